Background: an optimization exercise with open tools, aiming at small area, a short achievable clock period and few clock cycles. Do not read the settings as production practice.
RTL that was checked went through simulation tests only; none was proved equivalent to the original.
The runs stand in the order in which they began. Some may have run side by side, so a run need not build on the results above it, and the first need not be the original design.
Some runs may be left out. An edit can pass the tests and still lose a function that they never use.
Only the layout flow was run in runs 2 and 3; the RTL was not checked for function there.

==> flow/design.v <==
module proc_alu (
    input  wire [3:0]  op,
    input  wire [2:0]  shamt,
    input  wire [15:0] a,
    input  wire [15:0] b,
    output reg  [15:0] r,
    output reg         c,
    output reg         v
);
    wire [16:0] sum  = {1'b0, a} + {1'b0, b};
    wire [15:0] diff = a - b;
    wire [31:0] prod = a * b;
    always @* begin
        r = 16'h0000;
        c = 1'b0;
        v = 1'b0;
        case (op)
            4'h0, 4'h5: begin  
                r = diff;
                c = (a >= b);
                v = (a[15] != b[15]) && (diff[15] != a[15]);
            end
            4'h4: begin  
                r = sum[15:0];
                c = sum[16];
                v = (a[15] == b[15]) && (sum[15] != a[15]);
            end
            4'h6: begin  
                r = prod[15:0];
                c = |prod[31:16];
                v = |prod[31:16];
            end
            4'h7: r = a & b;
            4'h8: r = a | b;
            4'h9: r = ~a;
            4'hA: r = a ^ b;
            4'hB: r = a >> shamt;
            4'hC: r = a << shamt;
            4'hD: r = {a[0], a[15:1]};
            4'hE: r = {a[14:0], a[15]};
            default: r = 16'h0000;
        endcase
    end
endmodule
module proc_core (
    input  wire         clk,
    input  wire         rst,
    input  wire         load_valid,
    input  wire [15:0]  load_addr,
    input  wire [15:0]  load_word,
    input  wire         start,
    output wire [9:0]   imem_addr,
    input  wire [15:0]  imem_rdata,
    output reg  [9:0]   dmem_addr,
    output reg          dmem_we,
    output reg  [15:0]  dmem_wdata,
    input  wire [15:0]  dmem_rdata,
    output reg  [7:0]   stk_addr,
    output reg          stk_we,
    output reg  [15:0]  stk_wdata,
    input  wire [15:0]  stk_rdata,
    output reg  [2:0]   run_state,
    output reg          evt_valid,
    output reg  [3:0]   evt_code,
    output reg  [15:0]  evt_data,
    output wire [15:0]  obs_pc,
    output wire [15:0]  obs_ir,
    output wire [15:0]  obs_sp,
    output wire [3:0]   obs_flags,    
    output wire [127:0] obs_regs      
);
    localparam [2:0] S_IDLE = 3'd0, S_RUNNING = 3'd1, S_HALTED = 3'd2,
                     S_FAULTED = 3'd3, S_LOAD_FAILED = 3'd4;
    localparam [3:0] E_REPORT = 4'd1, E_MEM_WARN = 4'd2, E_STACK_OVF = 4'd3,
                     E_STACK_UNF = 4'd4, E_DECODE_FATAL = 4'd5,
                     E_HALT_SENTINEL = 4'd6, E_HALT_PC_RANGE = 4'd7,
                     E_LOAD_BAD_ADDR = 4'd8, E_LOAD_EMPTY = 4'd9;
    reg [15:0] pc, ir, sp;
    reg        fz, fs, fc, fv;
    reg [15:0] regs [0:7];
    reg        accepted;    
    assign obs_pc    = pc;
    assign obs_ir    = ir;
    assign obs_sp    = sp;
    assign obs_flags = {fz, fs, fc, fv};
    assign obs_regs  = {regs[7], regs[6], regs[5], regs[4],
                        regs[3], regs[2], regs[1], regs[0]};
    assign imem_addr = pc[10:1];
    wire [15:0] w   = imem_rdata;
    wire [3:0]  op  = w[15:12];
    wire        imm = w[11];
    wire [2:0]  rd  = w[10:8];
    wire [2:0]  rm  = w[7:5];
    wire [2:0]  rn  = w[4:2];
    wire [1:0]  sel = w[1:0];
    wire [15:0] xd = regs[rd];
    wire [15:0] xm = regs[rm];
    wire [15:0] xn = regs[rn];
    wire pc_ok   = (pc < 16'h0800);
    wire is_halt = (w == 16'hFFFF);
    reg legal;
    always @* begin
        case (op)
            4'h0:    legal = imm || (sel != 2'd0) || (w == 16'h0000);
            4'h1, 4'h2, 4'hB, 4'hC: legal = 1'b1;
            4'h3, 4'h4, 4'h5, 4'h6, 4'h7, 4'h8, 4'h9, 4'hA, 4'hD, 4'hE:
                     legal = !imm;
            default: legal = 1'b0;
        endcase
    end
    wire is_nop   = (w == 16'h0000);
    wire is_jump  = (op == 4'h0) && imm;
    wire is_push  = (op == 4'h0) && !imm && (sel == 2'd1);
    wire is_pop   = (op == 4'h0) && !imm && (sel == 2'd2);
    wire is_cmp   = (op == 4'h0) && !imm && (sel == 2'd3);
    wire is_mov   = (op == 4'h1) && !imm;
    wire is_movi  = (op == 4'h1) && imm;
    wire is_store = (op == 4'h2) && !imm;
    wire is_stori = (op == 4'h2) && imm;
    wire is_load  = (op == 4'h3);
    wire is_alu   = (op >= 4'h4) && (op <= 4'hE);
    wire [15:0] alu_r;
    wire        alu_c, alu_v;
    proc_alu u_alu (
        .op    (op),
        .shamt (imm ? w[2:0] : 3'd1),
        .a     (xm),
        .b     (xn),
        .r     (alu_r),
        .c     (alu_c),
        .v     (alu_v)
    );
    wire [15:0] disp = {{7{w[10]}}, w[10:2]};
    reg taken;
    always @* begin
        case (sel)
            2'd0: taken = 1'b1;
            2'd1: taken = fz && !fs;
            2'd2: taken = fs && !fz;
            default: taken = !fz && !fs;
        endcase
    end
    wire [15:0] pc_next = (is_jump && taken) ? (pc + disp) : (pc + 16'd2);
    wire [15:0] maddr    = is_stori ? xd : xm;
    wire        maddr_ok = !maddr[0] && (maddr < 16'h0800);
    wire        ld_ok    = !load_addr[0] && (load_addr < 16'h0800);
    wire        stk_full  = (sp == 16'h8000);
    wire        stk_empty = (sp >= 16'h8200);
    wire [15:0] depth2    = 16'h8200 - sp;    
    wire step = (run_state == S_RUNNING) && pc_ok && !is_halt && legal;
    always @* begin
        dmem_addr  = maddr[10:1];
        dmem_we    = 1'b0;
        dmem_wdata = is_stori ? {8'h00, w[7:0]} : xn;
        if (run_state == S_IDLE) begin
            dmem_addr  = load_addr[10:1];
            dmem_wdata = load_word;
            dmem_we    = load_valid && ld_ok;
        end else if (step && (is_store || is_stori)) begin
            dmem_we    = maddr_ok;
        end
    end
    always @* begin
        stk_wdata = xn;
        if (is_push) begin
            stk_addr = depth2[8:1];            
            stk_we   = step && !stk_full;
        end else begin
            stk_addr = depth2[8:1] - 8'd1;     
            stk_we   = 1'b0;
        end
    end
    integer k;
    always @(posedge clk) begin
        if (rst) begin
            run_state <= S_IDLE;
            pc        <= 16'h0000;
            ir        <= 16'h0000;
            sp        <= 16'h8200;
            fz        <= 1'b0;
            fs        <= 1'b0;
            fc        <= 1'b0;
            fv        <= 1'b0;
            accepted  <= 1'b0;
            evt_valid <= 1'b0;
            evt_code  <= 4'd0;
            evt_data  <= 16'h0000;
            for (k = 0; k < 8; k = k + 1)
                regs[k] <= 16'h0000;
        end else begin
            evt_valid <= 1'b0;
            evt_code  <= 4'd0;
            evt_data  <= 16'h0000;
            case (run_state)
                S_IDLE: begin
                    if (load_valid) begin
                        if (ld_ok) begin
                            accepted <= 1'b1;
                        end else begin
                            run_state <= S_LOAD_FAILED;
                            evt_valid <= 1'b1;
                            evt_code  <= E_LOAD_BAD_ADDR;
                            evt_data  <= load_addr;
                        end
                    end else if (start) begin
                        if (accepted) begin
                            run_state <= S_RUNNING;
                        end else begin
                            run_state <= S_LOAD_FAILED;
                            evt_valid <= 1'b1;
                            evt_code  <= E_LOAD_EMPTY;
                        end
                    end
                end
                S_RUNNING: begin
                    if (!pc_ok) begin
                        run_state <= S_HALTED;
                        evt_valid <= 1'b1;
                        evt_code  <= E_HALT_PC_RANGE;
                        evt_data  <= pc;
                    end else if (is_halt) begin
                        run_state <= S_HALTED;
                        evt_valid <= 1'b1;
                        evt_code  <= E_HALT_SENTINEL;
                        evt_data  <= pc;
                    end else if (!legal) begin
                        ir        <= w;
                        run_state <= S_FAULTED;
                        evt_valid <= 1'b1;
                        evt_code  <= E_DECODE_FATAL;
                        evt_data  <= w;
                    end else begin
                        ir <= w;
                        pc <= pc_next;
                        if (is_nop) begin
                            evt_valid <= 1'b1;
                            evt_code  <= E_REPORT;
                            evt_data  <= pc;
                        end
                        if (is_push) begin
                            if (stk_full) begin
                                evt_valid <= 1'b1;
                                evt_code  <= E_STACK_OVF;
                                evt_data  <= sp;
                            end else begin
                                sp <= sp - 16'd2;
                            end
                        end
                        if (is_pop) begin
                            if (stk_empty) begin
                                evt_valid <= 1'b1;
                                evt_code  <= E_STACK_UNF;
                                evt_data  <= sp;
                                regs[rd]  <= 16'h0000;
                            end else begin
                                sp       <= sp + 16'd2;
                                regs[rd] <= stk_rdata;
                            end
                        end
                        if (is_mov)
                            regs[rd] <= xm;
                        if (is_movi)
                            regs[rd] <= {8'h00, w[7:0]};
                        if (is_load || is_store || is_stori) begin
                            if (!maddr_ok) begin
                                evt_valid <= 1'b1;
                                evt_code  <= E_MEM_WARN;
                                evt_data  <= maddr;
                            end else if (is_load) begin
                                regs[rd] <= dmem_rdata;
                            end
                        end
                        if (is_alu)
                            regs[rd] <= alu_r;
                        if (is_alu || is_cmp) begin
                            fz <= (alu_r == 16'h0000);
                            fs <= alu_r[15];
                            fc <= alu_c;
                            fv <= alu_v;
                        end
                    end
                end
                default: ;  
            endcase
        end
    end
endmodule
==> flow/run.sh <==
#!/bin/bash
# synth_recipe.tcl (not shown) runs the flow's synth.tcl, then flattens the netlist and writes it again
# the make line also repeats each setting of config.mk as NAME=value (left out here)
make -C /OpenROAD-flow-scripts/flow DESIGN_CONFIG=/design/flow/config.mk WORK_HOME=/design/flow/orfs CLKGATE_MAP_FILE= SYNTH_SCRIPT=/design/flow/synth_recipe.tcl finish
==> flow/config.mk <==
export PLATFORM = sky130hd
export DESIGN_NAME = proc_core
export DESIGN_NICKNAME = proc_core
export VERILOG_FILES = /design/flow/design.v
export SDC_FILE = /design/flow/constraint.sdc
export NUM_CORES = 4
export LEC_CHECK = 0
export CAP_MARGIN = 20
export CORE_MARGIN = 2
export CORE_UTILIZATION = 40
export SLEW_MARGIN = 20
==> flow/constraint.sdc <==
create_clock -name core_clock -period 15.0 [get_ports {clk}]
set_input_delay 3.0000 -clock core_clock [delete_from_list [all_inputs] [get_ports {clk}]]
set_output_delay 3.0000 -clock core_clock [all_outputs]
set_load 0.01 [all_outputs]
==> results.yml, run 1 <==
yosys:
  yosysSeqAreaShare_pct: 20.6
  ys_types: 93
  synth_edf_count: 128
  ys_warn_count: 2
  async_reset_ff_share_pct: 0
  synthFlopType: "edfxtp_1"
  syn-cell-area_um2: 26000
  synthTopCellsByArea: "fa_1, edfxtp_1, ha_1"
  synth_largest_area_cell: "fa_1"
  ys_ff_latch: 204
  yosysTopAreaCellShare_pct: 15.2
  syn_inst: 2995
  synth.avg_cell_area_um2: 8.68
setup_path:
  path_max_fanout: 25
  startpoint: "imem_rdata[2]"
  critical_path_class: "input pin to flop"
  required_ns: 15.39
  worstPathArrival_ns: 12.70
  r2r-start: "regs[5][6]$_SDFFCE_PN0P_"
  end_kind: "flop"
  worstSetupStartpointType: "input pin"
sta:
  clock_skew_ns: 0.0405
  tns_ns: 0
  final-max-slew-violation-count: 0
  max_freq_mhz: 81.2
  min_period_ns: 12.31
  rsz0062_at_grt: "no"
  setup_viol: 0
  worstMarginPinSlew_ns: 1.29
  period_share_pct: 82.1
  relSlewSlack_pct: 12.6
  hold_viol: 0
clocking:
  cts_root_buffer: "clkbuf_16"
  clk_pin_slew_worst_paths_ns: 0.06
  clock-sinks: 204
  cts_setup_buffers: 0
  cts_hold_buf: 0
  h-tree-depth: 1
  cts_tree: "done"
  insertion_delay_ns: 0.59
  cts_buffer_depth: 3
  cts_buffers: 24
  cts_resized: 0
run_status:
  outcome: "complete, no violations"
floorplan:
  placementRows: 93
  initial_utilization_pct: 40.4
  die_h_um: 259
  ioPinCount: 350
  core_um2: 64300
  dieArea_um2: 67100
  die_w_um: 259
grt:
  antenna_found_initial: 3
  grt-ovfl-total: 0
  grt_max_degree: 62
  globalRouteTotalUtil_pct: 33.7
  grt_pass1_wl_mm: 170
  first_global_vias: 25800
route:
  drc: 0
  viasPerCell: 6.37
  avgRoutedWirePerCell_um: 28.2
  vias: 26200
  detail-route-antenna-nets: 0
  dr.first_iter.drc_count: 3613
  wirelength_mm: 116
  firstDrtPassIters: 7
worst_hold_path:
  hold_class: "flop to flop"
  worstHoldStart: "ir[15]$_SDFFE_PP0P_"
finish:
  layout_common_cells: "nor2_1, clkdlybuf4s50_1, nand2_1, inv_1, fa_1"
  synthToLayoutAreaGrowth_pct: 19.4
  instances_no_fill: 4110
  mostFrequentLayoutCell: "nor2_1"
  fill_cells: 6143
  fin_nets: 3685
  drive_gt1_share_pct: 9.14
placement:
  routabilityCongestion: 1.01
  hpwlAfterDp_mm: 88.4
  io_buffers: 348
  dp_cells: 4063
job:
  cap_violations: 0
## state kept, by name (all words and copies together), names as in the netlist
signal and flops:
fc 1, evt_data 16, evt_valid 1, ir 16, regs 128, fs 1, pc 16, run_state 3
evt_code 4, fv 1, accepted 1, sp 15, fz 1
## path summary, 6_finish.rpt
path	endpoint	slack, ns	cells after the start
setup reg to reg	fc$_SDFFE_PP0P_	5.76	25
hold reg to reg	ir[15]$_SDFFE_PP0P_	0.49	2
hold / removal	ir[15]$_SDFFE_PP0P_	0.49	2
setup / recovery	fc$_SDFFE_PP0P_	2.69	26
## layer usage
metal / GRT usage (%) / vias to the layer above / share of wire, %
met5: 0 / - / 0
met4: 14.4 / 0 / 4.5
met3: 5.97 / 290 / 10
met2: 52.8 / 1798 / 45
met1: 45.7 / 13000 / 40
li1: - / 11100 / -
## cell families (layout without fill, tap and decap cells)
| kind of cell | Yosys count | count (layout) | share of synthesized area, % |
|---|---|---|---|
| muxes | 194 | 194 | 12.1 |
| adders and majority gates | 367 | 367 | 23.4 |
| DFF | 204 | 204 | 20.6 |
| xor gates and xnor gates | 55 | 55 | 1.85 |
| and+or+nand+nor | 1020 | 1020 | 17.5 |
| AOI/OAI and AO/OA | 641 | 641 | 16.7 |
| other | 1 | 5 | 0.0144 |
| buffers and inverters | 513 | 769 | 7.85 |
## per-stage QoR
step / hold slack, ns / cell area, um^2 / util, % / setup WS [ns]
6_report: 0.493 / 31000 / 48.2 / 2.69
5_1_grt: 0.521 / 31000 / 48.2 / 2.28
4_1_cts: 0.496 / 31000 / 48.2 / 2.85
3_5_place_dp: 0.482 / 30200 / 47.0 / 2.30
3_3_place_gp: 0.479 / 30200 / 47.0 / 2.46
2_1_floorplan: 0.468 / 26000 / - / 3.54
## critical path, stage by stage
cell and delay, ns:
buf_2 0.68, buf_4 0.48, mux4_2 0.55, mux2i_1 0.23, buf_4 0.30, clkinv_1 0.48
ha_1 0.46, inv_1 0.10, fa_1 0.44, fa_1 0.51, fa_1 0.57, fa_1 0.43
fa_1 0.40, fa_1 0.51, inv_1 0.04, ha_1 0.42, inv_1 0.12, nor3_1 0.48
o21ai_0 0.27, a31o_2 0.31, nor2_1 0.19, a31oi_1 0.13, xnor2_1 0.14, or4_1 0.41
nor4_1 0.80, a21oi_1 0.18
## cell usage after synthesis (76+ instances only)
cell / n
mux4_2: 88
dfxtp_1: 76
nand2_1: 300
ha_1: 170
a21oi_1: 107
nor2_1: 413
fa_1: 197
clkbuf_1: 148
o21ai_0: 160
inv_1: 284
edfxtp_1: 128
mux2i_1: 81
## cell type report
cell class | instances | area [um^2] | share of cell area [%]
antenna | 4 | 10.0 | 0.0323
clock buffer | 28 | 616 | 1.98
sequential | 204 | 5370 | 17.3
tap | 855 | 1070 | 3.45
multi-input combinational | 2278 | 18700 | 60.1
timing repair buffer | 420 | 3980 | 12.8
clock inverter | 15 | 181 | 0.585
inverter | 306 | 1150 | 3.70
Testbench counts, summed over its fixed seeds: cycles 87,775.
Power of run 1 is not shown: the default activity estimate is doubtful for this run.
==> run 2, diff against run 1 <==
==> flow/design.v (replaced) <==
module proc_alu (
    input  wire        o_add,     
    input  wire        o_sub,     
    input  wire        o_mul,     
    input  wire        o_and,
    input  wire        o_or,
    input  wire        o_not,
    input  wire        o_xor,
    input  wire        o_shr,
    input  wire        o_shl,
    input  wire        o_ror,
    input  wire        o_rol,
    input  wire [2:0]  shamt,
    input  wire [15:0] a,
    input  wire [15:0] b,
    output wire [15:0] r,
    output wire        c,
    output wire        v
);
    wire [15:0] bb  = o_sub ? ~b : b;
    wire [16:0] sum = {1'b0, a} + {1'b0, bb} + {16'd0, o_sub};
    wire        av  = (a[15] == bb[15]) && (sum[15] != a[15]);
    wire [15:0] prod;
    wire        povf;
    proc_mul u_mul (.a(a), .b(b), .p(prod), .ovf(povf));
    wire [15:0] shr = a >> shamt;
    wire [15:0] shl = a << shamt;
    assign r = ({16{o_add | o_sub}} & sum[15:0])
             | ({16{o_mul}} & prod)
             | ({16{o_and}} & (a & b))
             | ({16{o_or }} & (a | b))
             | ({16{o_not}} & ~a)
             | ({16{o_xor}} & (a ^ b))
             | ({16{o_shr}} & shr)
             | ({16{o_shl}} & shl)
             | ({16{o_ror}} & {a[0], a[15:1]})
             | ({16{o_rol}} & {a[14:0], a[15]});
    assign c = ((o_add | o_sub) & sum[16]) | (o_mul & povf);
    assign v = ((o_add | o_sub) & av) | (o_mul & povf);
endmodule
module proc_mul (
    input  wire [15:0] a,
    input  wire [15:0] b,
    output wire [15:0] p,
    output wire        ovf
);
    wire [16:0] p17 = {1'b0, a} * {1'b0, b};
    assign p = p17[15:0];
    wire [15:0] ga, gb;    
    genvar i;
    generate
        for (i = 0; i < 16; i = i + 1) begin : g_ge
            assign ga[i] = |a[15:i];
            assign gb[i] = |b[15:i];
        end
    endgenerate
    wire [14:0] big;
    generate
        for (i = 1; i < 16; i = i + 1) begin : g_big
            assign big[i-1] = ga[i] & gb[16-i];
        end
    endgenerate
    assign ovf = p17[16] | (|big);
endmodule
module proc_core (
    input  wire         clk,
    input  wire         rst,
    input  wire         load_valid,
    input  wire [15:0]  load_addr,
    input  wire [15:0]  load_word,
    input  wire         start,
    output wire [9:0]   imem_addr,
    input  wire [15:0]  imem_rdata,
    output reg  [9:0]   dmem_addr,
    output reg          dmem_we,
    output reg  [15:0]  dmem_wdata,
    input  wire [15:0]  dmem_rdata,
    output wire [7:0]   stk_addr,
    output wire         stk_we,
    output wire [15:0]  stk_wdata,
    input  wire [15:0]  stk_rdata,
    output reg  [2:0]   run_state,
    output reg          evt_valid,
    output reg  [3:0]   evt_code,
    output reg  [15:0]  evt_data,
    output wire [15:0]  obs_pc,
    output wire [15:0]  obs_ir,
    output wire [15:0]  obs_sp,
    output wire [3:0]   obs_flags,    
    output wire [127:0] obs_regs      
);
    localparam [2:0] S_IDLE = 3'd0, S_RUNNING = 3'd1, S_HALTED = 3'd2,
                     S_FAULTED = 3'd3, S_LOAD_FAILED = 3'd4;
    localparam [3:0] E_REPORT = 4'd1, E_MEM_WARN = 4'd2, E_STACK_OVF = 4'd3,
                     E_STACK_UNF = 4'd4, E_DECODE_FATAL = 4'd5,
                     E_HALT_SENTINEL = 4'd6, E_HALT_PC_RANGE = 4'd7,
                     E_LOAD_BAD_ADDR = 4'd8, E_LOAD_EMPTY = 4'd9;
    reg [15:0] pc, ir;
    reg [8:0]  sw;          
    reg        fz, fs, fc, fv;
    reg [15:0] regs [0:7];
    reg        accepted;    
    reg        pend;        
    assign obs_pc    = pc;
    assign obs_ir    = ir;
    assign obs_sp    = {1'b1, 5'b00000, sw, 1'b0};
    assign obs_flags = {fz, fs, fc, fv};
    assign obs_regs  = {regs[7], regs[6], regs[5], regs[4],
                        regs[3], regs[2], regs[1], regs[0]};
    wire idle    = (run_state == S_IDLE);
    wire running = (run_state == S_RUNNING);
    wire [15:0] w   = ir;
    wire [3:0]  op  = w[15:12];
    wire        imm = w[11];
    wire [2:0]  rd  = w[10:8];
    wire [2:0]  rm  = w[7:5];
    wire [2:0]  rn  = w[4:2];
    wire [1:0]  sel = w[1:0];
    reg legal;
    always @* begin
        case (op)
            4'h0:    legal = imm || (sel != 2'd0) || (w == 16'h0000);
            4'h1, 4'h2, 4'hB, 4'hC: legal = 1'b1;
            4'h3, 4'h4, 4'h5, 4'h6, 4'h7, 4'h8, 4'h9, 4'hA, 4'hD, 4'hE:
                     legal = !imm;
            default: legal = 1'b0;
        endcase
    end
    wire is_nop   = (w == 16'h0000);
    wire is_jump  = (op == 4'h0) && imm;
    wire is_push  = (op == 4'h0) && !imm && (sel == 2'd1);
    wire is_pop   = (op == 4'h0) && !imm && (sel == 2'd2);
    wire is_cmp   = (op == 4'h0) && !imm && (sel == 2'd3);
    wire is_mov   = (op == 4'h1) && !imm;
    wire is_movi  = (op == 4'h1) && imm;
    wire is_store = (op == 4'h2) && !imm;
    wire is_stori = (op == 4'h2) && imm;
    wire is_load  = (op == 4'h3);
    wire is_alu   = (op >= 4'h4) && (op <= 4'hE);
    wire step = running && !pend && legal;
    wire [2:0]  ra = is_stori ? rd : rm;
    wire [15:0] xa = regs[ra];
    wire [15:0] xn = regs[rn];
    wire [15:0] alu_r;
    wire        alu_c, alu_v;
    proc_alu u_alu (
        .o_add (op == 4'h4),
        .o_sub (op == 4'h5 || op == 4'h0),
        .o_mul (op == 4'h6),
        .o_and (op == 4'h7),
        .o_or  (op == 4'h8),
        .o_not (op == 4'h9),
        .o_xor (op == 4'hA),
        .o_shr (op == 4'hB),
        .o_shl (op == 4'hC),
        .o_ror (op == 4'hD),
        .o_rol (op == 4'hE),
        .shamt (imm ? w[2:0] : 3'd1),
        .a     (xa),
        .b     (xn),
        .r     (alu_r),
        .c     (alu_c),
        .v     (alu_v)
    );
    reg taken;
    always @* begin
        case (sel)
            2'd0: taken = 1'b1;
            2'd1: taken = fz && !fs;
            2'd2: taken = fs && !fz;
            default: taken = !fz && !fs;
        endcase
    end
    wire [15:0] pc_inc  = (is_jump && taken) ? {{7{w[10]}}, w[10:2]} : 16'd2;
    wire [15:0] pc_next = pc + pc_inc;
    assign imem_addr = idle ? 10'd0 : pc_next[10:1];
    wire [15:0] maddr    = xa;
    wire        maddr_ok = !maddr[0] && (maddr[15:11] == 5'd0);
    wire        ld_ok    = !load_addr[0] && (load_addr[15:11] == 5'd0);
    wire        mem_op   = is_load || is_store || is_stori;
    wire        st_we    = step && (is_store || is_stori) && maddr_ok;
    wire [15:0] st_data  = is_stori ? {8'h00, w[7:0]} : xn;
    always @* begin
        if (idle) begin
            dmem_addr  = load_addr[10:1];
            dmem_wdata = load_word;
            dmem_we    = load_valid && ld_ok;
        end else begin
            dmem_addr  = maddr[10:1];
            dmem_wdata = st_data;
            dmem_we    = st_we;
        end
    end
    wire [15:0] fetched = (st_we && (maddr[10:1] == pc_next[10:1])) ? st_data : imem_rdata;
    wire        f_halt  = (fetched == 16'hFFFF) || (pc_next[15:11] != 5'd0);
    wire        stk_full  = (sw == 9'd0);
    wire        stk_empty = sw[8];
    wire [8:0]  sw_dec    = sw - 9'd1;
    assign stk_addr  = is_push ? ~sw_dec[7:0] : ~sw[7:0];
    assign stk_we    = step && is_push && !stk_full;
    assign stk_wdata = xn;
    always @* begin
        evt_valid = 1'b0;
        evt_code  = 4'd0;
        evt_data  = 16'h0000;
        if (idle) begin
            if (load_valid) begin
                if (!ld_ok) begin
                    evt_valid = 1'b1;
                    evt_code  = E_LOAD_BAD_ADDR;
                    evt_data  = load_addr;
                end
            end else if (start && !accepted) begin
                evt_valid = 1'b1;
                evt_code  = E_LOAD_EMPTY;
            end
        end else if (running) begin
            if (pend) begin
                evt_valid = 1'b1;
                evt_code  = (pc[15:11] != 5'd0) ? E_HALT_PC_RANGE : E_HALT_SENTINEL;
                evt_data  = pc;
            end else if (!legal) begin
                evt_valid = 1'b1;
                evt_code  = E_DECODE_FATAL;
                evt_data  = w;
            end else if (is_nop) begin
                evt_valid = 1'b1;
                evt_code  = E_REPORT;
                evt_data  = pc;
            end else if (is_push && stk_full) begin
                evt_valid = 1'b1;
                evt_code  = E_STACK_OVF;
                evt_data  = 16'h8000;
            end else if (is_pop && stk_empty) begin
                evt_valid = 1'b1;
                evt_code  = E_STACK_UNF;
                evt_data  = 16'h8200;
            end else if (mem_op && !maddr_ok) begin
                evt_valid = 1'b1;
                evt_code  = E_MEM_WARN;
                evt_data  = maddr;
            end
        end
    end
    reg        rf_we;
    reg [15:0] rf_wd;
    always @* begin
        rf_we = 1'b0;
        rf_wd = alu_r;
        if (is_pop) begin
            rf_we = 1'b1;
            rf_wd = stk_empty ? 16'h0000 : stk_rdata;
        end
        if (is_mov) begin
            rf_we = 1'b1;
            rf_wd = xa;
        end
        if (is_movi) begin
            rf_we = 1'b1;
            rf_wd = {8'h00, w[7:0]};
        end
        if (is_load) begin
            rf_we = maddr_ok;
            rf_wd = dmem_rdata;
        end
        if (is_alu)
            rf_we = 1'b1;
    end
    integer k;
    always @(posedge clk) begin
        if (rst) begin
            run_state <= S_IDLE;
            pc        <= 16'h0000;
            ir        <= 16'h0000;
            sw        <= 9'h100;
            fz        <= 1'b0;
            fs        <= 1'b0;
            fc        <= 1'b0;
            fv        <= 1'b0;
            accepted  <= 1'b0;
            pend      <= 1'b0;
            for (k = 0; k < 8; k = k + 1)
                regs[k] <= 16'h0000;
        end else begin
            case (run_state)
                S_IDLE: begin
                    if (load_valid) begin
                        if (ld_ok)
                            accepted <= 1'b1;
                        else
                            run_state <= S_LOAD_FAILED;
                    end else if (start) begin
                        if (accepted) begin
                            run_state <= S_RUNNING;
                            if (imem_rdata == 16'hFFFF)
                                pend <= 1'b1;
                            else
                                ir <= imem_rdata;
                        end else begin
                            run_state <= S_LOAD_FAILED;
                        end
                    end
                end
                S_RUNNING: begin
                    if (pend) begin
                        run_state <= S_HALTED;
                    end else if (!legal) begin
                        run_state <= S_FAULTED;
                    end else begin
                        pc <= pc_next;
                        if (f_halt)
                            pend <= 1'b1;
                        else
                            ir <= fetched;
                        if (is_push && !stk_full)
                            sw <= sw_dec;
                        if (is_pop && !stk_empty)
                            sw <= sw + 9'd1;
                        if (rf_we)
                            regs[rd] <= rf_wd;
                        if (is_alu || is_cmp) begin
                            fz <= (alu_r == 16'h0000);
                            fs <= alu_r[15];
                            fc <= alu_c;
                            fv <= alu_v;
                        end
                    end
                end
                default: ;  
            endcase
        end
    end
endmodule
==> run 2 against run 1 <==
Effect of this change:
- design area fell by 16%
- via count is 13% lower
- largest cell class unchanged
- core utilization rose by 1.4 points
- highest routed layer unchanged
- synthesized area fell by 17%
- die area is 17% lower
- sequential share of layout area increased by 1.5 points
- register-to-register slack got worse by 1.2 ns
- synthesized cell count fell by 12%
- wire length decreased by 9.0%
- flip-flop and latch count decreased by 23
==> results.yml, run 2 <==
floorplan:
  core_um2: 52800
  die_h_um: 236
  die_w_um: 236
  initial_utilization_pct: 40.7
  placementRows: 84
  dieArea_um2: 55500
  ioPinCount: 350
yosys:
  ys_ff_latch: 181
  synthFlopType: "edfxtp_1"
  synthTopCellsByArea: "edfxtp_1, fa_1, nor2_1"
  synth_largest_area_cell: "edfxtp_1"
  yosysMostFrequentCell: "nor2_1"
  yosysTopAreaCellShare_pct: 17.9
  syn-cell-area_um2: 21500
  syn_inst: 2649
  yosysSeqAreaShare_pct: 22.8
  async_reset_ff_share_pct: 0
  synth_commonest_cells: "nor2_1, nand2_1, inv_1"
  ys_types: 99
  ys_warn_count: 1
  synth.avg_cell_area_um2: 8.10
  synth_edf_count: 128
sta:
  relSlewSlack_pct: 23.0
  max_freq_mhz: 95.5
  period_share_pct: 69.8
  min_period_ns: 10.48
  worstMarginPinSlew_ns: 1.15
  final-max-slew-violation-count: 0
  clock_skew_ns: 0.0206
  rsz0062_at_grt: "no"
  setup_viol: 0
  hold_viol: 0
  tns_ns: 0
finish:
  multiInputGateArea_um2: 15100
  final_cell_area_um2: 26200
  fill_cells: 5143
  regArea_um2: 4910
  largest_register_ffs: 128
  regMostFlops: "regs"
  layout_common_cells: "nor2_1, clkdlybuf4s50_1, nand2_1, inv_1, a21oi_1"
  mostFrequentLayoutCell: "nor2_1"
  finalCoreUtilization_pct: 49.6
  synthToLayoutAreaGrowth_pct: 21.9
  fin_nets: 3183
  drive_gt1_share_pct: 7.68
  top_regs: "regs: 128 flops, ir: 16 flops, pc: 16 flops"
route:
  dr.first_iter.drc_count: 2729
  firstDrtPassIters: 5
  detail-route-antenna-nets: 0
  vias: 22900
  wirelength_mm: 105
  avgRoutedWirePerCell_um: 29.3
  viasPerCell: 6.37
  drc: 0
grt:
  grt-ovfl-total: 0
  antenna_found_initial: 2
  globalRouteTotalUtil_pct: 37.2
  first_global_vias: 22300
  grt_pass1_wl_mm: 152
  grt_max_degree: 79
clocking:
  cts_buffer_depth: 2
  cts_setup_buffers: 0
  cts_tree: "done"
  cts_hold_buf: 0
  insertion_delay_ns: 0.51
  clk_pin_slew_worst_paths_ns: 0.08
  cts_resized: 0
  clock-sinks: 181
  cts_root_buffer: "clkbuf_16"
  cts_buffers: 17
  h-tree-depth: 4
setup_path:
  cp_common_cell: "fa_1"
  crit_slowest_cell: "dfxtp_1"
  worstSetupStartpointType: "flop"
  r2r-start: "ir[13]$_SDFFE_PP0P_"
  required_ns: 15.20
  end_kind: "flop"
  worstPathArrival_ns: 10.68
  path_max_fanout: 54
  critical_path_class: "flop to flop"
  r2r_slack_ns: 4.52
  critical-path-max-stage-delay_ns: 0.73
  reg2regPathDepth: 29
  r2r-end: "regs[4][15]$_SDFFCE_PN0P_"
run_status:
  outcome: "complete, no violations"
placement:
  routabilityCongestion: 1.00
  dpl_cell_area_um2: 25500
  hpwlAfterDp_mm: 76.5
  io_buffers: 342
worst_hold_path:
  hold_class: "flop to flop"
  whs_path_depth: 2
  min_to: "accepted$_SDFFE_PP0P_"
  worstHoldStart: "accepted$_SDFFE_PP0P_"
job:
  cap_violations: 0
==> run 2: changes by cell type after synthesis, moves of 43 or more <==
| cell | previous run | this run |
|---|---|---|
| fa_1 | 197 | 96 |
| ha_1 | 170 | 114 |
| inv_1 | 284 | 168 |
| mux2i_1 | 81 | 38 |
| mux4_2 | 88 | 44 |
| nand2b_1 | 27 | 105 |
| o21ai_0 | 160 | 101 |
==> run 2: metal layers <==
metal	global-route usage [%]	routed length, um	share of wire [%]
met5	0	0	0
met4	18.8	5580	5.3
met1	48.4	42200	40
met3	9.65	11200	11
met2	57.0	46300	44
==> run 2: worst max-delay path by stage <==
| stage | from | endpoint | cells past startpoint |
|---|---|---|---|
| 4_1_cts | ir[13]$_SDFFE_PP0P_ | regs[4][15]$_SDFFCE_PN0P_ | 29 |
| 6_report | ir[13]$_SDFFE_PP0P_ | regs[4][15]$_SDFFCE_PN0P_ | 29 |
| 5_1_grt | ir[13]$_SDFFE_PP0P_ | regs[0][15]$_SDFFCE_PN0P_ | 29 |
| 2_1_floorplan | ir[13]$_SDFFE_PP0P_ | regs[0][12]$_SDFFCE_PN0P_ | 33 |
| 3_5_place_dp | ir[13]$_SDFFE_PP0P_ | regs[6][15]$_SDFFCE_PN0P_ | 29 |
| 3_3_place_gp | ir[13]$_SDFFE_PP0P_ | regs[7][15]$_SDFFCE_PN0P_ | 29 |
==> run 2: metrics by stage <==
| stage | worst slack (ns) | hold slack, ns | std cells |
|---|---|---|---|
| 3_5_place_dp | 4.77 | 0.478 | 3557 |
| 2_1_floorplan | 7.00 | 0.452 | 2654 |
| 5_1_grt | 4.02 | 0.561 | 3590 |
| 6_report | 4.52 | 0.500 | 3591 |
| 4_1_cts | 4.71 | 0.498 | 3589 |
| 3_3_place_gp | 4.96 | 0.470 | 3557 |
==> run 2: final cells by class <==
cell class | count | area share [%]
Antenna cell | 1 | 0.00956
Clock buffer | 17 | 1.63
Clock inverter | 15 | 0.765
Inverter | 178 | 2.55
Multi-Input combinational cell | 2095 | 57.8
Sequential cell | 181 | 18.8
Tap cell | 688 | 3.29
Timing Repair Buffer | 416 | 15.2
==> run 2: critical path: cells and delay by family, from the launching register on <==
kind	cells	cell delay, ns
AND/OR/NAND/NOR	7	2.80
adder cells (fa/ha/maj)	7	3.04
XOR/XNOR	1	0.19
buffers and inverters	7	1.52
flip-flops	1	0.73
AO/OA/AOI/OAI	7	1.83
==> run 2: cells by family (layout without fill, tap and decap cells) <==
| logic type | Yosys count | in the layout | share of synthesized area, % |
|---|---|---|---|
| adder cells (fa/ha/maj) | 210 | 210 | 15.6 |
| AND/OR/NAND/NOR | 1057 | 1057 | 22.5 |
| buffers and inverters | 378 | 626 | 7.04 |
| multiplexers | 109 | 109 | 8.00 |
| XOR/XNOR | 96 | 96 | 4.24 |
| other | 2 | 8 | 0.0350 |
| AO/OA/AOI/OAI | 616 | 616 | 19.7 |
| flip-flops | 181 | 181 | 22.8 |
Power of run 2 is not shown: the default activity estimate is doubtful for this run.
==> run 3, diff against run 2 <==
--- a/flow/design.v
+++ b/flow/design.v
@@ -44,7 +44,384 @@
     output wire [15:0] p,
     output wire        ovf
 );
-    wire [16:0] p17 = {1'b0, a} * {1'b0, b};
+    wire pp0_0 = a[0] & b[0];
+    wire pp0_1 = a[1] & b[0];
+    wire pp0_2 = a[2] & b[0];
+    wire pp0_3 = a[3] & b[0];
+    wire pp0_4 = a[4] & b[0];
+    wire pp0_5 = a[5] & b[0];
+    wire pp0_6 = a[6] & b[0];
+    wire pp0_7 = a[7] & b[0];
+    wire pp0_8 = a[8] & b[0];
+    wire pp0_9 = a[9] & b[0];
+    wire pp0_10 = a[10] & b[0];
+    wire pp0_11 = a[11] & b[0];
+    wire pp0_12 = a[12] & b[0];
+    wire pp0_13 = a[13] & b[0];
+    wire pp0_14 = a[14] & b[0];
+    wire pp0_15 = a[15] & b[0];
+    wire pp1_0 = a[0] & b[1];
+    wire pp1_1 = a[1] & b[1];
+    wire pp1_2 = a[2] & b[1];
+    wire pp1_3 = a[3] & b[1];
+    wire pp1_4 = a[4] & b[1];
+    wire pp1_5 = a[5] & b[1];
+    wire pp1_6 = a[6] & b[1];
+    wire pp1_7 = a[7] & b[1];
+    wire pp1_8 = a[8] & b[1];
+    wire pp1_9 = a[9] & b[1];
+    wire pp1_10 = a[10] & b[1];
+    wire pp1_11 = a[11] & b[1];
+    wire pp1_12 = a[12] & b[1];
+    wire pp1_13 = a[13] & b[1];
+    wire pp1_14 = a[14] & b[1];
+    wire pp1_15 = a[15] & b[1];
+    wire pp2_0 = a[0] & b[2];
+    wire pp2_1 = a[1] & b[2];
+    wire pp2_2 = a[2] & b[2];
+    wire pp2_3 = a[3] & b[2];
+    wire pp2_4 = a[4] & b[2];
+    wire pp2_5 = a[5] & b[2];
+    wire pp2_6 = a[6] & b[2];
+    wire pp2_7 = a[7] & b[2];
+    wire pp2_8 = a[8] & b[2];
+    wire pp2_9 = a[9] & b[2];
+    wire pp2_10 = a[10] & b[2];
+    wire pp2_11 = a[11] & b[2];
+    wire pp2_12 = a[12] & b[2];
+    wire pp2_13 = a[13] & b[2];
+    wire pp2_14 = a[14] & b[2];
+    wire pp3_0 = a[0] & b[3];
+    wire pp3_1 = a[1] & b[3];
+    wire pp3_2 = a[2] & b[3];
+    wire pp3_3 = a[3] & b[3];
+    wire pp3_4 = a[4] & b[3];
+    wire pp3_5 = a[5] & b[3];
+    wire pp3_6 = a[6] & b[3];
+    wire pp3_7 = a[7] & b[3];
+    wire pp3_8 = a[8] & b[3];
+    wire pp3_9 = a[9] & b[3];
+    wire pp3_10 = a[10] & b[3];
+    wire pp3_11 = a[11] & b[3];
+    wire pp3_12 = a[12] & b[3];
+    wire pp3_13 = a[13] & b[3];
+    wire pp4_0 = a[0] & b[4];
+    wire pp4_1 = a[1] & b[4];
+    wire pp4_2 = a[2] & b[4];
+    wire pp4_3 = a[3] & b[4];
+    wire pp4_4 = a[4] & b[4];
+    wire pp4_5 = a[5] & b[4];
+    wire pp4_6 = a[6] & b[4];
+    wire pp4_7 = a[7] & b[4];
+    wire pp4_8 = a[8] & b[4];
+    wire pp4_9 = a[9] & b[4];
+    wire pp4_10 = a[10] & b[4];
+    wire pp4_11 = a[11] & b[4];
+    wire pp4_12 = a[12] & b[4];
+    wire pp5_0 = a[0] & b[5];
+    wire pp5_1 = a[1] & b[5];
+    wire pp5_2 = a[2] & b[5];
+    wire pp5_3 = a[3] & b[5];
+    wire pp5_4 = a[4] & b[5];
+    wire pp5_5 = a[5] & b[5];
+    wire pp5_6 = a[6] & b[5];
+    wire pp5_7 = a[7] & b[5];
+    wire pp5_8 = a[8] & b[5];
+    wire pp5_9 = a[9] & b[5];
+    wire pp5_10 = a[10] & b[5];
+    wire pp5_11 = a[11] & b[5];
+    wire pp6_0 = a[0] & b[6];
+    wire pp6_1 = a[1] & b[6];
+    wire pp6_2 = a[2] & b[6];
+    wire pp6_3 = a[3] & b[6];
+    wire pp6_4 = a[4] & b[6];
+    wire pp6_5 = a[5] & b[6];
+    wire pp6_6 = a[6] & b[6];
+    wire pp6_7 = a[7] & b[6];
+    wire pp6_8 = a[8] & b[6];
+    wire pp6_9 = a[9] & b[6];
+    wire pp6_10 = a[10] & b[6];
+    wire pp7_0 = a[0] & b[7];
+    wire pp7_1 = a[1] & b[7];
+    wire pp7_2 = a[2] & b[7];
+    wire pp7_3 = a[3] & b[7];
+    wire pp7_4 = a[4] & b[7];
+    wire pp7_5 = a[5] & b[7];
+    wire pp7_6 = a[6] & b[7];
+    wire pp7_7 = a[7] & b[7];
+    wire pp7_8 = a[8] & b[7];
+    wire pp7_9 = a[9] & b[7];
+    wire pp8_0 = a[0] & b[8];
+    wire pp8_1 = a[1] & b[8];
+    wire pp8_2 = a[2] & b[8];
+    wire pp8_3 = a[3] & b[8];
+    wire pp8_4 = a[4] & b[8];
+    wire pp8_5 = a[5] & b[8];
+    wire pp8_6 = a[6] & b[8];
+    wire pp8_7 = a[7] & b[8];
+    wire pp8_8 = a[8] & b[8];
+    wire pp9_0 = a[0] & b[9];
+    wire pp9_1 = a[1] & b[9];
+    wire pp9_2 = a[2] & b[9];
+    wire pp9_3 = a[3] & b[9];
+    wire pp9_4 = a[4] & b[9];
+    wire pp9_5 = a[5] & b[9];
+    wire pp9_6 = a[6] & b[9];
+    wire pp9_7 = a[7] & b[9];
+    wire pp10_0 = a[0] & b[10];
+    wire pp10_1 = a[1] & b[10];
+    wire pp10_2 = a[2] & b[10];
+    wire pp10_3 = a[3] & b[10];
+    wire pp10_4 = a[4] & b[10];
+    wire pp10_5 = a[5] & b[10];
+    wire pp10_6 = a[6] & b[10];
+    wire pp11_0 = a[0] & b[11];
+    wire pp11_1 = a[1] & b[11];
+    wire pp11_2 = a[2] & b[11];
+    wire pp11_3 = a[3] & b[11];
+    wire pp11_4 = a[4] & b[11];
+    wire pp11_5 = a[5] & b[11];
+    wire pp12_0 = a[0] & b[12];
+    wire pp12_1 = a[1] & b[12];
+    wire pp12_2 = a[2] & b[12];
+    wire pp12_3 = a[3] & b[12];
+    wire pp12_4 = a[4] & b[12];
+    wire pp13_0 = a[0] & b[13];
+    wire pp13_1 = a[1] & b[13];
+    wire pp13_2 = a[2] & b[13];
+    wire pp13_3 = a[3] & b[13];
+    wire pp14_0 = a[0] & b[14];
+    wire pp14_1 = a[1] & b[14];
+    wire pp14_2 = a[2] & b[14];
+    wire pp15_0 = a[0] & b[15];
+    wire pp15_1 = a[1] & b[15];
+    wire s0 = pp0_13 ^ pp1_12;
+    wire c0 = pp0_13 & pp1_12;
+    wire s1 = pp0_14 ^ pp1_13 ^ pp2_12;
+    wire c1 = (pp0_14 & pp1_13) | (pp0_14 & pp2_12) | (pp1_13 & pp2_12);
+    wire s2 = pp3_11 ^ pp4_10;
+    wire c2 = pp3_11 & pp4_10;
+    wire s3 = pp0_15 ^ pp1_14 ^ pp2_13;
+    wire c3 = (pp0_15 & pp1_14) | (pp0_15 & pp2_13) | (pp1_14 & pp2_13);
+    wire s4 = pp3_12 ^ pp4_11 ^ pp5_10;
+    wire c4 = (pp3_12 & pp4_11) | (pp3_12 & pp5_10) | (pp4_11 & pp5_10);
+    wire s5 = pp6_9 ^ pp7_8;
+    wire c5 = pp6_9 & pp7_8;
+    wire s6 = pp1_15 ^ pp2_14 ^ pp3_13;
+    wire s7 = pp4_12 ^ pp5_11 ^ pp6_10;
+    wire s8 = pp7_9 ^ pp8_8;
+    wire s9 = pp0_9 ^ pp1_8;
+    wire c9 = pp0_9 & pp1_8;
+    wire s10 = pp0_10 ^ pp1_9 ^ pp2_8;
+    wire c10 = (pp0_10 & pp1_9) | (pp0_10 & pp2_8) | (pp1_9 & pp2_8);
+    wire s11 = pp3_7 ^ pp4_6;
+    wire c11 = pp3_7 & pp4_6;
+    wire s12 = pp0_11 ^ pp1_10 ^ pp2_9;
+    wire c12 = (pp0_11 & pp1_10) | (pp0_11 & pp2_9) | (pp1_10 & pp2_9);
+    wire s13 = pp3_8 ^ pp4_7 ^ pp5_6;
+    wire c13 = (pp3_8 & pp4_7) | (pp3_8 & pp5_6) | (pp4_7 & pp5_6);
+    wire s14 = pp6_5 ^ pp7_4;
+    wire c14 = pp6_5 & pp7_4;
+    wire s15 = pp0_12 ^ pp1_11 ^ pp2_10;
+    wire c15 = (pp0_12 & pp1_11) | (pp0_12 & pp2_10) | (pp1_11 & pp2_10);
+    wire s16 = pp3_9 ^ pp4_8 ^ pp5_7;
+    wire c16 = (pp3_9 & pp4_8) | (pp3_9 & pp5_7) | (pp4_8 & pp5_7);
+    wire s17 = pp6_6 ^ pp7_5 ^ pp8_4;
+    wire c17 = (pp6_6 & pp7_5) | (pp6_6 & pp8_4) | (pp7_5 & pp8_4);
+    wire s18 = pp9_3 ^ pp10_2;
+    wire c18 = pp9_3 & pp10_2;
+    wire s19 = s0 ^ pp2_11 ^ pp3_10;
+    wire c19 = (s0 & pp2_11) | (s0 & pp3_10) | (pp2_11 & pp3_10);
+    wire s20 = pp4_9 ^ pp5_8 ^ pp6_7;
+    wire c20 = (pp4_9 & pp5_8) | (pp4_9 & pp6_7) | (pp5_8 & pp6_7);
+    wire s21 = pp7_6 ^ pp8_5 ^ pp9_4;
+    wire c21 = (pp7_6 & pp8_5) | (pp7_6 & pp9_4) | (pp8_5 & pp9_4);
+    wire s22 = pp10_3 ^ pp11_2 ^ pp12_1;
+    wire c22 = (pp10_3 & pp11_2) | (pp10_3 & pp12_1) | (pp11_2 & pp12_1);
+    wire s23 = c0 ^ s1 ^ s2;
+    wire c23 = (c0 & s1) | (c0 & s2) | (s1 & s2);
+    wire s24 = pp5_9 ^ pp6_8 ^ pp7_7;
+    wire c24 = (pp5_9 & pp6_8) | (pp5_9 & pp7_7) | (pp6_8 & pp7_7);
+    wire s25 = pp8_6 ^ pp9_5 ^ pp10_4;
+    wire c25 = (pp8_6 & pp9_5) | (pp8_6 & pp10_4) | (pp9_5 & pp10_4);
+    wire s26 = pp11_3 ^ pp12_2 ^ pp13_1;
+    wire c26 = (pp11_3 & pp12_2) | (pp11_3 & pp13_1) | (pp12_2 & pp13_1);
+    wire s27 = c1 ^ c2 ^ s3;
+    wire c27 = (c1 & c2) | (c1 & s3) | (c2 & s3);
+    wire s28 = s4 ^ s5 ^ pp8_7;
+    wire c28 = (s4 & s5) | (s4 & pp8_7) | (s5 & pp8_7);
+    wire s29 = pp9_6 ^ pp10_5 ^ pp11_4;
+    wire c29 = (pp9_6 & pp10_5) | (pp9_6 & pp11_4) | (pp10_5 & pp11_4);
+    wire s30 = pp12_3 ^ pp13_2 ^ pp14_1;
+    wire c30 = (pp12_3 & pp13_2) | (pp12_3 & pp14_1) | (pp13_2 & pp14_1);
+    wire s31 = c3 ^ c4 ^ c5;
+    wire s32 = s6 ^ s7 ^ s8;
+    wire s33 = pp9_7 ^ pp10_6 ^ pp11_5;
+    wire s34 = pp12_4 ^ pp13_3 ^ pp14_2;
+    wire s35 = pp0_6 ^ pp1_5;
+    wire c35 = pp0_6 & pp1_5;
+    wire s36 = pp0_7 ^ pp1_6 ^ pp2_5;
+    wire c36 = (pp0_7 & pp1_6) | (pp0_7 & pp2_5) | (pp1_6 & pp2_5);
+    wire s37 = pp3_4 ^ pp4_3;
+    wire c37 = pp3_4 & pp4_3;
+    wire s38 = pp0_8 ^ pp1_7 ^ pp2_6;
+    wire c38 = (pp0_8 & pp1_7) | (pp0_8 & pp2_6) | (pp1_7 & pp2_6);
+    wire s39 = pp3_5 ^ pp4_4 ^ pp5_3;
+    wire c39 = (pp3_5 & pp4_4) | (pp3_5 & pp5_3) | (pp4_4 & pp5_3);
+    wire s40 = pp6_2 ^ pp7_1;
+    wire c40 = pp6_2 & pp7_1;
+    wire s41 = s9 ^ pp2_7 ^ pp3_6;
+    wire c41 = (s9 & pp2_7) | (s9 & pp3_6) | (pp2_7 & pp3_6);
+    wire s42 = pp4_5 ^ pp5_4 ^ pp6_3;
+    wire c42 = (pp4_5 & pp5_4) | (pp4_5 & pp6_3) | (pp5_4 & pp6_3);
+    wire s43 = pp7_2 ^ pp8_1 ^ pp9_0;
+    wire c43 = (pp7_2 & pp8_1) | (pp7_2 & pp9_0) | (pp8_1 & pp9_0);
+    wire s44 = c9 ^ s10 ^ s11;
+    wire c44 = (c9 & s10) | (c9 & s11) | (s10 & s11);
+    wire s45 = pp5_5 ^ pp6_4 ^ pp7_3;
+    wire c45 = (pp5_5 & pp6_4) | (pp5_5 & pp7_3) | (pp6_4 & pp7_3);
+    wire s46 = pp8_2 ^ pp9_1 ^ pp10_0;
+    wire c46 = (pp8_2 & pp9_1) | (pp8_2 & pp10_0) | (pp9_1 & pp10_0);
+    wire s47 = c10 ^ c11 ^ s12;
+    wire c47 = (c10 & c11) | (c10 & s12) | (c11 & s12);
+    wire s48 = s13 ^ s14 ^ pp8_3;
+    wire c48 = (s13 & s14) | (s13 & pp8_3) | (s14 & pp8_3);
+    wire s49 = pp9_2 ^ pp10_1 ^ pp11_0;
+    wire c49 = (pp9_2 & pp10_1) | (pp9_2 & pp11_0) | (pp10_1 & pp11_0);
+    wire s50 = c12 ^ c13 ^ c14;
+    wire c50 = (c12 & c13) | (c12 & c14) | (c13 & c14);
+    wire s51 = s15 ^ s16 ^ s17;
+    wire c51 = (s15 & s16) | (s15 & s17) | (s16 & s17);
+    wire s52 = s18 ^ pp11_1 ^ pp12_0;
+    wire c52 = (s18 & pp11_1) | (s18 & pp12_0) | (pp11_1 & pp12_0);
+    wire s53 = c15 ^ c16 ^ c17;
+    wire c53 = (c15 & c16) | (c15 & c17) | (c16 & c17);
+    wire s54 = c18 ^ s19 ^ s20;
+    wire c54 = (c18 & s19) | (c18 & s20) | (s19 & s20);
+    wire s55 = s21 ^ s22 ^ pp13_0;
+    wire c55 = (s21 & s22) | (s21 & pp13_0) | (s22 & pp13_0);
+    wire s56 = c19 ^ c20 ^ c21;
+    wire c56 = (c19 & c20) | (c19 & c21) | (c20 & c21);
+    wire s57 = c22 ^ s23 ^ s24;
+    wire c57 = (c22 & s23) | (c22 & s24) | (s23 & s24);
+    wire s58 = s25 ^ s26 ^ pp14_0;
+    wire c58 = (s25 & s26) | (s25 & pp14_0) | (s26 & pp14_0);
+    wire s59 = c23 ^ c24 ^ c25;
+    wire c59 = (c23 & c24) | (c23 & c25) | (c24 & c25);
+    wire s60 = c26 ^ s27 ^ s28;
+    wire c60 = (c26 & s27) | (c26 & s28) | (s27 & s28);
+    wire s61 = s29 ^ s30 ^ pp15_0;
+    wire c61 = (s29 & s30) | (s29 & pp15_0) | (s30 & pp15_0);
+    wire s62 = c27 ^ c28 ^ c29;
+    wire s63 = c30 ^ s31 ^ s32;
+    wire s64 = s33 ^ s34 ^ pp15_1;
+    wire s65 = pp0_4 ^ pp1_3;
+    wire c65 = pp0_4 & pp1_3;
+    wire s66 = pp0_5 ^ pp1_4 ^ pp2_3;
+    wire c66 = (pp0_5 & pp1_4) | (pp0_5 & pp2_3) | (pp1_4 & pp2_3);
+    wire s67 = pp3_2 ^ pp4_1;
+    wire c67 = pp3_2 & pp4_1;
+    wire s68 = s35 ^ pp2_4 ^ pp3_3;
+    wire c68 = (s35 & pp2_4) | (s35 & pp3_3) | (pp2_4 & pp3_3);
+    wire s69 = pp4_2 ^ pp5_1 ^ pp6_0;
+    wire c69 = (pp4_2 & pp5_1) | (pp4_2 & pp6_0) | (pp5_1 & pp6_0);
+    wire s70 = c35 ^ s36 ^ s37;
+    wire c70 = (c35 & s36) | (c35 & s37) | (s36 & s37);
+    wire s71 = pp5_2 ^ pp6_1 ^ pp7_0;
+    wire c71 = (pp5_2 & pp6_1) | (pp5_2 & pp7_0) | (pp6_1 & pp7_0);
+    wire s72 = c36 ^ c37 ^ s38;
+    wire c72 = (c36 & c37) | (c36 & s38) | (c37 & s38);
+    wire s73 = s39 ^ s40 ^ pp8_0;
+    wire c73 = (s39 & s40) | (s39 & pp8_0) | (s40 & pp8_0);
+    wire s74 = c38 ^ c39 ^ c40;
+    wire c74 = (c38 & c39) | (c38 & c40) | (c39 & c40);
+    wire s75 = s41 ^ s42 ^ s43;
+    wire c75 = (s41 & s42) | (s41 & s43) | (s42 & s43);
+    wire s76 = c41 ^ c42 ^ c43;
+    wire c76 = (c41 & c42) | (c41 & c43) | (c42 & c43);
+    wire s77 = s44 ^ s45 ^ s46;
+    wire c77 = (s44 & s45) | (s44 & s46) | (s45 & s46);
+    wire s78 = c44 ^ c45 ^ c46;
+    wire c78 = (c44 & c45) | (c44 & c46) | (c45 & c46);
+    wire s79 = s47 ^ s48 ^ s49;
+    wire c79 = (s47 & s48) | (s47 & s49) | (s48 & s49);
+    wire s80 = c47 ^ c48 ^ c49;
+    wire c80 = (c47 & c48) | (c47 & c49) | (c48 & c49);
+    wire s81 = s50 ^ s51 ^ s52;
+    wire c81 = (s50 & s51) | (s50 & s52) | (s51 & s52);
+    wire s82 = c50 ^ c51 ^ c52;
+    wire c82 = (c50 & c51) | (c50 & c52) | (c51 & c52);
+    wire s83 = s53 ^ s54 ^ s55;
+    wire c83 = (s53 & s54) | (s53 & s55) | (s54 & s55);
+    wire s84 = c53 ^ c54 ^ c55;
+    wire c84 = (c53 & c54) | (c53 & c55) | (c54 & c55);
+    wire s85 = s56 ^ s57 ^ s58;
+    wire c85 = (s56 & s57) | (s56 & s58) | (s57 & s58);
+    wire s86 = c56 ^ c57 ^ c58;
+    wire c86 = (c56 & c57) | (c56 & c58) | (c57 & c58);
+    wire s87 = s59 ^ s60 ^ s61;
+    wire c87 = (s59 & s60) | (s59 & s61) | (s60 & s61);
+    wire s88 = c59 ^ c60 ^ c61;
+    wire s89 = s62 ^ s63 ^ s64;
+    wire s90 = pp0_3 ^ pp1_2;
+    wire c90 = pp0_3 & pp1_2;
+    wire s91 = s65 ^ pp2_2 ^ pp3_1;
+    wire c91 = (s65 & pp2_2) | (s65 & pp3_1) | (pp2_2 & pp3_1);
+    wire s92 = c65 ^ s66 ^ s67;
+    wire c92 = (c65 & s66) | (c65 & s67) | (s66 & s67);
+    wire s93 = c66 ^ c67 ^ s68;
+    wire c93 = (c66 & c67) | (c66 & s68) | (c67 & s68);
+    wire s94 = c68 ^ c69 ^ s70;
+    wire c94 = (c68 & c69) | (c68 & s70) | (c69 & s70);
+    wire s95 = c70 ^ c71 ^ s72;
+    wire c95 = (c70 & c71) | (c70 & s72) | (c71 & s72);
+    wire s96 = c72 ^ c73 ^ s74;
+    wire c96 = (c72 & c73) | (c72 & s74) | (c73 & s74);
+    wire s97 = c74 ^ c75 ^ s76;
+    wire c97 = (c74 & c75) | (c74 & s76) | (c75 & s76);
+    wire s98 = c76 ^ c77 ^ s78;
+    wire c98 = (c76 & c77) | (c76 & s78) | (c77 & s78);
+    wire s99 = c78 ^ c79 ^ s80;
+    wire c99 = (c78 & c79) | (c78 & s80) | (c79 & s80);
+    wire s100 = c80 ^ c81 ^ s82;
+    wire c100 = (c80 & c81) | (c80 & s82) | (c81 & s82);
+    wire s101 = c82 ^ c83 ^ s84;
+    wire c101 = (c82 & c83) | (c82 & s84) | (c83 & s84);
+    wire s102 = c84 ^ c85 ^ s86;
+    wire c102 = (c84 & c85) | (c84 & s86) | (c85 & s86);
+    wire s103 = c86 ^ c87 ^ s88;
+    wire s104 = pp0_2 ^ pp1_1;
+    wire c104 = pp0_2 & pp1_1;
+    wire s105 = s90 ^ pp2_1 ^ pp3_0;
+    wire c105 = (s90 & pp2_1) | (s90 & pp3_0) | (pp2_1 & pp3_0);
+    wire s106 = c90 ^ s91 ^ pp4_0;
+    wire c106 = (c90 & s91) | (c90 & pp4_0) | (s91 & pp4_0);
+    wire s107 = c91 ^ s92 ^ pp5_0;
+    wire c107 = (c91 & s92) | (c91 & pp5_0) | (s92 & pp5_0);
+    wire s108 = c92 ^ s93 ^ s69;
+    wire c108 = (c92 & s93) | (c92 & s69) | (s93 & s69);
+    wire s109 = c93 ^ s94 ^ s71;
+    wire c109 = (c93 & s94) | (c93 & s71) | (s94 & s71);
+    wire s110 = c94 ^ s95 ^ s73;
+    wire c110 = (c94 & s95) | (c94 & s73) | (s95 & s73);
+    wire s111 = c95 ^ s96 ^ s75;
+    wire c111 = (c95 & s96) | (c95 & s75) | (s96 & s75);
+    wire s112 = c96 ^ s97 ^ s77;
+    wire c112 = (c96 & s97) | (c96 & s77) | (s97 & s77);
+    wire s113 = c97 ^ s98 ^ s79;
+    wire c113 = (c97 & s98) | (c97 & s79) | (s98 & s79);
+    wire s114 = c98 ^ s99 ^ s81;
+    wire c114 = (c98 & s99) | (c98 & s81) | (s99 & s81);
+    wire s115 = c99 ^ s100 ^ s83;
+    wire c115 = (c99 & s100) | (c99 & s83) | (s100 & s83);
+    wire s116 = c100 ^ s101 ^ s85;
+    wire c116 = (c100 & s101) | (c100 & s85) | (s101 & s85);
+    wire s117 = c101 ^ s102 ^ s87;
+    wire c117 = (c101 & s102) | (c101 & s87) | (s102 & s87);
+    wire s118 = c102 ^ s103 ^ s89;
+    wire [16:0] row_a = {c117, c116, c115, c114, c113, c112, c111, c110, c109, c108, c107, c106, c105, c104, s104, pp0_1, pp0_0};
+    wire [16:0] row_b = {s118, s117, s116, s115, s114, s113, s112, s111, s110, s109, s108, s107, s106, s105, pp2_0, pp1_0, 1'b0};
+    wire [16:0] p17 = row_a + row_b;
     assign p = p17[15:0];
     wire [15:0] ga, gb;    
     genvar i;
@@ -101,6 +478,7 @@
     reg [15:0] regs [0:7];
     reg        accepted;    
     reg        pend;        
+    reg [7:0]  sa, sb;      
     assign obs_pc    = pc;
     assign obs_ir    = ir;
     assign obs_sp    = {1'b1, 5'b00000, sw, 1'b0};
@@ -138,9 +516,16 @@
     wire is_load  = (op == 4'h3);
     wire is_alu   = (op >= 4'h4) && (op <= 4'hE);
     wire step = running && !pend && legal;
-    wire [2:0]  ra = is_stori ? rd : rm;
-    wire [15:0] xa = regs[ra];
-    wire [15:0] xn = regs[rn];
+    reg [15:0] xa, xn;
+    integer j;
+    always @* begin
+        xa = 16'h0000;
+        xn = 16'h0000;
+        for (j = 0; j < 8; j = j + 1) begin
+            xa = xa | ({16{sa[j]}} & regs[j]);
+            xn = xn | ({16{sb[j]}} & regs[j]);
+        end
+    end
     wire [15:0] alu_r;
     wire        alu_c, alu_v;
     proc_alu u_alu (
@@ -171,8 +556,9 @@
             default: taken = !fz && !fs;
         endcase
     end
-    wire [15:0] pc_inc  = (is_jump && taken) ? {{7{w[10]}}, w[10:2]} : 16'd2;
-    wire [15:0] pc_next = pc + pc_inc;
+    wire [15:0] pc_seq  = pc + 16'd2;
+    wire [15:0] pc_jmp  = pc + {{7{w[10]}}, w[10:2]};
+    wire [15:0] pc_next = (is_jump && taken) ? pc_jmp : pc_seq;
     assign imem_addr = idle ? 10'd0 : pc_next[10:1];
     wire [15:0] maddr    = xa;
     wire        maddr_ok = !maddr[0] && (maddr[15:11] == 5'd0);
@@ -193,53 +579,56 @@
     end
     wire [15:0] fetched = (st_we && (maddr[10:1] == pc_next[10:1])) ? st_data : imem_rdata;
     wire        f_halt  = (fetched == 16'hFFFF) || (pc_next[15:11] != 5'd0);
+    wire [15:0] fw     = idle ? imem_rdata : fetched;
+    wire [2:0]  fw_ra  = (fw[15:11] == 5'b00101) ? fw[10:8] : fw[7:5];
+    wire [7:0]  fw_sa  = 8'd1 << fw_ra;
+    wire [7:0]  fw_sb  = 8'd1 << fw[4:2];
     wire        stk_full  = (sw == 9'd0);
     wire        stk_empty = sw[8];
     wire [8:0]  sw_dec    = sw - 9'd1;
     assign stk_addr  = is_push ? ~sw_dec[7:0] : ~sw[7:0];
     assign stk_we    = step && is_push && !stk_full;
     assign stk_wdata = xn;
+    reg        rv;
+    reg [3:0]  rc;
+    reg [15:0] rdat;
+    always @* begin
+        rv   = 1'b0;
+        rc   = 4'd0;
+        rdat = pc;
+        if (pend) begin
+            rv   = 1'b1;
+            rc   = (pc[15:11] != 5'd0) ? E_HALT_PC_RANGE : E_HALT_SENTINEL;
+        end else if (!legal) begin
+            rv   = 1'b1;
+            rc   = E_DECODE_FATAL;
+            rdat = w;
+        end else if (is_nop) begin
+            rv   = 1'b1;
+            rc   = E_REPORT;
+        end else if (is_push && stk_full) begin
+            rv   = 1'b1;
+            rc   = E_STACK_OVF;
+            rdat = 16'h8000;
+        end else if (is_pop && stk_empty) begin
+            rv   = 1'b1;
+            rc   = E_STACK_UNF;
+            rdat = 16'h8200;
+        end else if (mem_op && !maddr_ok) begin
+            rv   = 1'b1;
+            rc   = E_MEM_WARN;
+            rdat = maddr;
+        end
+    end
     always @* begin
-        evt_valid = 1'b0;
-        evt_code  = 4'd0;
-        evt_data  = 16'h0000;
         if (idle) begin
-            if (load_valid) begin
-                if (!ld_ok) begin
-                    evt_valid = 1'b1;
-                    evt_code  = E_LOAD_BAD_ADDR;
-                    evt_data  = load_addr;
-                end
-            end else if (start && !accepted) begin
-                evt_valid = 1'b1;
-                evt_code  = E_LOAD_EMPTY;
-            end
-        end else if (running) begin
-            if (pend) begin
-                evt_valid = 1'b1;
-                evt_code  = (pc[15:11] != 5'd0) ? E_HALT_PC_RANGE : E_HALT_SENTINEL;
-                evt_data  = pc;
-            end else if (!legal) begin
-                evt_valid = 1'b1;
-                evt_code  = E_DECODE_FATAL;
-                evt_data  = w;
-            end else if (is_nop) begin
-                evt_valid = 1'b1;
-                evt_code  = E_REPORT;
-                evt_data  = pc;
-            end else if (is_push && stk_full) begin
-                evt_valid = 1'b1;
-                evt_code  = E_STACK_OVF;
-                evt_data  = 16'h8000;
-            end else if (is_pop && stk_empty) begin
-                evt_valid = 1'b1;
-                evt_code  = E_STACK_UNF;
-                evt_data  = 16'h8200;
-            end else if (mem_op && !maddr_ok) begin
-                evt_valid = 1'b1;
-                evt_code  = E_MEM_WARN;
-                evt_data  = maddr;
-            end
+            evt_valid = load_valid ? !ld_ok : (start && !accepted);
+            evt_code  = load_valid ? E_LOAD_BAD_ADDR : E_LOAD_EMPTY;
+            evt_data  = load_valid ? load_addr : 16'h0000;
+        end else begin
+            evt_valid = running && rv;
+            evt_code  = rc;
+            evt_data  = rdat;
         end
     end
     reg        rf_we;
@@ -294,8 +683,11 @@
                             run_state <= S_RUNNING;
                             if (imem_rdata == 16'hFFFF)
                                 pend <= 1'b1;
-                            else
+                            else begin
                                 ir <= imem_rdata;
+                                sa <= fw_sa;
+                                sb <= fw_sb;
+                            end
                         end else begin
                             run_state <= S_LOAD_FAILED;
                         end
@@ -310,8 +702,11 @@
                         pc <= pc_next;
                         if (f_halt)
                             pend <= 1'b1;
-                        else
+                        else begin
                             ir <= fetched;
+                            sa <= fw_sa;
+                            sb <= fw_sb;
+                        end
                         if (is_push && !stk_full)
                             sw <= sw_dec;
                         if (is_pop && !stk_empty)
==> flow/flow/run.sh (new file) <==
#!/bin/bash
# Layout flow: the standard flow, with the input and output ports
# buffered by sky130_fd_sc_hd__buf_1 cells instead of the resizer's default
# pick (clkdlybuf4s50_1, a delay cell of nearly three times the area).
# Each tool's output goes to a log file of its own in this folder.
set -o pipefail
cp standard.sh standard.sh.log
export BUFFER_PORTS_ARGS="-buffer_cell sky130_fd_sc_hd__buf_1"
bash standard.sh > standard_flow.log 2>&1
rc=$?
tail -40 standard_flow.log
exit $rc
==> flow/standard.sh (new file) <==
#!/bin/bash
# synth_recipe.tcl (not shown) runs the flow's synth.tcl, then flattens the netlist and writes it again
# the make line also repeats each setting of config.mk as NAME=value (left out here)
make -C /OpenROAD-flow-scripts/flow DESIGN_CONFIG=/design/flow/config.mk WORK_HOME=/design/flow/orfs CLKGATE_MAP_FILE= SYNTH_SCRIPT=/design/flow/synth_recipe.tcl "${@:-finish}"
removed: flow/run.sh
==> run 3 against run 2 <==
Effect of this change:
- wire length is 7.4% lower
- global-route usage decreased by 0.90 points
- critical endpoint is now evt_data[4]
- synthesized area shrank 6.5%
- clock-buffer cell count unchanged
- clock skew shrank 0.0025 ns
- sequential share of layout area is 5.0 points higher
- worst hold slack gained 0.0042 ns
- design area is 14% lower
- die area down 6.4%
- critical path depth down 17
- setup slack gained 2.0 ns
==> results.yml, run 3 <==
grt:
  grt_pass1_wl_mm: 140
  grt-ovfl-total: 0
  globalRouteTotalUtil_pct: 36.3
  antenna_found_initial: 1
  grt_max_degree: 67
  first_global_vias: 20800
finish:
  layout_common_cells: "nor2_1, buf_1, nand2_1, inv_1, edfxtp_1"
  regMostFlops: "regs"
  top_regs: "regs: 128 flops, ir: 16 flops, pc: 16 flops"
  n_antenna_cell: 0
  synthToLayoutAreaGrowth_pct: 11.9
  largest_register_ffs: 128
  fin_nets: 2957
  mostFrequentLayoutCell: "nor2_1"
  drive_gt1_share_pct: 6.19
clocking:
  cts_root_buffer: "clkbuf_16"
  clk_pin_slew_worst_paths_ns: 0.09
  h-tree-depth: 4
  cts_setup_buffers: 0
  cts_hold_buf: 0
  cts_resized: 0
  cts_buffer_depth: 2
  cts_tree: "done"
  clock-sinks: 194
  cts_buffers: 17
  insertion_delay_ns: 0.50
setup_path:
  end_kind: "output port"
  crit_family: "simple AND/OR/NAND/NOR gates"
  path_max_fanout: 18
  required_ns: 12.00
  crit_slowest_cell: "or4_1"
  critical_path_class: "flop to output port"
  crit_buf_inv: 1
  worstSetupStartpointType: "flop"
  worstPathCellList: "a22o_1, or4_1, nor3_2, nand2_1, and3_1, a21o_1, nor2_1, a221oi_1, nor3_1, a21oi_1, o21ai_0, buf_1"
  critical-path-max-stage-delay_ns: 0.89
  worstPathArrival_ns: 5.47
worst_hold_path:
  hold_class: "flop to flop"
floorplan:
  ioPinCount: 350
  dieArea_um2: 52000
  die_w_um: 228
  die_h_um: 228
  initial_utilization_pct: 40.2
  placementRows: 82
  core_um2: 49900
route:
  viasPerCell: 6.49
  wirelength_mm: 97.6
  avgRoutedWirePerCell_um: 29.0
  drc: 0
  detail-route-antenna-nets: 0
  dr.first_iter.drc_count: 3051
  vias: 21900
  firstDrtPassIters: 9
sta:
  max_freq_mhz: 118
  final-max-slew-violation-count: 0
  clock_skew_ns: 0.0181
  min_period_ns: 8.47
  worstMarginPinSlew_ns: 1.24
  setup_viol: 0
  tns_ns: 0
  hold_viol: 0
  rsz0062_at_grt: "no"
  relSlewSlack_pct: 17.6
  period_share_pct: 56.5
job:
  cap_violations: 0
run_status:
  outcome: "complete, no violations"
yosys:
  yosysMostFrequentCell: "nor2_1"
  synth_edf_count: 144
  syn_inst: 2461
  yosysTopAreaCellShare_pct: 21.6
  synthFlopType: "edfxtp_1"
  ys_ff_latch: 194
  syn-cell-area_um2: 20100
  ys_warn_count: 1
  synth_largest_area_cell: "edfxtp_1"
  synthTopCellsByArea: "edfxtp_1, fa_1, nor2_1"
  synth_commonest_cells: "nor2_1, nand2_1, inv_1"
  synth.avg_cell_area_um2: 8.15
  ys_types: 91
  async_reset_ff_share_pct: 0
  yosysSeqAreaShare_pct: 26.5
placement:
  routabilityCongestion: 1.01
  io_buffers: 342
  hpwlAfterDp_mm: 70.9
-- run 3: routing by layer --
layer / GRT usage, % / share of wire, %
met3: 8.55 / 13
met4: 21.0 / 6.5
met1: 47.2 / 37
met5: 0 / 0
met2: 55.3 / 43
-- run 3: final timing paths --
check	from	endpoint	slack, ns	depth (start not counted)
worst max-delay path	sa[5]$_SDFFCE_PN0P_	evt_data[4]	6.53	12
worst min-delay path	accepted$_SDFFE_PP0P_	accepted$_SDFFE_PP0P_	0.50	2
worst max register to register	sa[3]$_SDFFCE_PP0P_	regs[5][15]$_SDFFCE_PN0P_	6.64	21
worst min register to register	accepted$_SDFFE_PP0P_	accepted$_SDFFE_PP0P_	0.50	2
-- run 3: cell families after synthesis --
family / after synthesis / share of synthesized area, %
AND/OR/NAND/NOR: 916 / 20.9
AO/OA/AOI/OAI: 613 / 20.9
buffers and inverters: 387 / 7.86
flip-flops: 194 / 26.5
adder cells (fa/ha/maj): 188 / 15.2
XOR/XNOR: 112 / 4.89
multiplexers: 49 / 3.61
other: 2 / 0.0374
-- run 3: final cells by class --
class | instances | area [um^2]
well taps | 672 | 841
multi-input cells | 1885 | 13200
inverters | 182 | 683
repair buffers | 405 | 1760
flip-flops and latches | 194 | 5330
fillers | 5081 | 27400
clock inverters | 15 | 184
clock buffers | 17 | 425
-- run 3: tightest hold or removal path, stage by stage (launching register included) --
cell	delay [ns]
dfxtp_1	0.33
inv_1	0.07
a21oi_1	0.07
-- run 3: metrics by stage --
stage / worst slack, ns / instances / hold WS (ns) / utilization (%) / cell area (um^2)
2_1_floorplan: 8.07 / 2466 / 0.446 / - / 20100
6_report: 6.53 / 3370 / 0.504 / 45.0 / 22400
5_1_grt: 6.36 / 3370 / 0.539 / 45.0 / 22400
3_3_place_gp: 6.91 / 3337 / 0.476 / 43.7 / 21800
3_5_place_dp: 6.87 / 3338 / 0.485 / 43.8 / 21800
4_1_cts: 6.70 / 3370 / 0.499 / 45.0 / 22400
Power of run 3 is not shown: the default activity estimate is doubtful for this run.
==> run 4, diff against run 3 <==
--- a/flow/design.v
+++ b/flow/design.v
@@ -579,7 +579,7 @@
     end
     wire [15:0] fetched = (st_we && (maddr[10:1] == pc_next[10:1])) ? st_data : imem_rdata;
     wire        f_halt  = (fetched == 16'hFFFF) || (pc_next[15:11] != 5'd0);
-    wire [15:0] fw     = idle ? imem_rdata : fetched;
+    wire [15:0] fw     = fetched;
     wire [2:0]  fw_ra  = (fw[15:11] == 5'b00101) ? fw[10:8] : fw[7:5];
     wire [7:0]  fw_sa  = 8'd1 << fw_ra;
     wire [7:0]  fw_sb  = 8'd1 << fw[4:2];
@@ -589,48 +589,35 @@
     assign stk_addr  = is_push ? ~sw_dec[7:0] : ~sw[7:0];
     assign stk_we    = step && is_push && !stk_full;
     assign stk_wdata = xn;
-    reg        rv;
+    wire       rv = pend || !legal || is_nop || (is_push && stk_full) ||
+                    (is_pop && stk_empty) || (mem_op && !maddr_ok);
     reg [3:0]  rc;
     reg [15:0] rdat;
     always @* begin
-        rv   = 1'b0;
-        rc   = 4'd0;
-        rdat = pc;
         if (pend) begin
-            rv   = 1'b1;
             rc   = (pc[15:11] != 5'd0) ? E_HALT_PC_RANGE : E_HALT_SENTINEL;
+            rdat = pc;
         end else if (!legal) begin
-            rv   = 1'b1;
             rc   = E_DECODE_FATAL;
             rdat = w;
-        end else if (is_nop) begin
-            rv   = 1'b1;
-            rc   = E_REPORT;
-        end else if (is_push && stk_full) begin
-            rv   = 1'b1;
+        end else if (is_push) begin
             rc   = E_STACK_OVF;
             rdat = 16'h8000;
-        end else if (is_pop && stk_empty) begin
-            rv   = 1'b1;
+        end else if (is_pop) begin
             rc   = E_STACK_UNF;
             rdat = 16'h8200;
-        end else if (mem_op && !maddr_ok) begin
-            rv   = 1'b1;
+        end else if (mem_op) begin
             rc   = E_MEM_WARN;
             rdat = maddr;
-        end
-    end
-    always @* begin
-        if (idle) begin
-            evt_valid = load_valid ? !ld_ok : (start && !accepted);
-            evt_code  = load_valid ? E_LOAD_BAD_ADDR : E_LOAD_EMPTY;
-            evt_data  = load_valid ? load_addr : 16'h0000;
         end else begin
-            evt_valid = running && rv;
-            evt_code  = rc;
-            evt_data  = rdat;
+            rc   = E_REPORT;
+            rdat = pc;
         end
     end
+    wire        ev_v = idle ? (load_valid ? !ld_ok : (start && !accepted))
+                            : (running && rv);
+    wire [3:0]  ev_c = idle ? (load_valid ? E_LOAD_BAD_ADDR : E_LOAD_EMPTY) : rc;
+    wire [15:0] ev_d = idle ? (load_valid ? load_addr : 16'h0000) : rdat;
     reg        rf_we;
     reg [15:0] rf_wd;
     always @* begin
@@ -655,6 +642,12 @@
         if (is_alu)
             rf_we = 1'b1;
     end
+    always @(posedge clk) begin
+        sa       <= fw_sa;
+        sb       <= fw_sb;
+        evt_code <= ev_c;
+        evt_data <= ev_d;
+    end
     integer k;
     always @(posedge clk) begin
         if (rst) begin
@@ -668,9 +661,11 @@
             fv        <= 1'b0;
             accepted  <= 1'b0;
             pend      <= 1'b0;
+            evt_valid <= 1'b0;
             for (k = 0; k < 8; k = k + 1)
                 regs[k] <= 16'h0000;
         end else begin
+            evt_valid <= ev_v;
             case (run_state)
                 S_IDLE: begin
                     if (load_valid) begin
@@ -683,11 +678,8 @@
                             run_state <= S_RUNNING;
                             if (imem_rdata == 16'hFFFF)
                                 pend <= 1'b1;
-                            else begin
+                            else
                                 ir <= imem_rdata;
-                                sa <= fw_sa;
-                                sb <= fw_sb;
-                            end
                         end else begin
                             run_state <= S_LOAD_FAILED;
                         end
@@ -702,11 +694,8 @@
                         pc <= pc_next;
                         if (f_halt)
                             pend <= 1'b1;
-                        else begin
+                        else
                             ir <= fetched;
-                            sa <= fw_sa;
-                            sb <= fw_sb;
-                        end
                         if (is_push && !stk_full)
                             sw <= sw_dec;
                         if (is_pop && !stk_empty)
--- a/flow/config.mk
+++ b/flow/config.mk
@@ -5,6 +5,7 @@
 export SDC_FILE = /design/flow/constraint.sdc
 export NUM_CORES = 4
 export LEC_CHECK = 0
+export ABC_AREA = 1
 export CAP_MARGIN = 20
 export CORE_MARGIN = 2
 export CORE_UTILIZATION = 40
==> run 4 against run 3 <==
Effect of this change:
- non-clock buffer count fell by 28
- flip-flop and latch count up 21
- fmax is 16% higher
- design area grew 4.9%
- wire length shrank 2.4%
- die area grew 4.1%
- via count grew 5.5%
- critical endpoint is now regs[5][13]$_SDFFCE_PN0P_
- critical path depth up 14
- sequential share of layout area hardly changed
- synthesized area increased by 4.1%
- core utilization is 0.72 points higher
==> results.yml, run 4 <==
yosys:
  yosysTopAreaCellShare_pct: 18.4
  syn-cell-area_um2: 20900
  ys_ff_latch: 215
  synthTopCellsByArea: "edfxtp_1, nand2_1, fa_1"
  synth_commonest_cells: "nand2_1, inv_1, nor2_1"
  async_reset_ff_share_pct: 0
  ys_warn_count: 1
  yosysSeqAreaShare_pct: 26.7
  yosysMostFrequentCell: "nand2_1"
  synthFlopType: "edfxtp_1"
  ys_types: 60
  synth_largest_area_cell: "edfxtp_1"
  synth.avg_cell_area_um2: 6.74
  synth_edf_count: 128
  syn_inst: 3099
finish:
  fill_cells: 5475
  synthToLayoutAreaGrowth_pct: 12.7
  final_cell_area_um2: 23600
  mostFrequentLayoutCell: "nand2_1"
  largest_register_ffs: 128
  drive_gt1_share_pct: 3.20
  regMostFlops: "regs"
  n_antenna_cell: 0
  layout_common_cells: "nand2_1, inv_1, nor2_1, buf_1, o21ai_0"
  fin_nets: 3632
sta:
  max_freq_mhz: 137
  relSlewSlack_pct: 20.6
  period_share_pct: 48.8
  hold_viol: 0
  final-max-slew-violation-count: 0
  min_period_ns: 7.31
  rsz0062_at_grt: "no"
  worstMarginPinSlew_ns: 1.19
  hold_slack_ns: 0.467
  setup_viol: 0
  tns_ns: 0
  worst_slack_ns: 7.69
  clock_skew_ns: 0.0485
setup_path:
  required_ns: 15.28
  reg2regPathDepth: 26
  crit_path_end: "regs[5][13]$_SDFFCE_PN0P_"
  path_max_fanout: 16
  startpoint: "sa[3]$_SDFF_PP0_"
  worstPathArrival_ns: 7.59
  worstSetupStartpointType: "flop"
  end_kind: "flop"
  r2r_slack_ns: 7.69
  r2r-end: "regs[5][13]$_SDFFCE_PN0P_"
  r2r-start: "sa[3]$_SDFF_PP0_"
  critical_path_class: "flop to flop"
route:
  viasPerCell: 5.69
  vias: 23100
  firstDrtPassIters: 6
  dr.first_iter.drc_count: 2680
  avgRoutedWirePerCell_um: 23.5
  drc: 0
  wirelength_mm: 95.3
  detail-route-antenna-nets: 0
clocking:
  h-tree-depth: 1
  cts_setup_buffers: 0
  cts_root_buffer: "clkbuf_16"
  cts_resized: 0
  cts_hold_buf: 0
  cts_tree: "done"
  cts_buffer_depth: 3
  insertion_delay_ns: 0.58
  clk_pin_slew_worst_paths_ns: 0.06
  clock-sinks: 215
  cts_buffers: 24
worst_hold_path:
  hold_class: "flop to flop"
floorplan:
  ioPinCount: 350
  placementRows: 83
  initial_utilization_pct: 40.6
  dieArea_um2: 54100
  core_um2: 51500
  die_h_um: 233
  die_w_um: 233
job:
  cap_violations: 0
grt:
  grt_max_degree: 60
  antenna_found_initial: 2
  globalRouteTotalUtil_pct: 34.7
  grt-ovfl-total: 0
  first_global_vias: 21800
  grt_pass1_wl_mm: 140
placement:
  dp_worst_setup_slack_ns: 7.84
  dpl_cell_area_um2: 22700
  hpwlAfterDp_mm: 70.3
  io_buffers: 342
  routabilityCongestion: 1.02
run_status:
  outcome: "complete, no violations"
-- run 4: how the worst min path moves through the flow --
stage	start	endpoint	slack (ns)	cells after the start
after global routing	accepted$_SDFFE_PP0P_	accepted$_SDFFE_PP0P_	0.49	2
after detailed placement	accepted$_SDFFE_PP0P_	accepted$_SDFFE_PP0P_	0.46	2
final	accepted$_SDFFE_PP0P_	accepted$_SDFFE_PP0P_	0.47	2
after floorplan	accepted$_SDFFE_PP0P_	accepted$_SDFFE_PP0P_	0.44	2
after global placement	accepted$_SDFFE_PP0P_	accepted$_SDFFE_PP0P_	0.47	2
after CTS	accepted$_SDFFE_PP0P_	accepted$_SDFFE_PP0P_	0.47	2
-- run 4: layout make-up --
type	instances	area, um^2	area share (%)
inverter	451	1690	7.19
clock buffer	28	646	2.74
timing repair buffer	377	1550	6.58
tap	680	851	3.61
sequential	215	5590	23.7
clock inverter	16	235	0.999
multi-input combinational	2290	13000	55.2
-- run 4: worst max-delay path, stage by stage, from the launching register on --
cell,delay [ns]
dfxtp_1,0.57
nand2_1,0.16
nand4_1,0.15
nor2_4,0.38
clkinv_1,0.52
nand2_1,0.19
inv_1,0.07
fa_1,0.47
inv_1,0.05
fa_1,0.43
fa_1,0.48
inv_1,0.05
fa_1,0.52
inv_1,0.05
fa_1,0.51
inv_1,0.05
ha_1,0.33
nand2_1,0.11
inv_1,0.06
nand4_1,0.08
o2111ai_1,0.16
o21ai_0,0.19
a21oi_1,0.08
nor2_1,0.16
a31oi_1,0.16
o22ai_1,0.91
nor2_1,0.10
-- run 4: per-stage QoR --
step                util [%]  instances
floorplan                  -       3104
CTS                     45.7       4057
finish                  45.7       4057
global placement        44.0       4012
detailed placement      44.0       4013
global route            45.7       4057
-- run 4: kinds of logic after synthesis --
logic type      after synthesis  share of synthesized area, %
compound gates              531                          15.5
xor+xnor                     63                          2.64
fa+ha+maj                   189                          14.7
buf+inv                     599                          11.3
flops                       215                          26.7
mux                           2                        0.0958
other cells                   2                        0.0359
simple gates               1498                          28.9
-- run 4: per-layer routing --
layer | global-route usage (%) | part of all wire, % | vias to the layer above
met2 | 54.4 | 44 | 1463
met5 | 0 | 0.025 | -
met4 | 18.8 | 6.2 | 4
met1 | 45.0 | 39 | 10700
li1 | - | - | 10500
met3 | 6.67 | 11 | 344
Testbench counts for the RTL of run 4, summed over its fixed seeds: cycles 87,775.
Power of run 4 is not shown: the default activity estimate is doubtful for this run.
==> run 5, diff against run 4 <==
==> flow/flow/run.sh (replaced) <==
#!/bin/bash
# Layout flow: the standard flow, with two changes:
# - the input and output ports are buffered by sky130_fd_sc_hd__buf_1 cells
#   instead of the resizer's default pick (clkdlybuf4s50_1, a delay cell of
#   nearly three times the area);
# - the timing repair steps aim for a setup slack of SETUP_SLACK_MARGIN ns
#   (the clock and constraints are unchanged), so that the resizer also
#   strengthens the weak drivers left on the longest paths.
# Each tool's output goes to a log file of its own in this folder.
set -o pipefail
cp standard.sh standard.sh.log
export BUFFER_PORTS_ARGS="-buffer_cell sky130_fd_sc_hd__buf_1"
export SETUP_SLACK_MARGIN=8.5
bash standard.sh > standard_flow.log 2>&1
rc=$?
tail -40 standard_flow.log
exit $rc
==> run 5 against run 4 <==
Effect of this change:
- synthesized area unchanged
- die area stayed put
- sequential share of layout area down 0.48 points
- via count grew 1.1%
- critical endpoint is now dmem_we
- flip-flop and latch count did not move
- design area is 3.2% higher
- critical path depth shrank 19
- clock-buffer cell count increased by 1
- worst hold slack improved by 0.0048 ns
- highest routed layer is now met4
- still clean
- clock skew fell by 0.024 ns
- synthesized cell count did not move
==> results.yml, run 5 <==
finish:
  synthToLayoutAreaGrowth_pct: 16.3
  drive_gt1_share_pct: 6.68
  largest_register_ffs: 128
  fill_cells: 5437
  regMostFlops: "regs"
  fin_nets: 3684
  mostFrequentLayoutCell: "nand2_1"
  layout_common_cells: "nand2_1, inv_1, nor2_1, buf_1, o21ai_0"
  finalCoreUtilization_pct: 47.2
setup_path:
  crit_slowest_cell: "nor4_4"
  path_max_fanout: 2
  crit_buf_inv: 3
  critical-path-max-stage-delay_ns: 0.24
  critical_path_class: "input pin to output port"
  crit_family: "simple AND/OR/NAND/NOR gates"
  worstSetupStartpointType: "input pin"
  worstPathCellList: "buf_6, nor4_4, nand3_1, nor2_1, inv_1, nand2_2, buf_6"
  cp_common_cell: "buf_6"
  end_kind: "output port"
  worstPathArrival_ns: 3.77
  required_ns: 12.00
yosys:
  ys_warn_count: 1
  synthSimpleGateAreaFrac_pct: 28.9
  yosysMostFrequentCell: "nand2_1"
  synth_mux_area_share_pct: 0.0958
  synthFlopType: "edfxtp_1"
  synth_xor_area_share_pct: 2.64
  synth_comb_area_leader: "simple AND/OR/NAND/NOR gates"
  yosysTopAreaCellShare_pct: 18.4
  ys_types: 60
  yosysSeqAreaShare_pct: 26.7
  synth.avg_cell_area_um2: 6.74
  syn-cell-area_um2: 20900
  synthTopCellsByArea: "edfxtp_1, nand2_1, fa_1"
  synth_commonest_cells: "nand2_1, inv_1, nor2_1"
  synth_fa_ha_area_share_pct: 14.7
  synth_edf_count: 128
  synth_compound_area_share_pct: 15.5
  syn_inst: 3099
  ys_ff_latch: 215
  synth_largest_area_cell: "edfxtp_1"
  async_reset_ff_share_pct: 0
sta:
  setup_viol: 0
  min_period_ns: 6.77
  hold_slack_ns: 0.471
  period_share_pct: 45.1
  rsz0062_at_grt: "yes"
  clock_skew_ns: 0.0249
  max_freq_mhz: 148
  final-max-slew-violation-count: 0
  worst_slack_ns: 8.23
  worstMarginPinSlew_ns: 1.22
  tns_ns: 0
  relSlewSlack_pct: 18.4
  hold_viol: 0
clocking:
  cts_buffers: 25
  h-tree-depth: 1
  cts_buffer_depth: 3
  clk_pin_slew_worst_paths_ns: 0.06
  cts_tree: "done"
  clock-sinks: 215
  insertion_delay_ns: 0.58
  cts_root_buffer: "clkbuf_16"
run_status:
  outcome: "complete, no violations"
floorplan:
  core_um2: 51500
  die_h_um: 233
  placementRows: 83
  ioPinCount: 350
  initial_utilization_pct: 40.6
  dieArea_um2: 54100
  die_w_um: 233
job:
  cap_violations: 0
grt:
  first_global_vias: 21400
  grt-ovfl-total: 0
  grt_pass1_wl_mm: 140
  grt_max_degree: 60
  globalRouteTotalUtil_pct: 34.8
  antenna_found_initial: 1
route:
  firstDrtPassIters: 6
  vias: 23300
  avgRoutedWirePerCell_um: 23.5
  viasPerCell: 5.67
  drc: 0
  detail-route-antenna-nets: 0
  wirelength_mm: 96.5
  dr.first_iter.drc_count: 2583
placement:
  io_buffers: 342
  hpwlAfterDp_mm: 70.5
  dp_worst_setup_slack_ns: 7.92
  routabilityCongestion: 1.04
worst_hold_path:
  hold_class: "flop to flop"
## run 5: cell counts after synthesis
No cell type changed its count.
## run 5: cell families (layout without fill, tap and decap cells)
logic type      after synthesis  after routing
compound gates              531            532
fa+ha+maj                   189            189
mux                           2              2
buf+inv                     599            922
simple gates               1498           1498
xor+xnor                     63             63
flops                       215            215
other cells                   2              8
## run 5: worst reg2reg max path, stage by stage, from the launching register on
cell and delay, ns:
edfxtp_1 0.50, nand2_1 0.12, nand2_1 0.07, nor3_2 0.17, buf_4 0.30, inv_4 0.20, nand2_1 0.14, inv_1 0.04
ha_1 0.29, inv_1 0.07, fa_1 0.44, fa_1 0.51, inv_1 0.05, ha_1 0.34, a21oi_1 0.21, nand2_1 0.15
or2_2 0.31, a21oi_1 0.23, o211ai_1 0.17, nor2_1 0.12, nand3b_1 0.14, a22oi_1 0.41, o211ai_1 0.30, a21oi_1 0.69
nor2_1 0.09
## run 5: routing by layer
layer | up-vias | wire length, um | GRT usage (%)
li1 | 10700 | - | -
met1 | 10900 | 37500 | 45.8
met2 | 1418 | 42800 | 54.6
met3 | 313 | 10100 | 6.04
met4 | 0 | 6070 | 18.3
met5 | - | 0 | 0
## run 5: area by class of cell
class                      instances  area [um^2]  area share, %
clock buffer                      29          661           2.72
multi-input combinational       2291        13200           54.5
tap                              680          851           3.50
antenna                            1         2.50         0.0103
timing repair buffer             427         2040           8.41
sequential                       215         5650           23.2
inverter                         451         1710           7.04
clock inverter                    15          153          0.628
## run 5: repair_timing
action,CTS,global route
pin swaps,6,17
endpoints found under the setup margin,80,98
hold buffers,0,0
setup buffers,4,43
gates cloned,1,0
gates resized for setup,36,86
## run 5: metrics by stage
| stage | instances | instance area (um^2) |
|---|---|---|
| after floorplan | 3104 | 20900 |
| after global placement | 4015 | 22700 |
| after detailed placement | 4015 | 22700 |
| after CTS | 4064 | 23600 |
| after global routing | 4108 | 24300 |
| final | 4109 | 24300 |
## run 5: path summary, 6_finish.rpt
path                                               start                       end  slack [ns]  cells past startpoint
worst max-delay path                       load_addr[13]                   dmem_we        8.23                      7
worst min-delay path               accepted$_SDFFE_PP0P_     accepted$_SDFFE_PP0P_        0.47                      2
worst max register to register  regs[1][3]$_SDFFCE_PN0P_  regs[5][5]$_SDFFCE_PN0P_        8.64                     24
worst min register to register     accepted$_SDFFE_PP0P_     accepted$_SDFFE_PP0P_        0.47                      2
Power of run 5 is not shown: the default activity estimate is doubtful for this run.
==> run 6, diff against run 5 <==
==> flow/design.v (replaced) <==
module proc_alu (
    input  wire        o_add,     
    input  wire        o_sub,     
    input  wire        o_mul,     
    input  wire        o_and,
    input  wire        o_or,
    input  wire        o_not,
    input  wire        o_xor,
    input  wire        o_shr,
    input  wire        o_shl,
    input  wire        o_ror,
    input  wire        o_rol,
    input  wire [2:0]  shamt,
    input  wire [15:0] a,
    input  wire [15:0] b,
    output wire [15:0] r,
    output wire        c,
    output wire        v
);
    wire [15:0] bb  = o_sub ? ~b : b;
    wire [16:0] sum = {1'b0, a} + {1'b0, bb} + {16'd0, o_sub};
    wire        av  = (a[15] == bb[15]) && (sum[15] != a[15]);
    wire [15:0] prod;
    wire        povf;
    proc_mul u_mul (.a(a), .b(b), .p(prod), .ovf(povf));
    wire [15:0] shr = a >> shamt;
    wire [15:0] shl = a << shamt;
    assign r = ({16{o_add | o_sub}} & sum[15:0])
             | ({16{o_mul}} & prod)
             | ({16{o_and}} & (a & b))
             | ({16{o_or }} & (a | b))
             | ({16{o_not}} & ~a)
             | ({16{o_xor}} & (a ^ b))
             | ({16{o_shr}} & shr)
             | ({16{o_shl}} & shl)
             | ({16{o_ror}} & {a[0], a[15:1]})
             | ({16{o_rol}} & {a[14:0], a[15]});
    assign c = ((o_add | o_sub) & sum[16]) | (o_mul & povf);
    assign v = ((o_add | o_sub) & av) | (o_mul & povf);
endmodule
module proc_mul (
    input  wire [15:0] a,
    input  wire [15:0] b,
    output wire [15:0] p,
    output wire        ovf
);
    wire one0 = b[0] ^ 1'b0;
    wire two0 = (b[1] & ~b[0] & ~1'b0) | (~b[1] & b[0] & 1'b0);
    wire neg0 = b[1];
    wire pp0_0 = ((one0 & a[0]) | (two0 & 1'b0)) ^ neg0;
    wire pp0_1 = ((one0 & a[1]) | (two0 & a[0])) ^ neg0;
    wire pp0_2 = ((one0 & a[2]) | (two0 & a[1])) ^ neg0;
    wire pp0_3 = ((one0 & a[3]) | (two0 & a[2])) ^ neg0;
    wire pp0_4 = ((one0 & a[4]) | (two0 & a[3])) ^ neg0;
    wire pp0_5 = ((one0 & a[5]) | (two0 & a[4])) ^ neg0;
    wire pp0_6 = ((one0 & a[6]) | (two0 & a[5])) ^ neg0;
    wire pp0_7 = ((one0 & a[7]) | (two0 & a[6])) ^ neg0;
    wire pp0_8 = ((one0 & a[8]) | (two0 & a[7])) ^ neg0;
    wire pp0_9 = ((one0 & a[9]) | (two0 & a[8])) ^ neg0;
    wire pp0_10 = ((one0 & a[10]) | (two0 & a[9])) ^ neg0;
    wire pp0_11 = ((one0 & a[11]) | (two0 & a[10])) ^ neg0;
    wire pp0_12 = ((one0 & a[12]) | (two0 & a[11])) ^ neg0;
    wire pp0_13 = ((one0 & a[13]) | (two0 & a[12])) ^ neg0;
    wire pp0_14 = ((one0 & a[14]) | (two0 & a[13])) ^ neg0;
    wire pp0_15 = ((one0 & a[15]) | (two0 & a[14])) ^ neg0;
    wire pp0_16 = ((one0 & 1'b0) | (two0 & a[15])) ^ neg0;
    wire one1 = b[2] ^ b[1];
    wire two1 = (b[3] & ~b[2] & ~b[1]) | (~b[3] & b[2] & b[1]);
    wire neg1 = b[3];
    wire pp1_0 = ((one1 & a[0]) | (two1 & 1'b0)) ^ neg1;
    wire pp1_1 = ((one1 & a[1]) | (two1 & a[0])) ^ neg1;
    wire pp1_2 = ((one1 & a[2]) | (two1 & a[1])) ^ neg1;
    wire pp1_3 = ((one1 & a[3]) | (two1 & a[2])) ^ neg1;
    wire pp1_4 = ((one1 & a[4]) | (two1 & a[3])) ^ neg1;
    wire pp1_5 = ((one1 & a[5]) | (two1 & a[4])) ^ neg1;
    wire pp1_6 = ((one1 & a[6]) | (two1 & a[5])) ^ neg1;
    wire pp1_7 = ((one1 & a[7]) | (two1 & a[6])) ^ neg1;
    wire pp1_8 = ((one1 & a[8]) | (two1 & a[7])) ^ neg1;
    wire pp1_9 = ((one1 & a[9]) | (two1 & a[8])) ^ neg1;
    wire pp1_10 = ((one1 & a[10]) | (two1 & a[9])) ^ neg1;
    wire pp1_11 = ((one1 & a[11]) | (two1 & a[10])) ^ neg1;
    wire pp1_12 = ((one1 & a[12]) | (two1 & a[11])) ^ neg1;
    wire pp1_13 = ((one1 & a[13]) | (two1 & a[12])) ^ neg1;
    wire pp1_14 = ((one1 & a[14]) | (two1 & a[13])) ^ neg1;
    wire one2 = b[4] ^ b[3];
    wire two2 = (b[5] & ~b[4] & ~b[3]) | (~b[5] & b[4] & b[3]);
    wire neg2 = b[5];
    wire pp2_0 = ((one2 & a[0]) | (two2 & 1'b0)) ^ neg2;
    wire pp2_1 = ((one2 & a[1]) | (two2 & a[0])) ^ neg2;
    wire pp2_2 = ((one2 & a[2]) | (two2 & a[1])) ^ neg2;
    wire pp2_3 = ((one2 & a[3]) | (two2 & a[2])) ^ neg2;
    wire pp2_4 = ((one2 & a[4]) | (two2 & a[3])) ^ neg2;
    wire pp2_5 = ((one2 & a[5]) | (two2 & a[4])) ^ neg2;
    wire pp2_6 = ((one2 & a[6]) | (two2 & a[5])) ^ neg2;
    wire pp2_7 = ((one2 & a[7]) | (two2 & a[6])) ^ neg2;
    wire pp2_8 = ((one2 & a[8]) | (two2 & a[7])) ^ neg2;
    wire pp2_9 = ((one2 & a[9]) | (two2 & a[8])) ^ neg2;
    wire pp2_10 = ((one2 & a[10]) | (two2 & a[9])) ^ neg2;
    wire pp2_11 = ((one2 & a[11]) | (two2 & a[10])) ^ neg2;
    wire pp2_12 = ((one2 & a[12]) | (two2 & a[11])) ^ neg2;
    wire one3 = b[6] ^ b[5];
    wire two3 = (b[7] & ~b[6] & ~b[5]) | (~b[7] & b[6] & b[5]);
    wire neg3 = b[7];
    wire pp3_0 = ((one3 & a[0]) | (two3 & 1'b0)) ^ neg3;
    wire pp3_1 = ((one3 & a[1]) | (two3 & a[0])) ^ neg3;
    wire pp3_2 = ((one3 & a[2]) | (two3 & a[1])) ^ neg3;
    wire pp3_3 = ((one3 & a[3]) | (two3 & a[2])) ^ neg3;
    wire pp3_4 = ((one3 & a[4]) | (two3 & a[3])) ^ neg3;
    wire pp3_5 = ((one3 & a[5]) | (two3 & a[4])) ^ neg3;
    wire pp3_6 = ((one3 & a[6]) | (two3 & a[5])) ^ neg3;
    wire pp3_7 = ((one3 & a[7]) | (two3 & a[6])) ^ neg3;
    wire pp3_8 = ((one3 & a[8]) | (two3 & a[7])) ^ neg3;
    wire pp3_9 = ((one3 & a[9]) | (two3 & a[8])) ^ neg3;
    wire pp3_10 = ((one3 & a[10]) | (two3 & a[9])) ^ neg3;
    wire one4 = b[8] ^ b[7];
    wire two4 = (b[9] & ~b[8] & ~b[7]) | (~b[9] & b[8] & b[7]);
    wire neg4 = b[9];
    wire pp4_0 = ((one4 & a[0]) | (two4 & 1'b0)) ^ neg4;
    wire pp4_1 = ((one4 & a[1]) | (two4 & a[0])) ^ neg4;
    wire pp4_2 = ((one4 & a[2]) | (two4 & a[1])) ^ neg4;
    wire pp4_3 = ((one4 & a[3]) | (two4 & a[2])) ^ neg4;
    wire pp4_4 = ((one4 & a[4]) | (two4 & a[3])) ^ neg4;
    wire pp4_5 = ((one4 & a[5]) | (two4 & a[4])) ^ neg4;
    wire pp4_6 = ((one4 & a[6]) | (two4 & a[5])) ^ neg4;
    wire pp4_7 = ((one4 & a[7]) | (two4 & a[6])) ^ neg4;
    wire pp4_8 = ((one4 & a[8]) | (two4 & a[7])) ^ neg4;
    wire one5 = b[10] ^ b[9];
    wire two5 = (b[11] & ~b[10] & ~b[9]) | (~b[11] & b[10] & b[9]);
    wire neg5 = b[11];
    wire pp5_0 = ((one5 & a[0]) | (two5 & 1'b0)) ^ neg5;
    wire pp5_1 = ((one5 & a[1]) | (two5 & a[0])) ^ neg5;
    wire pp5_2 = ((one5 & a[2]) | (two5 & a[1])) ^ neg5;
    wire pp5_3 = ((one5 & a[3]) | (two5 & a[2])) ^ neg5;
    wire pp5_4 = ((one5 & a[4]) | (two5 & a[3])) ^ neg5;
    wire pp5_5 = ((one5 & a[5]) | (two5 & a[4])) ^ neg5;
    wire pp5_6 = ((one5 & a[6]) | (two5 & a[5])) ^ neg5;
    wire one6 = b[12] ^ b[11];
    wire two6 = (b[13] & ~b[12] & ~b[11]) | (~b[13] & b[12] & b[11]);
    wire neg6 = b[13];
    wire pp6_0 = ((one6 & a[0]) | (two6 & 1'b0)) ^ neg6;
    wire pp6_1 = ((one6 & a[1]) | (two6 & a[0])) ^ neg6;
    wire pp6_2 = ((one6 & a[2]) | (two6 & a[1])) ^ neg6;
    wire pp6_3 = ((one6 & a[3]) | (two6 & a[2])) ^ neg6;
    wire pp6_4 = ((one6 & a[4]) | (two6 & a[3])) ^ neg6;
    wire one7 = b[14] ^ b[13];
    wire two7 = (b[15] & ~b[14] & ~b[13]) | (~b[15] & b[14] & b[13]);
    wire neg7 = b[15];
    wire pp7_0 = ((one7 & a[0]) | (two7 & 1'b0)) ^ neg7;
    wire pp7_1 = ((one7 & a[1]) | (two7 & a[0])) ^ neg7;
    wire pp7_2 = ((one7 & a[2]) | (two7 & a[1])) ^ neg7;
    wire one8 = 1'b0 ^ b[15];
    wire two8 = (1'b0 & ~1'b0 & ~b[15]) | (~1'b0 & 1'b0 & b[15]);
    wire neg8 = 1'b0;
    wire pp8_0 = ((one8 & a[0]) | (two8 & 1'b0)) ^ neg8;
    wire s0 = pp0_10 ^ pp1_8;
    wire c0 = pp0_10 & pp1_8;
    wire s1 = pp0_11 ^ pp1_9;
    wire c1 = pp0_11 & pp1_9;
    wire s2 = pp0_12 ^ pp1_10 ^ pp2_8;
    wire c2 = (pp0_12 & pp1_10) | (pp0_12 & pp2_8) | (pp1_10 & pp2_8);
    wire s3 = pp3_6 ^ pp4_4;
    wire c3 = pp3_6 & pp4_4;
    wire s4 = pp0_13 ^ pp1_11 ^ pp2_9;
    wire c4 = (pp0_13 & pp1_11) | (pp0_13 & pp2_9) | (pp1_11 & pp2_9);
    wire s5 = pp3_7 ^ pp4_5;
    wire c5 = pp3_7 & pp4_5;
    wire s6 = pp0_14 ^ pp1_12 ^ pp2_10;
    wire c6 = (pp0_14 & pp1_12) | (pp0_14 & pp2_10) | (pp1_12 & pp2_10);
    wire s7 = pp3_8 ^ pp4_6 ^ pp5_4;
    wire c7 = (pp3_8 & pp4_6) | (pp3_8 & pp5_4) | (pp4_6 & pp5_4);
    wire s8 = pp6_2 ^ pp7_0;
    wire c8 = pp6_2 & pp7_0;
    wire s9 = pp0_15 ^ pp1_13 ^ pp2_11;
    wire c9 = (pp0_15 & pp1_13) | (pp0_15 & pp2_11) | (pp1_13 & pp2_11);
    wire s10 = pp3_9 ^ pp4_7 ^ pp5_5;
    wire c10 = (pp3_9 & pp4_7) | (pp3_9 & pp5_5) | (pp4_7 & pp5_5);
    wire s11 = pp6_3 ^ pp7_1;
    wire c11 = pp6_3 & pp7_1;
    wire s12 = pp0_16 ^ pp1_14 ^ pp2_12;
    wire s13 = pp3_10 ^ pp4_8 ^ pp5_6;
    wire s14 = pp6_4 ^ pp7_2 ^ pp8_0;
    wire s15 = pp0_6 ^ pp1_4;
    wire c15 = pp0_6 & pp1_4;
    wire s16 = pp0_7 ^ pp1_5;
    wire c16 = pp0_7 & pp1_5;
    wire s17 = pp0_8 ^ pp1_6 ^ pp2_4;
    wire c17 = (pp0_8 & pp1_6) | (pp0_8 & pp2_4) | (pp1_6 & pp2_4);
    wire s18 = pp3_2 ^ pp4_0;
    wire c18 = pp3_2 & pp4_0;
    wire s19 = pp0_9 ^ pp1_7 ^ pp2_5;
    wire c19 = (pp0_9 & pp1_7) | (pp0_9 & pp2_5) | (pp1_7 & pp2_5);
    wire s20 = pp3_3 ^ pp4_1;
    wire c20 = pp3_3 & pp4_1;
    wire s21 = s0 ^ pp2_6 ^ pp3_4;
    wire c21 = (s0 & pp2_6) | (s0 & pp3_4) | (pp2_6 & pp3_4);
    wire s22 = pp4_2 ^ pp5_0 ^ neg5;
    wire c22 = (pp4_2 & pp5_0) | (pp4_2 & neg5) | (pp5_0 & neg5);
    wire s23 = c0 ^ s1 ^ pp2_7;
    wire c23 = (c0 & s1) | (c0 & pp2_7) | (s1 & pp2_7);
    wire s24 = pp3_5 ^ pp4_3 ^ pp5_1;
    wire c24 = (pp3_5 & pp4_3) | (pp3_5 & pp5_1) | (pp4_3 & pp5_1);
    wire s25 = c1 ^ s2 ^ s3;
    wire c25 = (c1 & s2) | (c1 & s3) | (s2 & s3);
    wire s26 = pp5_2 ^ pp6_0 ^ neg6;
    wire c26 = (pp5_2 & pp6_0) | (pp5_2 & neg6) | (pp6_0 & neg6);
    wire s27 = c2 ^ c3 ^ s4;
    wire c27 = (c2 & c3) | (c2 & s4) | (c3 & s4);
    wire s28 = s5 ^ pp5_3 ^ pp6_1;
    wire c28 = (s5 & pp5_3) | (s5 & pp6_1) | (pp5_3 & pp6_1);
    wire s29 = c4 ^ c5 ^ s6;
    wire c29 = (c4 & c5) | (c4 & s6) | (c5 & s6);
    wire s30 = s7 ^ s8 ^ neg7;
    wire c30 = (s7 & s8) | (s7 & neg7) | (s8 & neg7);
    wire s31 = c6 ^ c7 ^ c8;
    wire c31 = (c6 & c7) | (c6 & c8) | (c7 & c8);
    wire s32 = s9 ^ s10 ^ s11;
    wire c32 = (s9 & s10) | (s9 & s11) | (s10 & s11);
    wire s33 = c9 ^ c10 ^ c11;
    wire s34 = s12 ^ s13 ^ s14;
    wire s35 = pp0_4 ^ pp1_2;
    wire c35 = pp0_4 & pp1_2;
    wire s36 = pp0_5 ^ pp1_3;
    wire c36 = pp0_5 & pp1_3;
    wire s37 = s15 ^ pp2_2 ^ pp3_0;
    wire c37 = (s15 & pp2_2) | (s15 & pp3_0) | (pp2_2 & pp3_0);
    wire s38 = c15 ^ s16 ^ pp2_3;
    wire c38 = (c15 & s16) | (c15 & pp2_3) | (s16 & pp2_3);
    wire s39 = c16 ^ s17 ^ s18;
    wire c39 = (c16 & s17) | (c16 & s18) | (s17 & s18);
    wire s40 = c17 ^ c18 ^ s19;
    wire c40 = (c17 & c18) | (c17 & s19) | (c18 & s19);
    wire s41 = c19 ^ c20 ^ s21;
    wire c41 = (c19 & c20) | (c19 & s21) | (c20 & s21);
    wire s42 = c21 ^ c22 ^ s23;
    wire c42 = (c21 & c22) | (c21 & s23) | (c22 & s23);
    wire s43 = c23 ^ c24 ^ s25;
    wire c43 = (c23 & c24) | (c23 & s25) | (c24 & s25);
    wire s44 = c25 ^ c26 ^ s27;
    wire c44 = (c25 & c26) | (c25 & s27) | (c26 & s27);
    wire s45 = c27 ^ c28 ^ s29;
    wire c45 = (c27 & c28) | (c27 & s29) | (c28 & s29);
    wire s46 = c29 ^ c30 ^ s31;
    wire c46 = (c29 & c30) | (c29 & s31) | (c30 & s31);
    wire s47 = c31 ^ c32 ^ s33;
    wire s48 = pp0_2 ^ pp1_0;
    wire c48 = pp0_2 & pp1_0;
    wire s49 = pp0_3 ^ pp1_1;
    wire c49 = pp0_3 & pp1_1;
    wire s50 = s35 ^ pp2_0 ^ neg2;
    wire c50 = (s35 & pp2_0) | (s35 & neg2) | (pp2_0 & neg2);
    wire s51 = c35 ^ s36 ^ pp2_1;
    wire c51 = (c35 & s36) | (c35 & pp2_1) | (s36 & pp2_1);
    wire s52 = c36 ^ s37 ^ neg3;
    wire c52 = (c36 & s37) | (c36 & neg3) | (s37 & neg3);
    wire s53 = c37 ^ s38 ^ pp3_1;
    wire c53 = (c37 & s38) | (c37 & pp3_1) | (s38 & pp3_1);
    wire s54 = c38 ^ s39 ^ neg4;
    wire c54 = (c38 & s39) | (c38 & neg4) | (s39 & neg4);
    wire s55 = c39 ^ s40 ^ s20;
    wire c55 = (c39 & s40) | (c39 & s20) | (s40 & s20);
    wire s56 = c40 ^ s41 ^ s22;
    wire c56 = (c40 & s41) | (c40 & s22) | (s41 & s22);
    wire s57 = c41 ^ s42 ^ s24;
    wire c57 = (c41 & s42) | (c41 & s24) | (s42 & s24);
    wire s58 = c42 ^ s43 ^ s26;
    wire c58 = (c42 & s43) | (c42 & s26) | (s43 & s26);
    wire s59 = c43 ^ s44 ^ s28;
    wire c59 = (c43 & s44) | (c43 & s28) | (s44 & s28);
    wire s60 = c44 ^ s45 ^ s30;
    wire c60 = (c44 & s45) | (c44 & s30) | (s45 & s30);
    wire s61 = c45 ^ s46 ^ s32;
    wire c61 = (c45 & s46) | (c45 & s32) | (s46 & s32);
    wire s62 = c46 ^ s47 ^ s34;
    wire [16:0] row_a = {c61, c60, c59, c58, c57, c56, c55, c54, c53, c52, c51, c50, c49, c48, s48, pp0_1, pp0_0};
    wire [16:0] row_b = {s62, s61, s60, s59, s58, s57, s56, s55, s54, s53, s52, s51, s50, s49, neg1, 1'b0, neg0};
    wire [16:0] p17 = row_a + row_b;
    assign p = p17[15:0];
    wire [15:0] ga, gb;    
    genvar i;
    generate
        for (i = 0; i < 16; i = i + 1) begin : g_ge
            assign ga[i] = |a[15:i];
            assign gb[i] = |b[15:i];
        end
    endgenerate
    wire [14:0] big;
    generate
        for (i = 1; i < 16; i = i + 1) begin : g_big
            assign big[i-1] = ga[i] & gb[16-i];
        end
    endgenerate
    assign ovf = p17[16] | (|big);
endmodule
module proc_core (
    input  wire         clk,
    input  wire         rst,
    input  wire         load_valid,
    input  wire [15:0]  load_addr,
    input  wire [15:0]  load_word,
    input  wire         start,
    output wire [9:0]   imem_addr,
    input  wire [15:0]  imem_rdata,
    output reg  [9:0]   dmem_addr,
    output reg          dmem_we,
    output reg  [15:0]  dmem_wdata,
    input  wire [15:0]  dmem_rdata,
    output wire [7:0]   stk_addr,
    output wire         stk_we,
    output wire [15:0]  stk_wdata,
    input  wire [15:0]  stk_rdata,
    output reg  [2:0]   run_state,
    output reg          evt_valid,
    output reg  [3:0]   evt_code,
    output reg  [15:0]  evt_data,
    output wire [15:0]  obs_pc,
    output wire [15:0]  obs_ir,
    output wire [15:0]  obs_sp,
    output wire [3:0]   obs_flags,    
    output wire [127:0] obs_regs      
);
    localparam [2:0] S_IDLE = 3'd0, S_RUNNING = 3'd1, S_HALTED = 3'd2,
                     S_FAULTED = 3'd3, S_LOAD_FAILED = 3'd4;
    localparam [3:0] E_REPORT = 4'd1, E_MEM_WARN = 4'd2, E_STACK_OVF = 4'd3,
                     E_STACK_UNF = 4'd4, E_DECODE_FATAL = 4'd5,
                     E_HALT_SENTINEL = 4'd6, E_HALT_PC_RANGE = 4'd7,
                     E_LOAD_BAD_ADDR = 4'd8, E_LOAD_EMPTY = 4'd9;
    reg [15:0] pc, ir;
    reg [8:0]  sw;          
    reg        fz, fs, fc, fv;
    reg [15:0] regs [0:7];
    reg        accepted;    
    reg        pend;        
    reg [7:0]  sa, sb;      
    assign obs_pc    = pc;
    assign obs_ir    = ir;
    assign obs_sp    = {1'b1, 5'b00000, sw, 1'b0};
    assign obs_flags = {fz, fs, fc, fv};
    assign obs_regs  = {regs[7], regs[6], regs[5], regs[4],
                        regs[3], regs[2], regs[1], regs[0]};
    wire idle    = (run_state == S_IDLE);
    wire running = (run_state == S_RUNNING);
    wire [15:0] w   = ir;
    wire [3:0]  op  = w[15:12];
    wire        imm = w[11];
    wire [2:0]  rd  = w[10:8];
    wire [2:0]  rm  = w[7:5];
    wire [2:0]  rn  = w[4:2];
    wire [1:0]  sel = w[1:0];
    reg legal;
    always @* begin
        case (op)
            4'h0:    legal = imm || (sel != 2'd0) || (w == 16'h0000);
            4'h1, 4'h2, 4'hB, 4'hC: legal = 1'b1;
            4'h3, 4'h4, 4'h5, 4'h6, 4'h7, 4'h8, 4'h9, 4'hA, 4'hD, 4'hE:
                     legal = !imm;
            default: legal = 1'b0;
        endcase
    end
    wire is_nop   = (w == 16'h0000);
    wire is_jump  = (op == 4'h0) && imm;
    wire is_push  = (op == 4'h0) && !imm && (sel == 2'd1);
    wire is_pop   = (op == 4'h0) && !imm && (sel == 2'd2);
    wire is_cmp   = (op == 4'h0) && !imm && (sel == 2'd3);
    wire is_mov   = (op == 4'h1) && !imm;
    wire is_movi  = (op == 4'h1) && imm;
    wire is_store = (op == 4'h2) && !imm;
    wire is_stori = (op == 4'h2) && imm;
    wire is_load  = (op == 4'h3);
    wire is_alu   = (op >= 4'h4) && (op <= 4'hE);
    wire step = running && !pend && legal;
    reg [15:0] xa, xn;
    integer j;
    always @* begin
        xa = 16'h0000;
        xn = 16'h0000;
        for (j = 0; j < 8; j = j + 1) begin
            xa = xa | ({16{sa[j]}} & regs[j]);
            xn = xn | ({16{sb[j]}} & regs[j]);
        end
    end
    wire [15:0] alu_r;
    wire        alu_c, alu_v;
    proc_alu u_alu (
        .o_add (op == 4'h4),
        .o_sub (op == 4'h5 || op == 4'h0),
        .o_mul (op == 4'h6),
        .o_and (op == 4'h7),
        .o_or  (op == 4'h8),
        .o_not (op == 4'h9),
        .o_xor (op == 4'hA),
        .o_shr (op == 4'hB),
        .o_shl (op == 4'hC),
        .o_ror (op == 4'hD),
        .o_rol (op == 4'hE),
        .shamt (imm ? w[2:0] : 3'd1),
        .a     (xa),
        .b     (xn),
        .r     (alu_r),
        .c     (alu_c),
        .v     (alu_v)
    );
    reg taken;
    always @* begin
        case (sel)
            2'd0: taken = 1'b1;
            2'd1: taken = fz && !fs;
            2'd2: taken = fs && !fz;
            default: taken = !fz && !fs;
        endcase
    end
    wire [15:0] pc_seq  = pc + 16'd2;
    wire [15:0] pc_jmp  = pc + {{7{w[10]}}, w[10:2]};
    wire [15:0] pc_next = (is_jump && taken) ? pc_jmp : pc_seq;
    assign imem_addr = idle ? 10'd0 : pc_next[10:1];
    wire [15:0] maddr    = xa;
    wire        maddr_ok = !maddr[0] && (maddr[15:11] == 5'd0);
    wire        ld_ok    = !load_addr[0] && (load_addr[15:11] == 5'd0);
    wire        mem_op   = is_load || is_store || is_stori;
    wire        st_we    = step && (is_store || is_stori) && maddr_ok;
    wire [15:0] st_data  = is_stori ? {8'h00, w[7:0]} : xn;
    always @* begin
        if (idle) begin
            dmem_addr  = load_addr[10:1];
            dmem_wdata = load_word;
            dmem_we    = load_valid && ld_ok;
        end else begin
            dmem_addr  = maddr[10:1];
            dmem_wdata = st_data;
            dmem_we    = st_we;
        end
    end
    wire [15:0] fetched = (st_we && (maddr[10:1] == pc_next[10:1])) ? st_data : imem_rdata;
    wire        f_halt  = (fetched == 16'hFFFF) || (pc_next[15:11] != 5'd0);
    wire [15:0] fw     = fetched;
    wire [2:0]  fw_ra  = (fw[15:11] == 5'b00101) ? fw[10:8] : fw[7:5];
    wire [7:0]  fw_sa  = 8'd1 << fw_ra;
    wire [7:0]  fw_sb  = 8'd1 << fw[4:2];
    wire        stk_full  = (sw == 9'd0);
    wire        stk_empty = sw[8];
    wire [8:0]  sw_dec    = sw - 9'd1;
    assign stk_addr  = is_push ? ~sw_dec[7:0] : ~sw[7:0];
    assign stk_we    = step && is_push && !stk_full;
    assign stk_wdata = xn;
    wire       rv = pend || !legal || is_nop || (is_push && stk_full) ||
                    (is_pop && stk_empty) || (mem_op && !maddr_ok);
    reg [3:0]  rc;
    reg [15:0] rdat;
    always @* begin
        if (pend) begin
            rc   = (pc[15:11] != 5'd0) ? E_HALT_PC_RANGE : E_HALT_SENTINEL;
            rdat = pc;
        end else if (!legal) begin
            rc   = E_DECODE_FATAL;
            rdat = w;
        end else if (is_push) begin
            rc   = E_STACK_OVF;
            rdat = 16'h8000;
        end else if (is_pop) begin
            rc   = E_STACK_UNF;
            rdat = 16'h8200;
        end else if (mem_op) begin
            rc   = E_MEM_WARN;
            rdat = maddr;
        end else begin
            rc   = E_REPORT;
            rdat = pc;
        end
    end
    wire        ev_v = idle ? (load_valid ? !ld_ok : (start && !accepted))
                            : (running && rv);
    wire [3:0]  ev_c = idle ? (load_valid ? E_LOAD_BAD_ADDR : E_LOAD_EMPTY) : rc;
    wire [15:0] ev_d = idle ? (load_valid ? load_addr : 16'h0000) : rdat;
    reg        rf_we;
    reg [15:0] rf_wd;
    always @* begin
        rf_we = 1'b0;
        rf_wd = alu_r;
        if (is_pop) begin
            rf_we = 1'b1;
            rf_wd = stk_empty ? 16'h0000 : stk_rdata;
        end
        if (is_mov) begin
            rf_we = 1'b1;
            rf_wd = xa;
        end
        if (is_movi) begin
            rf_we = 1'b1;
            rf_wd = {8'h00, w[7:0]};
        end
        if (is_load) begin
            rf_we = maddr_ok;
            rf_wd = dmem_rdata;
        end
        if (is_alu)
            rf_we = 1'b1;
    end
    always @(posedge clk) begin
        sa       <= fw_sa;
        sb       <= fw_sb;
        evt_code <= ev_c;
        evt_data <= ev_d;
    end
    integer k;
    always @(posedge clk) begin
        if (rst) begin
            run_state <= S_IDLE;
            pc        <= 16'h0000;
            ir        <= 16'h0000;
            sw        <= 9'h100;
            fz        <= 1'b0;
            fs        <= 1'b0;
            fc        <= 1'b0;
            fv        <= 1'b0;
            accepted  <= 1'b0;
            pend      <= 1'b0;
            evt_valid <= 1'b0;
            for (k = 0; k < 8; k = k + 1)
                regs[k] <= 16'h0000;
        end else begin
            evt_valid <= ev_v;
            case (run_state)
                S_IDLE: begin
                    if (load_valid) begin
                        if (ld_ok)
                            accepted <= 1'b1;
                        else
                            run_state <= S_LOAD_FAILED;
                    end else if (start) begin
                        if (accepted) begin
                            run_state <= S_RUNNING;
                            if (imem_rdata == 16'hFFFF)
                                pend <= 1'b1;
                            else
                                ir <= imem_rdata;
                        end else begin
                            run_state <= S_LOAD_FAILED;
                        end
                    end
                end
                S_RUNNING: begin
                    if (pend) begin
                        run_state <= S_HALTED;
                    end else if (!legal) begin
                        run_state <= S_FAULTED;
                    end else begin
                        pc <= pc_next;
                        if (f_halt)
                            pend <= 1'b1;
                        else
                            ir <= fetched;
                        if (is_push && !stk_full)
                            sw <= sw_dec;
                        if (is_pop && !stk_empty)
                            sw <= sw + 9'd1;
                        if (rf_we)
                            regs[rd] <= rf_wd;
                        if (is_alu || is_cmp) begin
                            fz <= (alu_r == 16'h0000);
                            fs <= alu_r[15];
                            fc <= alu_c;
                            fv <= alu_v;
                        end
                    end
                end
                default: ;  
            endcase
        end
    end
endmodule
--- a/flow/config.mk
+++ b/flow/config.mk
@@ -8,5 +8,5 @@
 export ABC_AREA = 1
 export CAP_MARGIN = 20
 export CORE_MARGIN = 2
-export CORE_UTILIZATION = 40
+export CORE_UTILIZATION = 60
 export SLEW_MARGIN = 20
==> run 6 against run 5 <==
Effect of this change:
- register-to-register slack got worse by 0.10 ns
- synthesized area decreased by 2.2%
- global-route usage up 16 points
- setup slack got worse by 0.16 ns
- die area is 34% lower
- via count grew 8.5%
- clock skew is 0.0036 ns lower
- clock-buffer cell count up 7
==> results.yml, run 6 <==
setup_path:
  worstPathCellList: "buf_8, nor4_4, nand3_1, nor2_2, inv_2, o21ai_2, buf_2"
  reg2regPathDepth: 26
  end_kind: "output port"
  required_ns: 12.00
  r2r_slack_ns: 8.54
  worstSetupStartpointType: "input pin"
  critical-path-max-stage-delay_ns: 0.27
  critical_path_class: "input pin to output port"
  path_max_fanout: 2
  crit_family: "simple AND/OR/NAND/NOR gates"
  crit_slowest_cell: "nor4_4"
  r2r-start: "regs[4][3]$_SDFFCE_PN0P_"
  crit_buf_inv: 3
  worstPathArrival_ns: 3.92
  r2r-end: "regs[1][7]$_SDFFCE_PN0P_"
worst_hold_path:
  whs_path_depth: 2
  min_to: "accepted$_SDFFE_PP0P_"
  hold_class: "flop to flop"
  worstHoldStart: "accepted$_SDFFE_PP0P_"
sta:
  period_share_pct: 46.2
  min_period_ns: 6.92
  relSlewSlack_pct: 22.9
  clock_skew_ns: 0.0213
  setup_viol: 0
  worstMarginPinSlew_ns: 1.15
  tns_ns: 0
  hold_viol: 0
  final-max-slew-violation-count: 0
  max_freq_mhz: 144
  rsz0062_at_grt: "yes"
yosys:
  synth.avg_cell_area_um2: 6.65
  syn-cell-area_um2: 20400
  syn_inst: 3071
  synth_commonest_cells: "nand2_1, nor2_1, inv_1"
  yosysSeqAreaShare_pct: 27.3
  async_reset_ff_share_pct: 0
  synth_edf_count: 128
  yosysTopAreaCellShare_pct: 18.8
  synth_largest_area_cell: "edfxtp_1"
  synthTopCellsByArea: "edfxtp_1, nand2_1, dfxtp_1"
  ys_ff_latch: 215
  synthFlopType: "edfxtp_1"
  ys_warn_count: 1
  ys_types: 64
  yosysMostFrequentCell: "nand2_1"
placement:
  dp_cells: 3747
  routabilityCongestion: 1.13
  io_buffers: 342
  hpwlAfterDp_mm: 69.0
run_status:
  outcome: "complete, no violations"
floorplan:
  core_um2: 33500
  dieArea_um2: 35500
  placementRows: 67
  die_h_um: 188
  initial_utilization_pct: 60.9
  ioPinCount: 350
  die_w_um: 188
finish:
  n_antenna_cell: 0
  layout_common_cells: "nand2_1, nor2_1, buf_1, inv_1, o21ai_0"
  mostFrequentLayoutCell: "nand2_1"
  drive_gt1_share_pct: 9.14
  fill_cells: 2852
  regMostFlops: "regs"
  regArea_um2: 5640
  multiInputGateArea_um2: 13300
  synthToLayoutAreaGrowth_pct: 16.4
  largest_register_ffs: 128
  fin_nets: 3597
  instances_no_fill: 3850
route:
  drc: 0
  vias: 25300
  viasPerCell: 6.57
  firstDrtPassIters: 22
  detail-route-antenna-nets: 0
  avgRoutedWirePerCell_um: 24.7
  dr.first_iter.drc_count: 3996
  wirelength_mm: 95.2
grt:
  grt-ovfl-total: 0
  grt_pass1_wl_mm: 136
  antenna_found_initial: 2
  grt_max_degree: 65
  globalRouteTotalUtil_pct: 50.4
  first_global_vias: 22900
clocking:
  insertion_delay_ns: 0.57
  cts_buffer_depth: 3
  clock-sinks: 215
  cts_buffers: 25
  cts_tree: "done"
  clk_pin_slew_worst_paths_ns: 0.06
  h-tree-depth: 1
  cts_root_buffer: "clkbuf_16"
job:
  cap_violations: 0
==> run 6: cell types whose count changed after synthesis, moves of 9 or more <==
cell      change
inv_1       -137
o22ai_1      +78
xor2_1       +62
fa_1         -53
nand3_1      +50
nand2_1      -47
a22oi_1      -18
buf_2        +17
o221ai_1     -17
clkbuf_1     -16
inv_2        +13
nor2_1       +12
o211ai_1     -10
buf_4         +9
==> run 6: worst max path at each step <==
stage / to / cells after the start / from / slack, ns
floorplan: dmem_we / 5 / load_addr[14] / 8.46
global placement: regs[5][13]$_SDFFCE_PN0P_ / 28 / sb[5]$_SDFF_PN0_ / 7.92
detailed placement: regs[5][13]$_SDFFCE_PN0P_ / 28 / sb[7]$_SDFF_PN0_ / 7.61
CTS: dmem_we / 7 / load_addr[11] / 8.14
global route: dmem_we / 7 / load_addr[13] / 8.06
finish: dmem_we / 7 / load_addr[13] / 8.08
==> run 6: worst register-to-register path, cell delays in order, from the launching register on <==
cell and delay [ns]:
edfxtp_1 0.42, buf_4 0.16, nand2_1 0.05, nand2_1 0.05
nor2_1 0.12, nand2_2 0.26, inv_1 0.18, buf_4 0.40
o22ai_1 0.20, xor2_1 0.18, ha_1 0.28, inv_1 0.05
fa_1 0.47, inv_1 0.05, fa_1 0.45, ha_1 0.35
nand2_1 0.12, o21ai_0 0.26, inv_1 0.10, nand2_1 0.12
nand2_1 0.06, nand3_1 0.19, nand2_1 0.10, a21boi_0 0.62
o211ai_1 0.41, a21oi_2 0.44, nor2_1 0.09
==> run 6: logic make-up (layout without fill, tap and decap cells) <==
family	Yosys count	count (layout)	synth area share, %
other cells	2	7	0.0368
mux	1	1	0.0490
compound gates	573	573	16.9
flops	215	215	27.3
simple gates	1547	1547	31.4
xor+xnor	120	120	5.15
fa+ha+maj	130	130	9.47
buf+inv	483	809	9.66
==> run 6: layout make-up <==
class / instances / area share (%)
inverters: 329 / 5.35
repair inverters: 1 / 0.0211
well taps: 448 / 2.36
repair buffers: 433 / 8.86
clock buffers: 36 / 3.23
clock inverters: 10 / 0.453
flip-flops and latches: 215 / 23.7
multi-input cells: 2378 / 56.0
==> run 6: stage by stage <==
stage | setup slack [ns] | area [um^2] | util, % | hold WS [ns]
2_1_floorplan | 8.46 | 20500 | - | 0.436
3_3_place_gp | 7.92 | 21900 | 65.2 | 0.449
3_5_place_dp | 7.61 | 21900 | 65.2 | 0.450
4_1_cts | 8.14 | 23000 | 68.6 | 0.460
5_1_grt | 8.06 | 23800 | 70.9 | 0.516
6_report | 8.08 | 23800 | 70.9 | 0.547
==> run 6: timing repair <==
action,in CTS,in global routing
setup buffers,6,49
setup endpoints to repair,79,80
resized for setup,84,95
hold buffers,0,0
cloned,0,2
hold endpoints to repair,0,0
pin swaps,5,19
==> run 6: layer usage <==
layer / global-route usage, % / wire (um) / part of all wire, %
met1: 61.2 / 31200 / 33
met2: 75.1 / 39200 / 41
met3: 18.9 / 16400 / 17
met4: 32.3 / 8340 / 8.8
met5: 0 / 7 / 0.0074
Testbench counts for the RTL of run 6, summed over its fixed seeds: cycles 87,775.
Power of run 6 is not shown: the default activity estimate is doubtful for this run.
==> run 7, diff against run 6 <==
==> flow/design.v: back to that of run 4 <==
==> flow/flow/run.sh (replaced) <==
#!/bin/bash
# Layout flow: the standard flow, with these changes:
# - the input and output ports are buffered by sky130_fd_sc_hd__buf_1 cells
#   instead of the resizer's default pick (clkdlybuf4s50_1, a delay cell of
#   nearly three times the area);
# - the timing repair steps aim for a setup slack of SETUP_SLACK_MARGIN ns
#   (the clock and constraints are unchanged), so that the resizer also
#   strengthens the weak drivers left on the longest paths: 8.5 ns up to
#   clock tree synthesis, then 8.2 ns, with sizing and pin swaps only, for
#   the repair after global routing (the paths from the host inputs to the
#   data port cannot go much below that, and buffering them only adds area).
# Each tool's output goes to a log file of its own in this folder.
set -o pipefail
cp standard.sh standard.sh.log
export BUFFER_PORTS_ARGS="-buffer_cell sky130_fd_sc_hd__buf_1"
SETUP_SLACK_MARGIN=8.5 bash standard.sh cts > standard_flow_cts.log 2>&1
rc=$?
if [ $rc -ne 0 ]; then tail -40 standard_flow_cts.log; exit $rc; fi
SETUP_SLACK_MARGIN=8.2 SETUP_MOVE_SEQUENCE=unbuffer,sizeup,swap bash standard.sh > standard_flow.log 2>&1
rc=$?
tail -40 standard_flow.log
exit $rc
--- a/flow/config.mk
+++ b/flow/config.mk
@@ -8,5 +8,5 @@
 export ABC_AREA = 1
 export CAP_MARGIN = 20
 export CORE_MARGIN = 2
-export CORE_UTILIZATION = 60
+export CORE_UTILIZATION = 40
 export SLEW_MARGIN = 20
==> run 7 against run 6 <==
Effect of this change:
- still clean
- via count is 8.4% lower
- die area is 52% higher
- synthesized cell count is 0.91% higher
- global-route usage is 16 points lower
- clock-buffer cell count is 7 lower
- design area is 0.23% lower
- worst hold slack worse by 0.074 ns
- critical path depth stayed put
- flip-flop and latch count stayed put
- non-clock buffer count is 49 lower
- sequential share of layout area is 0.089 points lower
==> results.yml, run 7 <==
run_status:
  outcome: "complete, no violations"
route:
  avgRoutedWirePerCell_um: 23.6
  vias: 23200
  route.met3.wl_mm: 10.0
  top_layer: "met4"
  firstDrtPassIters: 6
  detail-route-antenna-nets: 0
  wirelength_mm: 96.1
  wl_met2_mm: 42.3
  drc: 0
  dr.first_iter.drc_count: 2626
  viasPerCell: 5.70
  wl_met1_mm: 37.7
finish:
  drive_gt1_share_pct: 4.93
  layout_common_cells: "nand2_1, inv_1, nor2_1, buf_1, o21ai_0"
  largest_register_ffs: 128
  mostFrequentLayoutCell: "nand2_1"
  synthToLayoutAreaGrowth_pct: 13.5
  regMostFlops: "regs"
  fin_nets: 3641
yosys:
  yosysSeqAreaShare_pct: 26.7
  synth_edf_count: 128
  synthTopCellsByArea: "edfxtp_1, nand2_1, fa_1"
  async_reset_ff_share_pct: 0
  synth_comb_area_leader: "simple AND/OR/NAND/NOR gates"
  syn-cell-area_um2: 20900
  synth_mux_area_share_pct: 0.0958
  synth.avg_cell_area_um2: 6.74
  yosysTopAreaCellShare_pct: 18.4
  ys_ff_latch: 215
  synth_commonest_cells: "nand2_1, inv_1, nor2_1"
  synth_fa_ha_area_share_pct: 14.7
  yosysMostFrequentCell: "nand2_1"
  synth_compound_area_share_pct: 15.5
  ys_types: 60
  synth_largest_area_cell: "edfxtp_1"
  synthFlopType: "edfxtp_1"
  ys_warn_count: 1
  synth_xor_area_share_pct: 2.64
  syn_inst: 3099
  synthSimpleGateAreaFrac_pct: 28.9
setup_path:
  worstPathArrival_ns: 3.76
  critical-path-max-stage-delay_ns: 0.24
  path_max_fanout: 2
  end_kind: "output port"
  reg2regPathDepth: 25
  crit_family: "simple AND/OR/NAND/NOR gates"
  cp_common_cell: "buf_6"
  worstPathCellList: "buf_6, nor4_4, nand3_1, nor2_2, inv_2, nand2_2, buf_6"
  crit_slowest_cell: "nor4_4"
  crit_buf_inv: 3
  required_ns: 12.00
  critical_path_class: "input pin to output port"
  cp.depth: 7
  worstSetupStartpointType: "input pin"
sta:
  rsz0062_at_grt: "yes"
  setup_viol: 0
  tns_ns: 0
  period_share_pct: 45.1
  relSlewSlack_pct: 18.7
  max_freq_mhz: 148
  final-max-slew-violation-count: 0
  clock_skew_ns: 0.0238
  min_period_ns: 6.76
  worstMarginPinSlew_ns: 1.22
  hold_viol: 0
grt:
  grt-ovfl-total: 0
  grt_pass1_wl_mm: 140
  antenna_found_initial: 1
  grt_max_degree: 60
  first_global_vias: 21400
  globalRouteTotalUtil_pct: 34.8
clocking:
  cts_tree: "done"
  clock-sinks: 215
  h-tree-depth: 1
  cts_root_buffer: "clkbuf_16"
  clk_pin_slew_worst_paths_ns: 0.06
  cts_buffers: 25
  cts_buffer_depth: 3
  insertion_delay_ns: 0.58
floorplan:
  die_w_um: 233
  initial_utilization_pct: 40.6
  placementRows: 83
  core_um2: 51500
  die_h_um: 233
  ioPinCount: 350
  dieArea_um2: 54100
placement:
  io_buffers: 342
  hpwlAfterDp_mm: 70.5
  routabilityCongestion: 1.04
job:
  cap_violations: 0
worst_hold_path:
  whs_path_depth: 2
  hold_class: "flop to flop"
-- run 7: cell type report --
cell class / count / area [um^2]
multi-input combinational: 2291 / 13100
clock buffer: 29 / 661
fill: 5470 / 27800
antenna: 1 / 2.50
tap: 680 / 851
sequential: 215 / 5610
inverter: 451 / 1710
timing repair buffer: 384 / 1640
clock inverter: 15 / 153
-- run 7: what timing repair did --
action	in CTS	in global routing
hold buffers	0	0
pin swaps	6	7
setup buffers	4	0
endpoints found under the setup margin	80	25
cloned	1	0
gates resized for setup	36	22
-- run 7: stage by stage --
step / worst slack, ns / util (%) / hold WS [ns] / instances / instance area (um^2)
after CTS: 8.21 / 45.9 / 0.468 / 4064 / 23600
after detailed placement: 7.92 / 44.1 / 0.454 / 4015 / 22700
after floorplan: 8.45 / - / 0.436 / 3104 / 20900
after global routing: 8.14 / 46.0 / 0.503 / 4065 / 23700
final: 8.24 / 46.1 / 0.474 / 4066 / 23700
after global placement: 7.96 / 44.1 / 0.462 / 4015 / 22700
-- run 7: worst paths after layout --
kind | start | endpoint | slack (ns)
worst min register to register | accepted$_SDFFE_PP0P_ | accepted$_SDFFE_PP0P_ | 0.47
worst max register to register | regs[1][1]$_SDFFCE_PN0P_ | regs[3][6]$_SDFFCE_PN0P_ | 8.53
worst max-delay path | load_addr[13] | dmem_we | 8.24
worst min-delay path | accepted$_SDFFE_PP0P_ | accepted$_SDFFE_PP0P_ | 0.47
-- run 7: logic make-up after synthesis --
kind of cell,Yosys count
buffers and inverters,599
XOR/XNOR,63
AND/OR/NAND/NOR,1498
other,2
flip-flops,215
multiplexers,2
adder cells (fa/ha/maj),189
AO/OA/AOI/OAI,531
-- run 7: worst reg2reg max path, cell delays in order (launching register included) --
cell and delay, ns:
edfxtp_1 0.50, nand2_1 0.09, o21ai_0 0.08, nor3_1 0.17, buf_4 0.24, clkinvlp_4 0.24, buf_6 0.21, nand2_1 0.08
fa_1 0.44, fa_1 0.52, inv_1 0.05, fa_1 0.46, ha_1 0.39, nand2_1 0.09, o21ai_0 0.25, a21oi_1 0.07
inv_1 0.08, nand2_1 0.07, nand2_1 0.08, o221ai_1 0.12, nor3_1 0.44, o21ai_0 0.22, a21oi_1 0.19, o21ai_0 0.14
a21oi_1 0.87, nor2_1 0.09
-- run 7: per-layer routing --
layer	up-vias	global-route usage, %
met2	1414	54.6
met4	0	18.3
met3	314	6.04
met1	10900	45.8
li1	10600	-
met5	-	0
Testbench counts for the RTL of run 7, summed over its fixed seeds: cycles 87,775.
Power of run 7 is not shown: the default activity estimate is doubtful for this run.
==> run 8, diff against run 7 <==
==> flow/design.v: back to that of run 6 <==
--- a/flow/config.mk
+++ b/flow/config.mk
@@ -8,5 +8,5 @@
 export ABC_AREA = 1
 export CAP_MARGIN = 20
 export CORE_MARGIN = 2
-export CORE_UTILIZATION = 40
+export CORE_UTILIZATION = 60
 export SLEW_MARGIN = 20
==> run 8 against run 7 <==
Effect of this change:
- still clean
- flip-flop and latch count unchanged
- first-iteration DRC count is 46% higher
- design area shrank 2.6%
- clock-buffer cell count rose by 7
- core utilization increased by 23 points
- fmax is 2.7% lower
- setup slack lost 0.18 ns
- global-route usage rose by 16 points
- register-to-register slack worse by 0.22 ns
- clock skew fell by 0.0012 ns
- critical path depth unchanged
- worst hold slack better by 0.040 ns
- critical endpoint unchanged
- largest cell class unchanged
==> results.yml, run 8 <==
yosys:
  ys_types: 64
  yosysSeqAreaShare_pct: 27.3
  ys_warn_count: 1
  ys_ff_latch: 215
  synth_comb_area_leader: "simple AND/OR/NAND/NOR gates"
  synthSimpleGateAreaFrac_pct: 31.4
  synth_mux_area_share_pct: 0.0490
  synth_edf_count: 128
  synthTopCellsByArea: "edfxtp_1, nand2_1, dfxtp_1"
  synth_commonest_cells: "nand2_1, nor2_1, inv_1"
  synth_compound_area_share_pct: 16.9
  yosysTopAreaCellShare_pct: 18.8
  synth.avg_cell_area_um2: 6.65
  syn-cell-area_um2: 20400
  yosysMostFrequentCell: "nand2_1"
  async_reset_ff_share_pct: 0
  synth_fa_ha_area_share_pct: 9.47
  synthFlopType: "edfxtp_1"
  synth_xor_area_share_pct: 5.15
  synth_largest_area_cell: "edfxtp_1"
  syn_inst: 3071
setup_path:
  worstPathArrival_ns: 3.95
  end_kind: "output port"
  worstSetupStartpointType: "input pin"
  path_max_fanout: 2
  critical_path_class: "input pin to output port"
  required_ns: 12.00
clocking:
  cts_buffer_depth: 3
  h-tree-depth: 1
  cts_hold_buf: 0
  cts_tree: "done"
  clock-sinks: 215
  insertion_delay_ns: 0.57
  clk_pin_slew_worst_paths_ns: 0.06
  cts_root_buffer: "clkbuf_16"
  cts_buffers: 25
sta:
  hold_viol: 0
  max_freq_mhz: 144
  worstMarginPinSlew_ns: 1.21
  rsz0062_at_grt: "yes"
  min_period_ns: 6.95
  setup_viol: 0
  relSlewSlack_pct: 18.8
  tns_ns: 0
  final-max-slew-violation-count: 0
  clock_skew_ns: 0.0226
  period_share_pct: 46.3
floorplan:
  die_h_um: 188
  initial_utilization_pct: 60.9
  ioPinCount: 350
  die_w_um: 188
  core_um2: 33500
  placementRows: 67
  dieArea_um2: 35500
route:
  drc: 0
  dr.first_iter.drc_count: 3839
  vias: 24800
  wirelength_mm: 93.5
  firstDrtPassIters: 13
  detail-route-antenna-nets: 0
  avgRoutedWirePerCell_um: 24.6
  viasPerCell: 6.54
grt:
  met3_usage_pct: 18.9
  grt-ovfl-total: 0
  grt_util_met2_pct: 75.1
  globalRouteTotalUtil_pct: 50.4
  antenna_found_initial: 2
  grt_max_degree: 65
  met1_usage_pct: 61.2
  grt_most_used_layer: "met2"
  first_global_vias: 22900
  grt_pass1_wl_mm: 136
placement:
  hpwlAfterDp_mm: 69.0
  io_buffers: 342
  routabilityCongestion: 1.13
  dp_cells: 3747
finish:
  mostFrequentLayoutCell: "nand2_1"
  instances_no_fill: 3800
  layout_common_cells: "nand2_1, nor2_1, buf_1, inv_1, o21ai_0"
  regMostFlops: "regs"
  synthToLayoutAreaGrowth_pct: 13.1
  drive_gt1_share_pct: 6.68
  fin_nets: 3546
  largest_register_ffs: 128
run_status:
  outcome: "complete, no violations"
worst_hold_path:
  hold_class: "flop to flop"
job:
  cap_violations: 0
run 8: changes by cell type in the layout (fill, tap and decap cells not counted), sizes merged, moves of 7 or more:
cell / delta
a22oi: -18
nor4: +7
o22ai: +78
nor2: +19
nand3: +53
o211ai: -10
a21boi: +7
inv: -120
xor2: +62
o221ai: -17
nand2: -39
fa: -53
run 8: timing repair:
action,4_1_cts,5_1_grt
gates resized for setup,84,21
pin swaps,5,5
endpoints found under the hold margin,0,0
endpoints found under the setup margin,79,53
setup buffers,6,0
run 8: path summary, 6_finish.rpt:
path / startpoint / endpoint / slack (ns) / depth (start not counted)
setup / recovery: load_addr[13] / dmem_we / 8.05 / 7
hold / removal: accepted$_SDFFE_PP0P_ / accepted$_SDFFE_PP0P_ / 0.51 / 2
setup reg to reg: regs[4][0]$_SDFFCE_PN0P_ / regs[2][15]$_SDFFCE_PN0P_ / 8.31 / 28
hold reg to reg: accepted$_SDFFE_PP0P_ / accepted$_SDFFE_PP0P_ / 0.51 / 2
run 8: metal layers:
layer	wire [um]	vias up
met5	7	-
met4	7570	2
li1	-	10700
met2	39100	2270
met1	31100	11300
met3	15700	560
run 8: cell families (layout without fill, tap and decap cells):
kind of cell               Yosys count  in the layout
xor gates and xnor gates           120            120
muxes                                1              1
DFF                                215            215
other                                2              8
and+or+nand+nor                   1547           1547
AOI/OAI and AO/OA                  573            573
buffers and inverters              483            758
adders and majority gates          130            130
run 8: final cells by class:
cell class	instances	area, um^2
tap	448	561
clock inverter	10	108
fill	2937	10400
timing repair buffer	383	1660
antenna	1	2.50
clock buffer	36	768
sequential	215	5620
multi-input combinational	2378	13100
inverter	329	1260
run 8: through the flow:
step / instance area (um^2) / utilization, % / setup slack, ns / hold WS [ns]
global route: 23100 / 68.9 / 8.06 / 0.516
detailed placement: 21900 / 65.2 / 7.61 / 0.450
CTS: 23000 / 68.6 / 8.14 / 0.460
finish: 23100 / 68.9 / 8.05 / 0.514
global placement: 21900 / 65.2 / 7.92 / 0.449
floorplan: 20500 / - / 8.46 / 0.436
run 8: worst max-delay path: stages:
cell and delay (ns):
buf_8 0.10, nor4_4 0.27, nand3_1 0.15, nor2_2 0.14
inv_2 0.06, o21ai_2 0.05, buf_2 0.16
Testbench counts for the RTL of run 8, summed over its fixed seeds: cycles 87,775.
Power of run 8 is not shown: the default activity estimate is doubtful for this run.
==> run 9, diff against run 8 <==
==> flow/design.v (replaced) <==
module proc_dport (
    input  wire        idle,
    input  wire        load_valid,
    input  wire [15:0] load_addr,
    input  wire [15:0] load_word,
    input  wire        st_we,
    input  wire [9:0]  st_addr,
    input  wire [15:0] st_data,
    output wire [9:0]  dmem_addr,
    output wire        dmem_we,
    output wire [15:0] dmem_wdata
);
    wire ld_ok = !load_addr[0] && (load_addr[15:11] == 5'd0);
    assign dmem_addr  = idle ? load_addr[10:1] : st_addr;
    assign dmem_wdata = idle ? load_word : st_data;
    assign dmem_we    = idle ? (load_valid && ld_ok) : st_we;
endmodule
module proc_core (
    input  wire         clk,
    input  wire         rst,
    input  wire         load_valid,
    input  wire [15:0]  load_addr,
    input  wire [15:0]  load_word,
    input  wire         start,
    output wire [9:0]   imem_addr,
    input  wire [15:0]  imem_rdata,
    output wire [9:0]   dmem_addr,
    output wire         dmem_we,
    output wire [15:0]  dmem_wdata,
    input  wire [15:0]  dmem_rdata,
    output wire [7:0]   stk_addr,
    output wire         stk_we,
    output wire [15:0]  stk_wdata,
    input  wire [15:0]  stk_rdata,
    output reg  [2:0]   run_state,
    output reg          evt_valid,
    output reg  [3:0]   evt_code,
    output reg  [15:0]  evt_data,
    output wire [15:0]  obs_pc,
    output wire [15:0]  obs_ir,
    output wire [15:0]  obs_sp,
    output wire [3:0]   obs_flags,    
    output wire [127:0] obs_regs      
);
    localparam [2:0] S_IDLE = 3'd0, S_RUNNING = 3'd1, S_HALTED = 3'd2,
                     S_FAULTED = 3'd3, S_LOAD_FAILED = 3'd4;
    localparam [3:0] E_REPORT = 4'd1, E_MEM_WARN = 4'd2, E_STACK_OVF = 4'd3,
                     E_STACK_UNF = 4'd4, E_DECODE_FATAL = 4'd5,
                     E_HALT_SENTINEL = 4'd6, E_HALT_PC_RANGE = 4'd7,
                     E_LOAD_BAD_ADDR = 4'd8, E_LOAD_EMPTY = 4'd9;
    reg [15:0] pc, ir;
    reg [8:0]  sw;          
    reg        fz, fs, fc, fv;
    reg [15:0] regs [0:7];
    reg        accepted;    
    reg        pend;        
    reg [7:0]  sa, sb;      
    assign obs_pc    = pc;
    assign obs_ir    = ir;
    assign obs_sp    = {1'b1, 5'b00000, sw, 1'b0};
    assign obs_flags = {fz, fs, fc, fv};
    assign obs_regs  = {regs[7], regs[6], regs[5], regs[4],
                        regs[3], regs[2], regs[1], regs[0]};
    wire idle    = (run_state == S_IDLE);
    wire running = (run_state == S_RUNNING);
    wire [15:0] w   = ir;
    wire [3:0]  op  = w[15:12];
    wire        imm = w[11];
    wire [2:0]  rd  = w[10:8];
    wire [2:0]  rm  = w[7:5];
    wire [2:0]  rn  = w[4:2];
    wire [1:0]  sel = w[1:0];
    reg legal;
    always @* begin
        case (op)
            4'h0:    legal = imm || (sel != 2'd0) || (w == 16'h0000);
            4'h1, 4'h2, 4'hB, 4'hC: legal = 1'b1;
            4'h3, 4'h4, 4'h5, 4'h6, 4'h7, 4'h8, 4'h9, 4'hA, 4'hD, 4'hE:
                     legal = !imm;
            default: legal = 1'b0;
        endcase
    end
    wire is_nop   = (w == 16'h0000);
    wire is_jump  = (op == 4'h0) && imm;
    wire is_push  = (op == 4'h0) && !imm && (sel == 2'd1);
    wire is_pop   = (op == 4'h0) && !imm && (sel == 2'd2);
    wire is_cmp   = (op == 4'h0) && !imm && (sel == 2'd3);
    wire is_mov   = (op == 4'h1) && !imm;
    wire is_movi  = (op == 4'h1) && imm;
    wire is_store = (op == 4'h2) && !imm;
    wire is_stori = (op == 4'h2) && imm;
    wire is_load  = (op == 4'h3);
    wire is_alu   = (op >= 4'h4) && (op <= 4'hE);
    wire step = running && !pend && legal;
    reg [15:0] xa, xn;
    integer j;
    always @* begin
        xa = 16'h0000;
        xn = 16'h0000;
        for (j = 0; j < 8; j = j + 1) begin
            xa = xa | ({16{sa[j]}} & regs[j]);
            xn = xn | ({16{sb[j]}} & regs[j]);
        end
    end
    wire o_add = (op == 4'h4);
    wire o_sub = (op == 4'h5) || (op == 4'h0);
    wire o_mul = (op == 4'h6);
    wire o_and = (op == 4'h7);
    wire o_or  = (op == 4'h8);
    wire o_not = (op == 4'h9);
    wire o_xor = (op == 4'hA);
    wire o_shr = (op == 4'hB);
    wire o_shl = (op == 4'hC);
    wire o_ror = (op == 4'hD);
    wire o_rol = (op == 4'hE);
    wire [2:0] shamt = imm ? w[2:0] : 3'd1;
    wire [15:0] bb  = o_sub ? ~xn : xn;
    wire [16:0] sum = {1'b0, xa} + {1'b0, bb} + {16'd0, o_sub};
    wire        av  = (xa[15] == bb[15]) && (sum[15] != xa[15]);
    wire [15:0] m_a = xa;
    wire [15:0] m_b = xn;
    wire [15:0] m_p;
    wire        m_ovf;
    wire m_one0 = m_b[0] ^ 1'b0;
    wire m_two0 = (m_b[1] & ~m_b[0] & ~1'b0) | (~m_b[1] & m_b[0] & 1'b0);
    wire m_neg0 = m_b[1];
    wire m_pp0_0 = ((m_one0 & m_a[0]) | (m_two0 & 1'b0)) ^ m_neg0;
    wire m_pp0_1 = ((m_one0 & m_a[1]) | (m_two0 & m_a[0])) ^ m_neg0;
    wire m_pp0_2 = ((m_one0 & m_a[2]) | (m_two0 & m_a[1])) ^ m_neg0;
    wire m_pp0_3 = ((m_one0 & m_a[3]) | (m_two0 & m_a[2])) ^ m_neg0;
    wire m_pp0_4 = ((m_one0 & m_a[4]) | (m_two0 & m_a[3])) ^ m_neg0;
    wire m_pp0_5 = ((m_one0 & m_a[5]) | (m_two0 & m_a[4])) ^ m_neg0;
    wire m_pp0_6 = ((m_one0 & m_a[6]) | (m_two0 & m_a[5])) ^ m_neg0;
    wire m_pp0_7 = ((m_one0 & m_a[7]) | (m_two0 & m_a[6])) ^ m_neg0;
    wire m_pp0_8 = ((m_one0 & m_a[8]) | (m_two0 & m_a[7])) ^ m_neg0;
    wire m_pp0_9 = ((m_one0 & m_a[9]) | (m_two0 & m_a[8])) ^ m_neg0;
    wire m_pp0_10 = ((m_one0 & m_a[10]) | (m_two0 & m_a[9])) ^ m_neg0;
    wire m_pp0_11 = ((m_one0 & m_a[11]) | (m_two0 & m_a[10])) ^ m_neg0;
    wire m_pp0_12 = ((m_one0 & m_a[12]) | (m_two0 & m_a[11])) ^ m_neg0;
    wire m_pp0_13 = ((m_one0 & m_a[13]) | (m_two0 & m_a[12])) ^ m_neg0;
    wire m_pp0_14 = ((m_one0 & m_a[14]) | (m_two0 & m_a[13])) ^ m_neg0;
    wire m_pp0_15 = ((m_one0 & m_a[15]) | (m_two0 & m_a[14])) ^ m_neg0;
    wire m_pp0_16 = ((m_one0 & 1'b0) | (m_two0 & m_a[15])) ^ m_neg0;
    wire m_one1 = m_b[2] ^ m_b[1];
    wire m_two1 = (m_b[3] & ~m_b[2] & ~m_b[1]) | (~m_b[3] & m_b[2] & m_b[1]);
    wire m_neg1 = m_b[3];
    wire m_pp1_0 = ((m_one1 & m_a[0]) | (m_two1 & 1'b0)) ^ m_neg1;
    wire m_pp1_1 = ((m_one1 & m_a[1]) | (m_two1 & m_a[0])) ^ m_neg1;
    wire m_pp1_2 = ((m_one1 & m_a[2]) | (m_two1 & m_a[1])) ^ m_neg1;
    wire m_pp1_3 = ((m_one1 & m_a[3]) | (m_two1 & m_a[2])) ^ m_neg1;
    wire m_pp1_4 = ((m_one1 & m_a[4]) | (m_two1 & m_a[3])) ^ m_neg1;
    wire m_pp1_5 = ((m_one1 & m_a[5]) | (m_two1 & m_a[4])) ^ m_neg1;
    wire m_pp1_6 = ((m_one1 & m_a[6]) | (m_two1 & m_a[5])) ^ m_neg1;
    wire m_pp1_7 = ((m_one1 & m_a[7]) | (m_two1 & m_a[6])) ^ m_neg1;
    wire m_pp1_8 = ((m_one1 & m_a[8]) | (m_two1 & m_a[7])) ^ m_neg1;
    wire m_pp1_9 = ((m_one1 & m_a[9]) | (m_two1 & m_a[8])) ^ m_neg1;
    wire m_pp1_10 = ((m_one1 & m_a[10]) | (m_two1 & m_a[9])) ^ m_neg1;
    wire m_pp1_11 = ((m_one1 & m_a[11]) | (m_two1 & m_a[10])) ^ m_neg1;
    wire m_pp1_12 = ((m_one1 & m_a[12]) | (m_two1 & m_a[11])) ^ m_neg1;
    wire m_pp1_13 = ((m_one1 & m_a[13]) | (m_two1 & m_a[12])) ^ m_neg1;
    wire m_pp1_14 = ((m_one1 & m_a[14]) | (m_two1 & m_a[13])) ^ m_neg1;
    wire m_one2 = m_b[4] ^ m_b[3];
    wire m_two2 = (m_b[5] & ~m_b[4] & ~m_b[3]) | (~m_b[5] & m_b[4] & m_b[3]);
    wire m_neg2 = m_b[5];
    wire m_pp2_0 = ((m_one2 & m_a[0]) | (m_two2 & 1'b0)) ^ m_neg2;
    wire m_pp2_1 = ((m_one2 & m_a[1]) | (m_two2 & m_a[0])) ^ m_neg2;
    wire m_pp2_2 = ((m_one2 & m_a[2]) | (m_two2 & m_a[1])) ^ m_neg2;
    wire m_pp2_3 = ((m_one2 & m_a[3]) | (m_two2 & m_a[2])) ^ m_neg2;
    wire m_pp2_4 = ((m_one2 & m_a[4]) | (m_two2 & m_a[3])) ^ m_neg2;
    wire m_pp2_5 = ((m_one2 & m_a[5]) | (m_two2 & m_a[4])) ^ m_neg2;
    wire m_pp2_6 = ((m_one2 & m_a[6]) | (m_two2 & m_a[5])) ^ m_neg2;
    wire m_pp2_7 = ((m_one2 & m_a[7]) | (m_two2 & m_a[6])) ^ m_neg2;
    wire m_pp2_8 = ((m_one2 & m_a[8]) | (m_two2 & m_a[7])) ^ m_neg2;
    wire m_pp2_9 = ((m_one2 & m_a[9]) | (m_two2 & m_a[8])) ^ m_neg2;
    wire m_pp2_10 = ((m_one2 & m_a[10]) | (m_two2 & m_a[9])) ^ m_neg2;
    wire m_pp2_11 = ((m_one2 & m_a[11]) | (m_two2 & m_a[10])) ^ m_neg2;
    wire m_pp2_12 = ((m_one2 & m_a[12]) | (m_two2 & m_a[11])) ^ m_neg2;
    wire m_one3 = m_b[6] ^ m_b[5];
    wire m_two3 = (m_b[7] & ~m_b[6] & ~m_b[5]) | (~m_b[7] & m_b[6] & m_b[5]);
    wire m_neg3 = m_b[7];
    wire m_pp3_0 = ((m_one3 & m_a[0]) | (m_two3 & 1'b0)) ^ m_neg3;
    wire m_pp3_1 = ((m_one3 & m_a[1]) | (m_two3 & m_a[0])) ^ m_neg3;
    wire m_pp3_2 = ((m_one3 & m_a[2]) | (m_two3 & m_a[1])) ^ m_neg3;
    wire m_pp3_3 = ((m_one3 & m_a[3]) | (m_two3 & m_a[2])) ^ m_neg3;
    wire m_pp3_4 = ((m_one3 & m_a[4]) | (m_two3 & m_a[3])) ^ m_neg3;
    wire m_pp3_5 = ((m_one3 & m_a[5]) | (m_two3 & m_a[4])) ^ m_neg3;
    wire m_pp3_6 = ((m_one3 & m_a[6]) | (m_two3 & m_a[5])) ^ m_neg3;
    wire m_pp3_7 = ((m_one3 & m_a[7]) | (m_two3 & m_a[6])) ^ m_neg3;
    wire m_pp3_8 = ((m_one3 & m_a[8]) | (m_two3 & m_a[7])) ^ m_neg3;
    wire m_pp3_9 = ((m_one3 & m_a[9]) | (m_two3 & m_a[8])) ^ m_neg3;
    wire m_pp3_10 = ((m_one3 & m_a[10]) | (m_two3 & m_a[9])) ^ m_neg3;
    wire m_one4 = m_b[8] ^ m_b[7];
    wire m_two4 = (m_b[9] & ~m_b[8] & ~m_b[7]) | (~m_b[9] & m_b[8] & m_b[7]);
    wire m_neg4 = m_b[9];
    wire m_pp4_0 = ((m_one4 & m_a[0]) | (m_two4 & 1'b0)) ^ m_neg4;
    wire m_pp4_1 = ((m_one4 & m_a[1]) | (m_two4 & m_a[0])) ^ m_neg4;
    wire m_pp4_2 = ((m_one4 & m_a[2]) | (m_two4 & m_a[1])) ^ m_neg4;
    wire m_pp4_3 = ((m_one4 & m_a[3]) | (m_two4 & m_a[2])) ^ m_neg4;
    wire m_pp4_4 = ((m_one4 & m_a[4]) | (m_two4 & m_a[3])) ^ m_neg4;
    wire m_pp4_5 = ((m_one4 & m_a[5]) | (m_two4 & m_a[4])) ^ m_neg4;
    wire m_pp4_6 = ((m_one4 & m_a[6]) | (m_two4 & m_a[5])) ^ m_neg4;
    wire m_pp4_7 = ((m_one4 & m_a[7]) | (m_two4 & m_a[6])) ^ m_neg4;
    wire m_pp4_8 = ((m_one4 & m_a[8]) | (m_two4 & m_a[7])) ^ m_neg4;
    wire m_one5 = m_b[10] ^ m_b[9];
    wire m_two5 = (m_b[11] & ~m_b[10] & ~m_b[9]) | (~m_b[11] & m_b[10] & m_b[9]);
    wire m_neg5 = m_b[11];
    wire m_pp5_0 = ((m_one5 & m_a[0]) | (m_two5 & 1'b0)) ^ m_neg5;
    wire m_pp5_1 = ((m_one5 & m_a[1]) | (m_two5 & m_a[0])) ^ m_neg5;
    wire m_pp5_2 = ((m_one5 & m_a[2]) | (m_two5 & m_a[1])) ^ m_neg5;
    wire m_pp5_3 = ((m_one5 & m_a[3]) | (m_two5 & m_a[2])) ^ m_neg5;
    wire m_pp5_4 = ((m_one5 & m_a[4]) | (m_two5 & m_a[3])) ^ m_neg5;
    wire m_pp5_5 = ((m_one5 & m_a[5]) | (m_two5 & m_a[4])) ^ m_neg5;
    wire m_pp5_6 = ((m_one5 & m_a[6]) | (m_two5 & m_a[5])) ^ m_neg5;
    wire m_one6 = m_b[12] ^ m_b[11];
    wire m_two6 = (m_b[13] & ~m_b[12] & ~m_b[11]) | (~m_b[13] & m_b[12] & m_b[11]);
    wire m_neg6 = m_b[13];
    wire m_pp6_0 = ((m_one6 & m_a[0]) | (m_two6 & 1'b0)) ^ m_neg6;
    wire m_pp6_1 = ((m_one6 & m_a[1]) | (m_two6 & m_a[0])) ^ m_neg6;
    wire m_pp6_2 = ((m_one6 & m_a[2]) | (m_two6 & m_a[1])) ^ m_neg6;
    wire m_pp6_3 = ((m_one6 & m_a[3]) | (m_two6 & m_a[2])) ^ m_neg6;
    wire m_pp6_4 = ((m_one6 & m_a[4]) | (m_two6 & m_a[3])) ^ m_neg6;
    wire m_one7 = m_b[14] ^ m_b[13];
    wire m_two7 = (m_b[15] & ~m_b[14] & ~m_b[13]) | (~m_b[15] & m_b[14] & m_b[13]);
    wire m_neg7 = m_b[15];
    wire m_pp7_0 = ((m_one7 & m_a[0]) | (m_two7 & 1'b0)) ^ m_neg7;
    wire m_pp7_1 = ((m_one7 & m_a[1]) | (m_two7 & m_a[0])) ^ m_neg7;
    wire m_pp7_2 = ((m_one7 & m_a[2]) | (m_two7 & m_a[1])) ^ m_neg7;
    wire m_one8 = 1'b0 ^ m_b[15];
    wire m_two8 = (1'b0 & ~1'b0 & ~m_b[15]) | (~1'b0 & 1'b0 & m_b[15]);
    wire m_neg8 = 1'b0;
    wire m_pp8_0 = ((m_one8 & m_a[0]) | (m_two8 & 1'b0)) ^ m_neg8;
    wire m_s0 = m_pp0_10 ^ m_pp1_8;
    wire m_c0 = m_pp0_10 & m_pp1_8;
    wire m_s1 = m_pp0_11 ^ m_pp1_9;
    wire m_c1 = m_pp0_11 & m_pp1_9;
    wire m_s2 = m_pp0_12 ^ m_pp1_10 ^ m_pp2_8;
    wire m_c2 = (m_pp0_12 & m_pp1_10) | (m_pp0_12 & m_pp2_8) | (m_pp1_10 & m_pp2_8);
    wire m_s3 = m_pp3_6 ^ m_pp4_4;
    wire m_c3 = m_pp3_6 & m_pp4_4;
    wire m_s4 = m_pp0_13 ^ m_pp1_11 ^ m_pp2_9;
    wire m_c4 = (m_pp0_13 & m_pp1_11) | (m_pp0_13 & m_pp2_9) | (m_pp1_11 & m_pp2_9);
    wire m_s5 = m_pp3_7 ^ m_pp4_5;
    wire m_c5 = m_pp3_7 & m_pp4_5;
    wire m_s6 = m_pp0_14 ^ m_pp1_12 ^ m_pp2_10;
    wire m_c6 = (m_pp0_14 & m_pp1_12) | (m_pp0_14 & m_pp2_10) | (m_pp1_12 & m_pp2_10);
    wire m_s7 = m_pp3_8 ^ m_pp4_6 ^ m_pp5_4;
    wire m_c7 = (m_pp3_8 & m_pp4_6) | (m_pp3_8 & m_pp5_4) | (m_pp4_6 & m_pp5_4);
    wire m_s8 = m_pp6_2 ^ m_pp7_0;
    wire m_c8 = m_pp6_2 & m_pp7_0;
    wire m_s9 = m_pp0_15 ^ m_pp1_13 ^ m_pp2_11;
    wire m_c9 = (m_pp0_15 & m_pp1_13) | (m_pp0_15 & m_pp2_11) | (m_pp1_13 & m_pp2_11);
    wire m_s10 = m_pp3_9 ^ m_pp4_7 ^ m_pp5_5;
    wire m_c10 = (m_pp3_9 & m_pp4_7) | (m_pp3_9 & m_pp5_5) | (m_pp4_7 & m_pp5_5);
    wire m_s11 = m_pp6_3 ^ m_pp7_1;
    wire m_c11 = m_pp6_3 & m_pp7_1;
    wire m_s12 = m_pp0_16 ^ m_pp1_14 ^ m_pp2_12;
    wire m_s13 = m_pp3_10 ^ m_pp4_8 ^ m_pp5_6;
    wire m_s14 = m_pp6_4 ^ m_pp7_2 ^ m_pp8_0;
    wire m_s15 = m_pp0_6 ^ m_pp1_4;
    wire m_c15 = m_pp0_6 & m_pp1_4;
    wire m_s16 = m_pp0_7 ^ m_pp1_5;
    wire m_c16 = m_pp0_7 & m_pp1_5;
    wire m_s17 = m_pp0_8 ^ m_pp1_6 ^ m_pp2_4;
    wire m_c17 = (m_pp0_8 & m_pp1_6) | (m_pp0_8 & m_pp2_4) | (m_pp1_6 & m_pp2_4);
    wire m_s18 = m_pp3_2 ^ m_pp4_0;
    wire m_c18 = m_pp3_2 & m_pp4_0;
    wire m_s19 = m_pp0_9 ^ m_pp1_7 ^ m_pp2_5;
    wire m_c19 = (m_pp0_9 & m_pp1_7) | (m_pp0_9 & m_pp2_5) | (m_pp1_7 & m_pp2_5);
    wire m_s20 = m_pp3_3 ^ m_pp4_1;
    wire m_c20 = m_pp3_3 & m_pp4_1;
    wire m_s21 = m_s0 ^ m_pp2_6 ^ m_pp3_4;
    wire m_c21 = (m_s0 & m_pp2_6) | (m_s0 & m_pp3_4) | (m_pp2_6 & m_pp3_4);
    wire m_s22 = m_pp4_2 ^ m_pp5_0 ^ m_neg5;
    wire m_c22 = (m_pp4_2 & m_pp5_0) | (m_pp4_2 & m_neg5) | (m_pp5_0 & m_neg5);
    wire m_s23 = m_c0 ^ m_s1 ^ m_pp2_7;
    wire m_c23 = (m_c0 & m_s1) | (m_c0 & m_pp2_7) | (m_s1 & m_pp2_7);
    wire m_s24 = m_pp3_5 ^ m_pp4_3 ^ m_pp5_1;
    wire m_c24 = (m_pp3_5 & m_pp4_3) | (m_pp3_5 & m_pp5_1) | (m_pp4_3 & m_pp5_1);
    wire m_s25 = m_c1 ^ m_s2 ^ m_s3;
    wire m_c25 = (m_c1 & m_s2) | (m_c1 & m_s3) | (m_s2 & m_s3);
    wire m_s26 = m_pp5_2 ^ m_pp6_0 ^ m_neg6;
    wire m_c26 = (m_pp5_2 & m_pp6_0) | (m_pp5_2 & m_neg6) | (m_pp6_0 & m_neg6);
    wire m_s27 = m_c2 ^ m_c3 ^ m_s4;
    wire m_c27 = (m_c2 & m_c3) | (m_c2 & m_s4) | (m_c3 & m_s4);
    wire m_s28 = m_s5 ^ m_pp5_3 ^ m_pp6_1;
    wire m_c28 = (m_s5 & m_pp5_3) | (m_s5 & m_pp6_1) | (m_pp5_3 & m_pp6_1);
    wire m_s29 = m_c4 ^ m_c5 ^ m_s6;
    wire m_c29 = (m_c4 & m_c5) | (m_c4 & m_s6) | (m_c5 & m_s6);
    wire m_s30 = m_s7 ^ m_s8 ^ m_neg7;
    wire m_c30 = (m_s7 & m_s8) | (m_s7 & m_neg7) | (m_s8 & m_neg7);
    wire m_s31 = m_c6 ^ m_c7 ^ m_c8;
    wire m_c31 = (m_c6 & m_c7) | (m_c6 & m_c8) | (m_c7 & m_c8);
    wire m_s32 = m_s9 ^ m_s10 ^ m_s11;
    wire m_c32 = (m_s9 & m_s10) | (m_s9 & m_s11) | (m_s10 & m_s11);
    wire m_s33 = m_c9 ^ m_c10 ^ m_c11;
    wire m_s34 = m_s12 ^ m_s13 ^ m_s14;
    wire m_s35 = m_pp0_4 ^ m_pp1_2;
    wire m_c35 = m_pp0_4 & m_pp1_2;
    wire m_s36 = m_pp0_5 ^ m_pp1_3;
    wire m_c36 = m_pp0_5 & m_pp1_3;
    wire m_s37 = m_s15 ^ m_pp2_2 ^ m_pp3_0;
    wire m_c37 = (m_s15 & m_pp2_2) | (m_s15 & m_pp3_0) | (m_pp2_2 & m_pp3_0);
    wire m_s38 = m_c15 ^ m_s16 ^ m_pp2_3;
    wire m_c38 = (m_c15 & m_s16) | (m_c15 & m_pp2_3) | (m_s16 & m_pp2_3);
    wire m_s39 = m_c16 ^ m_s17 ^ m_s18;
    wire m_c39 = (m_c16 & m_s17) | (m_c16 & m_s18) | (m_s17 & m_s18);
    wire m_s40 = m_c17 ^ m_c18 ^ m_s19;
    wire m_c40 = (m_c17 & m_c18) | (m_c17 & m_s19) | (m_c18 & m_s19);
    wire m_s41 = m_c19 ^ m_c20 ^ m_s21;
    wire m_c41 = (m_c19 & m_c20) | (m_c19 & m_s21) | (m_c20 & m_s21);
    wire m_s42 = m_c21 ^ m_c22 ^ m_s23;
    wire m_c42 = (m_c21 & m_c22) | (m_c21 & m_s23) | (m_c22 & m_s23);
    wire m_s43 = m_c23 ^ m_c24 ^ m_s25;
    wire m_c43 = (m_c23 & m_c24) | (m_c23 & m_s25) | (m_c24 & m_s25);
    wire m_s44 = m_c25 ^ m_c26 ^ m_s27;
    wire m_c44 = (m_c25 & m_c26) | (m_c25 & m_s27) | (m_c26 & m_s27);
    wire m_s45 = m_c27 ^ m_c28 ^ m_s29;
    wire m_c45 = (m_c27 & m_c28) | (m_c27 & m_s29) | (m_c28 & m_s29);
    wire m_s46 = m_c29 ^ m_c30 ^ m_s31;
    wire m_c46 = (m_c29 & m_c30) | (m_c29 & m_s31) | (m_c30 & m_s31);
    wire m_s47 = m_c31 ^ m_c32 ^ m_s33;
    wire m_s48 = m_pp0_2 ^ m_pp1_0;
    wire m_c48 = m_pp0_2 & m_pp1_0;
    wire m_s49 = m_pp0_3 ^ m_pp1_1;
    wire m_c49 = m_pp0_3 & m_pp1_1;
    wire m_s50 = m_s35 ^ m_pp2_0 ^ m_neg2;
    wire m_c50 = (m_s35 & m_pp2_0) | (m_s35 & m_neg2) | (m_pp2_0 & m_neg2);
    wire m_s51 = m_c35 ^ m_s36 ^ m_pp2_1;
    wire m_c51 = (m_c35 & m_s36) | (m_c35 & m_pp2_1) | (m_s36 & m_pp2_1);
    wire m_s52 = m_c36 ^ m_s37 ^ m_neg3;
    wire m_c52 = (m_c36 & m_s37) | (m_c36 & m_neg3) | (m_s37 & m_neg3);
    wire m_s53 = m_c37 ^ m_s38 ^ m_pp3_1;
    wire m_c53 = (m_c37 & m_s38) | (m_c37 & m_pp3_1) | (m_s38 & m_pp3_1);
    wire m_s54 = m_c38 ^ m_s39 ^ m_neg4;
    wire m_c54 = (m_c38 & m_s39) | (m_c38 & m_neg4) | (m_s39 & m_neg4);
    wire m_s55 = m_c39 ^ m_s40 ^ m_s20;
    wire m_c55 = (m_c39 & m_s40) | (m_c39 & m_s20) | (m_s40 & m_s20);
    wire m_s56 = m_c40 ^ m_s41 ^ m_s22;
    wire m_c56 = (m_c40 & m_s41) | (m_c40 & m_s22) | (m_s41 & m_s22);
    wire m_s57 = m_c41 ^ m_s42 ^ m_s24;
    wire m_c57 = (m_c41 & m_s42) | (m_c41 & m_s24) | (m_s42 & m_s24);
    wire m_s58 = m_c42 ^ m_s43 ^ m_s26;
    wire m_c58 = (m_c42 & m_s43) | (m_c42 & m_s26) | (m_s43 & m_s26);
    wire m_s59 = m_c43 ^ m_s44 ^ m_s28;
    wire m_c59 = (m_c43 & m_s44) | (m_c43 & m_s28) | (m_s44 & m_s28);
    wire m_s60 = m_c44 ^ m_s45 ^ m_s30;
    wire m_c60 = (m_c44 & m_s45) | (m_c44 & m_s30) | (m_s45 & m_s30);
    wire m_s61 = m_c45 ^ m_s46 ^ m_s32;
    wire m_c61 = (m_c45 & m_s46) | (m_c45 & m_s32) | (m_s46 & m_s32);
    wire m_s62 = m_c46 ^ m_s47 ^ m_s34;
    wire [16:0] m_row_a = {m_c61, m_c60, m_c59, m_c58, m_c57, m_c56, m_c55, m_c54, m_c53, m_c52, m_c51, m_c50, m_c49, m_c48, m_s48, m_pp0_1, m_pp0_0};
    wire [16:0] m_row_b = {m_s62, m_s61, m_s60, m_s59, m_s58, m_s57, m_s56, m_s55, m_s54, m_s53, m_s52, m_s51, m_s50, m_s49, m_neg1, 1'b0, m_neg0};
    wire [16:0] m_p17 = m_row_a + m_row_b;
    assign m_p = m_p17[15:0];
    wire [15:0] m_ga, m_gb;    
    genvar m_i;
    generate
        for (m_i = 0; m_i < 16; m_i = m_i + 1) begin : g_mge
            assign m_ga[m_i] = |m_a[15:m_i];
            assign m_gb[m_i] = |m_b[15:m_i];
        end
    endgenerate
    wire [14:0] m_big;
    generate
        for (m_i = 1; m_i < 16; m_i = m_i + 1) begin : g_mbig
            assign m_big[m_i-1] = m_ga[m_i] & m_gb[16-m_i];
        end
    endgenerate
    assign m_ovf = m_p17[16] | (|m_big);
    wire [15:0] shr = xa >> shamt;
    wire [15:0] shl = xa << shamt;
    wire [15:0] alu_r = ({16{o_add | o_sub}} & sum[15:0])
                      | ({16{o_mul}} & m_p)
                      | ({16{o_and}} & (xa & xn))
                      | ({16{o_or }} & (xa | xn))
                      | ({16{o_not}} & ~xa)
                      | ({16{o_xor}} & (xa ^ xn))
                      | ({16{o_shr}} & shr)
                      | ({16{o_shl}} & shl)
                      | ({16{o_ror}} & {xa[0], xa[15:1]})
                      | ({16{o_rol}} & {xa[14:0], xa[15]});
    wire alu_c = ((o_add | o_sub) & sum[16]) | (o_mul & m_ovf);
    wire alu_v = ((o_add | o_sub) & av) | (o_mul & m_ovf);
    reg taken;
    always @* begin
        case (sel)
            2'd0: taken = 1'b1;
            2'd1: taken = fz && !fs;
            2'd2: taken = fs && !fz;
            default: taken = !fz && !fs;
        endcase
    end
    wire [15:0] pc_seq  = pc + 16'd2;
    wire [15:0] pc_jmp  = pc + {{7{w[10]}}, w[10:2]};
    wire [15:0] pc_next = (is_jump && taken) ? pc_jmp : pc_seq;
    assign imem_addr = idle ? 10'd0 : pc_next[10:1];
    wire [15:0] maddr    = xa;
    wire        maddr_ok = !maddr[0] && (maddr[15:11] == 5'd0);
    wire        ld_ok    = !load_addr[0] && (load_addr[15:11] == 5'd0);
    wire        mem_op   = is_load || is_store || is_stori;
    wire        st_we    = step && (is_store || is_stori) && maddr_ok;
    wire [15:0] st_data  = is_stori ? {8'h00, w[7:0]} : xn;
    proc_dport u_dport (
        .idle       (idle),
        .load_valid (load_valid),
        .load_addr  (load_addr),
        .load_word  (load_word),
        .st_we      (st_we),
        .st_addr    (maddr[10:1]),
        .st_data    (st_data),
        .dmem_addr  (dmem_addr),
        .dmem_we    (dmem_we),
        .dmem_wdata (dmem_wdata)
    );
    wire [15:0] fetched = (st_we && (maddr[10:1] == pc_next[10:1])) ? st_data : imem_rdata;
    wire        f_halt  = (fetched == 16'hFFFF) || (pc_next[15:11] != 5'd0);
    wire [15:0] fw     = fetched;
    wire [2:0]  fw_ra  = (fw[15:11] == 5'b00101) ? fw[10:8] : fw[7:5];
    wire [7:0]  fw_sa  = 8'd1 << fw_ra;
    wire [7:0]  fw_sb  = 8'd1 << fw[4:2];
    wire        stk_full  = (sw == 9'd0);
    wire        stk_empty = sw[8];
    wire [8:0]  sw_dec    = sw - 9'd1;
    assign stk_addr  = is_push ? ~sw_dec[7:0] : ~sw[7:0];
    assign stk_we    = step && is_push && !stk_full;
    assign stk_wdata = xn;
    wire       rv = pend || !legal || is_nop || (is_push && stk_full) ||
                    (is_pop && stk_empty) || (mem_op && !maddr_ok);
    reg [3:0]  rc;
    reg [15:0] rdat;
    always @* begin
        if (pend) begin
            rc   = (pc[15:11] != 5'd0) ? E_HALT_PC_RANGE : E_HALT_SENTINEL;
            rdat = pc;
        end else if (!legal) begin
            rc   = E_DECODE_FATAL;
            rdat = w;
        end else if (is_push) begin
            rc   = E_STACK_OVF;
            rdat = 16'h8000;
        end else if (is_pop) begin
            rc   = E_STACK_UNF;
            rdat = 16'h8200;
        end else if (mem_op) begin
            rc   = E_MEM_WARN;
            rdat = maddr;
        end else begin
            rc   = E_REPORT;
            rdat = pc;
        end
    end
    wire        ev_v = idle ? (load_valid ? !ld_ok : (start && !accepted))
                            : (running && rv);
    wire [3:0]  ev_c = idle ? (load_valid ? E_LOAD_BAD_ADDR : E_LOAD_EMPTY) : rc;
    wire [15:0] ev_d = idle ? (load_valid ? load_addr : 16'h0000) : rdat;
    reg        rf_we;
    reg [15:0] rf_wd;
    always @* begin
        rf_we = 1'b0;
        rf_wd = alu_r;
        if (is_pop) begin
            rf_we = 1'b1;
            rf_wd = stk_empty ? 16'h0000 : stk_rdata;
        end
        if (is_mov) begin
            rf_we = 1'b1;
            rf_wd = xa;
        end
        if (is_movi) begin
            rf_we = 1'b1;
            rf_wd = {8'h00, w[7:0]};
        end
        if (is_load) begin
            rf_we = maddr_ok;
            rf_wd = dmem_rdata;
        end
        if (is_alu)
            rf_we = 1'b1;
    end
    always @(posedge clk) begin
        sa       <= fw_sa;
        sb       <= fw_sb;
        evt_code <= ev_c;
        evt_data <= ev_d;
    end
    integer k;
    always @(posedge clk) begin
        if (rst) begin
            run_state <= S_IDLE;
            pc        <= 16'h0000;
            ir        <= 16'h0000;
            sw        <= 9'h100;
            fz        <= 1'b0;
            fs        <= 1'b0;
            fc        <= 1'b0;
            fv        <= 1'b0;
            accepted  <= 1'b0;
            pend      <= 1'b0;
            evt_valid <= 1'b0;
            for (k = 0; k < 8; k = k + 1)
                regs[k] <= 16'h0000;
        end else begin
            evt_valid <= ev_v;
            case (run_state)
                S_IDLE: begin
                    if (load_valid) begin
                        if (ld_ok)
                            accepted <= 1'b1;
                        else
                            run_state <= S_LOAD_FAILED;
                    end else if (start) begin
                        if (accepted) begin
                            run_state <= S_RUNNING;
                            if (imem_rdata == 16'hFFFF)
                                pend <= 1'b1;
                            else
                                ir <= imem_rdata;
                        end else begin
                            run_state <= S_LOAD_FAILED;
                        end
                    end
                end
                S_RUNNING: begin
                    if (pend) begin
                        run_state <= S_HALTED;
                    end else if (!legal) begin
                        run_state <= S_FAULTED;
                    end else begin
                        pc <= pc_next;
                        if (f_halt)
                            pend <= 1'b1;
                        else
                            ir <= fetched;
                        if (is_push && !stk_full)
                            sw <= sw_dec;
                        if (is_pop && !stk_empty)
                            sw <= sw + 9'd1;
                        if (rf_we)
                            regs[rd] <= rf_wd;
                        if (is_alu || is_cmp) begin
                            fz <= (alu_r == 16'h0000);
                            fs <= alu_r[15];
                            fc <= alu_c;
                            fv <= alu_v;
                        end
                    end
                end
                default: ;  
            endcase
        end
    end
endmodule
--- a/flow/config.mk
+++ b/flow/config.mk
@@ -10,3 +10,4 @@
 export CORE_MARGIN = 2
 export CORE_UTILIZATION = 60
 export SLEW_MARGIN = 20
+export SYNTH_HIERARCHICAL = 1
==> run 9 against run 8 <==
Effect of this change:
- still clean on timing, DRC and antenna
- die area is 1.9% higher
- fmax grew 3.5%
- synthesized cell count grew 1.7%
- setup slack better by 0.24 ns
- first-iteration DRC count up 17%
- synthesized area grew 1.9%
- register-to-register slack lost 0.02 ns
==> results.yml, run 9 <==
setup_path:
  r2r-start: "sa[0]$_SDFF_PP0_"
  critical_path_class: "flop to flop"
  worstSetupStartpointType: "flop"
  end_kind: "flop"
  r2r_slack_ns: 8.29
  cp_common_cell: "nand2_1"
  startpoint: "sa[0]$_SDFF_PP0_"
  worstPathArrival_ns: 6.98
  reg2regPathDepth: 28
  crit_slowest_cell: "fa_1"
  required_ns: 15.27
  r2r-end: "regs[2][15]$_SDFFCE_PN0P_"
  crit_path_end: "regs[2][15]$_SDFFCE_PN0P_"
  path_max_fanout: 16
  critical-path-max-stage-delay_ns: 0.55
sta:
  relSlewSlack_pct: 22.6
  clock_skew_ns: 0.0100
  worst_slack_ns: 8.29
  max_freq_mhz: 149
  final-max-slew-violation-count: 0
  setup_viol: 0
  rsz0062_at_grt: "no"
  worstMarginPinSlew_ns: 1.16
  min_period_ns: 6.71
  tns_ns: 0
  period_share_pct: 44.7
  hold_viol: 0
grt:
  grt-ovfl-total: 0
  grt_pass1_wl_mm: 139
  first_global_vias: 23100
  antenna_found_initial: 0
  grt_max_degree: 48
  globalRouteTotalUtil_pct: 51.3
route:
  viasPerCell: 6.54
  vias: 25300
  avgRoutedWirePerCell_um: 24.8
  wirelength_mm: 95.9
  detail-route-antenna-nets: 0
  dr.first_iter.drc_count: 4486
  firstDrtPassIters: 9
  drc: 0
finish:
  finalCoreUtilization_pct: 67.9
  synthToLayoutAreaGrowth_pct: 12.1
  drive_gt1_share_pct: 6.31
  regMostFlops: "regs"
  layout_common_cells: "nand2_1, nor2_1, buf_1, inv_1, nand3_1"
  largest_register_ffs: 128
  fin_nets: 3599
  mostFrequentLayoutCell: "nand2_1"
  fill_cells: 3004
  instances_no_fill: 3862
floorplan:
  ioPinCount: 350
  dieArea_um2: 36200
  core_um2: 34400
  die_h_um: 190
  initial_utilization_pct: 60.6
  placementRows: 68
  die_w_um: 190
yosys:
  yosysMostFrequentCell: "nand2_1"
  yosysTopAreaCellShare_pct: 18.5
  synthTopCellsByArea: "edfxtp_1, nand2_1, dfxtp_1"
  syn_inst: 3123
  async_reset_ff_share_pct: 0
  synth.avg_cell_area_um2: 6.67
  ys_warn_count: 7
  yosysSeqAreaShare_pct: 26.8
  synth_largest_area_cell: "edfxtp_1"
  ys_types: 66
  synth_commonest_cells: "nand2_1, nor2_1, inv_1"
  synth_edf_count: 128
  synthFlopType: "edfxtp_1"
  syn-cell-area_um2: 20800
  ys_ff_latch: 215
clocking:
  cts_buffer_depth: 3
  cts_buffers: 25
  clk_pin_slew_worst_paths_ns: 0.06
  clock-sinks: 215
  insertion_delay_ns: 0.56
  cts_tree: "done"
  h-tree-depth: 1
  cts_root_buffer: "clkbuf_16"
worst_hold_path:
  worstHoldStart: "accepted$_SDFFE_PP0P_"
  hold_class: "flop to flop"
job:
  cap_violations: 0
placement:
  io_buffers: 342
  hpwlAfterDp_mm: 69.7
  routabilityCongestion: 1.09
  dp_worst_setup_slack_ns: 7.66
  dp_cells: 3803
run_status:
  outcome: "complete, no violations"
run 9: routing by layer:
metal  wire (um)  global-route usage, %
met5           0                      0
met2       38600                   72.7
met3       16900                   20.4
met1       33000                   65.1
met4        7490                   32.2
run 9: per-module statistics from Yosys, one instance, submodules excluded:
module	cells inside	times used
proc_core	3024	1
proc_dport	99	1
run 9: stage by stage:
step	area, um^2	hold WS [ns]
after floorplan	20800	0.440
after global placement	22200	0.459
after detailed placement	22200	0.466
after CTS	23200	0.478
after global routing	23300	0.498
final	23300	0.475
run 9: what timing repair did:
action | in CTS | in global routing
setup buffers | 11 | 0
resized for setup | 41 | 29
endpoints found under the setup margin | 85 | 33
hold buffers | 0 | 0
gates cloned | 0 | 0
pin swaps | 4 | 3
run 9: cell families after synthesis:
kind of cell / share of synthesized area, %
multiplexers: 0.0962
adder cells (fa/ha/maj): 9.17
AO/OA/AOI/OAI: 16.4
flip-flops: 26.8
XOR/XNOR: 4.88
buffers and inverters: 10.3
other: 0.0361
AND/OR/NAND/NOR: 32.2
run 9: layout make-up:
cell class	instances	area [um^2]	share of cell area, %
Sequential cell	215	5620	24.1
Tap cell	455	569	2.44
Inverter	340	1320	5.63
Antenna cell	1	2.50	0.0107
Multi-Input combinational cell	2409	13200	56.7
Timing Repair Buffer	396	1730	7.40
Clock inverter	19	226	0.970
Clock buffer	27	643	2.76
run 9: worst min-delay path by stage:
stage | to | slack (ns) | cells past startpoint
2_1_floorplan | accepted$_SDFFE_PP0P_ | 0.44 | 2
3_3_place_gp | accepted$_SDFFE_PP0P_ | 0.46 | 2
3_5_place_dp | accepted$_SDFFE_PP0P_ | 0.47 | 2
4_1_cts | accepted$_SDFFE_PP0P_ | 0.48 | 2
5_1_grt | accepted$_SDFFE_PP0P_ | 0.50 | 2
6_report | accepted$_SDFFE_PP0P_ | 0.48 | 2
run 9: worst max-delay path: cells and delay by family, from the launching register on:
family / cells / cell delay, ns
fa+ha+maj: 5 / 2.37
buf+inv: 7 / 1.35
compound gates: 5 / 1.12
simple gates: 10 / 0.94
flops: 1 / 0.32
xor+xnor: 1 / 0.26
Testbench counts for the RTL of run 9, summed over its fixed seeds: cycles 87,775.
Power of run 9 is not shown: the default activity estimate is doubtful for this run.
==> run 10, diff against run 9 <==
--- a/flow/config.mk
+++ b/flow/config.mk
@@ -8,6 +8,6 @@
 export ABC_AREA = 1
 export CAP_MARGIN = 20
 export CORE_MARGIN = 2
-export CORE_UTILIZATION = 60
+export CORE_UTILIZATION = 40
 export SLEW_MARGIN = 20
 export SYNTH_HIERARCHICAL = 1
==> run 10 against run 9 <==
Effect of this change:
- synthesized cell count stayed put
- critical path depth is 6 lower
- clock skew is 0.0036 ns higher
- sequential share of layout area is 0.37 points lower
- global-route usage is 15 points lower
- design area is 1.5% higher
- fmax hardly changed
==> results.yml, run 10 <==
sta:
  min_period_ns: 6.71
  max_freq_mhz: 149
  hold_viol: 0
  rsz0062_at_grt: "yes"
  setup_viol: 0
  relSlewSlack_pct: 20.8
  worstMarginPinSlew_ns: 1.18
  tns_ns: 0
  worst_slack_ns: 8.29
  clock_skew_ns: 0.0136
  final-max-slew-violation-count: 0
  period_share_pct: 44.8
floorplan:
  dieArea_um2: 53900
  ioPinCount: 350
  initial_utilization_pct: 40.5
  placementRows: 83
  die_w_um: 232
  core_um2: 51400
  die_h_um: 232
yosys:
  yosysSeqAreaShare_pct: 26.8
  yosysMostFrequentCell: "nand2_1"
  synth_largest_area_cell: "edfxtp_1"
  synth_commonest_cells: "nand2_1, nor2_1, inv_1"
  ys_types: 66
  synthTopCellsByArea: "edfxtp_1, nand2_1, dfxtp_1"
  ys_warn_count: 7
  syn-cell-area_um2: 20800
  async_reset_ff_share_pct: 0
  syn_inst: 3123
  synthFlopType: "edfxtp_1"
  ys_ff_latch: 215
  yosysTopAreaCellShare_pct: 18.5
  synth.avg_cell_area_um2: 6.67
  synth_edf_count: 128
setup_path:
  end_kind: "flop"
  r2r-start: "regs[0][1]$_SDFFCE_PN0P_"
  path_max_fanout: 18
  critical_path_class: "flop to flop"
  worstPathArrival_ns: 6.99
  reg2regPathDepth: 22
  worstSetupStartpointType: "flop"
  r2r-end: "regs[2][6]$_SDFFCE_PN0P_"
  required_ns: 15.28
  r2r_slack_ns: 8.29
route:
  firstDrtPassIters: 6
  avgRoutedWirePerCell_um: 24.7
  drc: 0
  wirelength_mm: 102
  dr.first_iter.drc_count: 3276
  detail-route-antenna-nets: 0
  viasPerCell: 5.91
  vias: 24300
clocking:
  cts_tree: "done"
  cts_buffers: 25
  clock-sinks: 215
  cts_buffer_depth: 3
  cts_hold_buf: 0
  clk_pin_slew_worst_paths_ns: 0.06
  cts_root_buffer: "clkbuf_16"
  insertion_delay_ns: 0.57
  h-tree-depth: 1
run_status:
  outcome: "complete, no violations"
finish:
  largest_register_ffs: 128
  finalCoreUtilization_pct: 46.1
  mostFrequentLayoutCell: "nand2_1"
  drive_gt1_share_pct: 6.87
  layout_common_cells: "nand2_1, nor2_1, buf_1, inv_1, nand3_1"
  fin_nets: 3616
  synthToLayoutAreaGrowth_pct: 13.9
  regMostFlops: "regs"
  instances_no_fill: 4104
placement:
  dp_cells: 4036
  io_buffers: 342
  hpwlAfterDp_mm: 75.3
  routabilityCongestion: 1.02
  dp_worst_setup_slack_ns: 6.99
job:
  cap_violations: 0
worst_hold_path:
  hold_class: "flop to flop"
  worstHoldStart: "accepted$_SDFFE_PP0P_"
  min_to: "accepted$_SDFFE_PP0P_"
  whs_path_depth: 2
grt:
  grt-ovfl-total: 0
  grt_max_degree: 48
  grt_pass1_wl_mm: 147
  antenna_found_initial: 2
  first_global_vias: 22100
  globalRouteTotalUtil_pct: 36.6
## run 10: cell counts after synthesis
No cell type changed its count.
## run 10: cell type report
type | count | area [um^2]
Multi-Input combinational cell | 2409 | 13200
Antenna cell | 1 | 2.50
Fill cell | 5481 | 27700
Timing Repair Buffer | 413 | 1890
Inverter | 340 | 1310
Tap cell | 680 | 851
Clock inverter | 8 | 57.6
Clock buffer | 38 | 724
Sequential cell | 215 | 5620
## run 10: per-layer routing
layer	global-route usage [%]	wire (um)
met2	55.8	43600
met1	48.0	39200
met3	9.44	13100
met4	17.8	5710
met5	0	0
## run 10: logic make-up after synthesis
logic type                 share of synthesized area [%]
DFF                                                 26.8
xor gates and xnor gates                            4.88
other                                             0.0361
muxes                                             0.0962
and+or+nand+nor                                     32.2
adders and majority gates                           9.17
buffers and inverters                               10.3
AOI/OAI and AO/OA                                   16.4
## run 10: repair_timing
item / 4_1_cts / 5_1_grt
pin swaps: 9 / 2
resized for setup: 59 / 22
setup buffers: 21 / 0
cloned: 0 / 0
setup endpoints to repair: 89 / 46
## run 10: worst max-delay path by stage
stage | from | slack, ns | depth (start not counted) | end
floorplan | load_addr[14] | 8.70 | 5 | dmem_we
global placement | sb[2]$_SDFF_PP0_ | 7.17 | 30 | regs[2][14]$_SDFFCE_PN0P_
detailed placement | sb[2]$_SDFF_PP0_ | 6.99 | 30 | regs[4][14]$_SDFFCE_PN0P_
CTS | load_addr[12] | 8.49 | 7 | dmem_we
global route | sa[7]$_SDFF_PN0_ | 8.16 | 26 | regs[0][15]$_SDFFCE_PN0P_
finish | regs[0][1]$_SDFFCE_PN0P_ | 8.29 | 22 | regs[2][6]$_SDFFCE_PN0P_
## run 10: worst max-delay path, cell delays in order (launching register included)
cell,delay [ns]
edfxtp_1,0.48
buf_4,0.21
nand2_1,0.07
o21ai_0,0.10
nor2_1,0.16
nand2_2,0.34
inv_1,0.35
buf_4,0.35
o22ai_1,0.15
xor2_1,0.31
fa_1,0.52
fa_1,0.49
ha_1,0.32
inv_1,0.08
nor2_1,0.19
nor2_1,0.07
a21o_1,0.24
nor4_1,0.56
o21ai_0,0.26
nor2_1,0.17
o21ai_0,0.26
a21oi_1,0.63
nor2_1,0.07
## run 10: Yosys stat by module, one instance, submodules excluded
module	area, um^2	cells	times used	flip-flops and latches
proc_dport	429	99	1	0
proc_core	20400	3024	1	215
## run 10: metrics by stage
step	hold WS, ns	area, um^2
5_1_grt	0.522	23700
2_1_floorplan	0.440	20800
6_report	0.485	23700
4_1_cts	0.484	23600
3_3_place_gp	0.459	22500
3_5_place_dp	0.470	22500
Power of run 10 is not shown: the default activity estimate is doubtful for this run.
==> run 11, diff against run 10 <==
--- a/flow/flow/run.sh
+++ b/flow/flow/run.sh
@@ -6,7 +6,7 @@
 # - the timing repair steps aim for a setup slack of SETUP_SLACK_MARGIN ns
 #   (the clock and constraints are unchanged), so that the resizer also
 #   strengthens the weak drivers left on the longest paths: 8.5 ns up to
-#   clock tree synthesis, then 8.2 ns, with sizing and pin swaps only, for
+#   clock tree synthesis, then 8.45 ns, with sizing and pin swaps only, for
 #   the repair after global routing (the paths from the host inputs to the
 #   data port cannot go much below that, and buffering them only adds area).
 # Each tool's output goes to a log file of its own in this folder.
@@ -16,7 +16,7 @@
 SETUP_SLACK_MARGIN=8.5 bash standard.sh cts > standard_flow_cts.log 2>&1
 rc=$?
 if [ $rc -ne 0 ]; then tail -40 standard_flow_cts.log; exit $rc; fi
-SETUP_SLACK_MARGIN=8.2 SETUP_MOVE_SEQUENCE=unbuffer,sizeup,swap bash standard.sh > standard_flow.log 2>&1
+SETUP_SLACK_MARGIN=8.45 SETUP_MOVE_SEQUENCE=unbuffer,sizeup,swap bash standard.sh > standard_flow.log 2>&1
 rc=$?
 tail -40 standard_flow.log
 exit $rc
==> run 11 against run 10 <==
Effect of this change:
- setup slack gained 0.17 ns
- critical endpoint is now dmem_we
- synthesized area is the same
- synthesized cell count stayed put
- cell count unchanged
- still clean on timing, DRC and antenna
- critical path depth is 15 lower
- global-route usage unchanged
==> results.yml, run 11 <==
yosys:
  ys_ff_latch: 215
  ys_warn_count: 7
  syn_inst: 3123
  synth_largest_area_cell: "edfxtp_1"
  synthTopCellsByArea: "edfxtp_1, nand2_1, dfxtp_1"
  yosysTopAreaCellShare_pct: 18.5
  synthFlopType: "edfxtp_1"
  yosysMostFrequentCell: "nand2_1"
  syn-cell-area_um2: 20800
  synth_commonest_cells: "nand2_1, nor2_1, inv_1"
  async_reset_ff_share_pct: 0
  ys_types: 66
  yosysSeqAreaShare_pct: 26.8
  synth.avg_cell_area_um2: 6.67
  synth_edf_count: 128
finish:
  fin_nets: 3616
  multiInputGateArea_um2: 13400
  mostFrequentLayoutCell: "nand2_1"
  largest_register_ffs: 128
  layout_common_cells: "nand2_1, nor2_1, buf_1, inv_1, nand3_1"
  synthToLayoutAreaGrowth_pct: 15.0
  drive_gt1_share_pct: 7.86
  regMostFlops: "regs"
  fill_cells: 5457
  regArea_um2: 5620
setup_path:
  crit_slowest_cell: "buf_2"
  worstSetupStartpointType: "input pin"
  worstPathArrival_ns: 3.54
  end_kind: "output port"
  critical_path_class: "input pin to output port"
  required_ns: 12.00
  worstPathCellList: "buf_8, clkinv_4, nand2_4, nor2_4, nand2_1, nand2_1, buf_2"
  crit_family: "buffers and inverters"
  cp.depth: 7
  reg2regPathDepth: 29
  critical-path-max-stage-delay_ns: 0.13
  path_max_fanout: 3
  cp_common_cell: "nand2_1"
  crit_buf_inv: 3
placement:
  routabilityCongestion: 1.02
  dp_worst_setup_slack_ns: 6.99
  io_buffers: 342
  hpwlAfterDp_mm: 75.3
grt:
  grt_max_degree: 48
  grt_pass1_wl_mm: 147
  globalRouteTotalUtil_pct: 36.6
  grt-ovfl-total: 0
  first_global_vias: 22100
  antenna_found_initial: 2
route:
  detail-route-antenna-nets: 0
  dr.first_iter.drc_count: 3191
  viasPerCell: 5.89
  vias: 24200
  drc: 0
  avgRoutedWirePerCell_um: 24.8
  wirelength_mm: 102
  firstDrtPassIters: 8
floorplan:
  die_w_um: 232
  initial_utilization_pct: 40.5
  ioPinCount: 350
  dieArea_um2: 53900
  core_um2: 51400
  die_h_um: 232
  placementRows: 83
sta:
  min_period_ns: 6.54
  max_freq_mhz: 153
  worst_slack_ns: 8.46
  hold_viol: 0
  setup_viol: 0
  final-max-slew-violation-count: 0
  worstMarginPinSlew_ns: 1.17
  rsz0062_at_grt: "yes"
  clock_skew_ns: 0.0153
  period_share_pct: 43.6
  relSlewSlack_pct: 21.7
  tns_ns: 0
clocking:
  clock-sinks: 215
  insertion_delay_ns: 0.57
  cts_buffer_depth: 3
  h-tree-depth: 1
  cts_root_buffer: "clkbuf_16"
  clk_pin_slew_worst_paths_ns: 0.05
  cts_hold_buf: 0
  cts_buffers: 25
  cts_tree: "done"
worst_hold_path:
  whs_path_depth: 2
  hold_class: "flop to flop"
job:
  cap_violations: 0
run_status:
  outcome: "complete, no violations"
run 11: cell type report:
class	count	area share [%]
tap	680	3.55
inverter	340	5.56
clock inverter	8	0.240
timing repair buffer	413	8.03
sequential	215	23.5
multi-input combinational	2409	56.1
antenna	1	0.0105
clock buffer	38	3.03
run 11: kinds of logic after synthesis:
logic type	synth area share, %
AOI/OAI and AO/OA	16.4
xor gates and xnor gates	4.88
adders and majority gates	9.17
buffers and inverters	10.3
DFF	26.8
muxes	0.0962
other	0.0361
and+or+nand+nor	32.2
run 11: worst paths after layout:
kind,from,endpoint,slack (ns)
max,load_addr[14],dmem_we,8.46
min,accepted$_SDFFE_PP0P_,accepted$_SDFFE_PP0P_,0.48
max reg2reg,sa[4]$_SDFF_PN0_,regs[2][15]$_SDFFCE_PN0P_,8.54
min reg2reg,accepted$_SDFFE_PP0P_,accepted$_SDFFE_PP0P_,0.48
run 11: repair_timing:
item	4_1_cts	5_1_grt
pin swaps	9	14
setup buffers	21	0
setup endpoints to repair	89	74
gates resized for setup	59	83
run 11: metrics by stage:
stage,cells,hold WS (ns),utilization (%),instance area [um^2]
global route,4103,0.524,46.6,23900
floorplan,3128,0.440,-,20800
detailed placement,4036,0.470,43.8,22500
finish,4104,0.481,46.6,23900
global placement,4036,0.459,43.8,22500
CTS,4103,0.484,46.0,23600
run 11: Yosys stat by module, one instance, submodules excluded:
module	copies in the design	cell area, um^2	flip-flops and latches
proc_dport	1	429	0
proc_core	1	20400	215
run 11: worst reg2reg max path: cells and delay by family (launching register included):
kind	cells	cell delay (ns)
DFF	1	0.30
xor gates and xnor gates	1	0.17
buffers and inverters	8	0.98
AOI/OAI and AO/OA	6	1.23
and+or+nand+nor	9	1.13
adders and majority gates	5	2.36
run 11: layer usage:
layer	routed length, um	vias up	track usage, %
met5	0	-	0
met4	5550	0	17.8
met3	13300	321	9.44
met2	43800	1703	55.8
met1	39000	11200	48.0
li1	-	10900	-
Power of run 11 is not shown: the default activity estimate is doubtful for this run.
==> run 12, diff against run 11 <==
--- a/flow/config.mk
+++ b/flow/config.mk
@@ -8,6 +8,6 @@
 export ABC_AREA = 1
 export CAP_MARGIN = 20
 export CORE_MARGIN = 2
-export CORE_UTILIZATION = 40
+export CORE_UTILIZATION = 60
 export SLEW_MARGIN = 20
 export SYNTH_HIERARCHICAL = 1
==> run 12 against run 11 <==
Effect of this change:
- still clean
- sequential share of layout area increased by 0.27 points
- synthesized area unchanged
- flip-flop and latch count unchanged
- clock skew decreased by 0.0016 ns
- design area decreased by 1.1%
- critical path depth unchanged
- cell count decreased by 5.9%
- largest cell class unchanged
==> results.yml, run 12 <==
clocking:
  cts_buffers: 25
  insertion_delay_ns: 0.56
  cts_root_buffer: "clkbuf_16"
  clk_pin_slew_worst_paths_ns: 0.06
  h-tree-depth: 1
  clock-sinks: 215
  cts_buffer_depth: 3
  cts_tree: "done"
  cts_hold_buf: 0
yosys:
  ys_ff_latch: 215
  ys_warn_count: 7
  synth_largest_area_cell: "edfxtp_1"
  syn_inst: 3123
  syn-cell-area_um2: 20800
  async_reset_ff_share_pct: 0
  synth_edf_count: 128
  synth_commonest_cells: "nand2_1, nor2_1, inv_1"
  yosysTopAreaCellShare_pct: 18.5
  synthFlopType: "edfxtp_1"
  synthTopCellsByArea: "edfxtp_1, nand2_1, dfxtp_1"
  yosysMostFrequentCell: "nand2_1"
  yosysSeqAreaShare_pct: 26.8
  ys_types: 66
  synth.avg_cell_area_um2: 6.67
setup_path:
  required_ns: 12.00
  critical_path_class: "input pin to output port"
  r2r_slack_ns: 8.50
  r2r-end: "regs[2][15]$_SDFFCE_PN0P_"
  crit_path_end: "dmem_we"
  worstSetupStartpointType: "input pin"
  reg2regPathDepth: 27
  end_kind: "output port"
  path_max_fanout: 3
  startpoint: "load_addr[14]"
  r2r-start: "sa[0]$_SDFF_PP0_"
  worstPathArrival_ns: 3.54
sta:
  tns_ns: 0
  worstMarginPinSlew_ns: 1.15
  min_period_ns: 6.54
  relSlewSlack_pct: 23.2
  hold_viol: 0
  rsz0062_at_grt: "yes"
  clock_skew_ns: 0.0137
  hold_slack_ns: 0.474
  period_share_pct: 43.6
  final-max-slew-violation-count: 0
  max_freq_mhz: 153
  setup_viol: 0
floorplan:
  die_w_um: 190
  core_um2: 34400
  initial_utilization_pct: 60.6
  placementRows: 68
  dieArea_um2: 36200
  die_h_um: 190
  ioPinCount: 350
grt:
  antenna_found_initial: 0
  globalRouteTotalUtil_pct: 51.3
  grt_pass1_wl_mm: 139
  grt_max_degree: 48
  grt-ovfl-total: 0
  first_global_vias: 23100
placement:
  io_buffers: 342
  routabilityCongestion: 1.09
  hpwlAfterDp_mm: 69.7
  dpl_cell_area_um2: 22200
route:
  detail-route-antenna-nets: 0
  viasPerCell: 6.54
  vias: 25300
  drc: 0
  firstDrtPassIters: 8
  wirelength_mm: 96.4
  dr.first_iter.drc_count: 4688
  avgRoutedWirePerCell_um: 25.0
run_status:
  outcome: "complete, no violations"
finish:
  regMostFlops: "regs"
  mostFrequentLayoutCell: "nand2_1"
  fin_nets: 3599
  largest_register_ffs: 128
  drive_gt1_share_pct: 7.87
  synthToLayoutAreaGrowth_pct: 13.8
  layout_common_cells: "nand2_1, nor2_1, buf_1, inv_1, nand3_1"
  final_cell_area_um2: 23700
job:
  cap_violations: 0
worst_hold_path:
  hold_class: "flop to flop"
## run 12: kinds of logic after synthesis
logic type | after synthesis | share of synthesized area (%)
flops | 215 | 26.8
compound gates | 557 | 16.4
other cells | 2 | 0.0361
xor+xnor | 116 | 4.88
mux | 2 | 0.0962
buf+inv | 504 | 10.3
fa+ha+maj | 128 | 9.17
simple gates | 1599 | 32.2
## run 12: how the worst min path moves through the flow
stage                                       end  cells past startpoint                  start
after floorplan           accepted$_SDFFE_PP0P_                      2  accepted$_SDFFE_PP0P_
after global placement    accepted$_SDFFE_PP0P_                      2  accepted$_SDFFE_PP0P_
after detailed placement  accepted$_SDFFE_PP0P_                      2  accepted$_SDFFE_PP0P_
after CTS                 accepted$_SDFFE_PP0P_                      2  accepted$_SDFFE_PP0P_
after global routing      accepted$_SDFFE_PP0P_                      2  accepted$_SDFFE_PP0P_
final                     accepted$_SDFFE_PP0P_                      2  accepted$_SDFFE_PP0P_
## run 12: per-module statistics from Yosys, one instance, submodules excluded
module	cells inside	flops+latches	copies in the design
proc_core	3024	215	1
proc_dport	99	0	1
## run 12: repair_timing
| item | 4_1_cts | 5_1_grt |
|---|---|---|
| setup endpoints to repair | 85 | 66 |
| resized for setup | 41 | 120 |
| setup buffers | 11 | 0 |
| pin swaps | 4 | 28 |
## run 12: layout make-up
type | instances | area [um^2]
antenna | 1 | 2.50
inverter | 340 | 1350
clock inverter | 19 | 226
clock buffer | 27 | 643
tap | 455 | 569
timing repair buffer | 396 | 1780
multi-input combinational | 2409 | 13500
fill | 2941 | 10700
sequential | 215 | 5620
## run 12: critical path, cell delays in order
cell and delay (ns):
buf_8 0.10, clkinv_4 0.03, nand2_2 0.04, nor2_2 0.14
nand2_1 0.06, nand2_1 0.04, buf_2 0.12
## run 12: layer usage
layer | vias to the layer above | track usage (%) | share of wire (%)
li1 | 10900 | - | -
met1 | 11400 | 65.1 | 34
met2 | 2363 | 72.7 | 40
met3 | 644 | 20.4 | 18
met4 | 0 | 32.2 | 8.0
met5 | - | 0 | 0
## run 12: through the flow
stage	utilization [%]	setup slack, ns	std cells
2_1_floorplan	-	8.70	3128
3_5_place_dp	64.5	7.66	3803
5_1_grt	68.9	8.41	3861
4_1_cts	67.5	8.46	3860
3_3_place_gp	64.5	7.83	3803
6_report	68.9	8.46	3862
Power of run 12 is not shown: the default activity estimate is doubtful for this run.

what the ideal ports hide:
The results above use ideal ports. As a check the final layouts listed here were re-extracted and re-timed, cells and wires unchanged.
Step 1 (the two cells are an assumption about what drives the block):
set clk [get_ports {clk}]
set_driving_cell -lib_cell sky130_fd_sc_hd__clkbuf_16 $clk
set_driving_cell -lib_cell sky130_fd_sc_hd__buf_2 [delete_from_list [all_inputs] $clk]
Step 2 adds t to the input delays and takes it off the output delays; t is the mean of the earliest and latest rising clock arrival at the registers after step 1. Input paths then give back, and output paths get back, about the clock's delay inside the block.
Three values: ideal ports, drivers, drivers and shift; two values: the first two.
run	t (ns)	setup WS [ns]	latest minus earliest clock arrival (ns)	worst register clock-pin slew, ns
run 1	0.627	2.687 / 2.719 / 2.092	0.040 / 0.041	0.07 / 0.07
run 2	0.558	4.524 / 4.524 / 4.524	0.021 / 0.021	0.08 / 0.08
run 3	0.544	6.530 / 6.471 / 6.636	0.018 / 0.019	0.09 / 0.09
run 4	0.615	7.687 / 7.687 / 7.687	0.049 / 0.049	0.08 / 0.08
run 5	0.633	8.233 / 8.195 / 8.195	0.027 / 0.027	0.07 / 0.07
run 6	0.621	8.075 / 8.032 / 8.032	0.022 / 0.021	0.07 / 0.07
run 7	0.633	8.239 / 8.201 / 8.201	0.025 / 0.026	0.08 / 0.08
run 8	0.622	8.054 / 8.012 / 8.012	0.023 / 0.022	0.07 / 0.07
run 9	0.613	8.291 / 8.291 / 8.291	0.010 / 0.011	0.06 / 0.06
run 10	0.618	8.286 / 8.286 / 8.286	0.014 / 0.014	0.07 / 0.07
run 11	0.619	8.458 / 8.417 / 8.417	0.015 / 0.015	0.07 / 0.07
run 12	0.614	8.463 / 8.419 / 8.419	0.014 / 0.014	0.07 / 0.07
After both steps setup and hold are still met in every run listed. The setup slack of run 1, which loses most, moves by +0.032 ns with the drivers and by -0.595 ns with both steps.
